This is an optimization exercise on Yosys and OpenROAD, whose aim is small area, a short achievable clock period and few clock cycles, not a production implementation. At most, simulation tests tie the RTL to the original design; equivalence was not proved. The runs stand in the order in which they began. Some may have run side by side, so a run need not build on the results above it, and the first need not be the original design. Not every run is shown, and edits may drop behaviour that the tests do not exercise. Only the layout flow was run in run 3; the RTL was not checked for function there.

### config.mk
export PLATFORM = sky130hd
export DESIGN_NAME = sbf_engine
export DESIGN_NICKNAME = sbf_engine
export VERILOG_FILES = /design/flow/design.v
export SDC_FILE = /design/flow/constraint.sdc
export NUM_CORES = 4
export LEC_CHECK = 0
export CAP_MARGIN = 20
export CORE_MARGIN = 2
export CORE_UTILIZATION = 40
export SLEW_MARGIN = 20
### constraint.sdc
create_clock -name core_clock -period 10.0 [get_ports {clk}]
set_input_delay 2.0000 -clock core_clock [delete_from_list [all_inputs] [get_ports {clk}]]
set_output_delay 2.0000 -clock core_clock [all_outputs]
set_load 0.01 [all_outputs]
### design.v
module sbf_engine (
    input  wire        clk,
    input  wire        rst,           
    input  wire        cmd_valid,
    output wire        cmd_ready,
    input  wire [31:0] cmd_word,
    input  wire [4:0]  rd_idx,
    output reg  [31:0] rd_data
);
    localparam [15:0] SYNC_WORD = 16'h4024;
    localparam integer BUF_SIZE = 256;
    localparam [3:0] ST_NONE      = 4'd0;
    localparam [3:0] ST_FRAME_OK  = 4'd1;
    localparam [3:0] ST_INC_HDR   = 4'd2;
    localparam [3:0] ST_NOT_FRAME = 4'd3;
    localparam [3:0] ST_MALFORMED = 4'd4;
    localparam [3:0] ST_NEED_MORE = 4'd5;
    localparam [3:0] ST_CRC_MIS   = 4'd6;
    localparam [3:0] ST_SYNC_FND  = 4'd7;
    localparam [3:0] ST_SYNC_NF   = 4'd8;
    localparam [2:0] S_IDLE  = 3'd0;
    localparam [2:0] S_SCAN  = 3'd1;    
    localparam [2:0] S_HDR   = 3'd2;    
    localparam [2:0] S_BODY  = 3'd3;    
    localparam [2:0] S_CRCB  = 3'd4;    
    localparam [2:0] S_CMPT  = 3'd5;    
    localparam [2:0] S_HUNT  = 3'd6;    
    function [15:0] crc16_byte;
        input [15:0] c;
        input [7:0]  b;
        integer i;
        reg [15:0] v;
        begin
            v = c ^ {b, 8'h00};
            for (i = 0; i < 8; i = i + 1)
                v = v[15] ? ((v << 1) ^ 16'h1021) : (v << 1);
            crc16_byte = v;
        end
    endfunction
    reg [7:0]  buf_mem [0:BUF_SIZE-1];
    reg [15:0] crc_r;
    reg [8:0]  cur_r;
    reg [8:0]  fill_r;
    reg        mode_r;
    reg [3:0]  status_r;
    reg [2:0]  err_r;
    reg [15:0] h_sync, h_crc, h_id, h_len;
    reg [8:0]  body_off;
    reg [15:0] body_len;
    reg [16:0] next_off;
    reg [23:0] rng_off, rng_len;
    reg [7:0]  rdata_r;
    reg [15:0] nok_r, ncrc_r;
    reg [2:0]  state;
    reg        is_next;       
    reg        is_step;       
    reg [7:0]  ptr;           
    reg [8:0]  cnt;           
    reg [15:0] acc;           
    reg [7:0]  prev_byte;     
    reg        prev_ok;
    assign cmd_ready = (state == S_IDLE);
    wire [7:0]  op  = cmd_word[31:24];
    wire [23:0] imm = cmd_word[23:0];
    reg legal;
    always @(*) begin
        case (op)
            8'h00, 8'h01, 8'h02, 8'h04, 8'h06,
            8'h14, 8'h20, 8'h21, 8'h22: legal = (imm == 24'd0);
            8'h03, 8'h11:               legal = (imm[23:8] == 16'd0);
            8'h07:                      legal = (imm[23:1] == 23'd0);
            8'h10:                      legal = (imm[23:16] == 8'd0);
            8'h05, 8'h08, 8'h12, 8'h13: legal = 1'b1;
            default:                    legal = 1'b0;
        endcase
    end
    wire accept = cmd_valid && cmd_ready;
    wire [7:0] rd_addr = (state == S_IDLE) ? imm[7:0] : ptr;
    wire [7:0] rbyte   = buf_mem[rd_addr];
    wire [8:0]  avail     = fill_r - cur_r;
    wire [24:0] rng_end   = {1'b0, rng_off} + {1'b0, rng_len};
    wire [15:0] len_now   = {rbyte, h_len[7:0]};            
    wire        sync_ok   = (h_sync == SYNC_WORD);
    wire        len_ok    = (len_now > 16'd8) && (len_now[1:0] == 2'b00);
    wire        complete  = ({7'd0, avail} >= len_now);
    wire [15:0] acc_next  = crc16_byte(acc, rbyte);
    always @(*) begin
        case (rd_idx)
            5'd0:  rd_data = {16'd0, crc_r};
            5'd1:  rd_data = {23'd0, cur_r};
            5'd2:  rd_data = {23'd0, fill_r};
            5'd3:  rd_data = {31'd0, mode_r};
            5'd4:  rd_data = {28'd0, status_r};
            5'd5:  rd_data = {29'd0, err_r};
            5'd6:  rd_data = {16'd0, h_sync};
            5'd7:  rd_data = {16'd0, h_crc};
            5'd8:  rd_data = {16'd0, h_id};
            5'd9:  rd_data = {16'd0, h_len};
            5'd10: rd_data = {23'd0, body_off};
            5'd11: rd_data = {16'd0, body_len};
            5'd12: rd_data = {15'd0, next_off};
            5'd13: rd_data = {8'd0, rng_off};
            5'd14: rd_data = {8'd0, rng_len};
            5'd15: rd_data = {24'd0, rdata_r};
            5'd16: rd_data = {16'd0, nok_r};
            5'd17: rd_data = {16'd0, ncrc_r};
            5'd18: rd_data = {19'd0, h_id[12:0]};
            5'd19: rd_data = {29'd0, h_id[15:13]};
            5'd20: rd_data = {23'd0, avail};
            default: rd_data = 32'd0;
        endcase
    end
    reg       buf_we;
    reg [7:0] buf_waddr;
    reg [7:0] buf_wdata;
    always @(*) begin
        buf_we    = 1'b0;
        buf_waddr = fill_r[7:0];
        buf_wdata = imm[7:0];
        if (state == S_IDLE) begin
            if (accept && legal && op == 8'h03 && fill_r != BUF_SIZE)
                buf_we = 1'b1;
        end else if (state == S_CMPT) begin
            buf_we    = 1'b1;
            buf_waddr = cnt[7:0];
            buf_wdata = rbyte;
        end
    end
    always @(posedge clk) begin
        if (buf_we)
            buf_mem[buf_waddr] <= buf_wdata;
    end
    task reset_regs;
        begin
            crc_r    <= 16'd0;
            cur_r    <= 9'd0;
            fill_r   <= 9'd0;
            mode_r   <= 1'b0;
            status_r <= ST_NONE;
            err_r    <= 3'd0;
            h_sync   <= 16'd0;
            h_crc    <= 16'd0;
            h_id     <= 16'd0;
            h_len    <= 16'd0;
            body_off <= 9'd0;
            body_len <= 16'd0;
            next_off <= 17'd0;
            rng_off  <= 24'd0;
            rng_len  <= 24'd0;
            rdata_r  <= 8'd0;
            nok_r    <= 16'd0;
            ncrc_r   <= 16'd0;
        end
    endtask
    always @(posedge clk) begin
        if (rst) begin
            reset_regs;
            state     <= S_IDLE;
            is_next   <= 1'b0;
            is_step   <= 1'b0;
            ptr       <= 8'd0;
            cnt       <= 9'd0;
            acc       <= 16'd0;
            prev_byte <= 8'd0;
            prev_ok   <= 1'b0;
        end else begin
            case (state)
            S_IDLE: if (accept) begin
                if (!legal) begin
                    err_r[0] <= 1'b1;
                end else begin
                    case (op)
                    8'h00: ;  
                    8'h01: reset_regs;
                    8'h02: begin                            
                        fill_r   <= 9'd0;
                        cur_r    <= 9'd0;
                        status_r <= ST_NONE;
                    end
                    8'h03: begin                            
                        if (fill_r == BUF_SIZE)
                            err_r[1] <= 1'b1;
                        else
                            fill_r <= fill_r + 9'd1;
                    end
                    8'h04: begin                            
                        if (cur_r == 9'd0 || avail == 9'd0) begin
                            fill_r   <= avail;
                            cur_r    <= 9'd0;
                            status_r <= ST_NONE;
                        end else begin
                            ptr   <= cur_r[7:0];
                            cnt   <= 9'd0;
                            state <= S_CMPT;
                        end
                    end
                    8'h05: begin                            
                        if (imm > {15'd0, avail})
                            err_r[2] <= 1'b1;
                        else begin
                            cur_r    <= cur_r + imm[8:0];
                            status_r <= ST_NONE;
                        end
                    end
                    8'h06: begin                            
                        if (avail < 9'd3) begin
                            if (fill_r != 9'd0 && cur_r < fill_r - 9'd1)
                                cur_r <= fill_r - 9'd1;
                            status_r <= ST_SYNC_NF;
                        end else begin
                            ptr     <= cur_r[7:0] + 8'd1;
                            prev_ok <= 1'b0;
                            state   <= S_HUNT;
                        end
                    end
                    8'h07: mode_r <= imm[0];                
                    8'h08: begin                            
                        if (imm >= {15'd0, fill_r})
                            err_r[2] <= 1'b1;
                        else
                            rdata_r <= rbyte;
                    end
                    8'h10: crc_r <= imm[15:0];              
                    8'h11: crc_r <= crc16_byte(crc_r, imm[7:0]);  
                    8'h12: rng_off <= imm;                  
                    8'h13: rng_len <= imm;                  
                    8'h14: begin                            
                        if (rng_end > {16'd0, fill_r})
                            err_r[2] <= 1'b1;
                        else if (rng_len != 24'd0) begin
                            ptr   <= rng_off[7:0];
                            cnt   <= rng_len[8:0];
                            state <= S_CRCB;
                        end
                    end
                    8'h20, 8'h21, 8'h22: begin              
                        is_step <= (op != 8'h20);
                        is_next <= (op == 8'h22);
                        state   <= S_SCAN;
                    end
                    default: ;
                    endcase
                end
            end
            S_SCAN: begin
                if (avail < 9'd8) begin
                    status_r <= ST_INC_HDR;
                    state    <= S_IDLE;
                end else begin
                    ptr   <= cur_r[7:0];
                    cnt   <= 9'd0;
                    acc   <= 16'd0;
                    state <= S_HDR;
                end
            end
            S_HDR: begin
                case (cnt[2:0])
                    3'd0: h_sync[7:0]  <= rbyte;
                    3'd1: h_sync[15:8] <= rbyte;
                    3'd2: h_crc[7:0]   <= rbyte;
                    3'd3: h_crc[15:8]  <= rbyte;
                    3'd4: h_id[7:0]    <= rbyte;
                    3'd5: h_id[15:8]   <= rbyte;
                    3'd6: h_len[7:0]   <= rbyte;
                    3'd7: h_len[15:8]  <= rbyte;
                endcase
                if (cnt[2:0] >= 3'd4)
                    acc <= acc_next;
                ptr <= ptr + 8'd1;
                cnt <= cnt + 9'd1;
                if (cnt[2:0] == 3'd7) begin
                    if (!sync_ok) begin
                        status_r <= ST_NOT_FRAME;
                        state    <= S_IDLE;
                    end else if (!len_ok) begin
                        status_r <= ST_MALFORMED;
                        state    <= S_IDLE;
                    end else begin
                        body_off <= cur_r + 9'd8;
                        body_len <= len_now - 16'd8;
                        next_off <= {8'd0, cur_r} + {1'b0, len_now};
                        if (!complete) begin
                            status_r <= ST_NEED_MORE;
                            state    <= S_IDLE;
                        end else begin
                            cnt   <= len_now[8:0] - 9'd8;
                            state <= S_BODY;
                        end
                    end
                end
            end
            S_BODY: begin
                acc <= acc_next;
                ptr <= ptr + 8'd1;
                cnt <= cnt - 9'd1;
                if (cnt == 9'd1) begin
                    crc_r <= acc_next;
                    if (acc_next == h_crc) begin
                        status_r <= ST_FRAME_OK;
                        if (is_step) begin
                            cur_r <= cur_r + h_len[8:0];
                            if (nok_r != 16'hFFFF)
                                nok_r <= nok_r + 16'd1;
                        end
                        state <= S_IDLE;
                    end else begin
                        status_r <= ST_CRC_MIS;
                        if (is_step) begin
                            cur_r <= cur_r + h_len[8:0];
                            if (ncrc_r != 16'hFFFF)
                                ncrc_r <= ncrc_r + 16'd1;
                        end
                        if (is_next && !mode_r)
                            state <= S_SCAN;
                        else
                            state <= S_IDLE;
                    end
                end
            end
            S_CRCB: begin
                crc_r <= crc16_byte(crc_r, rbyte);
                ptr   <= ptr + 8'd1;
                cnt   <= cnt - 9'd1;
                if (cnt == 9'd1)
                    state <= S_IDLE;
            end
            S_CMPT: begin
                ptr <= ptr + 8'd1;
                cnt <= cnt + 9'd1;
                if (cnt + 9'd1 == avail) begin
                    fill_r   <= avail;
                    cur_r    <= 9'd0;
                    status_r <= ST_NONE;
                    state    <= S_IDLE;
                end
            end
            S_HUNT: begin
                if (prev_ok && prev_byte == SYNC_WORD[7:0] && rbyte == SYNC_WORD[15:8]) begin
                    cur_r    <= {1'b0, ptr - 8'd1};
                    status_r <= ST_SYNC_FND;
                    state    <= S_IDLE;
                end else if ({1'b0, ptr} == fill_r - 9'd1) begin
                    cur_r    <= fill_r - 9'd1;
                    status_r <= ST_SYNC_NF;
                    state    <= S_IDLE;
                end else begin
                    prev_byte <= rbyte;
                    prev_ok   <= 1'b1;
                    ptr       <= ptr + 8'd1;
                end
            end
            default: state <= S_IDLE;
            endcase
        end
    end
endmodule
### run.sh
#!/bin/bash
# synth_recipe.tcl (not shown) runs the flow's synth.tcl, then flattens the netlist and writes it again
# the make line also repeats each setting of config.mk as NAME=value (left out here)
make -C /OpenROAD-flow-scripts/flow DESIGN_CONFIG=/design/flow/config.mk WORK_HOME=/design/flow/orfs CLKGATE_MAP_FILE= SYNTH_SCRIPT=/design/flow/synth_recipe.tcl finish
==> results.txt, run 1 <==
initial antenna violation count 14; cells along the critical path clkdlybuf4s50_1, or4b_1, and2_4, nand2_1, buf_4, a311oi_1, or4_1, a2111oi_2, nand4_1, a21boi_1, nor2_2, xnor3_1, nand4_1, nor4_1, nand3_1, or4_1, a21oi_1; die outline height 511 um; violation count after the first detailed-routing iteration 10.9k; critical path buffer and inverter count 2; dpl hpwl 240000 um; Post-layout nets 8125; kind of critical path in2reg; clock insertion delay at the later pin of the skew report 0.93 ns; die span in x 511 um; number of instances resized during post-cts repair 0; post-synthesis share of cell area spent on xor and xnor gates 0.0177; number of maximum-capacitance violations 0; number of remaining DRC errors 0; global-route total usage across every layer 0.272; layout overhead on the synthesized area 12.6%; count of buffers from port buffering 64; final setup TNS 0 ns; fraction of the mapped netlist area in compound gates 0.118; global route total overflow 0; number of top-level design ports 73; count of pins over their slew limit 0; final period utilization 0.859; commonest non-fill, non-tap cell in the layout sky130_fd_sc_hd__edfxtp_1; register bit count reported by yosys 2331; largest family of logic cells by synthesized area simple AND/OR/NAND/NOR gates; Critical Path Source Type input port; ys async rst share 0; detailed-route via count 73.1k; number of hold violations in the final report 0; register clock-pin slew on the reported worst setup and hold paths 0.06 ns; synthesized area per cell 13.0 sq um; number of sinks handled by clock tree synthesis 2331; buffer cell driving the clock tree root sky130_fd_sc_hd__clkbuf_16; arrival time at the worst endpoint 9.39 ns; final WL 366000 um; via density per instance 6.32; hold path start is_next; largest delay contributor family on the critical path simple AND/OR/NAND/NOR gates; drt pass-1 iters 9; CTS tree built; share of cell area taken by muxes after synthesis 0.0451; post-layout instance area 116000 sq um; average wire per standard cell 31.7 um; post-detailed-placement cell area 108000 sq um; Primary FF master, synth sky130_fd_sc_hd__edfxtp_1; buffers inserted during post-CTS setup optimization 0; Routability Congestion 0.985; warnings from Yosys 1; CTS H-Tree Depth 4; Adder-Cell Fraction of Synth Area 0.0145; standard cell with the maximum stage delay on the critical path sky130_fd_sc_hd__clkdlybuf4s50_1; global-route wire length before repair 518000 um; number of standard-cell rows in the floorplan 186; gate count of the mapped netlist 7908; FF-to-FF Start state[1]; max-slew headroom at the worst pin 0.0859; worst-case clock buffer depth 3; Distinct cells, synth 108; actual slew at the worst max-slew pin 1.36 ns; fmax 116 MHz; share of cells above drive strength 1 0.113; WP data required 10.80 ns; pin count of the biggest net entering global routing 207; proportion of synthesized chip area in sequential cells 0.654; Hold/Removal Path Class reg2reg; final setup vio count 0; clock buffer count from CTS 232; via count of the first global-routing pass 68.0k; netlist area before placement 103000 sq um; Post-DRT Antenna Nets 0; worst hold slack across all endpoints 0.462 ns; Post-synth EDFFs 2048; setup repair after global routing missed its margin no; CP max stage delay 0.78 ns; Die Outline Area 261000 sq um; post-route minimum period 8.59 ns; Setup crit end kind register; initial standard-cell utilization of the core 0.401; number of hold buffers added after cts 0; most frequent cells in the layout sky130_fd_sc_hd__edfxtp_1 (2048), sky130_fd_sc_hd__nand2_1 (1035), sky130_fd_sc_hd__nor2_1 (596); run status finished clean; CP max FO 14; final worst clock skew 0.0830 ns; core area 256000 sq um; launching element of the worst setup path cmd_word[2]; simple-gate portion of the synthesized area 0.119
## state kept, by name, summed over array words and instances, names as in the netlist, 17 cells and up
name      cells
rng_len      24
next_off     17
buf_mem    2048
rng_off      24
## final timing paths
check             slack, ns  cells after the start       end
setup / recovery       1.41                     17  nok_r[3]
hold / removal         0.46                      2   is_next
setup reg to reg       1.94                     19  nok_r[3]
hold reg to reg        0.46                      2   is_next
## final cells by class
| cell class | instances | area [sq um] |
|---|---|---|
| multi-input cells | 4923 | 32700 |
| well taps | 3384 | 4230 |
| diodes | 12 | 30.0 |
| flip-flops and latches | 2331 | 67200 |
| clock inverters | 149 | 1560 |
| repair buffers | 383 | 3530 |
| fillers | 22800 | 140000 |
| clock buffers | 286 | 6060 |
| inverters | 97 | 364 |
## metrics by stage
step | std cells | worst slack, ns | utilization
after floorplan | 7915 | -1.82 | -
after global placement | 11100 | 0.285 | 0.422
after detailed placement | 11100 | 0.786 | 0.422
after CTS | 11600 | 1.68 | 0.452
after global routing | 11600 | 1.31 | 0.452
final | 11600 | 1.41 | 0.452
## cells by family (layout without fill, tap and decap cells)
family          Yosys count  count (layout)
xor+xnor                191             191
buf+inv                 661             915
fa+ha+maj               117             117
compound gates         1670            1670
flops                  2331            2331
simple gates           2646            2646
mux                     291             291
other cells               1              20
## tightest hold or removal path, stage by stage, from the launching register on
cell	delay, ns
sky130_fd_sc_hd__dfxtp_1	0.31
sky130_fd_sc_hd__nand2_1	0.05
sky130_fd_sc_hd__a21oi_1	0.05
## metal layers
| metal | share of wire | GRT usage | wire (um) |
|---|---|---|---|
| met5 | 0.00013 | 0 | 47 |
| met4 | 0.051 | 0.122 | 18600 |
| met3 | 0.11 | 0.0584 | 39500 |
| met2 | 0.44 | 0.408 | 162000 |
| met1 | 0.40 | 0.379 | 147000 |
## cells in the mapped netlist (all sizes together), types with 38 or more instances
master / n / area (sq um)
a211oi: 385 / 2900
a21oi: 238 / 1190
a221oi: 43 / 377
a22o: 38 / 333
a22oi: 165 / 1240
a311oi: 216 / 1890
a31oi: 128 / 801
and3: 361 / 2260
buf: 287 / 1790
clkbuf: 277 / 1040
dfxtp: 283 / 5670
edfxtp: 2048 / 61500
ha: 113 / 1410
inv: 94 / 353
mux2i: 146 / 1460
mux4: 137 / 3090
nand2: 1053 / 3970
nand3: 232 / 1160
nand4: 58 / 363
nor2: 610 / 2300
nor3: 70 / 355
nor4: 60 / 382
o21ai: 142 / 711
o22ai: 38 / 244
xnor2: 119 / 1080
xor2: 65 / 577
Testbench counts, summed over its fixed seeds: cycles 199,700.
Power of run 1 is not shown: the default activity estimate is doubtful for this run.
==> inputs of run 2 (changes only) <==
==> design.v (replaced) <==
module sbf_engine (
    input  wire        clk,
    input  wire        rst,           
    input  wire        cmd_valid,
    output wire        cmd_ready,
    input  wire [31:0] cmd_word,
    input  wire [4:0]  rd_idx,
    output reg  [31:0] rd_data
);
    localparam [15:0] SYNC_WORD = 16'h4024;
    localparam [3:0] ST_NONE      = 4'd0;
    localparam [3:0] ST_FRAME_OK  = 4'd1;
    localparam [3:0] ST_INC_HDR   = 4'd2;
    localparam [3:0] ST_NOT_FRAME = 4'd3;
    localparam [3:0] ST_MALFORMED = 4'd4;
    localparam [3:0] ST_NEED_MORE = 4'd5;
    localparam [3:0] ST_CRC_MIS   = 4'd6;
    localparam [3:0] ST_SYNC_FND  = 4'd7;
    localparam [3:0] ST_SYNC_NF   = 4'd8;
    localparam [2:0] S_IDLE  = 3'd0;
    localparam [2:0] S_HDR   = 3'd1;    
    localparam [2:0] S_BODY  = 3'd2;    
    localparam [2:0] S_CBP   = 3'd3;    
    localparam [2:0] S_CB    = 3'd4;    
    localparam [2:0] S_HUNT  = 3'd5;    
    localparam [2:0] S_RD    = 3'd6;    
    function [15:0] crc_w8;
        input [15:0] c;
        input [63:0] d;
        begin
            crc_w8[0] = c[0] ^ c[1] ^ c[3] ^ c[4] ^ c[7] ^ c[8] ^ c[10] ^ c[15] ^ d[0] ^ d[2] ^ d[7] ^ d[8] ^ d[9] ^ d[11] ^ d[12] ^ d[15] ^ d[18] ^ d[24] ^ d[25] ^ d[27] ^ d[34] ^ d[35] ^ d[36] ^ d[43] ^ d[44] ^ d[46] ^ d[48] ^ d[51] ^ d[52] ^ d[56] ^ d[60];
            crc_w8[1] = c[1] ^ c[2] ^ c[4] ^ c[5] ^ c[8] ^ c[9] ^ c[11] ^ d[0] ^ d[1] ^ d[3] ^ d[9] ^ d[10] ^ d[12] ^ d[13] ^ d[19] ^ d[25] ^ d[26] ^ d[28] ^ d[35] ^ d[36] ^ d[37] ^ d[44] ^ d[45] ^ d[47] ^ d[49] ^ d[52] ^ d[53] ^ d[57] ^ d[61];
            crc_w8[2] = c[2] ^ c[3] ^ c[5] ^ c[6] ^ c[9] ^ c[10] ^ c[12] ^ d[1] ^ d[2] ^ d[4] ^ d[10] ^ d[11] ^ d[13] ^ d[14] ^ d[20] ^ d[26] ^ d[27] ^ d[29] ^ d[32] ^ d[36] ^ d[37] ^ d[38] ^ d[45] ^ d[46] ^ d[50] ^ d[53] ^ d[54] ^ d[58] ^ d[62];
            crc_w8[3] = c[3] ^ c[4] ^ c[6] ^ c[7] ^ c[10] ^ c[11] ^ c[13] ^ d[2] ^ d[3] ^ d[5] ^ d[11] ^ d[12] ^ d[14] ^ d[15] ^ d[21] ^ d[27] ^ d[28] ^ d[30] ^ d[33] ^ d[37] ^ d[38] ^ d[39] ^ d[46] ^ d[47] ^ d[51] ^ d[54] ^ d[55] ^ d[59] ^ d[63];
            crc_w8[4] = c[4] ^ c[5] ^ c[7] ^ c[8] ^ c[11] ^ c[12] ^ c[14] ^ d[0] ^ d[3] ^ d[4] ^ d[6] ^ d[12] ^ d[13] ^ d[15] ^ d[22] ^ d[24] ^ d[28] ^ d[29] ^ d[31] ^ d[32] ^ d[34] ^ d[38] ^ d[39] ^ d[40] ^ d[47] ^ d[48] ^ d[52] ^ d[55] ^ d[60];
            crc_w8[5] = c[0] ^ c[1] ^ c[3] ^ c[4] ^ c[5] ^ c[6] ^ c[7] ^ c[9] ^ c[10] ^ c[12] ^ c[13] ^ d[1] ^ d[2] ^ d[4] ^ d[5] ^ d[8] ^ d[9] ^ d[11] ^ d[12] ^ d[13] ^ d[14] ^ d[15] ^ d[16] ^ d[18] ^ d[23] ^ d[27] ^ d[29] ^ d[30] ^ d[32] ^ d[33] ^ d[34] ^ d[36] ^ d[39] ^ d[40] ^ d[41] ^ d[43] ^ d[44] ^ d[46] ^ d[48] ^ d[49] ^ d[51] ^ d[52] ^ d[53] ^ d[56] ^ d[60] ^ d[61];
            crc_w8[6] = c[0] ^ c[1] ^ c[2] ^ c[4] ^ c[5] ^ c[6] ^ c[7] ^ c[8] ^ c[10] ^ c[11] ^ c[13] ^ c[14] ^ d[0] ^ d[2] ^ d[3] ^ d[5] ^ d[6] ^ d[8] ^ d[9] ^ d[10] ^ d[12] ^ d[13] ^ d[14] ^ d[15] ^ d[17] ^ d[19] ^ d[24] ^ d[28] ^ d[30] ^ d[31] ^ d[33] ^ d[34] ^ d[35] ^ d[37] ^ d[41] ^ d[42] ^ d[44] ^ d[45] ^ d[47] ^ d[49] ^ d[50] ^ d[52] ^ d[53] ^ d[54] ^ d[57] ^ d[61] ^ d[62];
            crc_w8[7] = c[1] ^ c[2] ^ c[3] ^ c[5] ^ c[6] ^ c[7] ^ c[8] ^ c[9] ^ c[11] ^ c[12] ^ c[14] ^ c[15] ^ d[0] ^ d[1] ^ d[3] ^ d[4] ^ d[6] ^ d[7] ^ d[9] ^ d[10] ^ d[11] ^ d[13] ^ d[14] ^ d[15] ^ d[16] ^ d[18] ^ d[20] ^ d[25] ^ d[29] ^ d[31] ^ d[32] ^ d[34] ^ d[35] ^ d[36] ^ d[38] ^ d[42] ^ d[43] ^ d[45] ^ d[46] ^ d[50] ^ d[51] ^ d[53] ^ d[54] ^ d[55] ^ d[58] ^ d[62] ^ d[63];
            crc_w8[8] = c[2] ^ c[3] ^ c[4] ^ c[6] ^ c[7] ^ c[8] ^ c[9] ^ c[10] ^ c[12] ^ c[13] ^ c[15] ^ d[0] ^ d[1] ^ d[2] ^ d[4] ^ d[5] ^ d[7] ^ d[10] ^ d[11] ^ d[12] ^ d[14] ^ d[15] ^ d[16] ^ d[17] ^ d[19] ^ d[21] ^ d[26] ^ d[30] ^ d[33] ^ d[35] ^ d[36] ^ d[37] ^ d[39] ^ d[40] ^ d[43] ^ d[44] ^ d[46] ^ d[47] ^ d[48] ^ d[51] ^ d[52] ^ d[54] ^ d[55] ^ d[59] ^ d[63];
            crc_w8[9] = c[3] ^ c[4] ^ c[5] ^ c[7] ^ c[8] ^ c[9] ^ c[10] ^ c[11] ^ c[13] ^ c[14] ^ d[0] ^ d[1] ^ d[2] ^ d[3] ^ d[5] ^ d[6] ^ d[11] ^ d[12] ^ d[13] ^ d[15] ^ d[17] ^ d[18] ^ d[20] ^ d[22] ^ d[24] ^ d[27] ^ d[31] ^ d[32] ^ d[34] ^ d[36] ^ d[37] ^ d[38] ^ d[40] ^ d[41] ^ d[44] ^ d[45] ^ d[47] ^ d[48] ^ d[49] ^ d[52] ^ d[53] ^ d[55] ^ d[60];
            crc_w8[10] = c[4] ^ c[5] ^ c[6] ^ c[8] ^ c[9] ^ c[10] ^ c[11] ^ c[12] ^ c[14] ^ c[15] ^ d[0] ^ d[1] ^ d[2] ^ d[3] ^ d[4] ^ d[6] ^ d[7] ^ d[12] ^ d[13] ^ d[14] ^ d[16] ^ d[18] ^ d[19] ^ d[21] ^ d[23] ^ d[25] ^ d[28] ^ d[32] ^ d[33] ^ d[35] ^ d[37] ^ d[38] ^ d[39] ^ d[40] ^ d[41] ^ d[42] ^ d[45] ^ d[46] ^ d[49] ^ d[50] ^ d[53] ^ d[54] ^ d[61];
            crc_w8[11] = c[0] ^ c[5] ^ c[6] ^ c[7] ^ c[9] ^ c[10] ^ c[11] ^ c[12] ^ c[13] ^ c[15] ^ d[1] ^ d[2] ^ d[3] ^ d[4] ^ d[5] ^ d[7] ^ d[8] ^ d[13] ^ d[14] ^ d[15] ^ d[17] ^ d[19] ^ d[20] ^ d[22] ^ d[24] ^ d[26] ^ d[29] ^ d[33] ^ d[34] ^ d[36] ^ d[38] ^ d[39] ^ d[41] ^ d[42] ^ d[43] ^ d[46] ^ d[47] ^ d[50] ^ d[51] ^ d[54] ^ d[55] ^ d[62];
            crc_w8[12] = c[0] ^ c[3] ^ c[4] ^ c[6] ^ c[11] ^ c[12] ^ c[13] ^ c[14] ^ c[15] ^ d[3] ^ d[4] ^ d[5] ^ d[6] ^ d[7] ^ d[8] ^ d[11] ^ d[12] ^ d[14] ^ d[20] ^ d[21] ^ d[23] ^ d[30] ^ d[32] ^ d[36] ^ d[37] ^ d[39] ^ d[40] ^ d[42] ^ d[46] ^ d[47] ^ d[48] ^ d[55] ^ d[56] ^ d[60] ^ d[63];
            crc_w8[13] = c[0] ^ c[1] ^ c[4] ^ c[5] ^ c[7] ^ c[12] ^ c[13] ^ c[14] ^ c[15] ^ d[4] ^ d[5] ^ d[6] ^ d[7] ^ d[8] ^ d[9] ^ d[12] ^ d[13] ^ d[15] ^ d[21] ^ d[22] ^ d[24] ^ d[31] ^ d[32] ^ d[33] ^ d[37] ^ d[38] ^ d[40] ^ d[41] ^ d[43] ^ d[47] ^ d[48] ^ d[49] ^ d[57] ^ d[61];
            crc_w8[14] = c[1] ^ c[2] ^ c[5] ^ c[6] ^ c[8] ^ c[13] ^ c[14] ^ c[15] ^ d[0] ^ d[5] ^ d[6] ^ d[7] ^ d[9] ^ d[10] ^ d[13] ^ d[14] ^ d[16] ^ d[22] ^ d[23] ^ d[25] ^ d[32] ^ d[33] ^ d[34] ^ d[38] ^ d[39] ^ d[41] ^ d[42] ^ d[44] ^ d[49] ^ d[50] ^ d[58] ^ d[62];
            crc_w8[15] = c[0] ^ c[2] ^ c[3] ^ c[6] ^ c[7] ^ c[9] ^ c[14] ^ c[15] ^ d[1] ^ d[6] ^ d[7] ^ d[8] ^ d[10] ^ d[11] ^ d[14] ^ d[15] ^ d[17] ^ d[23] ^ d[24] ^ d[26] ^ d[33] ^ d[34] ^ d[35] ^ d[39] ^ d[42] ^ d[43] ^ d[45] ^ d[50] ^ d[51] ^ d[59] ^ d[63];
        end
    endfunction
    function [15:0] crc_w4;
        input [15:0] c;
        input [31:0] d;
        begin
            crc_w4[0] = c[3] ^ c[4] ^ c[6] ^ c[10] ^ c[11] ^ c[12] ^ d[2] ^ d[3] ^ d[4] ^ d[11] ^ d[12] ^ d[14] ^ d[16] ^ d[19] ^ d[20] ^ d[24] ^ d[28];
            crc_w4[1] = c[4] ^ c[5] ^ c[7] ^ c[11] ^ c[12] ^ c[13] ^ d[3] ^ d[4] ^ d[5] ^ d[12] ^ d[13] ^ d[15] ^ d[17] ^ d[20] ^ d[21] ^ d[25] ^ d[29];
            crc_w4[2] = c[5] ^ c[6] ^ c[8] ^ c[12] ^ c[13] ^ c[14] ^ d[0] ^ d[4] ^ d[5] ^ d[6] ^ d[13] ^ d[14] ^ d[18] ^ d[21] ^ d[22] ^ d[26] ^ d[30];
            crc_w4[3] = c[6] ^ c[7] ^ c[9] ^ c[13] ^ c[14] ^ c[15] ^ d[1] ^ d[5] ^ d[6] ^ d[7] ^ d[14] ^ d[15] ^ d[19] ^ d[22] ^ d[23] ^ d[27] ^ d[31];
            crc_w4[4] = c[0] ^ c[7] ^ c[8] ^ c[10] ^ c[14] ^ c[15] ^ d[0] ^ d[2] ^ d[6] ^ d[7] ^ d[8] ^ d[15] ^ d[16] ^ d[20] ^ d[23] ^ d[28];
            crc_w4[5] = c[0] ^ c[1] ^ c[3] ^ c[4] ^ c[6] ^ c[8] ^ c[9] ^ c[10] ^ c[12] ^ c[15] ^ d[0] ^ d[1] ^ d[2] ^ d[4] ^ d[7] ^ d[8] ^ d[9] ^ d[11] ^ d[12] ^ d[14] ^ d[16] ^ d[17] ^ d[19] ^ d[20] ^ d[21] ^ d[24] ^ d[28] ^ d[29];
            crc_w4[6] = c[1] ^ c[2] ^ c[4] ^ c[5] ^ c[7] ^ c[9] ^ c[10] ^ c[11] ^ c[13] ^ d[1] ^ d[2] ^ d[3] ^ d[5] ^ d[9] ^ d[10] ^ d[12] ^ d[13] ^ d[15] ^ d[17] ^ d[18] ^ d[20] ^ d[21] ^ d[22] ^ d[25] ^ d[29] ^ d[30];
            crc_w4[7] = c[2] ^ c[3] ^ c[5] ^ c[6] ^ c[8] ^ c[10] ^ c[11] ^ c[12] ^ c[14] ^ d[0] ^ d[2] ^ d[3] ^ d[4] ^ d[6] ^ d[10] ^ d[11] ^ d[13] ^ d[14] ^ d[18] ^ d[19] ^ d[21] ^ d[22] ^ d[23] ^ d[26] ^ d[30] ^ d[31];
            crc_w4[8] = c[0] ^ c[3] ^ c[4] ^ c[6] ^ c[7] ^ c[9] ^ c[11] ^ c[12] ^ c[13] ^ c[15] ^ d[1] ^ d[3] ^ d[4] ^ d[5] ^ d[7] ^ d[8] ^ d[11] ^ d[12] ^ d[14] ^ d[15] ^ d[16] ^ d[19] ^ d[20] ^ d[22] ^ d[23] ^ d[27] ^ d[31];
            crc_w4[9] = c[0] ^ c[1] ^ c[4] ^ c[5] ^ c[7] ^ c[8] ^ c[10] ^ c[12] ^ c[13] ^ c[14] ^ d[0] ^ d[2] ^ d[4] ^ d[5] ^ d[6] ^ d[8] ^ d[9] ^ d[12] ^ d[13] ^ d[15] ^ d[16] ^ d[17] ^ d[20] ^ d[21] ^ d[23] ^ d[28];
            crc_w4[10] = c[0] ^ c[1] ^ c[2] ^ c[5] ^ c[6] ^ c[8] ^ c[9] ^ c[11] ^ c[13] ^ c[14] ^ c[15] ^ d[0] ^ d[1] ^ d[3] ^ d[5] ^ d[6] ^ d[7] ^ d[8] ^ d[9] ^ d[10] ^ d[13] ^ d[14] ^ d[17] ^ d[18] ^ d[21] ^ d[22] ^ d[29];
            crc_w4[11] = c[1] ^ c[2] ^ c[3] ^ c[6] ^ c[7] ^ c[9] ^ c[10] ^ c[12] ^ c[14] ^ c[15] ^ d[1] ^ d[2] ^ d[4] ^ d[6] ^ d[7] ^ d[9] ^ d[10] ^ d[11] ^ d[14] ^ d[15] ^ d[18] ^ d[19] ^ d[22] ^ d[23] ^ d[30];
            crc_w4[12] = c[0] ^ c[2] ^ c[6] ^ c[7] ^ c[8] ^ c[12] ^ c[13] ^ c[15] ^ d[0] ^ d[4] ^ d[5] ^ d[7] ^ d[8] ^ d[10] ^ d[14] ^ d[15] ^ d[16] ^ d[23] ^ d[24] ^ d[28] ^ d[31];
            crc_w4[13] = c[0] ^ c[1] ^ c[3] ^ c[7] ^ c[8] ^ c[9] ^ c[13] ^ c[14] ^ d[0] ^ d[1] ^ d[5] ^ d[6] ^ d[8] ^ d[9] ^ d[11] ^ d[15] ^ d[16] ^ d[17] ^ d[25] ^ d[29];
            crc_w4[14] = c[1] ^ c[2] ^ c[4] ^ c[8] ^ c[9] ^ c[10] ^ c[14] ^ c[15] ^ d[0] ^ d[1] ^ d[2] ^ d[6] ^ d[7] ^ d[9] ^ d[10] ^ d[12] ^ d[17] ^ d[18] ^ d[26] ^ d[30];
            crc_w4[15] = c[2] ^ c[3] ^ c[5] ^ c[9] ^ c[10] ^ c[11] ^ c[15] ^ d[1] ^ d[2] ^ d[3] ^ d[7] ^ d[10] ^ d[11] ^ d[13] ^ d[18] ^ d[19] ^ d[27] ^ d[31];
        end
    endfunction
    function [15:0] crc_w1;
        input [15:0] c;
        input [7:0] d;
        begin
            crc_w1[0] = c[8] ^ c[12] ^ d[0] ^ d[4];
            crc_w1[1] = c[9] ^ c[13] ^ d[1] ^ d[5];
            crc_w1[2] = c[10] ^ c[14] ^ d[2] ^ d[6];
            crc_w1[3] = c[11] ^ c[15] ^ d[3] ^ d[7];
            crc_w1[4] = c[12] ^ d[4];
            crc_w1[5] = c[8] ^ c[12] ^ c[13] ^ d[0] ^ d[4] ^ d[5];
            crc_w1[6] = c[9] ^ c[13] ^ c[14] ^ d[1] ^ d[5] ^ d[6];
            crc_w1[7] = c[10] ^ c[14] ^ c[15] ^ d[2] ^ d[6] ^ d[7];
            crc_w1[8] = c[0] ^ c[11] ^ c[15] ^ d[3] ^ d[7];
            crc_w1[9] = c[1] ^ c[12] ^ d[4];
            crc_w1[10] = c[2] ^ c[13] ^ d[5];
            crc_w1[11] = c[3] ^ c[14] ^ d[6];
            crc_w1[12] = c[4] ^ c[8] ^ c[12] ^ c[15] ^ d[0] ^ d[4] ^ d[7];
            crc_w1[13] = c[5] ^ c[9] ^ c[13] ^ d[1] ^ d[5];
            crc_w1[14] = c[6] ^ c[10] ^ c[14] ^ d[2] ^ d[6];
            crc_w1[15] = c[7] ^ c[11] ^ c[15] ^ d[3] ^ d[7];
        end
    endfunction
    reg [63:0] mem [0:31];
    reg [15:0] crc_r;
    reg [8:0]  cur_r;
    reg [8:0]  fill_r;
    reg        mode_r;
    reg [3:0]  status_r;
    reg [2:0]  err_r;
    reg [15:0] h_sync, h_crc, h_id, h_len;
    reg [8:0]  body_off;
    reg [15:0] body_len;
    reg [16:0] next_off;
    reg [23:0] rng_off, rng_len;
    reg [7:0]  rdata_r;
    reg [15:0] nok_r, ncrc_r;
    reg [7:0]  base;          
    reg [7:0]  pcur;          
    reg [7:0]  pfill;         
    reg [2:0]  state;
    reg        is_next;       
    reg        is_step;       
    reg [4:0]  rword;         
    reg [2:0]  off_r;         
    reg [63:0] hold;          
    reg [5:0]  cnt4;          
    reg        nh8;           
    reg [7:0]  pnext;         
    reg [8:0]  rem;           
    reg [2:0]  lane;          
    reg [8:0]  lpos;          
    reg [7:0]  plpos;         
    reg [8:0]  hrem;          
    reg        hfirst;        
    reg [7:0]  pbyte;         
    assign cmd_ready = (state == S_IDLE);
    wire [7:0]  op  = cmd_word[31:24];
    wire [23:0] imm = cmd_word[23:0];
    reg legal;
    always @(*) begin
        case (op)
            8'h00, 8'h01, 8'h02, 8'h04, 8'h06,
            8'h14, 8'h20, 8'h21, 8'h22: legal = (imm == 24'd0);
            8'h03, 8'h11:               legal = (imm[23:8] == 16'd0);
            8'h07:                      legal = (imm[23:1] == 23'd0);
            8'h10:                      legal = (imm[23:16] == 8'd0);
            8'h05, 8'h08, 8'h12, 8'h13: legal = 1'b1;
            default:                    legal = 1'b0;
        endcase
    end
    wire accept = cmd_valid && cmd_ready;
    wire [4:0]   raddr = (state == S_IDLE) ? pcur[7:3] : rword;
    wire [63:0]  rd    = mem[raddr];
    wire [127:0] pair  = {rd, hold};
    wire [63:0]  chunk = pair[{off_r, 3'b000} +: 64];
    wire [8:0]  avail     = fill_r - cur_r;
    wire [24:0] rng_end   = {1'b0, rng_off} + {1'b0, rng_len};
    wire [7:0]  pstart    = base + rng_off[7:0];
    wire [7:0]  pread     = base + imm[7:0];
    wire [15:0] c_len     = chunk[63:48];
    wire        sync_ok   = (chunk[15:0] == SYNC_WORD);
    wire        len_ok    = (c_len > 16'd8) && (c_len[1:0] == 2'b00);
    wire        complete  = (c_len[15:9] == 7'd0) && (avail >= c_len[8:0]);
    wire [8:0]  left      = avail - c_len[8:0];
    wire        hdr       = (state == S_HDR);
    wire [15:0] seed      = hdr ? 16'd0 : crc_r;
    wire [63:0] cdata     = hdr ? {chunk[63:32], 32'd0} : chunk;
    wire [15:0] crc8      = crc_w8(seed, cdata);
    wire [15:0] crc4      = crc_w4(crc_r, chunk[31:0]);
    wire [7:0]  lbyte     = chunk[{lane, 3'b000} +: 8];
    wire [15:0] crc1      = crc_w1(crc_r, (state == S_IDLE) ? imm[7:0] : lbyte);
    wire [15:0] fcrc      = (cnt4 == 6'd1) ? crc4 : crc8;
    wire        fmatch    = (fcrc == h_crc);
    reg        h_hit;
    reg [3:0]  h_idx;         
    integer    k;
    always @(*) begin
        h_hit = 1'b0;
        h_idx = 4'd0;
        for (k = 6; k >= 0; k = k - 1) begin
            if (chunk[8*k +: 8] == SYNC_WORD[7:0] && chunk[8*k+8 +: 8] == SYNC_WORD[15:8] &&
                ({5'd0, k[3:0]} + 9'd2 <= hrem) && !(hfirst && k == 0)) begin
                h_hit = 1'b1;
                h_idx = k[3:0] + 4'd1;
            end
        end
        if (!hfirst && pbyte == SYNC_WORD[7:0] && chunk[7:0] == SYNC_WORD[15:8]) begin
            h_hit = 1'b1;
            h_idx = 4'd0;
        end
    end
    wire [8:0] h_q  = lpos + {5'd0, h_idx} - 9'd1;
    wire [7:0] h_pq = plpos + {4'd0, h_idx} - 8'd1;
    always @(*) begin
        case (rd_idx)
            5'd0:  rd_data = {16'd0, crc_r};
            5'd1:  rd_data = {23'd0, cur_r};
            5'd2:  rd_data = {23'd0, fill_r};
            5'd3:  rd_data = {31'd0, mode_r};
            5'd4:  rd_data = {28'd0, status_r};
            5'd5:  rd_data = {29'd0, err_r};
            5'd6:  rd_data = {16'd0, h_sync};
            5'd7:  rd_data = {16'd0, h_crc};
            5'd8:  rd_data = {16'd0, h_id};
            5'd9:  rd_data = {16'd0, h_len};
            5'd10: rd_data = {23'd0, body_off};
            5'd11: rd_data = {16'd0, body_len};
            5'd12: rd_data = {15'd0, next_off};
            5'd13: rd_data = {8'd0, rng_off};
            5'd14: rd_data = {8'd0, rng_len};
            5'd15: rd_data = {24'd0, rdata_r};
            5'd16: rd_data = {16'd0, nok_r};
            5'd17: rd_data = {16'd0, ncrc_r};
            5'd18: rd_data = {19'd0, h_id[12:0]};
            5'd19: rd_data = {29'd0, h_id[15:13]};
            5'd20: rd_data = {23'd0, avail};
            default: rd_data = 32'd0;
        endcase
    end
    wire push_we = accept && legal && (op == 8'h03) && !fill_r[8];
    always @(posedge clk) begin
        if (push_we)
            mem[pfill[7:3]][{pfill[2:0], 3'b000} +: 8] <= imm[7:0];
    end
    task reset_regs;
        begin
            crc_r    <= 16'd0;
            cur_r    <= 9'd0;
            fill_r   <= 9'd0;
            mode_r   <= 1'b0;
            status_r <= ST_NONE;
            err_r    <= 3'd0;
            h_sync   <= 16'd0;
            h_crc    <= 16'd0;
            h_id     <= 16'd0;
            h_len    <= 16'd0;
            body_off <= 9'd0;
            body_len <= 16'd0;
            next_off <= 17'd0;
            rng_off  <= 24'd0;
            rng_len  <= 24'd0;
            rdata_r  <= 8'd0;
            nok_r    <= 16'd0;
            ncrc_r   <= 16'd0;
            base     <= 8'd0;
            pcur     <= 8'd0;
            pfill    <= 8'd0;
        end
    endtask
    task start_stream;
        begin
            rword <= pcur[7:3] + 5'd1;
            off_r <= pcur[2:0];
        end
    endtask
    always @(posedge clk) begin
        if (rst) begin
            reset_regs;
            state <= S_IDLE;
        end else begin
            case (state)
            S_IDLE: begin
                hold <= rd;
                if (accept) begin
                if (!legal) begin
                    err_r[0] <= 1'b1;
                end else begin
                    case (op)
                    8'h00: ;  
                    8'h01: reset_regs;
                    8'h02: begin                            
                        fill_r   <= 9'd0;
                        cur_r    <= 9'd0;
                        status_r <= ST_NONE;
                        base     <= 8'd0;
                        pcur     <= 8'd0;
                        pfill    <= 8'd0;
                    end
                    8'h03: begin                            
                        if (fill_r[8])
                            err_r[1] <= 1'b1;
                        else begin
                            fill_r <= fill_r + 9'd1;
                            pfill  <= pfill + 8'd1;
                        end
                    end
                    8'h04: begin                            
                        fill_r   <= avail;
                        cur_r    <= 9'd0;
                        base     <= pcur;
                        status_r <= ST_NONE;
                    end
                    8'h05: begin                            
                        if (imm > {15'd0, avail})
                            err_r[2] <= 1'b1;
                        else begin
                            cur_r    <= cur_r + imm[8:0];
                            pcur     <= pcur + imm[7:0];
                            status_r <= ST_NONE;
                        end
                    end
                    8'h06: begin                            
                        if (avail < 9'd3) begin
                            if (avail == 9'd2) begin
                                cur_r <= fill_r - 9'd1;
                                pcur  <= pfill - 8'd1;
                            end
                            status_r <= ST_SYNC_NF;
                        end else begin
                            start_stream;
                            lpos   <= cur_r;
                            plpos  <= pcur;
                            hrem   <= avail;
                            hfirst <= 1'b1;
                            state  <= S_HUNT;
                        end
                    end
                    8'h07: mode_r <= imm[0];                
                    8'h08: begin                            
                        if (imm >= {15'd0, fill_r})
                            err_r[2] <= 1'b1;
                        else begin
                            rword <= pread[7:3];
                            off_r <= pread[2:0];
                            state <= S_RD;
                        end
                    end
                    8'h10: crc_r <= imm[15:0];              
                    8'h11: crc_r <= crc1;                   
                    8'h12: rng_off <= imm;                  
                    8'h13: rng_len <= imm;                  
                    8'h14: begin                            
                        if (rng_end > {16'd0, fill_r})
                            err_r[2] <= 1'b1;
                        else if (rng_len != 24'd0) begin
                            rword <= pstart[7:3];
                            off_r <= pstart[2:0];
                            rem   <= rng_len[8:0];
                            lane  <= 3'd0;
                            state <= S_CBP;
                        end
                    end
                    8'h20, 8'h21, 8'h22: begin              
                        is_step <= (op != 8'h20);
                        is_next <= (op == 8'h22);
                        if (avail < 9'd8)
                            status_r <= ST_INC_HDR;
                        else begin
                            start_stream;
                            state <= S_HDR;
                        end
                    end
                    default: ;
                    endcase
                end
                end
            end
            S_HDR: begin
                h_sync <= chunk[15:0];
                h_crc  <= chunk[31:16];
                h_id   <= chunk[47:32];
                h_len  <= c_len;
                cnt4   <= c_len[8:2] - 7'd2;
                nh8    <= (left >= 9'd8);
                pnext  <= pcur + c_len[7:0];
                if (!sync_ok) begin
                    status_r <= ST_NOT_FRAME;
                    state    <= S_IDLE;
                end else if (!len_ok) begin
                    status_r <= ST_MALFORMED;
                    state    <= S_IDLE;
                end else begin
                    body_off <= cur_r + 9'd8;
                    body_len <= c_len - 16'd8;
                    next_off <= {8'd0, cur_r} + {1'b0, c_len};
                    if (!complete) begin
                        status_r <= ST_NEED_MORE;
                        state    <= S_IDLE;
                    end else begin
                        crc_r <= crc8;
                        hold  <= rd;
                        rword <= rword + 5'd1;
                        state <= S_BODY;
                    end
                end
            end
            S_BODY: begin
                if (cnt4 > 6'd2) begin
                    crc_r <= crc8;
                    cnt4  <= cnt4 - 6'd2;
                    hold  <= rd;
                    rword <= rword + 5'd1;
                end else begin
                    crc_r <= fcrc;
                    if (is_step) begin
                        cur_r <= next_off[8:0];
                        pcur  <= pnext;
                        if (fmatch) begin
                            if (nok_r != 16'hFFFF)
                                nok_r <= nok_r + 16'd1;
                        end else begin
                            if (ncrc_r != 16'hFFFF)
                                ncrc_r <= ncrc_r + 16'd1;
                        end
                    end
                    state <= S_IDLE;
                    if (fmatch)
                        status_r <= ST_FRAME_OK;
                    else if (is_next && !mode_r) begin
                        if (!nh8)
                            status_r <= ST_INC_HDR;
                        else begin
                            state <= S_HDR;
                            if (cnt4 == 6'd2 || off_r[2]) begin
                                hold  <= rd;
                                rword <= rword + 5'd1;
                            end
                            if (cnt4 == 6'd1)
                                off_r <= off_r ^ 3'd4;
                        end
                    end else
                        status_r <= ST_CRC_MIS;
                end
            end
            S_CBP: begin
                hold  <= rd;
                rword <= rword + 5'd1;
                state <= S_CB;
            end
            S_CB: begin
                if (rem[8:3] != 6'd0) begin
                    crc_r <= crc8;
                    rem   <= rem - 9'd8;
                    hold  <= rd;
                    rword <= rword + 5'd1;
                    if (rem == 9'd8)
                        state <= S_IDLE;
                end else if (rem[2] && lane == 3'd0) begin
                    crc_r <= crc4;
                    rem   <= rem - 9'd4;
                    lane  <= 3'd4;
                    if (rem == 9'd4)
                        state <= S_IDLE;
                end else begin
                    crc_r <= crc1;
                    rem   <= rem - 9'd1;
                    lane  <= lane + 3'd1;
                    if (rem == 9'd1)
                        state <= S_IDLE;
                end
            end
            S_HUNT: begin
                if (h_hit) begin
                    cur_r    <= h_q;
                    pcur     <= h_pq;
                    status_r <= ST_SYNC_FND;
                    state    <= S_IDLE;
                end else if (hrem <= 9'd8) begin
                    cur_r    <= fill_r - 9'd1;
                    pcur     <= pfill - 8'd1;
                    status_r <= ST_SYNC_NF;
                    state    <= S_IDLE;
                end else begin
                    hfirst <= 1'b0;
                    pbyte  <= chunk[63:56];
                    lpos   <= lpos + 9'd8;
                    plpos  <= plpos + 8'd8;
                    hrem   <= hrem - 9'd8;
                    hold   <= rd;
                    rword  <= rword + 5'd1;
                end
            end
            S_RD: begin
                rdata_r <= rd[{off_r, 3'b000} +: 8];
                state   <= S_IDLE;
            end
            default: state <= S_IDLE;
            endcase
        end
    end
endmodule
==> run 2 against run 1 <==
Critical path depth rose by 4. Wire length increased by 26%. Utilization down 0.094 points. Die area increased by 19%. Cell area increased by 19%. Largest cell class unchanged. Global-route usage increased by 1.8 points. Register-to-register slack lost 1.3 ns. Sequential share of layout area is 6.6 points lower. Count of clock-buffer cells in the layout is 55 higher. Hold slack worse by 0.0056 ns. Cell count rose by 25%.
==> results.txt, run 2 <==
run status finished clean; initial standard-cell utilization of the core 0.401 (about the same); largest cells by area after synthesis sky130_fd_sc_hd__edfxtp_1 (53%), sky130_fd_sc_hd__mux2i_1 (6.7%), sky130_fd_sc_hd__dfxtp_1 (4.3%); core area 306000 sq um (+19%); Setup crit end kind register; filler cell count 27.5k (+21%); ys async rst share 0 (unchanged); Die Outline Area 311000 sq um (+19%); dpl hpwl 314000 um (+31%); number of sinks handled by clock tree synthesis 2447 (+5.0%); CP max FO 64 (+50); final worst clock skew 0.0612 ns (-0.0218 ns); register clock-pin slew on the reported worst setup and hold paths 0.06 ns (about the same); CTS tree built; register bit count reported by yosys 2447 (+5.0%); actual slew at the worst max-slew pin 1.26 ns (-0.0982 ns); commonest non-fill, non-tap cell in the layout sky130_fd_sc_hd__edfxtp_1; final WL 463000 um (+26%); number of remaining DRC errors 0 (unchanged); global-route total usage across every layer 0.290 (+0.0175); arrival time at the worst endpoint 10.01 ns (+0.62 ns); final setup TNS 0 ns (unchanged); die outline height 558 um (+9.2%); netlist area before placement 123000 sq um (+19%); share of cells above drive strength 1 0.110 (-0.00321); global route total overflow 0 (unchanged); Post-DRT Antenna Nets 0 (unchanged); Largest register FFs 2048 (unchanged); initial antenna violation count 30 (+16); area taken by multi-input logic gates 48200 sq um (+47%); die span in x 558 um (+9.2%); number of top-level design ports 73 (unchanged); max-slew headroom at the worst pin 0.152 (+0.0659); worst-case clock buffer depth 4 (+1); detailed-route via count 90.7k (+24%); final setup vio count 0 (unchanged); most area-hungry cell type in the Yosys netlist sky130_fd_sc_hd__edfxtp_1; area share of the largest cell type after synthesis 0.535 (-0.0642); buffer cell driving the clock tree root sky130_fd_sc_hd__clkbuf_16; cell with the most instances after synthesis sky130_fd_sc_hd__edfxtp_1; clock buffer count from CTS 279 (+20%); most frequent cells in the layout sky130_fd_sc_hd__edfxtp_1 (2184), sky130_fd_sc_hd__nand2_1 (1063), sky130_fd_sc_hd__mux2i_1 (822); number of maximum-capacitance violations 0 (unchanged); synthesized area per cell 12.1 sq um (-7.1%); Primary FF master, synth sky130_fd_sc_hd__edfxtp_1; via density per instance 6.25 (-1.1%); post-route minimum period 9.41 ns (+0.824 ns); WP data required 10.60 ns (-0.20 ns); via count of the first global-routing pass 86.4k (+27%); count of pins over their slew limit 0 (unchanged); proportion of synthesized chip area in sequential cells 0.578 (-0.0764); warnings from Yosys 1 (unchanged); violation count after the first detailed-routing iteration 12.0k (+10%); Post-synth EDFFs 2184 (+6.6%); average wire per standard cell 31.9 um (+0.70%); number of standard-cell rows in the floorplan 203 (+9.1%); buffers inserted during post-CTS setup optimization 0 (unchanged); drt pass-1 iters 8 (-1); Post-layout nets 10.4k (+28%); layout overhead on the synthesized area 12.3%; final period utilization 0.941 (+0.0824); CTS H-Tree Depth 5 (+1); number of hold buffers added after cts 0 (unchanged); Critical Path Source Type register; Register Area 70900 sq um (+5.5%); clock insertion delay at the later pin of the skew report 0.94 ns (about the same); number of instances resized during post-cts repair 0 (unchanged); Hold/Removal Path Class reg2reg; Distinct cells, synth 122 (+13%); setup repair after global routing missed its margin no; synth cell count leaders sky130_fd_sc_hd__edfxtp_1 (2184), sky130_fd_sc_hd__nand2_1 (1080), sky130_fd_sc_hd__nor2_1 (839), sky130_fd_sc_hd__mux2i_1 (822), sky130_fd_sc_hd__and3_1 (441); count of buffers from port buffering 64 (unchanged); Routability Congestion 0.997 (+1.2%); number of hold violations in the final report 0 (unchanged); kind of critical path reg2reg; pin count of the biggest net entering global routing 118 (-43%); gate count of the mapped netlist 10.2k (+29%); global-route wire length before repair 651000 um (+26%); fmax 106 MHz (-8.8%)
[run 2: cell count changes after synthesis, moves of 101 or more]
cell,previous run,this run
sky130_fd_sc_hd__xnor2_1,116,414
sky130_fd_sc_hd__nor2_1,607,839
sky130_fd_sc_hd__mux2i_1,146,822
sky130_fd_sc_hd__o32ai_1,1,102
sky130_fd_sc_hd__edfxtp_1,2048,2184
sky130_fd_sc_hd__clkbuf_1,277,395
[run 2: cell families (layout without fill, tap and decap cells)]
| kind of cell | Yosys count | count (layout) | synth area share |
|---|---|---|---|
| AOI/OAI and AO/OA | 1917 | 1917 | 0.114 |
| and+or+nand+nor | 3136 | 3136 | 0.119 |
| adders and majority gates | 177 | 177 | 0.0187 |
| DFF | 2447 | 2447 | 0.578 |
| buffers and inverters | 919 | 1146 | 0.0344 |
| xor gates and xnor gates | 630 | 630 | 0.0508 |
| other | 1 | 20 | 0.0000306 |
| muxes | 938 | 938 | 0.0858 |
[run 2: path summary, 6_finish.rpt]
kind	startpoint	to	slack, ns	cells after the start
hold reg to reg	body_off[0]	body_off[0]	0.46	2
setup reg to reg	state[2]	hold[7]	0.59	21
hold / removal	body_off[0]	body_off[0]	0.46	2
setup / recovery	state[2]	hold[7]	0.59	21
[run 2: through the flow]
step / hold WS [ns] / util / cell area (sq um) / cells / worst slack (ns)
2_1_floorplan: 0.426 / - / 123000 / 10200 / 0.0743
3_3_place_gp: 0.440 / 0.422 / 129000 / 14000 / 0.817
3_5_place_dp: 0.443 / 0.422 / 129000 / 14000 / 0.776
4_1_cts: 0.453 / 0.451 / 138000 / 14500 / 0.800
5_1_grt: 0.467 / 0.451 / 138000 / 14500 / 0.491
6_report: 0.456 / 0.451 / 138000 / 14500 / 0.590
[run 2: cell type report]
cell class,instances,area share
timing repair buffer,490,0.0313
multi-input combinational,6806,0.350
clock buffer,341,0.0532
clock inverter,147,0.00938
sequential,2447,0.514
inverter,168,0.00460
antenna,12,0.000218
tap,4100,0.0372
[run 2: critical path: stages, from the launching register on]
cell	delay [ns]
sky130_fd_sc_hd__dfxtp_1	0.42
sky130_fd_sc_hd__or3_4	0.52
sky130_fd_sc_hd__o21ai_4	0.86
sky130_fd_sc_hd__buf_12	0.29
sky130_fd_sc_hd__buf_4	0.53
sky130_fd_sc_hd__mux2i_1	0.39
sky130_fd_sc_hd__o32ai_1	0.28
sky130_fd_sc_hd__or4_1	0.80
sky130_fd_sc_hd__nor2_1	0.26
sky130_fd_sc_hd__nor2_1	0.10
sky130_fd_sc_hd__o221ai_2	0.60
sky130_fd_sc_hd__clkinv_1	0.49
sky130_fd_sc_hd__xnor2_1	0.44
sky130_fd_sc_hd__xnor3_2	0.38
sky130_fd_sc_hd__xor2_2	0.31
sky130_fd_sc_hd__xnor2_1	0.12
sky130_fd_sc_hd__a311o_1	0.36
sky130_fd_sc_hd__or4_4	0.44
sky130_fd_sc_hd__nor4b_4	0.40
sky130_fd_sc_hd__nand4_1	0.44
sky130_fd_sc_hd__nor4b_4	0.32
sky130_fd_sc_hd__buf_12	0.23
[run 2: metal layers]
| layer | global-route usage | vias to the layer above | part of all wire |
|---|---|---|---|
| met3 | 0.0659 | 1075 | 0.10 |
| met1 | 0.388 | 45800 | 0.40 |
| met5 | 0.00262 | - | 0.00057 |
| met2 | 0.440 | 5207 | 0.44 |
| met4 | 0.145 | 25 | 0.056 |
| li1 | - | 38600 | - |
Testbench counts for the RTL of run 2, summed over its fixed seeds: cycles 93,490.
Power of run 2 is not shown: the default activity estimate is doubtful for this run.
==> inputs of run 3 (changes only) <==
==> design.v (replaced) <==
module sbf_engine (
    input  wire        clk,
    input  wire        rst,           
    input  wire        cmd_valid,
    output wire        cmd_ready,
    input  wire [31:0] cmd_word,
    input  wire [4:0]  rd_idx,
    output reg  [31:0] rd_data
);
    localparam [15:0] SYNC_WORD = 16'h4024;
    localparam [3:0] ST_NONE      = 4'd0;
    localparam [3:0] ST_FRAME_OK  = 4'd1;
    localparam [3:0] ST_INC_HDR   = 4'd2;
    localparam [3:0] ST_NOT_FRAME = 4'd3;
    localparam [3:0] ST_MALFORMED = 4'd4;
    localparam [3:0] ST_NEED_MORE = 4'd5;
    localparam [3:0] ST_CRC_MIS   = 4'd6;
    localparam [3:0] ST_SYNC_FND  = 4'd7;
    localparam [3:0] ST_SYNC_NF   = 4'd8;
    localparam integer S_IDLE = 0;
    localparam integer S_PRE  = 1;    
    localparam integer S_HDR  = 2;    
    localparam integer S_BODY = 3;    
    localparam integer S_CBP  = 4;    
    localparam integer S_CB   = 5;    
    localparam integer S_HUNT = 6;    
    localparam integer S_RD   = 7;    
    localparam [1:0] J_SCAN = 2'd0;
    localparam [1:0] J_HUNT = 2'd1;
    localparam [1:0] J_CB   = 2'd2;
    function [15:0] crc_w8;
        input [15:0] c;
        input [63:0] d;
        begin
            crc_w8[0] = c[0] ^ c[1] ^ c[3] ^ c[4] ^ c[7] ^ c[8] ^ c[10] ^ c[15] ^ d[0] ^ d[2] ^ d[7] ^ d[8] ^ d[9] ^ d[11] ^ d[12] ^ d[15] ^ d[18] ^ d[24] ^ d[25] ^ d[27] ^ d[34] ^ d[35] ^ d[36] ^ d[43] ^ d[44] ^ d[46] ^ d[48] ^ d[51] ^ d[52] ^ d[56] ^ d[60];
            crc_w8[1] = c[1] ^ c[2] ^ c[4] ^ c[5] ^ c[8] ^ c[9] ^ c[11] ^ d[0] ^ d[1] ^ d[3] ^ d[9] ^ d[10] ^ d[12] ^ d[13] ^ d[19] ^ d[25] ^ d[26] ^ d[28] ^ d[35] ^ d[36] ^ d[37] ^ d[44] ^ d[45] ^ d[47] ^ d[49] ^ d[52] ^ d[53] ^ d[57] ^ d[61];
            crc_w8[2] = c[2] ^ c[3] ^ c[5] ^ c[6] ^ c[9] ^ c[10] ^ c[12] ^ d[1] ^ d[2] ^ d[4] ^ d[10] ^ d[11] ^ d[13] ^ d[14] ^ d[20] ^ d[26] ^ d[27] ^ d[29] ^ d[32] ^ d[36] ^ d[37] ^ d[38] ^ d[45] ^ d[46] ^ d[50] ^ d[53] ^ d[54] ^ d[58] ^ d[62];
            crc_w8[3] = c[3] ^ c[4] ^ c[6] ^ c[7] ^ c[10] ^ c[11] ^ c[13] ^ d[2] ^ d[3] ^ d[5] ^ d[11] ^ d[12] ^ d[14] ^ d[15] ^ d[21] ^ d[27] ^ d[28] ^ d[30] ^ d[33] ^ d[37] ^ d[38] ^ d[39] ^ d[46] ^ d[47] ^ d[51] ^ d[54] ^ d[55] ^ d[59] ^ d[63];
            crc_w8[4] = c[4] ^ c[5] ^ c[7] ^ c[8] ^ c[11] ^ c[12] ^ c[14] ^ d[0] ^ d[3] ^ d[4] ^ d[6] ^ d[12] ^ d[13] ^ d[15] ^ d[22] ^ d[24] ^ d[28] ^ d[29] ^ d[31] ^ d[32] ^ d[34] ^ d[38] ^ d[39] ^ d[40] ^ d[47] ^ d[48] ^ d[52] ^ d[55] ^ d[60];
            crc_w8[5] = c[0] ^ c[1] ^ c[3] ^ c[4] ^ c[5] ^ c[6] ^ c[7] ^ c[9] ^ c[10] ^ c[12] ^ c[13] ^ d[1] ^ d[2] ^ d[4] ^ d[5] ^ d[8] ^ d[9] ^ d[11] ^ d[12] ^ d[13] ^ d[14] ^ d[15] ^ d[16] ^ d[18] ^ d[23] ^ d[27] ^ d[29] ^ d[30] ^ d[32] ^ d[33] ^ d[34] ^ d[36] ^ d[39] ^ d[40] ^ d[41] ^ d[43] ^ d[44] ^ d[46] ^ d[48] ^ d[49] ^ d[51] ^ d[52] ^ d[53] ^ d[56] ^ d[60] ^ d[61];
            crc_w8[6] = c[0] ^ c[1] ^ c[2] ^ c[4] ^ c[5] ^ c[6] ^ c[7] ^ c[8] ^ c[10] ^ c[11] ^ c[13] ^ c[14] ^ d[0] ^ d[2] ^ d[3] ^ d[5] ^ d[6] ^ d[8] ^ d[9] ^ d[10] ^ d[12] ^ d[13] ^ d[14] ^ d[15] ^ d[17] ^ d[19] ^ d[24] ^ d[28] ^ d[30] ^ d[31] ^ d[33] ^ d[34] ^ d[35] ^ d[37] ^ d[41] ^ d[42] ^ d[44] ^ d[45] ^ d[47] ^ d[49] ^ d[50] ^ d[52] ^ d[53] ^ d[54] ^ d[57] ^ d[61] ^ d[62];
            crc_w8[7] = c[1] ^ c[2] ^ c[3] ^ c[5] ^ c[6] ^ c[7] ^ c[8] ^ c[9] ^ c[11] ^ c[12] ^ c[14] ^ c[15] ^ d[0] ^ d[1] ^ d[3] ^ d[4] ^ d[6] ^ d[7] ^ d[9] ^ d[10] ^ d[11] ^ d[13] ^ d[14] ^ d[15] ^ d[16] ^ d[18] ^ d[20] ^ d[25] ^ d[29] ^ d[31] ^ d[32] ^ d[34] ^ d[35] ^ d[36] ^ d[38] ^ d[42] ^ d[43] ^ d[45] ^ d[46] ^ d[50] ^ d[51] ^ d[53] ^ d[54] ^ d[55] ^ d[58] ^ d[62] ^ d[63];
            crc_w8[8] = c[2] ^ c[3] ^ c[4] ^ c[6] ^ c[7] ^ c[8] ^ c[9] ^ c[10] ^ c[12] ^ c[13] ^ c[15] ^ d[0] ^ d[1] ^ d[2] ^ d[4] ^ d[5] ^ d[7] ^ d[10] ^ d[11] ^ d[12] ^ d[14] ^ d[15] ^ d[16] ^ d[17] ^ d[19] ^ d[21] ^ d[26] ^ d[30] ^ d[33] ^ d[35] ^ d[36] ^ d[37] ^ d[39] ^ d[40] ^ d[43] ^ d[44] ^ d[46] ^ d[47] ^ d[48] ^ d[51] ^ d[52] ^ d[54] ^ d[55] ^ d[59] ^ d[63];
            crc_w8[9] = c[3] ^ c[4] ^ c[5] ^ c[7] ^ c[8] ^ c[9] ^ c[10] ^ c[11] ^ c[13] ^ c[14] ^ d[0] ^ d[1] ^ d[2] ^ d[3] ^ d[5] ^ d[6] ^ d[11] ^ d[12] ^ d[13] ^ d[15] ^ d[17] ^ d[18] ^ d[20] ^ d[22] ^ d[24] ^ d[27] ^ d[31] ^ d[32] ^ d[34] ^ d[36] ^ d[37] ^ d[38] ^ d[40] ^ d[41] ^ d[44] ^ d[45] ^ d[47] ^ d[48] ^ d[49] ^ d[52] ^ d[53] ^ d[55] ^ d[60];
            crc_w8[10] = c[4] ^ c[5] ^ c[6] ^ c[8] ^ c[9] ^ c[10] ^ c[11] ^ c[12] ^ c[14] ^ c[15] ^ d[0] ^ d[1] ^ d[2] ^ d[3] ^ d[4] ^ d[6] ^ d[7] ^ d[12] ^ d[13] ^ d[14] ^ d[16] ^ d[18] ^ d[19] ^ d[21] ^ d[23] ^ d[25] ^ d[28] ^ d[32] ^ d[33] ^ d[35] ^ d[37] ^ d[38] ^ d[39] ^ d[40] ^ d[41] ^ d[42] ^ d[45] ^ d[46] ^ d[49] ^ d[50] ^ d[53] ^ d[54] ^ d[61];
            crc_w8[11] = c[0] ^ c[5] ^ c[6] ^ c[7] ^ c[9] ^ c[10] ^ c[11] ^ c[12] ^ c[13] ^ c[15] ^ d[1] ^ d[2] ^ d[3] ^ d[4] ^ d[5] ^ d[7] ^ d[8] ^ d[13] ^ d[14] ^ d[15] ^ d[17] ^ d[19] ^ d[20] ^ d[22] ^ d[24] ^ d[26] ^ d[29] ^ d[33] ^ d[34] ^ d[36] ^ d[38] ^ d[39] ^ d[41] ^ d[42] ^ d[43] ^ d[46] ^ d[47] ^ d[50] ^ d[51] ^ d[54] ^ d[55] ^ d[62];
            crc_w8[12] = c[0] ^ c[3] ^ c[4] ^ c[6] ^ c[11] ^ c[12] ^ c[13] ^ c[14] ^ c[15] ^ d[3] ^ d[4] ^ d[5] ^ d[6] ^ d[7] ^ d[8] ^ d[11] ^ d[12] ^ d[14] ^ d[20] ^ d[21] ^ d[23] ^ d[30] ^ d[32] ^ d[36] ^ d[37] ^ d[39] ^ d[40] ^ d[42] ^ d[46] ^ d[47] ^ d[48] ^ d[55] ^ d[56] ^ d[60] ^ d[63];
            crc_w8[13] = c[0] ^ c[1] ^ c[4] ^ c[5] ^ c[7] ^ c[12] ^ c[13] ^ c[14] ^ c[15] ^ d[4] ^ d[5] ^ d[6] ^ d[7] ^ d[8] ^ d[9] ^ d[12] ^ d[13] ^ d[15] ^ d[21] ^ d[22] ^ d[24] ^ d[31] ^ d[32] ^ d[33] ^ d[37] ^ d[38] ^ d[40] ^ d[41] ^ d[43] ^ d[47] ^ d[48] ^ d[49] ^ d[57] ^ d[61];
            crc_w8[14] = c[1] ^ c[2] ^ c[5] ^ c[6] ^ c[8] ^ c[13] ^ c[14] ^ c[15] ^ d[0] ^ d[5] ^ d[6] ^ d[7] ^ d[9] ^ d[10] ^ d[13] ^ d[14] ^ d[16] ^ d[22] ^ d[23] ^ d[25] ^ d[32] ^ d[33] ^ d[34] ^ d[38] ^ d[39] ^ d[41] ^ d[42] ^ d[44] ^ d[49] ^ d[50] ^ d[58] ^ d[62];
            crc_w8[15] = c[0] ^ c[2] ^ c[3] ^ c[6] ^ c[7] ^ c[9] ^ c[14] ^ c[15] ^ d[1] ^ d[6] ^ d[7] ^ d[8] ^ d[10] ^ d[11] ^ d[14] ^ d[15] ^ d[17] ^ d[23] ^ d[24] ^ d[26] ^ d[33] ^ d[34] ^ d[35] ^ d[39] ^ d[42] ^ d[43] ^ d[45] ^ d[50] ^ d[51] ^ d[59] ^ d[63];
        end
    endfunction
    function [15:0] crc_w1;
        input [15:0] c;
        input [7:0] d;
        begin
            crc_w1[0] = c[8] ^ c[12] ^ d[0] ^ d[4];
            crc_w1[1] = c[9] ^ c[13] ^ d[1] ^ d[5];
            crc_w1[2] = c[10] ^ c[14] ^ d[2] ^ d[6];
            crc_w1[3] = c[11] ^ c[15] ^ d[3] ^ d[7];
            crc_w1[4] = c[12] ^ d[4];
            crc_w1[5] = c[8] ^ c[12] ^ c[13] ^ d[0] ^ d[4] ^ d[5];
            crc_w1[6] = c[9] ^ c[13] ^ c[14] ^ d[1] ^ d[5] ^ d[6];
            crc_w1[7] = c[10] ^ c[14] ^ c[15] ^ d[2] ^ d[6] ^ d[7];
            crc_w1[8] = c[0] ^ c[11] ^ c[15] ^ d[3] ^ d[7];
            crc_w1[9] = c[1] ^ c[12] ^ d[4];
            crc_w1[10] = c[2] ^ c[13] ^ d[5];
            crc_w1[11] = c[3] ^ c[14] ^ d[6];
            crc_w1[12] = c[4] ^ c[8] ^ c[12] ^ c[15] ^ d[0] ^ d[4] ^ d[7];
            crc_w1[13] = c[5] ^ c[9] ^ c[13] ^ d[1] ^ d[5];
            crc_w1[14] = c[6] ^ c[10] ^ c[14] ^ d[2] ^ d[6];
            crc_w1[15] = c[7] ^ c[11] ^ c[15] ^ d[3] ^ d[7];
        end
    endfunction
    reg [63:0] mem [0:31];
    reg [15:0] crc_r;
    reg [8:0]  cur_r;
    reg [8:0]  fill_r;
    reg        mode_r;
    reg [3:0]  status_r;
    reg [2:0]  err_r;
    reg [15:0] h_sync, h_crc, h_id, h_len;
    reg [8:0]  body_off;
    reg [15:0] body_len;
    reg [16:0] next_off;
    reg [23:0] rng_off, rng_len;
    reg [7:0]  rdata_r;
    reg [15:0] nok_r, ncrc_r;
    reg [8:0]  avail_r;       
    reg [7:0]  base;          
    reg [7:0]  pcur;          
    reg [7:0]  pfill;         
    reg [7:0]  state;         
    reg [1:0]  job;           
    reg        is_next;       
    reg        is_step;       
    reg [4:0]  rword;         
    reg [2:0]  off_r;         
    reg [63:0] rdq;           
    reg [63:0] hold;          
    reg [8:0]  cnt;           
    reg [8:0]  tpos;          
    reg [7:0]  ppos;          
    reg        nh8;           
    reg [2:0]  lane;          
    reg        hfirst;        
    reg        pb24;          
    wire s_idle = state[S_IDLE];
    wire s_pre  = state[S_PRE];
    wire s_hdr  = state[S_HDR];
    wire s_body = state[S_BODY];
    wire s_cbp  = state[S_CBP];
    wire s_cb   = state[S_CB];
    wire s_hunt = state[S_HUNT];
    wire s_rd   = state[S_RD];
    assign cmd_ready = s_idle;
    wire [7:0]  op  = cmd_word[31:24];
    wire [23:0] imm = cmd_word[23:0];
    reg legal;
    always @(*) begin
        case (op)
            8'h00, 8'h01, 8'h02, 8'h04, 8'h06,
            8'h14, 8'h20, 8'h21, 8'h22: legal = (imm == 24'd0);
            8'h03, 8'h11:               legal = (imm[23:8] == 16'd0);
            8'h07:                      legal = (imm[23:1] == 23'd0);
            8'h10:                      legal = (imm[23:16] == 8'd0);
            8'h05, 8'h08, 8'h12, 8'h13: legal = 1'b1;
            default:                    legal = 1'b0;
        endcase
    end
    wire accept = cmd_valid && s_idle;
    wire [4:0]   raddr = s_idle ? pcur[7:3] : rword;
    wire [63:0]  rdw   = mem[raddr];
    reg [63:0] chunk;
    always @(*) begin
        case (off_r)
            3'd0: chunk = hold;
            3'd1: chunk = {rdq[7:0],  hold[63:8]};
            3'd2: chunk = {rdq[15:0], hold[63:16]};
            3'd3: chunk = {rdq[23:0], hold[63:24]};
            3'd4: chunk = {rdq[31:0], hold[63:32]};
            3'd5: chunk = {rdq[39:0], hold[63:40]};
            3'd6: chunk = {rdq[47:0], hold[63:48]};
            default: chunk = {rdq[55:0], hold[63:56]};
        endcase
    end
    wire [15:0] c_len = chunk[63:48];
    wire adv = s_pre | s_cbp | s_hunt | s_body |
               (s_hdr & (!c_len[2] | off_r[2])) |
               (s_cb & (cnt[8:3] != 6'd0));
    always @(posedge clk) begin
        if (s_idle | adv)
            rdq <= rdw;
        if (adv)
            hold <= rdq;
    end
    wire [9:0]  rng_end   = {1'b0, rng_off[8:0]} + {1'b0, rng_len[8:0]};
    wire        rng_bad   = (rng_off[23:9] != 15'd0) || (rng_len[23:9] != 15'd0) ||
                            (rng_end > {1'b0, fill_r});
    wire        skip_bad  = (imm[23:9] != 15'd0) || (imm[8:0] > avail_r);
    wire        read_bad  = (imm[23:9] != 15'd0) || (imm[8:0] >= fill_r);
    wire [7:0]  pstart    = base + rng_off[7:0];
    wire [7:0]  pread     = base + imm[7:0];
    wire        sync_ok   = (chunk[15:0] == SYNC_WORD);
    wire        len_ok    = (c_len > 16'd8) && (c_len[1:0] == 2'b00);
    wire        complete  = (c_len[15:9] == 7'd0) && (avail_r >= c_len[8:0]);
    wire [8:0]  left      = avail_r - c_len[8:0];
    wire [15:0] seed      = s_hdr ? 16'd0 : crc_r;
    wire [63:0] cdata     = s_hdr ? {chunk[63:32], 32'd0} : chunk;
    wire [15:0] crc8      = crc_w8(seed, cdata);
    wire [7:0]  lbyte     = chunk[{lane, 3'b000} +: 8];
    wire [15:0] crc1      = crc_w1(crc_r, s_idle ? imm[7:0] : lbyte);
    wire        fmatch    = (crc8 == h_crc);
    reg  [7:0] e24, e40;
    reg  [6:0] hm;
    integer    k;
    always @(*) begin
        for (k = 0; k < 8; k = k + 1) begin
            e24[k] = (chunk[8*k +: 8] == SYNC_WORD[7:0]);
            e40[k] = (chunk[8*k +: 8] == SYNC_WORD[15:8]);
        end
        for (k = 0; k < 7; k = k + 1)
            hm[k] = e24[k] & e40[k+1] & (cnt >= k + 2) & !(hfirst && k == 0);
    end
    wire       hx    = pb24 & e40[0] & !hfirst;
    wire       h_hit = hx | (hm != 7'd0);
    reg  [8:0] h_d;           
    always @(*) begin
        casez ({hx, hm})
            8'b1???????: h_d = 9'h1FF;
            8'b0??????1: h_d = 9'd0;
            8'b0?????10: h_d = 9'd1;
            8'b0????100: h_d = 9'd2;
            8'b0???1000: h_d = 9'd3;
            8'b0??10000: h_d = 9'd4;
            8'b0?100000: h_d = 9'd5;
            default:     h_d = 9'd6;
        endcase
    end
    always @(*) begin
        case (rd_idx)
            5'd0:  rd_data = {16'd0, crc_r};
            5'd1:  rd_data = {23'd0, cur_r};
            5'd2:  rd_data = {23'd0, fill_r};
            5'd3:  rd_data = {31'd0, mode_r};
            5'd4:  rd_data = {28'd0, status_r};
            5'd5:  rd_data = {29'd0, err_r};
            5'd6:  rd_data = {16'd0, h_sync};
            5'd7:  rd_data = {16'd0, h_crc};
            5'd8:  rd_data = {16'd0, h_id};
            5'd9:  rd_data = {16'd0, h_len};
            5'd10: rd_data = {23'd0, body_off};
            5'd11: rd_data = {16'd0, body_len};
            5'd12: rd_data = {15'd0, next_off};
            5'd13: rd_data = {8'd0, rng_off};
            5'd14: rd_data = {8'd0, rng_len};
            5'd15: rd_data = {24'd0, rdata_r};
            5'd16: rd_data = {16'd0, nok_r};
            5'd17: rd_data = {16'd0, ncrc_r};
            5'd18: rd_data = {19'd0, h_id[12:0]};
            5'd19: rd_data = {29'd0, h_id[15:13]};
            5'd20: rd_data = {23'd0, avail_r};
            default: rd_data = 32'd0;
        endcase
    end
    wire push_we = accept && legal && (op == 8'h03) && !fill_r[8];
    always @(posedge clk) begin
        if (push_we)
            mem[pfill[7:3]][{pfill[2:0], 3'b000} +: 8] <= imm[7:0];
    end
    task reset_regs;
        begin
            crc_r    <= 16'd0;
            cur_r    <= 9'd0;
            fill_r   <= 9'd0;
            mode_r   <= 1'b0;
            status_r <= ST_NONE;
            err_r    <= 3'd0;
            h_sync   <= 16'd0;
            h_crc    <= 16'd0;
            h_id     <= 16'd0;
            h_len    <= 16'd0;
            body_off <= 9'd0;
            body_len <= 16'd0;
            next_off <= 17'd0;
            rng_off  <= 24'd0;
            rng_len  <= 24'd0;
            rdata_r  <= 8'd0;
            nok_r    <= 16'd0;
            ncrc_r   <= 16'd0;
            avail_r  <= 9'd0;
            base     <= 8'd0;
            pcur     <= 8'd0;
            pfill    <= 8'd0;
        end
    endtask
    always @(posedge clk) begin
        if (adv)
            rword <= rword + 5'd1;
        if (rst) begin
            reset_regs;
            state <= 8'd1 << S_IDLE;
        end else begin
            if (s_idle) begin
                if (accept) begin
                    if (!legal) begin
                        err_r[0] <= 1'b1;
                    end else begin
                        case (op)
                        8'h00: ;  
                        8'h01: reset_regs;
                        8'h02: begin                            
                            fill_r   <= 9'd0;
                            cur_r    <= 9'd0;
                            avail_r  <= 9'd0;
                            status_r <= ST_NONE;
                            base     <= 8'd0;
                            pcur     <= 8'd0;
                            pfill    <= 8'd0;
                        end
                        8'h03: begin                            
                            if (fill_r[8])
                                err_r[1] <= 1'b1;
                            else begin
                                fill_r  <= fill_r + 9'd1;
                                avail_r <= avail_r + 9'd1;
                                pfill   <= pfill + 8'd1;
                            end
                        end
                        8'h04: begin                            
                            fill_r   <= avail_r;
                            cur_r    <= 9'd0;
                            base     <= pcur;
                            status_r <= ST_NONE;
                        end
                        8'h05: begin                            
                            if (skip_bad)
                                err_r[2] <= 1'b1;
                            else begin
                                cur_r    <= cur_r + imm[8:0];
                                avail_r  <= avail_r - imm[8:0];
                                pcur     <= pcur + imm[7:0];
                                status_r <= ST_NONE;
                            end
                        end
                        8'h06: begin                            
                            if (avail_r < 9'd3) begin
                                if (avail_r == 9'd2) begin
                                    cur_r   <= fill_r - 9'd1;
                                    avail_r <= 9'd1;
                                    pcur    <= pfill - 8'd1;
                                end
                                status_r <= ST_SYNC_NF;
                            end else begin
                                rword  <= pcur[7:3] + 5'd1;
                                off_r  <= pcur[2:0];
                                job    <= J_HUNT;
                                tpos   <= cur_r;
                                ppos   <= pcur;
                                cnt    <= avail_r;
                                hfirst <= 1'b1;
                                state  <= 8'd1 << S_PRE;
                            end
                        end
                        8'h07: mode_r <= imm[0];                
                        8'h08: begin                            
                            if (read_bad)
                                err_r[2] <= 1'b1;
                            else begin
                                rword <= pread[7:3];
                                lane  <= pread[2:0];
                                state <= 8'd1 << S_RD;
                            end
                        end
                        8'h10: crc_r <= imm[15:0];              
                        8'h11: crc_r <= crc1;                   
                        8'h12: rng_off <= imm;                  
                        8'h13: rng_len <= imm;                  
                        8'h14: begin                            
                            if (rng_bad)
                                err_r[2] <= 1'b1;
                            else if (rng_len != 24'd0) begin
                                rword <= pstart[7:3];
                                off_r <= pstart[2:0];
                                cnt   <= rng_len[8:0];
                                lane  <= 3'd0;
                                job   <= J_CB;
                                state <= 8'd1 << S_CBP;
                            end
                        end
                        8'h20, 8'h21, 8'h22: begin              
                            is_step <= (op != 8'h20);
                            is_next <= (op == 8'h22);
                            if (avail_r < 9'd8)
                                status_r <= ST_INC_HDR;
                            else begin
                                rword <= pcur[7:3] + 5'd1;
                                off_r <= pcur[2:0];
                                job   <= J_SCAN;
                                state <= 8'd1 << S_PRE;
                            end
                        end
                        default: ;
                        endcase
                    end
                end
            end
            if (s_cbp)
                state <= 8'd1 << S_PRE;
            if (s_pre) begin
                case (job)
                    J_SCAN:  state <= 8'd1 << S_HDR;
                    J_HUNT:  state <= 8'd1 << S_HUNT;
                    default: state <= 8'd1 << S_CB;
                endcase
            end
            if (s_hdr) begin
                h_sync <= chunk[15:0];
                h_crc  <= chunk[31:16];
                h_id   <= chunk[47:32];
                h_len  <= c_len;
                cnt    <= {3'd0, c_len[8:3] - {5'd0, !c_len[2]}};
                nh8    <= (left >= 9'd8);
                tpos   <= left;
                ppos   <= pcur + c_len[7:0];
                if (c_len[2])
                    off_r <= off_r ^ 3'd4;
                if (!sync_ok) begin
                    status_r <= ST_NOT_FRAME;
                    state    <= 8'd1 << S_IDLE;
                end else if (!len_ok) begin
                    status_r <= ST_MALFORMED;
                    state    <= 8'd1 << S_IDLE;
                end else begin
                    body_off <= cur_r + 9'd8;
                    body_len <= c_len - 16'd8;
                    next_off <= {8'd0, cur_r} + {1'b0, c_len};
                    if (!complete) begin
                        status_r <= ST_NEED_MORE;
                        state    <= 8'd1 << S_IDLE;
                    end else begin
                        crc_r <= c_len[2] ? 16'd0 : crc8;
                        state <= 8'd1 << S_BODY;
                    end
                end
            end
            if (s_body) begin
                crc_r <= crc8;
                cnt   <= cnt - 9'd1;
                if (cnt == 9'd1) begin
                    if (is_step) begin
                        cur_r   <= next_off[8:0];
                        avail_r <= tpos;
                        pcur    <= ppos;
                        if (fmatch) begin
                            if (nok_r != 16'hFFFF)
                                nok_r <= nok_r + 16'd1;
                        end else begin
                            if (ncrc_r != 16'hFFFF)
                                ncrc_r <= ncrc_r + 16'd1;
                        end
                    end
                    state <= 8'd1 << S_IDLE;
                    if (fmatch)
                        status_r <= ST_FRAME_OK;
                    else if (is_next && !mode_r) begin
                        if (!nh8)
                            status_r <= ST_INC_HDR;
                        else
                            state <= 8'd1 << S_HDR;
                    end else
                        status_r <= ST_CRC_MIS;
                end
            end
            if (s_cb) begin
                if (cnt[8:3] != 6'd0) begin
                    crc_r <= crc8;
                    cnt   <= cnt - 9'd8;
                    if (cnt == 9'd8)
                        state <= 8'd1 << S_IDLE;
                end else begin
                    crc_r <= crc1;
                    cnt   <= cnt - 9'd1;
                    lane  <= lane + 3'd1;
                    if (cnt == 9'd1)
                        state <= 8'd1 << S_IDLE;
                end
            end
            if (s_hunt) begin
                if (h_hit) begin
                    cur_r    <= tpos + h_d;
                    pcur     <= ppos + h_d[7:0];
                    avail_r  <= cnt - h_d;
                    status_r <= ST_SYNC_FND;
                    state    <= 8'd1 << S_IDLE;
                end else if (cnt <= 9'd8) begin
                    cur_r    <= fill_r - 9'd1;
                    avail_r  <= 9'd1;
                    pcur     <= pfill - 8'd1;
                    status_r <= ST_SYNC_NF;
                    state    <= 8'd1 << S_IDLE;
                end else begin
                    hfirst <= 1'b0;
                    pb24   <= e24[7];
                    tpos   <= tpos + 9'd8;
                    ppos   <= ppos + 8'd8;
                    cnt   <= cnt - 9'd8;
                end
            end
            if (s_rd) begin
                rdata_r <= rdw[{lane, 3'b000} +: 8];
                state   <= 8'd1 << S_IDLE;
            end
        end
    end
endmodule
--- a/config.mk
+++ b/config.mk
@@ -6,6 +6,8 @@
 export NUM_CORES = 4
 export LEC_CHECK = 0
+export ABC_CLOCK_PERIOD_IN_PS = 5000
 export CAP_MARGIN = 20
 export CORE_MARGIN = 2
 export CORE_UTILIZATION = 40
+export SETUP_SLACK_MARGIN = 4.6
 export SLEW_MARGIN = 20
==> run 3 against run 2 <==
Global-route usage down 2.4 points. Synthesized area down 4.9%. Setup slack better by 3.7 ns. First-iteration DRC count down 7.0%. Highest routed layer unchanged. Register-to-register slack better by 3.8 ns. Critical path type is now in2out. Cell area up 0.23%.
==> results.txt, run 3 <==
fmax 175 MHz (+65%); synthesized area per cell 13.9 sq um (+15%); number of sinks handled by clock tree synthesis 2497 (+2.0%); die outline height 544 um (-2.5%); kind of critical path in2out; max-slew headroom at the worst pin 0.139 (-0.0129); setup repair after global routing missed its margin yes; synth cell count leaders sky130_fd_sc_hd__edfxtp_1 (2215), sky130_fd_sc_hd__nand2_1 (1070), sky130_fd_sc_hd__nor2_1 (707), sky130_fd_sc_hd__mux4_2 (539), sky130_fd_sc_hd__clkbuf_1 (401); buffer cell driving the clock tree root sky130_fd_sc_hd__clkbuf_16; post-layout instance area 138000 sq um (+0.23%); Post-layout nets 8911 (-14%); detailed-route via count 78.7k (-13%); final setup vio count 0 (unchanged); clock insertion delay at the later pin of the skew report 0.91 ns (-0.03 ns); share of cells above drive strength 1 0.244 (+0.135); Hold/Removal Path Class reg2reg; commonest non-fill, non-tap cell in the layout sky130_fd_sc_hd__edfxtp_1; area share of the largest cell type after synthesis 0.570 (+0.0355); simple-gate portion of the synthesized area 0.0946 (-0.0243); final setup TNS 0 ns (unchanged); largest cells by area after synthesis sky130_fd_sc_hd__edfxtp_1 (57%), sky130_fd_sc_hd__mux4_2 (10%), sky130_fd_sc_hd__dfxtp_1 (4.8%); worst-case clock buffer depth 4 (unchanged); CP max stage delay 0.59 ns (-0.27 ns); Routability Congestion 0.977 (-1.9%); cells along the critical path buf_8, nand2b_1, nor3_1, a22oi_1, nand4_1, a2111oi_2, nand2_1, buf_2; standard cell with the maximum stage delay on the critical path sky130_fd_sc_hd__nor3_1; register clock-pin slew on the reported worst setup and hold paths 0.05 ns (about the same); share of cell area taken by muxes after synthesis 0.118 (+0.0317); Adder-Cell Fraction of Synth Area 0.0173 (-0.00138); end of the worst register-to-register path avail_r[8]; core area 291000 sq um (-4.9%); layout overhead on the synthesized area 18.4%; Distinct cells, synth 119 (-2.5%); gate count of the mapped netlist 8414 (-17%); setup slack of the most critical reg-to-reg path 4.37 ns (+3.78 ns); global route total overflow 0 (unchanged); post-synthesis share of cell area spent on xor and xnor gates 0.0445 (-0.00628); most frequent cells in the layout sky130_fd_sc_hd__edfxtp_1 (2215), sky130_fd_sc_hd__nand2_1 (1051), sky130_fd_sc_hd__mux4_2 (539); launching element of the worst setup path rd_idx[4]; filler cell count 24.8k (-9.8%); CTS H-Tree Depth 5 (unchanged); pin count of the biggest net entering global routing 178 (+51%); netlist area before placement 117000 sq um (-4.9%); FF-to-FF Start off_r[1]; clock buffer count from CTS 276 (-1.1%); final WL 401000 um (-13%); via density per instance 6.13 (-1.9%); final worst clock skew 0.0785 ns (+0.0173 ns); average wire per standard cell 31.3 um (-1.9%); CP max FO 10 (-84%); ys async rst share 0 (unchanged); number of hold violations in the final report 0 (unchanged); number of standard-cell rows in the floorplan 198 (-2.5%); Primary FF master, synth sky130_fd_sc_hd__edfxtp_1; number of top-level design ports 73 (unchanged); Register Area 72200 sq um (+1.9%); CP endpoint rd_data[2]; arrival time at the worst endpoint 3.70 ns (-6.31 ns); register bit count reported by yosys 2497 (+2.0%); post-detailed-placement cell area 124000 sq um (-3.8%); WHS Path Cells 0 (-2); actual slew at the worst max-slew pin 1.28 ns (+0.0261 ns); WP data required 8.00 ns (-2.60 ns); Reg2Reg Depth 25 (+19%); Setup crit end kind output pin; Post-synth EDFFs 2215 (+1.4%); run status finished clean; post-route minimum period 5.70 ns (-3.71 ns); proportion of synthesized chip area in sequential cells 0.619 (+0.0410); number of maximum-capacitance violations 0 (unchanged); Critical Path Source Type input port; violation count after the first detailed-routing iteration 11.2k (-7.0%); most area-hungry cell type in the Yosys netlist sky130_fd_sc_hd__edfxtp_1; initial antenna violation count 17 (-43%); dpl hpwl 259000 um (-18%); global-route wire length before repair 569000 um (-13%); Die Outline Area 296000 sq um (-4.9%); Largest register FFs 2048 (unchanged); final period utilization 0.570 (-0.371); area taken by multi-input logic gates 45700 sq um (-5.2%); cell with the most instances after synthesis sky130_fd_sc_hd__edfxtp_1; count of pins over their slew limit 0 (unchanged); warnings from Yosys 1 (unchanged); CTS tree built; die span in x 544 um (-2.5%); via count of the first global-routing pass 76.6k (-11%); drt pass-1 iters 10 (+2); largest family of logic cells by synthesized area multiplexers; number of remaining DRC errors 0 (unchanged); Post-DRT Antenna Nets 0 (unchanged); initial standard-cell utilization of the core 0.401 (about the same); fraction of the mapped netlist area in compound gates 0.0818 (-0.0320); global-route total usage across every layer 0.266 (-0.0238); count of buffers from port buffering 64 (unchanged)
[run 3: how the worst min path moves through the flow]
stage             from  endpoint  slack, ns
2_1_floorplan  rdq[56]  hold[56]       0.40
3_3_place_gp   rdq[58]  hold[58]       0.41
3_5_place_dp   rdq[60]  hold[60]       0.41
4_1_cts        rdq[58]  hold[58]       0.41
5_1_grt        rdq[58]  hold[58]       0.42
6_report       rdq[58]  hold[58]       0.41
[run 3: critical path: cells and delay by family]
| family | cells | cell delay, ns |
|---|---|---|
| simple gates | 4 | 1.16 |
| buf+inv | 2 | 0.30 |
| compound gates | 2 | 0.24 |
[run 3: cells by family after synthesis]
family,Yosys count
AOI/OAI and AO/OA,1370
xor gates and xnor gates,474
adders and majority gates,154
buffers and inverters,710
DFF,2497
muxes,692
other,1
and+or+nand+nor,2516
[run 3: cell type report]
class | count | share of cell area
clock buffers | 335 | 0.0521
inverters | 136 | 0.00412
clock inverters | 153 | 0.0116
repair buffers | 586 | 0.0433
multi-input cells | 5220 | 0.331
well taps | 3900 | 0.0353
flip-flops and latches | 2497 | 0.523
diodes | 3 | 0.0000544
[run 3: per-layer routing]
metal / track usage / vias up / share of wire
li1: - / 33000 / -
met1: 0.358 / 39800 / 0.39
met2: 0.400 / 4864 / 0.44
met3: 0.0641 / 1085 / 0.11
met4: 0.138 / 20 / 0.062
met5: 0 / - / 0.00029
[run 3: timing repair]
item	in CTS	in global routing
pin swaps	115	95
setup buffers	195	69
hold buffers	0	0
resized for setup	442	154
gates cloned	24	4
setup endpoints to repair	2302	1426
[run 3: through the flow]
| stage | hold slack [ns] | worst slack, ns | cells | utilization |
|---|---|---|---|---|
| floorplan | 0.400 | 3.90 | 8421 | - |
| global placement | 0.410 | 2.30 | 12000 | 0.427 |
| detailed placement | 0.406 | 2.17 | 12000 | 0.427 |
| CTS | 0.413 | 4.35 | 12800 | 0.470 |
| global route | 0.421 | 4.25 | 12800 | 0.475 |
| finish | 0.414 | 4.30 | 12800 | 0.475 |
Power of run 3 is not shown: the default activity estimate is doubtful for this run.
==> inputs of run 4 (changes only) <==
--- a/design.v
+++ b/design.v
@@ -26,4 +26,5 @@
     localparam integer S_HUNT = 6;    
     localparam integer S_RD   = 7;    
+    localparam integer S_HFIN = 8;    
     localparam [1:0] J_SCAN = 2'd0;
     localparam [1:0] J_HUNT = 2'd1;
@@ -91,5 +92,5 @@
     reg [7:0]  pcur;          
     reg [7:0]  pfill;         
-    reg [7:0]  state;         
+    reg [8:0]  state;         
     reg [1:0]  job;           
     reg        is_next;       
@@ -106,4 +107,5 @@
     reg        hfirst;        
     reg        pb24;          
+    reg [8:0]  hd_r;          
     wire s_idle = state[S_IDLE];
     wire s_pre  = state[S_PRE];
@@ -114,4 +116,5 @@
     wire s_hunt = state[S_HUNT];
     wire s_rd   = state[S_RD];
+    wire s_hfin = state[S_HFIN];
     assign cmd_ready = s_idle;
     wire [7:0]  op  = cmd_word[31:24];
@@ -260,5 +263,5 @@
         if (rst) begin
             reset_regs;
-            state <= 8'd1 << S_IDLE;
+            state <= 9'd1 << S_IDLE;
         end else begin
             if (s_idle) begin
@@ -320,5 +323,5 @@
                                 cnt    <= avail_r;
                                 hfirst <= 1'b1;
-                                state  <= 8'd1 << S_PRE;
+                                state  <= 9'd1 << S_PRE;
                             end
                         end
@@ -330,5 +333,5 @@
                                 rword <= pread[7:3];
                                 lane  <= pread[2:0];
-                                state <= 8'd1 << S_RD;
+                                state <= 9'd1 << S_RD;
                             end
                         end
@@ -346,5 +349,5 @@
                                 lane  <= 3'd0;
                                 job   <= J_CB;
-                                state <= 8'd1 << S_CBP;
+                                state <= 9'd1 << S_CBP;
                             end
                         end
@@ -358,5 +361,5 @@
                                 off_r <= pcur[2:0];
                                 job   <= J_SCAN;
-                                state <= 8'd1 << S_PRE;
+                                state <= 9'd1 << S_PRE;
                             end
                         end
@@ -367,10 +370,10 @@
             end
             if (s_cbp)
-                state <= 8'd1 << S_PRE;
+                state <= 9'd1 << S_PRE;
             if (s_pre) begin
                 case (job)
-                    J_SCAN:  state <= 8'd1 << S_HDR;
-                    J_HUNT:  state <= 8'd1 << S_HUNT;
-                    default: state <= 8'd1 << S_CB;
+                    J_SCAN:  state <= 9'd1 << S_HDR;
+                    J_HUNT:  state <= 9'd1 << S_HUNT;
+                    default: state <= 9'd1 << S_CB;
                 endcase
             end
@@ -388,8 +391,8 @@
                 if (!sync_ok) begin
                     status_r <= ST_NOT_FRAME;
-                    state    <= 8'd1 << S_IDLE;
+                    state    <= 9'd1 << S_IDLE;
                 end else if (!len_ok) begin
                     status_r <= ST_MALFORMED;
-                    state    <= 8'd1 << S_IDLE;
+                    state    <= 9'd1 << S_IDLE;
                 end else begin
                     body_off <= cur_r + 9'd8;
@@ -398,8 +401,8 @@
                     if (!complete) begin
                         status_r <= ST_NEED_MORE;
-                        state    <= 8'd1 << S_IDLE;
+                        state    <= 9'd1 << S_IDLE;
                     end else begin
                         crc_r <= c_len[2] ? 16'd0 : crc8;
-                        state <= 8'd1 << S_BODY;
+                        state <= 9'd1 << S_BODY;
                     end
                 end
@@ -421,5 +424,5 @@
                         end
                     end
-                    state <= 8'd1 << S_IDLE;
+                    state <= 9'd1 << S_IDLE;
                     if (fmatch)
                         status_r <= ST_FRAME_OK;
@@ -428,5 +431,5 @@
                             status_r <= ST_INC_HDR;
                         else
-                            state <= 8'd1 << S_HDR;
+                            state <= 9'd1 << S_HDR;
                     end else
                         status_r <= ST_CRC_MIS;
@@ -438,5 +441,5 @@
                     cnt   <= cnt - 9'd8;
                     if (cnt == 9'd8)
-                        state <= 8'd1 << S_IDLE;
+                        state <= 9'd1 << S_IDLE;
                 end else begin
                     crc_r <= crc1;
@@ -444,14 +447,11 @@
                     lane  <= lane + 3'd1;
                     if (cnt == 9'd1)
-                        state <= 8'd1 << S_IDLE;
+                        state <= 9'd1 << S_IDLE;
                 end
             end
             if (s_hunt) begin
                 if (h_hit) begin
-                    cur_r    <= tpos + h_d;
-                    pcur     <= ppos + h_d[7:0];
-                    avail_r  <= cnt - h_d;
-                    status_r <= ST_SYNC_FND;
-                    state    <= 8'd1 << S_IDLE;
+                    hd_r     <= h_d;
+                    state    <= 9'd1 << S_HFIN;
                 end else if (cnt <= 9'd8) begin
                     cur_r    <= fill_r - 9'd1;
@@ -459,5 +459,5 @@
                     pcur     <= pfill - 8'd1;
                     status_r <= ST_SYNC_NF;
-                    state    <= 8'd1 << S_IDLE;
+                    state    <= 9'd1 << S_IDLE;
                 end else begin
                     hfirst <= 1'b0;
@@ -468,7 +468,14 @@
                 end
             end
+            if (s_hfin) begin
+                cur_r    <= tpos + hd_r;
+                pcur     <= ppos + hd_r[7:0];
+                avail_r  <= cnt - hd_r;
+                status_r <= ST_SYNC_FND;
+                state    <= 9'd1 << S_IDLE;
+            end
             if (s_rd) begin
                 rdata_r <= rdw[{lane, 3'b000} +: 8];
-                state   <= 8'd1 << S_IDLE;
+                state   <= 9'd1 << S_IDLE;
             end
         end
--- a/config.mk
+++ b/config.mk
@@ -10,4 +10,4 @@
 export CORE_MARGIN = 2
 export CORE_UTILIZATION = 40
-export SETUP_SLACK_MARGIN = 4.6
+export SETUP_SLACK_MARGIN = 4.3
 export SLEW_MARGIN = 20
==> run 4 against run 3 <==
Count of clock-buffer cells in the layout is 2 higher. Sequential share of layout area is 1.9 points higher. Sequential cell count is 5 higher. Utilization is 1.1 points lower. Non-clock buffer count down 184. Setup slack worse by 0.033 ns. Clock skew decreased by 0.014 ns. Die area shrank 0.76%. Critical path type unchanged.
==> results.txt, run 4 <==
largest cells by area after synthesis sky130_fd_sc_hd__edfxtp_1 (58%), sky130_fd_sc_hd__mux4_2 (11%), sky130_fd_sc_hd__dfxtp_1 (4.9%); clock insertion delay at the later pin of the skew report 0.93 ns (+0.02 ns); initial antenna violation count 8 (-9); clock buffer count from CTS 269 (-2.5%); synth cell count leaders sky130_fd_sc_hd__edfxtp_1 (2219), sky130_fd_sc_hd__nand2_1 (1057), sky130_fd_sc_hd__nor2_1 (668), sky130_fd_sc_hd__mux4_2 (540), sky130_fd_sc_hd__clkbuf_1 (362); run status finished clean; Post-synth EDFFs 2219 (+0.18%); core area 288000 sq um (-0.93%); number of hold violations in the final report 0 (unchanged); count of pins over their slew limit 0 (unchanged); Reg2Reg Depth 19 (-24%); pin count of the biggest net entering global routing 146 (-18%); WP data required 8.00 ns (about the same); commonest non-fill, non-tap cell in the layout sky130_fd_sc_hd__edfxtp_1; post-layout instance area 134000 sq um (-3.2%); Routability Congestion 0.990 (+1.3%); cell with the most instances after synthesis sky130_fd_sc_hd__edfxtp_1; count of buffers from port buffering 64 (unchanged); CTS tree built; Register Area 72300 sq um (+0.20%); number of sinks handled by clock tree synthesis 2502 (+0.20%); average wire per standard cell 31.6 um (+1.0%); area share of the largest cell type after synthesis 0.576 (+0.00546); Critical Path Source Type input port; via count of the first global-routing pass 74.4k (-2.8%); global-route total usage across every layer 0.262 (-0.00408); M1 WL 152000 um (-2.4%); post-route minimum period 5.74 ns (+0.0327 ns); Post-layout nets 8605 (-3.4%); WHS Path Cells 0 (unchanged); most frequent cells in the layout sky130_fd_sc_hd__edfxtp_1 (2219), sky130_fd_sc_hd__nand2_1 (1028), sky130_fd_sc_hd__mux4_2 (540); number of standard-cell rows in the floorplan 197 (-0.51%); worst-case clock buffer depth 4 (unchanged); kind of critical path in2out; number of top-level design ports 73 (unchanged); CP max FO 6 (-4); setup slack of the most critical reg-to-reg path 4.34 ns (-0.03 ns); number of hold buffers added after cts 0 (unchanged); post-detailed-placement cell area 121000 sq um (-2.3%); Largest register FFs 2048 (unchanged); Post-DRT Antenna Nets 0 (unchanged); violation count after the first detailed-routing iteration 10.4k (-6.6%); number of maximum-capacitance violations 0 (unchanged); Primary FF master, synth sky130_fd_sc_hd__edfxtp_1; gate count of the mapped netlist 8267 (-1.7%); drt pass-1 iters 6 (-4); global-route wire length before repair 557000 um (-2.2%); max-slew headroom at the worst pin 0.166 (+0.0274); Hold/Removal Path Class reg2reg; proportion of synthesized chip area in sequential cells 0.625 (+0.00600); global route total overflow 0 (unchanged); buffer cell driving the clock tree root sky130_fd_sc_hd__clkbuf_16; detailed-route via count 76.7k (-2.5%); warnings from Yosys 1 (unchanged); final worst clock skew 0.0643 ns (-0.0142 ns); most area-hungry cell type in the Yosys netlist sky130_fd_sc_hd__edfxtp_1; Distinct cells, synth 103 (-13%); worst hold slack across all endpoints 0.420 ns (+0.00545 ns); number of remaining DRC errors 0 (unchanged); arrival time at the worst endpoint 3.74 ns (+0.04 ns); via density per instance 6.18 (+0.80%); actual slew at the worst max-slew pin 1.25 ns (-0.0385 ns); highest metal used met5; Die Outline Area 294000 sq um (-0.76%); filler cell count 24.9k (+0.29%); initial standard-cell utilization of the core 0.402 (+0.000649); Setup crit end kind output pin; layout overhead on the synthesized area 15.4%; dpl hpwl 257000 um (-0.73%); CTS H-Tree Depth 5 (unchanged); die span in x 542 um (-0.38%); share of cells above drive strength 1 0.219 (-0.0251); ys async rst share 0 (unchanged); synthesized area per cell 14.0 sq um (+1.0%); area taken by multi-input logic gates 43600 sq um (-4.7%); met2 wire length 177000 um (about the same); final setup vio count 0 (unchanged); final WL 392000 um (-2.3%); die outline height 542 um (-0.38%); final period utilization 0.574 (+0.00327); fmax 174 MHz (-0.57%); register bit count reported by yosys 2502 (+0.20%); netlist area before placement 116000 sq um (-0.77%); register clock-pin slew on the reported worst setup and hold paths 0.06 ns (about the same); setup repair after global routing missed its margin yes; final setup TNS 0 ns (unchanged); wire length on met3 40700 um (-7.5%)
[run 4: changes by cell type after synthesis, moves of 19 or more]
cell                       previous run  this run
sky130_fd_sc_hd__o22ai_1             48        17
sky130_fd_sc_hd__o211ai_1           114       133
sky130_fd_sc_hd__nor2_1             707       668
sky130_fd_sc_hd__clkbuf_1           401       362
sky130_fd_sc_hd__o21ai_0            222       247
sky130_fd_sc_hd__nand3_1            296       253
[run 4: final timing paths]
kind                            startpoint    endpoint
worst max register to register    off_r[0]    nok_r[0]
worst min register to register     rdq[60]    hold[60]
worst min-delay path               rdq[60]    hold[60]
worst max-delay path             rd_idx[4]  rd_data[4]
[run 4: layout make-up]
cell class | instances | share of cell area
sequential | 2502 | 0.541
multi-input combinational | 5105 | 0.326
clock buffer | 337 | 0.0535
tap | 3781 | 0.0354
timing repair buffer | 402 | 0.0281
clock inverter | 146 | 0.0118
inverter | 131 | 0.00397
antenna | 3 | 0.0000562
[run 4: per-layer routing]
layer / GRT usage / up-vias
li1: - / 32100
met1: 0.353 / 39000
met2: 0.402 / 4660
met3: 0.0557 / 916
met4: 0.129 / 2
met5: 0 / -
[run 4: repair_timing]
item / in CTS / in global routing
setup endpoints to repair: 2272 / 2259
pin swaps: 40 / 30
gates cloned: 5 / 4
setup buffers: 64 / 29
gates resized for setup: 563 / 213
[run 4: logic make-up (layout without fill, tap and decap cells)]
kind of cell | count (synthesis) | count (layout) | share of synthesized area
muxes | 685 | 685 | 0.118
adders and majority gates | 154 | 154 | 0.0174
buffers and inverters | 671 | 1016 | 0.0243
and+or+nand+nor | 2401 | 2405 | 0.0898
AOI/OAI and AO/OA | 1375 | 1375 | 0.0825
other | 1 | 11 | 0.0000324
xor gates and xnor gates | 478 | 478 | 0.0433
DFF | 2502 | 2502 | 0.625
[run 4: critical path: stages]
cell and delay (ns):
sky130_fd_sc_hd__buf_12 0.11, sky130_fd_sc_hd__buf_8 0.12, sky130_fd_sc_hd__or3_4 0.44, sky130_fd_sc_hd__nor2_4 0.15, sky130_fd_sc_hd__buf_2 0.27, sky130_fd_sc_hd__buf_4 0.16
sky130_fd_sc_hd__a222oi_1 0.11, sky130_fd_sc_hd__nand2_1 0.20, sky130_fd_sc_hd__clkbuf_2 0.18
[run 4: stage by stage]
step	worst slack, ns	std cells	utilization
2_1_floorplan	4.32	8274	-
3_3_place_gp	1.35	11800	0.421
3_5_place_dp	1.82	11800	0.421
4_1_cts	4.18	12400	0.460
5_1_grt	4.17	12400	0.464
6_report	4.26	12400	0.464
Testbench counts for the RTL of run 4, summed over its fixed seeds: cycles 95,993.
Power of run 4 is not shown: the default activity estimate is doubtful for this run.
==> inputs of run 5 (changes only) <==
--- a/design.v
+++ b/design.v
@@ -19,15 +19,17 @@
     localparam [3:0] ST_SYNC_NF   = 4'd8;
     localparam integer S_IDLE = 0;
-    localparam integer S_PRE  = 1;    
-    localparam integer S_HDR  = 2;    
-    localparam integer S_BODY = 3;    
-    localparam integer S_CBP  = 4;    
-    localparam integer S_CB   = 5;    
-    localparam integer S_HUNT = 6;    
-    localparam integer S_RD   = 7;    
+    localparam integer S_PRE0 = 1;    
+    localparam integer S_PRE  = 2;    
+    localparam integer S_HDR  = 3;    
+    localparam integer S_BODY = 4;    
+    localparam integer S_FIN  = 5;    
+    localparam integer S_CB   = 6;    
+    localparam integer S_HUNT = 7;    
     localparam integer S_HFIN = 8;    
+    localparam integer NS     = 9;
     localparam [1:0] J_SCAN = 2'd0;
     localparam [1:0] J_HUNT = 2'd1;
     localparam [1:0] J_CB   = 2'd2;
+    localparam [1:0] J_BODY = 2'd3;
     function [15:0] crc_w8;
         input [15:0] c;
@@ -92,5 +94,5 @@
     reg [7:0]  pcur;          
     reg [7:0]  pfill;         
-    reg [8:0]  state;         
+    reg [NS-1:0] state;       
     reg [1:0]  job;           
     reg        is_next;       
@@ -108,12 +110,18 @@
     reg        pb24;          
     reg [8:0]  hd_r;          
+    reg [15:0] acc;           
+    reg [5:0]  bgcnt;         
+    reg [7:0]  bgs;           
+    reg [8:0]  bgav;          
+    reg        bg_on;         
+    reg [1:0]  bg_ph;         
     wire s_idle = state[S_IDLE];
+    wire s_pre0 = state[S_PRE0];
     wire s_pre  = state[S_PRE];
     wire s_hdr  = state[S_HDR];
     wire s_body = state[S_BODY];
-    wire s_cbp  = state[S_CBP];
+    wire s_fin  = state[S_FIN];
     wire s_cb   = state[S_CB];
     wire s_hunt = state[S_HUNT];
-    wire s_rd   = state[S_RD];
     wire s_hfin = state[S_HFIN];
     assign cmd_ready = s_idle;
@@ -132,7 +140,17 @@
         endcase
     end
-    wire accept = cmd_valid && s_idle;
-    wire [4:0]   raddr = s_idle ? pcur[7:3] : rword;
-    wire [63:0]  rdw   = mem[raddr];
+    wire accept  = cmd_valid && s_idle;
+    wire rd_op   = cmd_valid && (op == 8'h08);     
+    wire [7:0] pread = base + imm[7:0];              
+    wire push_we = accept && legal && (op == 8'h03) && !fill_r[8];
+    wire bg_go   = s_idle && bg_on && (bgcnt != 6'd0) && !(cmd_valid && op[5]) && !rd_op;
+    wire bg_rd0  = bg_go && (bg_ph == 2'd0) && (bgav[8:3] != 6'd0);
+    wire bg_rd1  = bg_go && (bg_ph == 2'd1);
+    wire bg_fold = bg_go && (bg_ph == 2'd2);
+    wire [4:0] raddr = !s_idle               ? rword :
+                       rd_op                 ? pread[7:3] :
+                       !bg_on                ? pcur[7:3] :
+                       (bg_ph == 2'd0)       ? bgs[7:3] : rword;
+    wire [63:0] rdw  = mem[raddr];
     reg [63:0] chunk;
     always @(*) begin
@@ -149,9 +167,9 @@
     end
     wire [15:0] c_len = chunk[63:48];
-    wire adv = s_pre | s_cbp | s_hunt | s_body |
+    wire adv = s_pre0 | s_pre | s_hunt | s_body | bg_rd1 |
                (s_hdr & (!c_len[2] | off_r[2])) |
                (s_cb & (cnt[8:3] != 6'd0));
     always @(posedge clk) begin
-        if (s_idle | adv)
+        if ((s_idle && (!bg_on || bg_rd0)) || adv)
             rdq <= rdw;
         if (adv)
@@ -164,15 +182,18 @@
     wire        read_bad  = (imm[23:9] != 15'd0) || (imm[8:0] >= fill_r);
     wire [7:0]  pstart    = base + rng_off[7:0];
-    wire [7:0]  pread     = base + imm[7:0];
     wire        sync_ok   = (chunk[15:0] == SYNC_WORD);
     wire        len_ok    = (c_len > 16'd8) && (c_len[1:0] == 2'b00);
-    wire        complete  = (c_len[15:9] == 7'd0) && (avail_r >= c_len[8:0]);
-    wire [8:0]  left      = avail_r - c_len[8:0];
-    wire [15:0] seed      = s_hdr ? 16'd0 : crc_r;
+    wire        hc        = !c_len[2];    
+    wire [15:0] f_len     = s_hdr ? c_len : {7'd0, h_len[8:0]};
+    wire        complete  = (f_len[15:9] == 7'd0) && (avail_r >= f_len[8:0]);
+    wire [8:0]  left      = avail_r - f_len[8:0];
+    wire [16:0] f_next    = {8'd0, cur_r} + {1'b0, f_len};
+    wire [7:0]  f_pnext   = pcur + f_len[7:0];
+    wire [15:0] seed      = s_cb ? crc_r : (s_hdr ? 16'd0 : acc);
     wire [63:0] cdata     = s_hdr ? {chunk[63:32], 32'd0} : chunk;
     wire [15:0] crc8      = crc_w8(seed, cdata);
     wire [7:0]  lbyte     = chunk[{lane, 3'b000} +: 8];
     wire [15:0] crc1      = crc_w1(crc_r, s_idle ? imm[7:0] : lbyte);
-    wire        fmatch    = (crc8 == h_crc);
+    wire [15:0] fcrc      = s_fin ? acc : crc8;      
     reg  [7:0] e24, e40;
     reg  [6:0] hm;
@@ -227,5 +248,4 @@
         endcase
     end
-    wire push_we = accept && legal && (op == 8'h03) && !fill_r[8];
     always @(posedge clk) begin
         if (push_we)
@@ -256,4 +276,42 @@
             pcur     <= 8'd0;
             pfill    <= 8'd0;
+            bg_on    <= 1'b0;
+        end
+    endtask
+    task finish_scan;
+        input [15:0] fcrc;
+        input        fm;        
+        input        cont;      
+        begin
+            crc_r <= fcrc;
+            bg_on <= 1'b0;
+            if (is_step) begin
+                cur_r   <= next_off[8:0];
+                avail_r <= tpos;
+                pcur    <= ppos;
+                if (fm) begin
+                    if (nok_r != 16'hFFFF)
+                        nok_r <= nok_r + 16'd1;
+                end else begin
+                    if (ncrc_r != 16'hFFFF)
+                        ncrc_r <= ncrc_r + 16'd1;
+                end
+            end
+            state <= 1 << S_IDLE;
+            if (fm)
+                status_r <= ST_FRAME_OK;
+            else if (is_next && !mode_r) begin
+                if (!nh8)
+                    status_r <= ST_INC_HDR;
+                else if (cont)
+                    state <= 1 << S_HDR;
+                else begin
+                    rword <= ppos[7:3];
+                    off_r <= ppos[2:0];
+                    job   <= J_SCAN;
+                    state <= 1 << S_PRE0;
+                end
+            end else
+                status_r <= ST_CRC_MIS;
         end
     endtask
@@ -261,7 +319,21 @@
         if (adv)
             rword <= rword + 5'd1;
+        if (bg_rd0) begin
+            rword <= bgs[7:3] + 5'd1;
+            off_r <= bgs[2:0];
+            bg_ph <= 2'd1;
+        end
+        if (bg_rd1)
+            bg_ph <= 2'd2;
+        if (bg_fold) begin
+            acc   <= crc8;
+            bgcnt <= bgcnt - 6'd1;
+            bgs   <= bgs + 8'd8;
+            bg_ph <= 2'd0;
+        end
+        bgav <= bgav + {8'd0, push_we} - (bg_fold ? 9'd8 : 9'd0);
         if (rst) begin
             reset_regs;
-            state <= 9'd1 << S_IDLE;
+            state <= 1 << S_IDLE;
         end else begin
             if (s_idle) begin
@@ -281,4 +353,5 @@
                             pcur     <= 8'd0;
                             pfill    <= 8'd0;
+                            bg_on    <= 1'b0;
                         end
                         8'h03: begin                            
@@ -305,7 +378,10 @@
                                 pcur     <= pcur + imm[7:0];
                                 status_r <= ST_NONE;
+                                bg_on    <= 1'b0;
                             end
                         end
                         8'h06: begin                            
+                            bg_on <= 1'b0;
+                            bg_ph <= 2'd0;
                             if (avail_r < 9'd3) begin
                                 if (avail_r == 9'd2) begin
@@ -316,5 +392,4 @@
                                 status_r <= ST_SYNC_NF;
                             end else begin
-                                rword  <= pcur[7:3] + 5'd1;
                                 off_r  <= pcur[2:0];
                                 job    <= J_HUNT;
@@ -323,5 +398,11 @@
                                 cnt    <= avail_r;
                                 hfirst <= 1'b1;
-                                state  <= 9'd1 << S_PRE;
+                                if (bg_on) begin
+                                    rword <= pcur[7:3];
+                                    state <= 1 << S_PRE0;
+                                end else begin
+                                    rword <= pcur[7:3] + 5'd1;
+                                    state <= 1 << S_PRE;
+                                end
                             end
                         end
@@ -330,9 +411,6 @@
                             if (read_bad)
                                 err_r[2] <= 1'b1;
-                            else begin
-                                rword <= pread[7:3];
-                                lane  <= pread[2:0];
-                                state <= 9'd1 << S_RD;
-                            end
+                            else
+                                rdata_r <= rdw[{pread[2:0], 3'b000} +: 8];
                         end
                         8'h10: crc_r <= imm[15:0];              
@@ -349,5 +427,6 @@
                                 lane  <= 3'd0;
                                 job   <= J_CB;
-                                state <= 9'd1 << S_CBP;
+                                bg_ph <= 2'd0;
+                                state <= 1 << S_PRE0;
                             end
                         end
@@ -355,5 +434,24 @@
                             is_step <= (op != 8'h20);
                             is_next <= (op == 8'h22);
-                            if (avail_r < 9'd8)
+                            if (bg_on) begin
+                                body_off <= cur_r + 9'd8;
+                                next_off <= f_next;
+                                tpos     <= left;
+                                nh8      <= (left >= 9'd8);
+                                ppos     <= f_pnext;
+                                if (!complete)
+                                    status_r <= ST_NEED_MORE;
+                                else if (bgcnt == 6'd0)
+                                    state <= 1 << S_FIN;
+                                else if (bg_ph != 2'd1) begin
+                                    rword <= bgs[7:3];
+                                    off_r <= bgs[2:0];
+                                    job   <= J_BODY;
+                                    state <= 1 << S_PRE0;
+                                end else begin
+                                    job   <= J_BODY;
+                                    state <= 1 << S_PRE;
+                                end
+                            end else if (avail_r < 9'd8)
                                 status_r <= ST_INC_HDR;
                             else begin
@@ -361,5 +459,5 @@
                                 off_r <= pcur[2:0];
                                 job   <= J_SCAN;
-                                state <= 9'd1 << S_PRE;
+                                state <= 1 << S_PRE;
                             end
                         end
@@ -369,11 +467,12 @@
                 end
             end
-            if (s_cbp)
-                state <= 9'd1 << S_PRE;
+            if (s_pre0)
+                state <= 1 << S_PRE;
             if (s_pre) begin
                 case (job)
-                    J_SCAN:  state <= 9'd1 << S_HDR;
-                    J_HUNT:  state <= 9'd1 << S_HUNT;
-                    default: state <= 9'd1 << S_CB;
+                    J_SCAN:  state <= 1 << S_HDR;
+                    J_HUNT:  state <= 1 << S_HUNT;
+                    J_CB:    state <= 1 << S_CB;
+                    default: state <= 1 << S_BODY;
                 endcase
             end
@@ -383,57 +482,41 @@
                 h_id   <= chunk[47:32];
                 h_len  <= c_len;
-                cnt    <= {3'd0, c_len[8:3] - {5'd0, !c_len[2]}};
+                bg_on  <= 1'b0;
+                bg_ph  <= 2'd0;
+                acc    <= hc ? crc8 : 16'd0;
+                bgcnt  <= c_len[8:3] - {5'd0, hc};
+                bgs    <= pcur + (hc ? 8'd8 : 8'd4);
+                bgav   <= avail_r - (hc ? 9'd8 : 9'd4);
                 nh8    <= (left >= 9'd8);
                 tpos   <= left;
-                ppos   <= pcur + c_len[7:0];
+                ppos   <= f_pnext;
                 if (c_len[2])
                     off_r <= off_r ^ 3'd4;
                 if (!sync_ok) begin
                     status_r <= ST_NOT_FRAME;
-                    state    <= 9'd1 << S_IDLE;
+                    state    <= 1 << S_IDLE;
                 end else if (!len_ok) begin
                     status_r <= ST_MALFORMED;
-                    state    <= 9'd1 << S_IDLE;
+                    state    <= 1 << S_IDLE;
                 end else begin
                     body_off <= cur_r + 9'd8;
                     body_len <= c_len - 16'd8;
-                    next_off <= {8'd0, cur_r} + {1'b0, c_len};
+                    next_off <= f_next;
                     if (!complete) begin
                         status_r <= ST_NEED_MORE;
-                        state    <= 9'd1 << S_IDLE;
-                    end else begin
-                        crc_r <= c_len[2] ? 16'd0 : crc8;
-                        state <= 9'd1 << S_BODY;
-                    end
+                        bg_on    <= (c_len[15:9] == 7'd0);
+                        state    <= 1 << S_IDLE;
+                    end else
+                        state    <= 1 << S_BODY;
                 end
             end
             if (s_body) begin
-                crc_r <= crc8;
-                cnt   <= cnt - 9'd1;
-                if (cnt == 9'd1) begin
-                    if (is_step) begin
-                        cur_r   <= next_off[8:0];
-                        avail_r <= tpos;
-                        pcur    <= ppos;
-                        if (fmatch) begin
-                            if (nok_r != 16'hFFFF)
-                                nok_r <= nok_r + 16'd1;
-                        end else begin
-                            if (ncrc_r != 16'hFFFF)
-                                ncrc_r <= ncrc_r + 16'd1;
-                        end
-                    end
-                    state <= 9'd1 << S_IDLE;
-                    if (fmatch)
-                        status_r <= ST_FRAME_OK;
-                    else if (is_next && !mode_r) begin
-                        if (!nh8)
-                            status_r <= ST_INC_HDR;
-                        else
-                            state <= 9'd1 << S_HDR;
-                    end else
-                        status_r <= ST_CRC_MIS;
-                end
+                acc   <= crc8;
+                bgcnt <= bgcnt - 6'd1;
+                bgs   <= bgs + 8'd8;
+                bg_ph <= 2'd0;
             end
+            if ((s_body && bgcnt == 6'd1) || s_fin)
+                finish_scan(fcrc, fcrc == h_crc, s_body);
             if (s_cb) begin
                 if (cnt[8:3] != 6'd0) begin
@@ -441,5 +524,5 @@
                     cnt   <= cnt - 9'd8;
                     if (cnt == 9'd8)
-                        state <= 9'd1 << S_IDLE;
+                        state <= 1 << S_IDLE;
                 end else begin
                     crc_r <= crc1;
@@ -447,5 +530,5 @@
                     lane  <= lane + 3'd1;
                     if (cnt == 9'd1)
-                        state <= 9'd1 << S_IDLE;
+                        state <= 1 << S_IDLE;
                 end
             end
@@ -453,5 +536,5 @@
                 if (h_hit) begin
                     hd_r     <= h_d;
-                    state    <= 9'd1 << S_HFIN;
+                    state    <= 1 << S_HFIN;
                 end else if (cnt <= 9'd8) begin
                     cur_r    <= fill_r - 9'd1;
@@ -459,5 +542,5 @@
                     pcur     <= pfill - 8'd1;
                     status_r <= ST_SYNC_NF;
-                    state    <= 9'd1 << S_IDLE;
+                    state    <= 1 << S_IDLE;
                 end else begin
                     hfirst <= 1'b0;
@@ -465,5 +548,5 @@
                     tpos   <= tpos + 9'd8;
                     ppos   <= ppos + 8'd8;
-                    cnt   <= cnt - 9'd8;
+                    cnt    <= cnt - 9'd8;
                 end
             end
@@ -473,9 +556,5 @@
                 avail_r  <= cnt - hd_r;
                 status_r <= ST_SYNC_FND;
-                state    <= 9'd1 << S_IDLE;
-            end
-            if (s_rd) begin
-                rdata_r <= rdw[{lane, 3'b000} +: 8];
-                state   <= 9'd1 << S_IDLE;
+                state    <= 1 << S_IDLE;
             end
         end
--- a/config.mk
+++ b/config.mk
@@ -10,4 +10,7 @@
 export CORE_MARGIN = 2
 export CORE_UTILIZATION = 40
+export CTS_BUF_LIST = sky130_fd_sc_hd__clkbuf_16
+export CTS_CLUSTER_DIAMETER = 70
+export CTS_CLUSTER_SIZE = 24
 export SETUP_SLACK_MARGIN = 4.3
 export SLEW_MARGIN = 20
==> run 5 against run 4 <==
Non-clock buffer count is 295 higher. Die area is 3.5% higher. Wire length grew 7.2%. Critical path depth did not move. Cell count grew 3.3%. Fmax decreased by 7.6%. Critical endpoint is now rd_data[8].
==> results.txt, run 5 <==
die outline height 551 um (+1.7%); Distinct cells, synth 118 (+15%); CTS H-Tree Depth 4 (-1); synthesized area per cell 14.1 sq um (+0.71%); Largest register FFs 2048 (unchanged); run status finished clean; setup slack of the most critical reg-to-reg path 4.29 ns (-0.05 ns); ys async rst share 0 (unchanged); setup repair after global routing missed its margin yes; hold path start h_len[2]; final setup vio count 0 (unchanged); filler cell count 25.8k (+3.6%); drt pass-1 iters 9 (+3); average wire per standard cell 32.8 um (+3.8%); via count of the first global-routing pass 76.4k (+2.6%); initial antenna violation count 20 (+12); CP max FO 5 (-1); worst setup slack after layout 3.80 ns (-0.469 ns); CTS tree built; clock buffer count from CTS 161 (-40%); final worst clock skew 0.123 ns (+0.0590 ns); final setup TNS 0 ns (unchanged); via density per instance 6.32 (+2.3%); number of top-level design ports 73 (unchanged); detailed-route via count 81.0k (+5.6%); pin count of the biggest net entering global routing 118 (-19%); core area 298000 sq um (+3.3%); Register Area 73200 sq um (+1.2%); number of sinks handled by clock tree synthesis 2544 (+1.7%); standard cell with the maximum stage delay on the critical path sky130_fd_sc_hd__a222oi_1; final period utilization 0.620 (+0.0469); minimum setup slack after placement 1.46 ns (-0.355 ns); synth cell count leaders sky130_fd_sc_hd__edfxtp_1 (2219), sky130_fd_sc_hd__nor2_1 (831), sky130_fd_sc_hd__mux4_2 (531), sky130_fd_sc_hd__nand2_1 (512), sky130_fd_sc_hd__clkbuf_1 (418); commonest non-fill, non-tap cell in the layout sky130_fd_sc_hd__edfxtp_1; area share of the largest cell type after synthesis 0.556 (-0.0196); actual slew at the worst max-slew pin 1.24 ns (-0.0106 ns); Hold/Removal Path Class reg2reg; fmax 161 MHz (-7.6%); final standard cell utilization of the core 0.461 (-0.00329); Post-synth EDFFs 2219 (unchanged); count of buffers from port buffering 64 (unchanged); WP data required 8.00 ns (about the same); most frequent cells in the layout sky130_fd_sc_hd__edfxtp_1 (2219), sky130_fd_sc_hd__nor2_1 (698), sky130_fd_sc_hd__mux4_2 (531); worst-case clock buffer depth 4 (unchanged); dpl hpwl 278000 um (+8.0%); kind of critical path in2out; arrival time at the worst endpoint 4.20 ns (+0.46 ns); cells along the critical path buf_12, nor2b_4, nand2_2, nor2_4, buf_6, a222oi_1, and3_1, nand4_1, buf_2; register clock-pin slew on the reported worst setup and hold paths 0.07 ns (about the same); clock insertion delay at the later pin of the skew report 0.91 ns (-0.02 ns); share of cells above drive strength 1 0.226 (+0.00723); Routability Congestion 0.985 (-0.52%); violation count after the first detailed-routing iteration 11.6k (+11%); largest delay contributor family on the critical path simple AND/OR/NAND/NOR gates; end of the worst register-to-register path state[0]; global-route total usage across every layer 0.267 (+0.00526); post-route minimum period 6.20 ns (+0.469 ns); area taken by multi-input logic gates 45800 sq um (+5.2%); proportion of synthesized chip area in sequential cells 0.610 (-0.0143); layout overhead on the synthesized area 14.4%; count of pins over their slew limit 0 (unchanged); gate count of the mapped netlist 8498 (+2.8%); number of standard-cell rows in the floorplan 200 (+1.5%); Reg2Reg Depth 20 (+1); warnings from Yosys 1 (unchanged); worst hold slack across all endpoints 0.466 ns (+0.0461 ns); number of remaining DRC errors 0 (unchanged); Die Outline Area 304000 sq um (+3.5%); FF-to-FF Start off_r[2]; netlist area before placement 120000 sq um (+3.5%); most area-hungry cell type in the Yosys netlist sky130_fd_sc_hd__edfxtp_1; Setup crit end kind output pin; global-route wire length before repair 582000 um (+4.5%); number of maximum-capacitance violations 0 (unchanged); WHS Path Cells 2 (+2); cell with the most instances after synthesis sky130_fd_sc_hd__edfxtp_1; register bit count reported by yosys 2544 (+1.7%); buffer cell driving the clock tree root sky130_fd_sc_hd__clkbuf_16; number of hold violations in the final report 0 (unchanged); initial standard-cell utilization of the core 0.403 (+0.000694); Primary FF master, synth sky130_fd_sc_hd__edfxtp_1; hold worst-path end h_len[2]; Post-layout nets 8987 (+4.4%); Critical Path Source Type input port; max-slew headroom at the worst pin 0.175 (+0.00912); CP max stage delay 0.81 ns (+0.37 ns); final WL 420000 um (+7.2%); largest cells by area after synthesis sky130_fd_sc_hd__edfxtp_1 (56%), sky130_fd_sc_hd__mux4_2 (10%), sky130_fd_sc_hd__dfxtp_1 (5.4%); global route total overflow 0 (unchanged); die span in x 551 um (+1.7%); critical path buffer and inverter count 3 (-2); Post-DRT Antenna Nets 0 (unchanged)
## run 5: changes by cell type after synthesis, sizes merged, moves of 42 or more
cell    change
a221oi     +53
mux2       +50
nand3      -89
a21oi      +61
a22o       +68
o21ai      +52
clkbuf     +54
mux2i     +112
a22oi      +50
nor2      +164
nand2     -545
dfxtp      +42
## run 5: cell families (layout without fill, tap and decap cells)
group,Yosys count,in the layout,share of synthesized area
DFF,2544,2544,0.610
and+or+nand+nor,1967,1969,0.0733
AOI/OAI and AO/OA,1710,1713,0.100
muxes,838,838,0.126
buffers and inverters,745,1095,0.0263
xor gates and xnor gates,517,517,0.0442
adders and majority gates,176,176,0.0193
other,1,23,0.0000313
## run 5: worst max-delay path by stage
stage,startpoint,to,slack [ns],cells after the start
6_report,rd_idx[1],rd_data[8],3.80,9
5_1_grt,rd_idx[1],rd_data[8],4.00,9
4_1_cts,rd_idx[1],rd_data[8],3.96,9
3_5_place_dp,cmd_word[28],rdata_r[1],1.46,16
3_3_place_gp,cmd_word[28],rdata_r[4],1.55,16
2_1_floorplan,cmd_word[1],rdata_r[0],4.30,19
## run 5: through the flow
stage | area (sq um) | cells
finish | 137000 | 12800
floorplan | 120000 | 8505
global route | 137000 | 12800
global placement | 126000 | 12200
CTS | 135000 | 12700
detailed placement | 126000 | 12200
## run 5: metal layers
metal | share of wire | track usage | vias up
met1 | 0.39 | 0.359 | 41300
li1 | - | - | 33500
met4 | 0.062 | 0.143 | 20
met3 | 0.11 | 0.0595 | 1100
met5 | 0.00031 | 0 | -
met2 | 0.45 | 0.404 | 5019
## run 5: final cells by class
class / instances / share of cell area
flip-flops and latches: 2544 / 0.534
multi-input cells: 5221 / 0.334
repair buffers: 697 / 0.0551
well taps: 3939 / 0.0359
clock buffers: 165 / 0.0301
clock inverters: 87 / 0.00651
inverters: 146 / 0.00423
diodes: 15 / 0.000274
## run 5: tightest hold or removal path: stages (launching register included)
cell                      delay [ns]
sky130_fd_sc_hd__dfxtp_1        0.31
sky130_fd_sc_hd__nand2_1        0.05
sky130_fd_sc_hd__a21oi_1        0.05
## run 5: repair_timing
action,in CTS,in global routing
gates resized for setup,490,264
cloned,23,18
hold buffers,0,0
pin swaps,83,101
setup buffers,164,125
setup endpoints to repair,2416,1445
Testbench counts for the RTL of run 5, summed over its fixed seeds: cycles 87,084.
Power of run 5 is not shown: the default activity estimate is doubtful for this run.
==> inputs of run 6 (changes only) <==
--- a/design.v
+++ b/design.v
@@ -23,9 +23,8 @@
     localparam integer S_HDR  = 3;    
     localparam integer S_BODY = 4;    
-    localparam integer S_FIN  = 5;    
-    localparam integer S_CB   = 6;    
-    localparam integer S_HUNT = 7;    
-    localparam integer S_HFIN = 8;    
-    localparam integer NS     = 9;
+    localparam integer S_CB   = 5;    
+    localparam integer S_HUNT = 6;    
+    localparam integer S_HFIN = 7;    
+    localparam integer NS     = 8;
     localparam [1:0] J_SCAN = 2'd0;
     localparam [1:0] J_HUNT = 2'd1;
@@ -121,5 +120,4 @@
     wire s_hdr  = state[S_HDR];
     wire s_body = state[S_BODY];
-    wire s_fin  = state[S_FIN];
     wire s_cb   = state[S_CB];
     wire s_hunt = state[S_HUNT];
@@ -142,7 +140,10 @@
     wire accept  = cmd_valid && s_idle;
     wire rd_op   = cmd_valid && (op == 8'h08);     
+    wire cb_op   = cmd_valid && (op == 8'h14);     
     wire [7:0] pread = base + imm[7:0];              
+    wire [7:0] pstart = base + rng_off[7:0];         
     wire push_we = accept && legal && (op == 8'h03) && !fill_r[8];
-    wire bg_go   = s_idle && bg_on && (bgcnt != 6'd0) && !(cmd_valid && op[5]) && !rd_op;
+    wire bg_go   = s_idle && bg_on && (bgcnt != 6'd0) && !(cmd_valid && op[5]) &&
+                   !rd_op && !cb_op;
     wire bg_rd0  = bg_go && (bg_ph == 2'd0) && (bgav[8:3] != 6'd0);
     wire bg_rd1  = bg_go && (bg_ph == 2'd1);
@@ -150,4 +151,5 @@
     wire [4:0] raddr = !s_idle               ? rword :
                        rd_op                 ? pread[7:3] :
+                       cb_op                 ? pstart[7:3] :
                        !bg_on                ? pcur[7:3] :
                        (bg_ph == 2'd0)       ? bgs[7:3] : rword;
@@ -171,5 +173,5 @@
                (s_cb & (cnt[8:3] != 6'd0));
     always @(posedge clk) begin
-        if ((s_idle && (!bg_on || bg_rd0)) || adv)
+        if ((s_idle && (!bg_on || bg_rd0 || cb_op)) || adv)
             rdq <= rdw;
         if (adv)
@@ -181,5 +183,4 @@
     wire        skip_bad  = (imm[23:9] != 15'd0) || (imm[8:0] > avail_r);
     wire        read_bad  = (imm[23:9] != 15'd0) || (imm[8:0] >= fill_r);
-    wire [7:0]  pstart    = base + rng_off[7:0];
     wire        sync_ok   = (chunk[15:0] == SYNC_WORD);
     wire        len_ok    = (c_len > 16'd8) && (c_len[1:0] == 2'b00);
@@ -195,5 +196,4 @@
     wire [7:0]  lbyte     = chunk[{lane, 3'b000} +: 8];
     wire [15:0] crc1      = crc_w1(crc_r, s_idle ? imm[7:0] : lbyte);
-    wire [15:0] fcrc      = s_fin ? acc : crc8;      
     reg  [7:0] e24, e40;
     reg  [6:0] hm;
@@ -283,11 +283,17 @@
         input        fm;        
         input        cont;      
+        input        stp;       
+        input        nxt;       
+        input [8:0]  ncur;      
+        input [8:0]  nav;       
+        input [7:0]  npc;       
+        input        n8;        
         begin
             crc_r <= fcrc;
             bg_on <= 1'b0;
-            if (is_step) begin
-                cur_r   <= next_off[8:0];
-                avail_r <= tpos;
-                pcur    <= ppos;
+            if (stp) begin
+                cur_r   <= ncur;
+                avail_r <= nav;
+                pcur    <= npc;
                 if (fm) begin
                     if (nok_r != 16'hFFFF)
@@ -301,12 +307,12 @@
             if (fm)
                 status_r <= ST_FRAME_OK;
-            else if (is_next && !mode_r) begin
-                if (!nh8)
+            else if (nxt && !mode_r) begin
+                if (!n8)
                     status_r <= ST_INC_HDR;
                 else if (cont)
                     state <= 1 << S_HDR;
                 else begin
-                    rword <= ppos[7:3];
-                    off_r <= ppos[2:0];
+                    rword <= npc[7:3];
+                    off_r <= npc[2:0];
                     job   <= J_SCAN;
                     state <= 1 << S_PRE0;
@@ -338,4 +344,6 @@
         end else begin
             if (s_idle) begin
+                if (cb_op)
+                    bg_ph <= 2'd0;
                 if (accept) begin
                     if (!legal) begin
@@ -422,11 +430,10 @@
                                 err_r[2] <= 1'b1;
                             else if (rng_len != 24'd0) begin
-                                rword <= pstart[7:3];
+                                rword <= pstart[7:3] + 5'd1;
                                 off_r <= pstart[2:0];
                                 cnt   <= rng_len[8:0];
                                 lane  <= 3'd0;
                                 job   <= J_CB;
-                                bg_ph <= 2'd0;
-                                state <= 1 << S_PRE0;
+                                state <= 1 << S_PRE;
                             end
                         end
@@ -443,5 +450,6 @@
                                     status_r <= ST_NEED_MORE;
                                 else if (bgcnt == 6'd0)
-                                    state <= 1 << S_FIN;
+                                    finish_scan(acc, acc == h_crc, 1'b0, op != 8'h20, op == 8'h22,
+                                                f_next[8:0], left, f_pnext, left >= 9'd8);
                                 else if (bg_ph != 2'd1) begin
                                     rword <= bgs[7:3];
@@ -517,6 +525,7 @@
                 bg_ph <= 2'd0;
             end
-            if ((s_body && bgcnt == 6'd1) || s_fin)
-                finish_scan(fcrc, fcrc == h_crc, s_body);
+            if (s_body && bgcnt == 6'd1)
+                finish_scan(crc8, crc8 == h_crc, 1'b1, is_step, is_next,
+                            next_off[8:0], tpos, ppos, nh8);
             if (s_cb) begin
                 if (cnt[8:3] != 6'd0) begin
==> run 6 against run 5 <==
Hold slack got worse by 0.0018 ns. Non-clock buffer count is 98 lower. Still clean on timing, DRC and antenna. Utilization decreased by 0.26 points. Via count is 4.7% higher. Critical path depth unchanged. Count of clock-buffer cells in the layout increased by 7.
==> results.txt, run 6 <==
synthesized area per cell 13.3 sq um (-5.8%); number of hold buffers added after cts 0 (unchanged); GR Layer Usage met1 0.374 (+0.0150); most area-hungry cell type in the Yosys netlist sky130_fd_sc_hd__edfxtp_1; warnings from Yosys 1 (unchanged); commonest non-fill, non-tap cell in the layout sky130_fd_sc_hd__edfxtp_1; post-route minimum period 5.83 ns (-0.376 ns); Post-layout nets 9465 (+5.3%); drt pass-1 iters 8 (-1); number of standard-cell rows in the floorplan 201 (+0.50%); core area 300000 sq um (+0.75%); clock insertion delay at the later pin of the skew report 0.92 ns (about the same); gate count of the mapped netlist 9067 (+6.7%); proportion of synthesized chip area in sequential cells 0.607 (-0.00300); pin count of the biggest net entering global routing 86 (-27%); Die Outline Area 306000 sq um (+0.49%); GR Util met3 0.0670 (+0.00755); most frequent cells in the layout sky130_fd_sc_hd__edfxtp_1 (2221), sky130_fd_sc_hd__nand2_1 (1043), sky130_fd_sc_hd__nor2_1 (590); via count of the first global-routing pass 80.6k (+5.5%); Setup crit end kind output pin; actual slew at the worst max-slew pin 1.22 ns (-0.0121 ns); Primary FF master, synth sky130_fd_sc_hd__edfxtp_1; die outline height 553 um (+0.25%); average wire per standard cell 33.1 um (+1.0%); count of pins over their slew limit 0 (unchanged); synth cell count leaders sky130_fd_sc_hd__edfxtp_1 (2221), sky130_fd_sc_hd__nand2_1 (1072), sky130_fd_sc_hd__nor2_1 (821), sky130_fd_sc_hd__mux4_2 (467), sky130_fd_sc_hd__clkbuf_1 (404); global-route total usage across every layer 0.279 (+0.0120); WP data required 8.00 ns (about the same); number of top-level design ports 73 (unchanged); final WL 442000 um (+5.1%); layout overhead on the synthesized area 14.1%; die span in x 553 um (+0.25%); netlist area before placement 120000 sq um (+0.49%); Distinct cells, synth 112 (-5.1%); initial antenna violation count 25 (+25%); count of buffers from port buffering 64 (unchanged); ys async rst share 0 (unchanged); CTS H-Tree Depth 4 (unchanged); register clock-pin slew on the reported worst setup and hold paths 0.06 ns (about the same); fraction of the mapped netlist area in compound gates 0.0964 (-0.00390); Post-synth EDFFs 2221 (+0.090%); post-synthesis share of cell area spent on xor and xnor gates 0.0452 (+0.00102); largest cells by area after synthesis sky130_fd_sc_hd__edfxtp_1 (55%), sky130_fd_sc_hd__mux4_2 (8.7%), sky130_fd_sc_hd__dfxtp_1 (5.4%); setup repair after global routing missed its margin yes; CP max FO 10 (+5); simple-gate portion of the synthesized area 0.0973 (+0.0240); met2 GRT Util 0.420 (+0.0162); register bit count reported by yosys 2543 (-0.039%); run status finished clean; final worst clock skew 0.109 ns (-0.0139 ns); number of sinks handled by clock tree synthesis 2543 (-0.039%); Largest register FFs 2048 (unchanged); Critical Path Source Type input port; share of cells above drive strength 1 0.207 (-0.0199); worst-case clock buffer depth 4 (unchanged); area share of the largest cell type after synthesis 0.554 (-0.00224); share of cell area taken by muxes after synthesis 0.108 (-0.0185); number of remaining DRC errors 0 (unchanged); kind of critical path in2out; final period utilization 0.583 (-0.0376); via density per instance 6.36 (+0.60%); number of hold violations in the final report 0 (unchanged); global route total overflow 0 (unchanged); max-slew headroom at the worst pin 0.181 (+0.00606); cell with the most instances after synthesis sky130_fd_sc_hd__edfxtp_1; Hold/Removal Path Class reg2reg; violation count after the first detailed-routing iteration 13.0k (+12%); fmax 172 MHz (+6.5%); Post-DRT Antenna Nets 0 (unchanged); Routability Congestion 0.994 (+1.0%); dpl hpwl 286000 um (+2.9%); final setup TNS 0 ns (unchanged); Adder-Cell Fraction of Synth Area 0.0193 (about the same); final setup vio count 0 (unchanged); buffer cell driving the clock tree root sky130_fd_sc_hd__clkbuf_16; clock buffer count from CTS 169 (+5.0%); number of maximum-capacitance violations 0 (unchanged); CTS tree built; largest family of logic cells by synthesized area multiplexers; arrival time at the worst endpoint 3.83 ns (-0.37 ns); initial standard-cell utilization of the core 0.402 (-0.00103); global-route wire length before repair 616000 um (+5.8%); detailed-route via count 84.8k (+4.7%); routing layer with the top usage in global route met2
[run 6: per-layer routing]
layer	wire, um	up-vias	share of wire
met5	74	-	0.00017
met4	27200	12	0.062
met3	50700	1143	0.11
met2	195000	5517	0.44
met1	169000	43100	0.38
li1	-	35000	-
[run 6: worst paths after layout]
check | from | endpoint | slack (ns) | cells after the start
setup / recovery | rd_idx[2] | rd_data[1] | 4.17 | 9
hold / removal | h_len[12] | h_len[12] | 0.46 | 2
setup reg to reg | off_r[1] | nok_r[3] | 4.33 | 21
hold reg to reg | h_len[12] | h_len[12] | 0.46 | 2
[run 6: timing repair]
action	in CTS	in global routing
pin swaps	52	69
setup endpoints to repair	2334	2256
gates resized for setup	493	246
setup buffers	123	66
cloned	26	20
[run 6: metrics by stage]
step / hold WS [ns] / std cells / cell area, sq um / utilization / worst slack (ns)
final: 0.464 / 13300 / 137000 / 0.458 / 4.17
after global routing: 0.480 / 13300 / 137000 / 0.458 / 4.16
after CTS: 0.461 / 13200 / 135000 / 0.451 / 4.25
after detailed placement: 0.446 / 12800 / 127000 / 0.422 / 1.79
after global placement: 0.437 / 12800 / 126000 / 0.422 / 1.86
after floorplan: 0.400 / 9074 / 121000 / - / 2.33
[run 6: critical path, stage by stage]
cell                       delay (ns)
sky130_fd_sc_hd__buf_12          0.12
sky130_fd_sc_hd__or3b_4          0.29
sky130_fd_sc_hd__nor2_4          0.05
sky130_fd_sc_hd__buf_6           0.14
sky130_fd_sc_hd__a222oi_1        0.59
sky130_fd_sc_hd__nand3_1         0.16
sky130_fd_sc_hd__nor2_1          0.13
sky130_fd_sc_hd__nand2_1         0.14
sky130_fd_sc_hd__buf_2           0.19
[run 6: kinds of logic after synthesis]
| family | count (synthesis) |
|---|---|
| AO/OA/AOI/OAI | 1679 |
| XOR/XNOR | 518 |
| adder cells (fa/ha/maj) | 177 |
| buffers and inverters | 771 |
| flip-flops | 2543 |
| multiplexers | 703 |
| other | 1 |
| AND/OR/NAND/NOR | 2675 |
[run 6: final cells by class]
class / instances / area (sq um)
flip-flops and latches: 2543 / 73200
clock inverters: 101 / 1230
fillers: 26500 / 162000
diodes: 22 / 55.1
multi-input cells: 5771 / 46700
well taps: 3958 / 4950
repair buffers: 599 / 6340
clock buffers: 172 / 4300
inverters: 164 / 634
Testbench counts for the RTL of run 6, summed over its fixed seeds: cycles 86,415.
Power of run 6 is not shown: the default activity estimate is doubtful for this run.
==> inputs of run 7 (changes only) <==
--- a/config.mk
+++ b/config.mk
@@ -13,4 +13,4 @@
 export CTS_CLUSTER_DIAMETER = 70
 export CTS_CLUSTER_SIZE = 24
-export SETUP_SLACK_MARGIN = 4.3
+export SETUP_SLACK_MARGIN = 4.6
 export SLEW_MARGIN = 20
==> run 7 against run 6 <==
Highest routed layer unchanged. Cell area is 3.3% higher. Largest cell class unchanged. Critical path depth is 2 higher. Synthesized area stayed put. Hold slack better by 0.0055 ns. Still clean on timing, DRC and antenna. Setup slack better by 0.033 ns.
==> results.txt, run 7 <==
worst-case clock buffer depth 4 (unchanged); number of standard-cell rows in the floorplan 201 (unchanged); number of hold violations in the final report 0 (unchanged); CP max FO 5 (-5); detailed-route via count 87.2k (+2.8%); dpl hpwl 287000 um (+0.24%); proportion of synthesized chip area in sequential cells 0.607 (unchanged); FF-to-FF Start off_r[0]; netlist area before placement 120000 sq um (unchanged); Non-Filler Instances 13.6k (+1.8%); CTS H-Tree Depth 4 (unchanged); Die Outline Area 306000 sq um (unchanged); cell with the most instances after synthesis sky130_fd_sc_hd__edfxtp_1; largest cells by area after synthesis sky130_fd_sc_hd__edfxtp_1 (55%), sky130_fd_sc_hd__mux4_2 (8.7%), sky130_fd_sc_hd__dfxtp_1 (5.4%); gate count of the mapped netlist 9067 (unchanged); global route total overflow 0 (unchanged); GR Layer Usage met1 0.387 (+0.0134); final period utilization 0.580 (-0.00329); die span in x 553 um (unchanged); global-route total usage across every layer 0.287 (+0.00813); end of the worst register-to-register path nok_r[9]; area share of the largest cell type after synthesis 0.554 (unchanged); count of buffers from port buffering 64 (unchanged); critical path buffer and inverter count 5 (+2); routing layer with the top usage in global route met2; fmax 173 MHz (+0.57%); violation count after the first detailed-routing iteration 14.3k (+11%); synthesized area per cell 13.3 sq um (unchanged); share of cells above drive strength 1 0.246 (+0.0395); warnings from Yosys 1 (unchanged); actual slew at the worst max-slew pin 1.23 ns (+0.0101 ns); met2 GRT Util 0.430 (+0.00968); via count of the first global-routing pass 81.8k (+1.6%); WP data required 8.00 ns (about the same); clock buffer count from CTS 163 (-3.6%); pin count of the biggest net entering global routing 95 (+10%); most area-hungry cell type in the Yosys netlist sky130_fd_sc_hd__edfxtp_1; Post-layout nets 9706 (+2.5%); setup repair after global routing missed its margin yes; largest delay contributor family on the critical path compound AO/OA/AOI/OAI gates; register clock-pin slew on the reported worst setup and hold paths 0.09 ns (+0.03 ns); kind of critical path in2out; final setup vio count 0 (unchanged); Post-DRT Antenna Nets 0 (unchanged); Post-synth EDFFs 2221 (unchanged); WHS Path Cells 2 (unchanged); setup slack of the most critical reg-to-reg path 4.51 ns (+0.18 ns); Primary FF master, synth sky130_fd_sc_hd__edfxtp_1; number of hold buffers added after cts 0 (unchanged); synth cell count leaders sky130_fd_sc_hd__edfxtp_1 (2221), sky130_fd_sc_hd__nand2_1 (1072), sky130_fd_sc_hd__nor2_1 (821), sky130_fd_sc_hd__mux4_2 (467), sky130_fd_sc_hd__clkbuf_1 (404); core area 300000 sq um (unchanged); Routability Congestion 0.988 (-0.65%); Setup crit end kind output pin; clock insertion delay at the later pin of the skew report 0.92 ns (about the same); average wire per standard cell 33.9 um (+2.3%); final WL 460000 um (+4.1%); placed cell count 12.8k (-0.11%); number of maximum-capacitance violations 0 (unchanged); initial standard-cell utilization of the core 0.402 (unchanged); GR Util met3 0.0680 (+0.000961); hold worst-path end h_len[12]; standard cell with the maximum stage delay on the critical path sky130_fd_sc_hd__a221o_1; register bit count reported by yosys 2543 (unchanged); final worst clock skew 0.121 ns (+0.0116 ns); ys async rst share 0 (unchanged); post-route minimum period 5.80 ns (-0.0329 ns); Distinct cells, synth 112 (unchanged); Reg2Reg Depth 21 (unchanged); Largest register FFs 2048 (unchanged); number of top-level design ports 73 (unchanged); Critical Path Source Type input port; worst hold slack across all endpoints 0.470 ns (+0.00547 ns); run status finished clean; filler cell count 25.9k (-2.1%); layout overhead on the synthesized area 17.8%; buffer cell driving the clock tree root sky130_fd_sc_hd__clkbuf_16; number of remaining DRC errors 0 (unchanged); commonest non-fill, non-tap cell in the layout sky130_fd_sc_hd__edfxtp_1; arrival time at the worst endpoint 3.80 ns (-0.03 ns); CTS tree built; hold path start h_len[12]; final setup TNS 0 ns (unchanged); drt pass-1 iters 9 (+1); Hold/Removal Path Class reg2reg; cells along the critical path buf_12, nand3b_1, buf_6, buf_4, nor2_4, buf_6, a22o_1, a221o_1, a211oi_2, nand2_1, buf_2; die outline height 553 um (unchanged); CP max stage delay 0.31 ns (-0.28 ns); number of sinks handled by clock tree synthesis 2543 (unchanged); final standard cell utilization of the core 0.473 (+0.0152); initial antenna violation count 28 (+12%); via density per instance 6.43 (+1.0%); most frequent cells in the layout sky130_fd_sc_hd__edfxtp_1 (2221), sky130_fd_sc_hd__nand2_1 (1020), sky130_fd_sc_hd__nor2_1 (591); global-route wire length before repair 631000 um (+2.5%); most used cell, CP sky130_fd_sc_hd__buf_6; max-slew headroom at the worst pin 0.174 (-0.00770); count of pins over their slew limit 0 (unchanged)
==> run 7: cell counts after synthesis <==
No cell type changed its count.
==> run 7: area by class of cell <==
type,count,area (sq um),share of cell area
Sequential cell,2543,73200,0.515
Multi-Input combinational cell,5774,48300,0.340
Timing Repair Buffer,843,9630,0.0679
Tap cell,3958,4950,0.0349
Clock buffer,166,4150,0.0293
Clock inverter,99,1080,0.00763
Inverter,164,643,0.00453
Antenna cell,20,50.0,0.000353
==> run 7: timing repair <==
item | CTS | global route
pin swaps | 142 | 190
setup buffers | 255 | 167
setup endpoints to repair | 2569 | 1846
cloned | 51 | 25
resized for setup | 811 | 393
==> run 7: layer usage <==
metal  wire length (um)  part of all wire  vias to the layer above
met4              30600             0.067                       16
met3              55600              0.12                     1283
li1                   -                 -                    35500
met2             200000              0.44                     6150
met1             173000              0.38                    44200
met5                 96           0.00021                        -
==> run 7: worst max-delay path by stage <==
stage                       startpoint          to  slack [ns]  cells after the start
after CTS                    rd_idx[2]  rd_data[0]        4.31                     10
after global routing         rd_idx[4]  rd_data[3]        4.20                     10
final                        rd_idx[3]  rd_data[6]        4.20                     11
after floorplan           cmd_word[26]      rdq[0]        2.33                      9
after detailed placement  cmd_word[25]  rdata_r[2]        1.62                     18
after global placement    cmd_word[25]  rdata_r[2]        1.71                     18
==> run 7: worst reg2reg max path: cells and delay by family (launching register included) <==
kind,cells,cell delay [ns]
simple gates,4,0.98
compound gates,6,1.16
buf+inv,6,1.38
mux,1,0.29
flops,1,0.32
xor+xnor,4,1.31
==> run 7: kinds of logic (layout without fill, tap and decap cells) <==
group,after synthesis,in the layout,share of synthesized area
and+or+nand+nor,2675,2679,0.0973
DFF,2543,2543,0.607
AOI/OAI and AO/OA,1679,1686,0.0964
buffers and inverters,771,1272,0.0267
muxes,703,706,0.108
xor gates and xnor gates,518,518,0.0452
adders and majority gates,177,177,0.0193
other,1,28,0.0000311
==> run 7: metrics by stage <==
step / instance area, sq um / setup slack (ns)
4_1_cts: 138000 / 4.31
5_1_grt: 142000 / 4.20
2_1_floorplan: 121000 / 2.33
3_3_place_gp: 127000 / 1.71
3_5_place_dp: 127000 / 1.62
6_report: 142000 / 4.20
Power of run 7 is not shown: the default activity estimate is doubtful for this run.
==> inputs of run 8 (changes only) <==
--- a/design.v
+++ b/design.v
@@ -209,15 +209,15 @@
     wire       hx    = pb24 & e40[0] & !hfirst;
     wire       h_hit = hx | (hm != 7'd0);
-    reg  [8:0] h_d;           
+    reg  [8:0] h_d;
     always @(*) begin
         casez ({hx, hm})
-            8'b1???????: h_d = 9'h1FF;
-            8'b0??????1: h_d = 9'd0;
-            8'b0?????10: h_d = 9'd1;
-            8'b0????100: h_d = 9'd2;
-            8'b0???1000: h_d = 9'd3;
-            8'b0??10000: h_d = 9'd4;
-            8'b0?100000: h_d = 9'd5;
-            default:     h_d = 9'd6;
+            8'b1???????: h_d = -9'sd9;
+            8'b0??????1: h_d = -9'sd8;
+            8'b0?????10: h_d = -9'sd7;
+            8'b0????100: h_d = -9'sd6;
+            8'b0???1000: h_d = -9'sd5;
+            8'b0??10000: h_d = -9'sd4;
+            8'b0?100000: h_d = -9'sd3;
+            default:     h_d = -9'sd2;
         endcase
     end
@@ -543,8 +543,13 @@
             end
             if (s_hunt) begin
-                if (h_hit) begin
-                    hd_r     <= h_d;
+                hd_r   <= h_d;
+                hfirst <= 1'b0;
+                pb24   <= e24[7];
+                tpos   <= tpos + 9'd8;
+                ppos   <= ppos + 8'd8;
+                cnt    <= cnt - 9'd8;
+                if (h_hit)
                     state    <= 1 << S_HFIN;
-                end else if (cnt <= 9'd8) begin
+                else if (cnt <= 9'd8) begin
                     cur_r    <= fill_r - 9'd1;
                     avail_r  <= 9'd1;
@@ -552,10 +557,4 @@
                     status_r <= ST_SYNC_NF;
                     state    <= 1 << S_IDLE;
-                end else begin
-                    hfirst <= 1'b0;
-                    pb24   <= e24[7];
-                    tpos   <= tpos + 9'd8;
-                    ppos   <= ppos + 8'd8;
-                    cnt    <= cnt - 9'd8;
                 end
             end
--- a/config.mk
+++ b/config.mk
@@ -13,4 +13,4 @@
 export CTS_CLUSTER_DIAMETER = 70
 export CTS_CLUSTER_SIZE = 24
-export SETUP_SLACK_MARGIN = 4.6
+export SETUP_SLACK_MARGIN = 4.3
 export SLEW_MARGIN = 20
==> run 8 against run 7 <==
Cell count grew 9.5%. Die area up 1.4%. Via count grew 6.6%. Register-to-register slack worse by 0.19 ns. Synthesized area is 1.4% higher. Synthesized cell count grew 18%. Sequential cell count stayed put. Setup slack better by 0.010 ns. Hold slack worse by 0.0061 ns. Critical endpoint unchanged.
==> results.txt, run 8 <==
Post-layout nets 11.0k (+13%); proportion of synthesized chip area in sequential cells 0.599 (-0.00825); pin count of the biggest net entering global routing 109 (+15%); clock buffer count from CTS 166 (+1.8%); CTS tree built; worst-case clock buffer depth 4 (unchanged); kind of critical path in2out; initial standard-cell utilization of the core 0.403 (+0.000816); WP data required 8.00 ns (about the same); number of standard-cell rows in the floorplan 202 (+0.50%); setup repair after global routing missed its margin yes; clock insertion delay at the later pin of the skew report 0.90 ns (-0.02 ns); final standard cell utilization of the core 0.456 (-0.0171); global route total overflow 0 (unchanged); core area 303000 sq um (+1.2%); count of buffers from port buffering 64 (unchanged); worst hold slack across all endpoints 0.464 ns (-0.00610 ns); final WL 458000 um (-0.50%); synth cell count leaders sky130_fd_sc_hd__edfxtp_1 (2221), sky130_fd_sc_hd__nand2_1 (2104), sky130_fd_sc_hd__nor2_1 (809), sky130_fd_sc_hd__nand3_1 (697), sky130_fd_sc_hd__clkbuf_1 (605); violation count after the first detailed-routing iteration 13.6k (-5.1%); filler cell count 27.4k (+5.8%); area taken by multi-input logic gates 47600 sq um (-1.3%); register clock-pin slew on the reported worst setup and hold paths 0.08 ns (about the same); count of pins over their slew limit 0 (unchanged); number of maximum-capacitance violations 0 (unchanged); final worst clock skew 0.0922 ns (-0.0288 ns); final setup vio count 0 (unchanged); Distinct cells, synth 105 (-6.3%); global-route total usage across every layer 0.285 (-0.00187); layout overhead on the synthesized area 13.3%; die outline height 557 um (+0.68%); final period utilization 0.579 (-0.000997); average wire per standard cell 30.8 um (-9.1%); via density per instance 6.25 (-2.7%); gate count of the mapped netlist 10.7k (+18%); Setup crit end kind output pin; global-route wire length before repair 643000 um (+1.9%); number of remaining DRC errors 0 (unchanged); largest cells by area after synthesis sky130_fd_sc_hd__edfxtp_1 (55%), sky130_fd_sc_hd__nand2_1 (6.5%), sky130_fd_sc_hd__dfxtp_1 (5.3%); number of top-level design ports 73 (unchanged); number of hold buffers added after cts 0 (unchanged); run status finished clean; initial antenna violation count 28 (unchanged); commonest non-fill, non-tap cell in the layout sky130_fd_sc_hd__edfxtp_1; number of hold violations in the final report 0 (unchanged); Post-DRT Antenna Nets 0 (unchanged); Routability Congestion 0.987 (about the same); dpl hpwl 294000 um (+2.7%); buffer cell driving the clock tree root sky130_fd_sc_hd__clkbuf_16; Register Area 73200 sq um (unchanged); actual slew at the worst max-slew pin 1.19 ns (-0.0445 ns); ys async rst share 0 (unchanged); post-layout instance area 138000 sq um (-2.5%); die span in x 557 um (+0.68%); final setup TNS 0 ns (unchanged); Critical Path Source Type input port; Die Outline Area 310000 sq um (+1.4%); netlist area before placement 122000 sq um (+1.4%); Hold/Removal Path Class reg2reg; area share of the largest cell type after synthesis 0.546 (-0.00752); via count of the first global-routing pass 86.6k (+5.8%); most frequent cells in the layout sky130_fd_sc_hd__edfxtp_1 (2221), sky130_fd_sc_hd__nand2_1 (2065), sky130_fd_sc_hd__nand3_1 (692); post-detailed-placement cell area 128000 sq um (+1.2%); Largest register FFs 2048 (unchanged); post-route minimum period 5.79 ns (-0.00997 ns); arrival time at the worst endpoint 3.79 ns (about the same); CTS H-Tree Depth 4 (unchanged); cell with the most instances after synthesis sky130_fd_sc_hd__edfxtp_1; register bit count reported by yosys 2543 (unchanged); most area-hungry cell type in the Yosys netlist sky130_fd_sc_hd__edfxtp_1; number of sinks handled by clock tree synthesis 2543 (unchanged); drt pass-1 iters 6 (-3); fmax 173 MHz (+0.17%); synthesized area per cell 11.4 sq um (-14%); share of cells above drive strength 1 0.140 (-0.106); Post-synth EDFFs 2221 (unchanged); max-slew headroom at the worst pin 0.204 (+0.0307); warnings from Yosys 1 (unchanged); Primary FF master, synth sky130_fd_sc_hd__edfxtp_1; detailed-route via count 92.9k (+6.6%); CP max FO 5 (unchanged)
## run 8: changes by cell type in the layout (fill, tap and decap cells not counted), moves of 92 or more
| cell | delta |
|---|---|
| sky130_fd_sc_hd__a21oi_1 | -99 |
| sky130_fd_sc_hd__a311oi_1 | +235 |
| sky130_fd_sc_hd__and3_1 | +150 |
| sky130_fd_sc_hd__mux2i_1 | +115 |
| sky130_fd_sc_hd__mux4_2 | -415 |
| sky130_fd_sc_hd__nand2_1 | +1045 |
| sky130_fd_sc_hd__nand3_1 | +429 |
| sky130_fd_sc_hd__nor2_1 | +92 |
## run 8: final cells by class
cell class / instances / share of cell area
timing repair buffer: 660 / 0.0481
antenna: 16 / 0.000289
inverter: 151 / 0.00426
tap: 3978 / 0.0360
multi-input combinational: 7235 / 0.344
clock buffer: 171 / 0.0309
clock inverter: 101 / 0.00791
sequential: 2543 / 0.529
## run 8: final timing paths
| path | to | from | depth (start not counted) | slack, ns |
|---|---|---|---|---|
| setup reg to reg | next_off[14] | off_r[1] | 27 | 4.32 |
| hold / removal | h_len[15] | h_len[15] | 2 | 0.46 |
| hold reg to reg | h_len[15] | h_len[15] | 2 | 0.46 |
| setup / recovery | rd_data[6] | rd_idx[2] | 12 | 4.21 |
## run 8: metrics by stage
step / instances / setup WS, ns
global route: 14800 / 4.21
global placement: 14300 / 1.33
finish: 14900 / 4.21
CTS: 14800 / 4.16
detailed placement: 14300 / 1.32
floorplan: 10700 / 2.39
## run 8: critical path, cell delays in order
cell	delay, ns
sky130_fd_sc_hd__buf_16	0.13
sky130_fd_sc_hd__nand2_4	0.07
sky130_fd_sc_hd__or2_4	0.14
sky130_fd_sc_hd__buf_12	0.11
sky130_fd_sc_hd__buf_6	0.09
sky130_fd_sc_hd__nor2_4	0.04
sky130_fd_sc_hd__buf_6	0.12
sky130_fd_sc_hd__a22o_1	0.17
sky130_fd_sc_hd__a221o_1	0.30
sky130_fd_sc_hd__a211oi_4	0.31
sky130_fd_sc_hd__nand2_2	0.15
sky130_fd_sc_hd__buf_6	0.15
## run 8: timing repair
action | 4_1_cts | 5_1_grt
cloned | 19 | 11
pin swaps | 69 | 66
gates resized for setup | 478 | 156
setup buffers | 137 | 78
setup endpoints to repair | 2482 | 338
## run 8: cells by family (layout without fill, tap and decap cells)
| kind of cell | Yosys count | after routing | synth area share |
|---|---|---|---|
| AND/OR/NAND/NOR | 4204 | 4211 | 0.149 |
| XOR/XNOR | 544 | 544 | 0.0472 |
| flip-flops | 2543 | 2543 | 0.599 |
| adder cells (fa/ha/maj) | 166 | 166 | 0.0179 |
| multiplexers | 397 | 400 | 0.0386 |
| other | 1 | 24 | 0.0000307 |
| AO/OA/AOI/OAI | 1905 | 1906 | 0.117 |
| buffers and inverters | 941 | 1083 | 0.0315 |
## run 8: metal layers
layer / track usage / routed length (um) / vias to the layer above
met5: 0 / 70 / -
met4: 0.167 / 30700 / 10
met3: 0.0556 / 47800 / 1070
met2: 0.427 / 200000 / 5617
met1: 0.385 / 179000 / 46400
li1: - / - / 39800
Testbench counts for the RTL of run 8, summed over its fixed seeds: cycles 86,415.
Power of run 8 is not shown: the default activity estimate is doubtful for this run.
==> inputs of run 9 (changes only) <==
--- a/config.mk
+++ b/config.mk
@@ -11,6 +11,6 @@
 export CORE_UTILIZATION = 40
 export CTS_BUF_LIST = sky130_fd_sc_hd__clkbuf_16
-export CTS_CLUSTER_DIAMETER = 70
-export CTS_CLUSTER_SIZE = 24
+export CTS_CLUSTER_DIAMETER = 80
+export CTS_CLUSTER_SIZE = 28
 export SETUP_SLACK_MARGIN = 4.3
 export SLEW_MARGIN = 20
==> run 9 against run 8 <==
Fmax up 0.32%. Highest routed layer unchanged. Count of clock-buffer cells in the layout is 22 lower. Synthesized cell count stayed put. Synthesized area did not move. Sequential share of layout area up 0.27 points. Register-to-register slack barely moved. Critical path type unchanged. Clock skew decreased by 0.010 ns. Non-clock buffer count down 14. Critical path depth shrank 2. Wire length shrank 0.23%. Hold slack improved by 0.0033 ns. Setup slack improved by 0.019 ns.
==> results.txt, run 9 <==
run status finished clean; number of standard-cell rows in the floorplan 202 (unchanged); share of cell area taken by muxes after synthesis 0.0386 (unchanged); most used cell, CP sky130_fd_sc_hd__buf_12; detailed-route via count 92.5k (-0.45%); number of logic stages on the critical path including buffering 10 (-2); drt pass-1 iters 9 (+3); clock buffer count from CTS 144 (-13%); largest cells by area after synthesis sky130_fd_sc_hd__edfxtp_1 (55%), sky130_fd_sc_hd__nand2_1 (6.5%), sky130_fd_sc_hd__dfxtp_1 (5.3%); number of remaining DRC errors 0 (unchanged); CP max FO 14 (+9); final setup vio count 0 (unchanged); count of buffers from port buffering 64 (unchanged); setup repair after global routing missed its margin yes; standard cell with the maximum stage delay on the critical path sky130_fd_sc_hd__a211oi_2; worst hold slack across all endpoints 0.467 ns (+0.00325 ns); register clock-pin slew on the reported worst setup and hold paths 0.12 ns (+0.04 ns); Die Outline Area 310000 sq um (unchanged); critical path buffer and inverter count 4 (-1); max-slew headroom at the worst pin 0.191 (-0.0131); die outline height 557 um (unchanged); Register Area 73200 sq um (unchanged); via count of the first global-routing pass 86.2k (-0.50%); number of top-level design ports 73 (unchanged); global-route total usage across every layer 0.285 (-0.000623); fmax 173 MHz (+0.32%); largest family of logic cells by synthesized area simple AND/OR/NAND/NOR gates; proportion of synthesized chip area in sequential cells 0.599 (unchanged); die span in x 557 um (unchanged); cell with the most instances after synthesis sky130_fd_sc_hd__edfxtp_1; number of sinks handled by clock tree synthesis 2543 (unchanged); Post-DRT Antenna Nets 0 (unchanged); register bit count reported by yosys 2543 (unchanged); area share of the largest cell type after synthesis 0.546 (unchanged); pin count of the biggest net entering global routing 109 (unchanged); Setup crit end kind output pin; final setup TNS 0 ns (unchanged); synth cell count leaders sky130_fd_sc_hd__edfxtp_1 (2221), sky130_fd_sc_hd__nand2_1 (2104), sky130_fd_sc_hd__nor2_1 (809), sky130_fd_sc_hd__nand3_1 (697), sky130_fd_sc_hd__clkbuf_1 (605); number of hold violations in the final report 0 (unchanged); Post-layout nets 10.9k (-0.34%); filler cell count 27.5k (+0.33%); setup slack of the most critical reg-to-reg path 4.32 ns (about the same); post-synthesis share of cell area spent on xor and xnor gates 0.0472 (unchanged); CP endpoint rd_data[4]; gate count of the mapped netlist 10.7k (unchanged); clock insertion delay at the later pin of the skew report 0.89 ns (about the same); layout overhead on the synthesized area 12.8%; share of cells above drive strength 1 0.137 (-0.00289); area taken by multi-input logic gates 47700 sq um (+0.27%); via density per instance 6.25 (about the same); count of pins over their slew limit 0 (unchanged); dpl hpwl 294000 um (unchanged); Routability Congestion 0.987 (unchanged); Distinct cells, synth 105 (unchanged); buffer cell driving the clock tree root sky130_fd_sc_hd__clkbuf_16; Largest register FFs 2048 (unchanged); arrival time at the worst endpoint 3.77 ns (-0.02 ns); final WL 457000 um (-0.23%); post-route minimum period 5.77 ns (-0.0186 ns); Critical Path Source Type input port; kind of critical path in2out; end of the worst register-to-register path nok_r[4]; global-route wire length before repair 642000 um (-0.22%); CTS H-Tree Depth 4 (unchanged); WP data required 8.00 ns (about the same); Hold/Removal Path Class reg2reg; initial standard-cell utilization of the core 0.403 (unchanged); average wire per standard cell 30.9 um (+0.22%); global route total overflow 0 (unchanged); netlist area before placement 122000 sq um (unchanged); Post-synth EDFFs 2221 (unchanged); Reg2Reg Depth 18 (-33%); Primary FF master, synth sky130_fd_sc_hd__edfxtp_1; most frequent cells in the layout sky130_fd_sc_hd__edfxtp_1 (2221), sky130_fd_sc_hd__nand2_1 (2065), sky130_fd_sc_hd__nand3_1 (688); simple-gate portion of the synthesized area 0.149 (unchanged); CTS tree built; fraction of the mapped netlist area in compound gates 0.117 (unchanged); warnings from Yosys 1 (unchanged); worst-case clock buffer depth 4 (unchanged); violation count after the first detailed-routing iteration 13.5k (-0.78%); cells along the critical path buf_12, nand3b_1, buf_4, nor2_4, buf_12, a22o_1, a221o_1, a211oi_2, nand2_2, buf_6; CP max stage delay 0.31 ns (about the same); commonest non-fill, non-tap cell in the layout sky130_fd_sc_hd__edfxtp_1; FF-to-FF Start off_r[0]; Adder-Cell Fraction of Synth Area 0.0179 (unchanged); largest delay contributor family on the critical path compound AO/OA/AOI/OAI gates; number of maximum-capacitance violations 0 (unchanged); actual slew at the worst max-slew pin 1.21 ns (+0.0195 ns); final period utilization 0.577 (-0.00186); final worst clock skew 0.0822 ns (-0.0100 ns); initial antenna violation count 25 (-11%); core area 303000 sq um (unchanged); launching element of the worst setup path rd_idx[3]; ys async rst share 0 (unchanged); most area-hungry cell type in the Yosys netlist sky130_fd_sc_hd__edfxtp_1; synthesized area per cell 11.4 sq um (unchanged)
[run 9: cell counts after synthesis]
Identical to the previous run, type by type.
[run 9: cells by family (layout without fill, tap and decap cells)]
family,after synthesis,after routing
muxes,397,400
xor gates and xnor gates,544,544
other,1,20
adders and majority gates,166,166
AOI/OAI and AO/OA,1905,1905
buffers and inverters,941,1021
and+or+nand+nor,4204,4211
DFF,2543,2543
[run 9: worst min-delay path by stage]
stage / from / end / cells past startpoint
after floorplan: rdq[56] / hold[56] / 0
after global placement: h_id[10] / h_id[10] / 2
after detailed placement: h_id[10] / h_id[10] / 2
after CTS: h_len[12] / h_len[12] / 2
after global routing: h_len[11] / h_len[11] / 2
final: h_len[15] / h_len[15] / 2
[run 9: per-stage QoR]
step | setup slack (ns) | cells | util | area (sq um)
finish | 4.23 | 14800 | 0.454 | 138000
detailed placement | 1.32 | 14300 | 0.422 | 128000
CTS | 4.17 | 14700 | 0.448 | 136000
floorplan | 2.39 | 10700 | - | 122000
global placement | 1.33 | 14300 | 0.422 | 128000
global route | 4.23 | 14800 | 0.454 | 138000
[run 9: cell type report]
type,instances,share of cell area
Antenna cell,12,0.000218
Multi-Input combinational cell,7234,0.347
Inverter,151,0.00428
Clock inverter,75,0.00632
Sequential cell,2543,0.531
Timing Repair Buffer,646,0.0479
Tap cell,3978,0.0361
Clock buffer,149,0.0271
[run 9: tightest hold or removal path: cells and delay by family (launching register included)]
family | cells | cell delay (ns)
compound gates | 1 | 0.05
flops | 1 | 0.33
simple gates | 1 | 0.05
[run 9: routing by layer]
layer	part of all wire	global-route usage
met5	0.00020	0
met4	0.069	0.164
met3	0.10	0.0570
met2	0.43	0.424
met1	0.39	0.386
[run 9: what timing repair did]
action | in CTS | in global routing
setup buffers | 130 | 74
hold buffers | 0 | 0
endpoints found under the setup margin | 2482 | 818
resized for setup | 465 | 199
cloned | 18 | 8
pin swaps | 61 | 69
Power of run 9 is not shown: the default activity estimate is doubtful for this run.

static timing again, ports no longer ideal:
Ports are ideal in the flow. The routed layouts listed here were re-timed in OpenROAD.
Step 1: set_driving_cell puts a clkbuf_16 on clk and a buf_2 on each other input, an assumption about the parent block.
Step 2 moves the port delays by t, midway between the first and last clock arrival at a register: inputs arrive t later, outputs are due t later. That takes back most of the time a late clock gives input paths.
a / b / c = ideal ports / drivers / drivers and shift; a / b = the first two.
| run | t, ns | slack for setup (ns) | worst hold slack (ns) | worst data-port slew with drivers (ns) |
|---|---|---|---|---|
| run 1 | 0.983 | 1.414 / 1.471 / 0.487 | 0.462 / 0.462 / 0.462 | 0.19 |
| run 2 | 0.998 | 0.590 / 0.590 / 0.590 | 0.456 / 0.456 / 0.456 | 0.07 |
| run 3 | 0.966 | 4.297 / 4.219 / 3.712 | 0.414 / 0.414 / 0.414 | 0.17 |
| run 4 | 0.985 | 4.264 / 4.200 / 3.369 | 0.420 / 0.420 / 0.420 | 0.09 |
| run 5 | 0.945 | 3.796 / 3.708 / 3.411 | 0.466 / 0.466 / 0.466 | 0.17 |
| run 6 | 0.966 | 4.172 / 4.104 / 3.435 | 0.464 / 0.464 / 0.464 | 0.17 |
| run 7 | 0.957 | 4.205 / 4.011 / 3.664 | 0.470 / 0.470 / 0.470 | 0.20 |
| run 8 | 0.966 | 4.215 / 4.034 / 3.387 | 0.464 / 0.464 / 0.464 | 0.19 |
| run 9 | 0.951 | 4.233 / 4.052 / 3.371 | 0.467 / 0.467 / 0.467 | 0.19 |
After both steps setup and hold are still met in every run listed. For run 1, which loses most, drivers alone change the setup slack by +0.057 ns; drivers and shift together by -0.927 ns.
